What follows belongs to an exercise in optimizing a design on an open flow for small area; a production flow would make more cautious choices. In this exercise RTL edits were held to simulation tests only and were not proved equivalent to the original. Runs are listed by start time; runs that overlapped did not see each other's results, and the first one shown may already differ from the original design. Not every run is shown, and edits may drop behaviour that the tests do not exercise.

`flow/config.mk`:
```
export PLATFORM = sky130hd
export DESIGN_NAME = irds_ir
export DESIGN_NICKNAME = irds_ir
export VERILOG_FILES = /design/flow/design.v
export SDC_FILE = /design/flow/constraint.sdc
export NUM_CORES = 4
export LEC_CHECK = 0
export CAP_MARGIN = 20
export CORE_MARGIN = 2
export CORE_UTILIZATION = 40
export PLACE_DENSITY = 0.6
export SLEW_MARGIN = 20
```
`flow/constraint.sdc`:
```
create_clock -name core_clock -period 10.0 [get_ports {clk}]
set_input_delay 2.0000 -clock core_clock [delete_from_list [all_inputs] [get_ports {clk}]]
set_output_delay 2.0000 -clock core_clock [all_outputs]
set_load 0.01 [all_outputs]
```
`flow/design.v`:
```
module irds_bindlist #(
    parameter CAP = 16
) (
    input  wire        clk,
    input  wire        rst,
    input  wire        wr_en,
    input  wire [8:0]  wr_code,
    input  wire        wr_present,
    input  wire [15:0] wr_handle,
    output wire        full,
    input  wire [7:0]  key,
    output reg         found,
    output reg         found_present,
    output reg  [15:0] found_handle
);
    localparam WILDCARD = 9'h100;
    reg [4:0]  count;
    reg [8:0]  code    [0:CAP-1];
    reg        present [0:CAP-1];
    reg [15:0] handle  [0:CAP-1];
    assign full = (count == CAP);
    always @(posedge clk) begin
        if (rst) begin
            count <= 5'd0;
        end else if (wr_en && !full) begin
            count <= count + 5'd1;
        end
    end
    always @(posedge clk) begin
        if (wr_en && !full) begin
            code[count[3:0]]    <= wr_code;
            present[count[3:0]] <= wr_present;
            handle[count[3:0]]  <= wr_handle;
        end
    end
    integer i;
    always @(*) begin
        found         = 1'b0;
        found_present = 1'b0;
        found_handle  = 16'd0;
        for (i = CAP - 1; i >= 0; i = i - 1) begin
            if (i < count && (code[i] == {1'b0, key} || code[i] == WILDCARD)) begin
                found         = 1'b1;
                found_present = present[i];
                found_handle  = handle[i];
            end
        end
    end
endmodule
module irds_cbfifo #(
    parameter CAP = 16
) (
    input  wire        clk,
    input  wire        rst,
    input  wire        push0,
    input  wire [15:0] data0,
    input  wire        push1,
    input  wire [15:0] data1,
    input  wire        pop,
    output wire        valid,
    output wire [15:0] head,
    output wire [4:0]  count
);
    reg [15:0] mem [0:CAP-1];
    reg [3:0]  rd_ptr;
    reg [3:0]  wr_ptr;
    reg [4:0]  cnt;
    assign count = cnt;
    assign valid = (cnt != 5'd0);
    assign head  = mem[rd_ptr];
    wire do_pop = pop && valid;
    always @(posedge clk) begin
        if (rst) begin
            rd_ptr <= 4'd0;
            wr_ptr <= 4'd0;
            cnt    <= 5'd0;
        end else begin
            if (do_pop)
                rd_ptr <= rd_ptr + 4'd1;
            wr_ptr <= wr_ptr + {3'd0, push0} + {3'd0, push1};
            cnt    <= cnt + {4'd0, push0} + {4'd0, push1} - {4'd0, do_pop};
        end
    end
    always @(posedge clk) begin
        if (push0)
            mem[wr_ptr] <= data0;
        if (push1)
            mem[push0 ? wr_ptr + 4'd1 : wr_ptr] <= data1;
    end
endmodule
module irds_ir (
    input  wire        clk,
    input  wire        rst,
    input  wire        ev_valid,
    input  wire [2:0]  ev_op,
    input  wire [31:0] ev_data,
    input  wire [31:0] now_ms,
    output wire        cb_valid,
    output wire [15:0] cb_handle,
    input  wire        cb_ready,
    output reg         conn,
    output reg         proto,
    output reg  [2:0]  fault_cause,
    output reg  [5:0]  bits,
    output reg  [15:0] addr,
    output reg  [15:0] cmdf,
    output reg         newdg,
    output reg         ac_valid,
    output reg  [7:0]  ac_code
);
    localparam OP_NOP       = 3'd0;
    localparam OP_PULSE     = 3'd1;
    localparam OP_EDGE_MARK = 3'd2;
    localparam OP_EDGE_SPC  = 3'd3;
    localparam OP_CONNECT   = 3'd4;
    localparam OP_BUTTON    = 3'd5;
    localparam OP_QUERY     = 3'd6;
    localparam OP_RCHECK    = 3'd7;
    localparam F_NONE     = 3'd0;
    localparam F_INS_OVF  = 3'd1;
    localparam F_BIND_OVF = 3'd4;
    localparam [31:0] T_BIT1   = 32'd1600;
    localparam [31:0] T_REPEAT = 32'd2700;
    localparam [31:0] T_START  = 32'd12500;
    localparam [31:0] REPEAT_TIMEOUT_MS = 32'd120;
    localparam        CB_CAP = 16;
    reg [15:0] hiword;
    reg [15:0] loword;
    reg [31:0] mark_latch;
    reg [31:0] deadline;
    wire ok      = ev_valid && (fault_cause == F_NONE);
    wire pulse_path = ok && conn;
    wire [32:0] edge_sum = {1'b0, mark_latch} + {1'b0, ev_data};
    wire [31:0] edge_dur = edge_sum[32] ? 32'hFFFF_FFFF : edge_sum[31:0];
    wire is_pulse = pulse_path && (ev_op == OP_PULSE || ev_op == OP_EDGE_SPC);
    wire [31:0] dur = (ev_op == OP_PULSE) ? ev_data : edge_dur;
    wire c_bit    = dur < T_REPEAT;
    wire c_bitval = dur >= T_BIT1;
    wire c_repeat = (dur >= T_REPEAT) && (dur < T_START);
    reg  [5:0]  asm_bits;
    reg  [15:0] asm_hi;
    reg  [15:0] asm_lo;
    reg         asm_dgram;
    always @(*) begin
        asm_bits  = bits + 6'd1;
        asm_hi    = hiword;
        asm_lo    = loword;
        asm_dgram = 1'b0;
        if (asm_bits <= 6'd8) begin
            asm_hi = {hiword[14:0], c_bitval};
            if (proto && c_bitval) begin
                asm_bits = 6'd9;
                asm_hi   = 16'h0001;
            end
        end else if (asm_bits <= 6'd16) begin
            asm_hi = {hiword[14:0], c_bitval};
        end else begin
            asm_lo = {loword[14:0], c_bitval};
        end
        if (asm_bits == 6'd32) begin
            asm_bits  = 6'd0;
            asm_dgram = 1'b1;
        end
    end
    wire got_dgram  = is_pulse && c_bit && asm_dgram;
    wire got_repeat = is_pulse && c_repeat;
    wire [7:0] new_code = asm_lo[15:8];
    wire       bind_op      = ok && (ev_op == OP_BUTTON);
    wire [8:0] bind_code    = ev_data[8:0];
    wire       bind_kind    = ev_data[9];
    wire       bind_present = ev_data[10];
    wire       bind_legal   = (bind_code <= 9'h100);
    wire       prs_full, rel_full;
    wire       bind_full    = bind_kind ? rel_full : prs_full;
    wire       bind_wr      = bind_op && bind_legal && !bind_full;
    wire        prs_found, prs_present;
    wire [15:0] prs_handle;
    wire        rel_found, rel_present;
    wire [15:0] rel_handle;
    irds_bindlist u_pressed (
        .clk(clk), .rst(rst),
        .wr_en(bind_wr && !bind_kind), .wr_code(bind_code),
        .wr_present(bind_present), .wr_handle(bind_present ? ev_data[31:16] : 16'd0),
        .full(prs_full),
        .key(new_code),
        .found(prs_found), .found_present(prs_present), .found_handle(prs_handle)
    );
    irds_bindlist u_released (
        .clk(clk), .rst(rst),
        .wr_en(bind_wr && bind_kind), .wr_code(bind_code),
        .wr_present(bind_present), .wr_handle(bind_present ? ev_data[31:16] : 16'd0),
        .full(rel_full),
        .key(ac_code),
        .found(rel_found), .found_present(rel_present), .found_handle(rel_handle)
    );
    wire [4:0] cb_count;
    wire       change    = got_dgram && !(ac_valid && ac_code == new_code);
    wire       rchk      = ok && conn && (ev_op == OP_RCHECK);
    wire       timeout   = rchk && ac_valid && (now_ms > deadline);
    wire want_rel = ((change && ac_valid) || timeout) && rel_found && rel_present;
    wire want_prs = change && prs_found && prs_present;
    wire rel_fits = (cb_count < CB_CAP);
    wire prs_fits = want_rel ? (cb_count < CB_CAP - 1) : (cb_count < CB_CAP);
    wire rel_ovf  = want_rel && !rel_fits;
    wire prs_ovf  = want_prs && !rel_ovf && !prs_fits;
    wire ins_ovf  = rel_ovf || prs_ovf;
    wire push_rel = want_rel && rel_fits;
    wire push_prs = want_prs && !ins_ovf;
    irds_cbfifo #(.CAP(CB_CAP)) u_cbq (
        .clk(clk), .rst(rst),
        .push0(push_rel), .data0(rel_handle),
        .push1(push_prs), .data1(prs_handle),
        .pop(cb_ready),
        .valid(cb_valid), .head(cb_handle), .count(cb_count)
    );
    always @(posedge clk) begin
        if (rst) begin
            conn        <= 1'b0;
            proto       <= 1'b0;
            fault_cause <= F_NONE;
            bits        <= 6'd0;
            hiword      <= 16'd0;
            loword      <= 16'd0;
            addr        <= 16'd0;
            cmdf        <= 16'd0;
            newdg       <= 1'b0;
            ac_valid    <= 1'b0;
            ac_code     <= 8'd0;
            mark_latch  <= 32'd0;
            deadline    <= 32'd0;
        end else if (ok) begin
            case (ev_op)
                OP_CONNECT: begin
                    if (!conn) begin
                        conn       <= 1'b1;
                        proto      <= ev_data[0];
                        mark_latch <= 32'd0;
                    end
                end
                OP_BUTTON: begin
                    if (bind_legal && bind_full)
                        fault_cause <= F_BIND_OVF;
                end
                OP_QUERY: begin
                    newdg <= 1'b0;
                end
                OP_EDGE_MARK: begin
                    if (conn)
                        mark_latch <= ev_data;
                end
                OP_RCHECK: begin
                    if (timeout) begin
                        if (rel_ovf) begin
                            fault_cause <= F_INS_OVF;
                        end else begin
                            ac_valid <= 1'b0;
                            ac_code  <= 8'd0;
                            bits     <= 6'd0;
                        end
                    end
                end
                default: ;
            endcase
            if (is_pulse) begin
                if (c_bit) begin
                    bits   <= asm_bits;
                    hiword <= asm_hi;
                    loword <= asm_lo;
                    if (asm_dgram) begin
                        addr <= asm_hi;
                        cmdf <= asm_lo;
                    end
                end else begin
                    bits <= 6'd0;
                end
                if (got_dgram || got_repeat)
                    deadline <= now_ms + REPEAT_TIMEOUT_MS;
                if (got_dgram)
                    newdg <= 1'b1;
                if (change) begin
                    if (ins_ovf) begin
                        fault_cause <= F_INS_OVF;
                    end else begin
                        ac_valid <= 1'b1;
                        ac_code  <= new_code;
                    end
                end
            end
        end
    end
endmodule
```
`flow/run.sh`:
```
#!/bin/bash
# synth_recipe.tcl (not shown) runs the flow's synth.tcl, then flattens the netlist and writes it again
# the make line also repeats each setting of config.mk as NAME=value (left out here)
make -C /OpenROAD-flow-scripts/flow DESIGN_CONFIG=/design/flow/config.mk WORK_HOME=/design/flow/orfs CLKGATE_MAP_FILE= SYNTH_SCRIPT=/design/flow/synth_recipe.tcl finish
```
==> reports/qor.yml, run 1 <==
sta:
  finalSetupViolCount: 0
  rsz0062_at_grt: "false"
  fmax_mhz: 127
  slew_headroom_pct: 20.5
  min_period_ns: 7.90
  setup_tns_ns: 0
  finalMaxSlewViolations: 0
  worst_slew_pin_slew_ns: 1.17
  final-hold-violation-count: 0
  clock_skew_ns: 0.0302
  finalCritPeriodShare_pct: 79.0
  layout_setup_ws_ns: 2.10
floorplanning:
  coreArea_um2: 150000
  io_pins: 141
  initial_core_util_pct: 40.3
  die_h_um: 393
  die_w_um: 393
  fp-row-count: 142
  die_area_um2: 155000
detailed_routing:
  top_layer_used: "met5"
  wl_met2_um: 82100
  firstDrtPassIters: 5
  vias: 41200
  dr_wl_met3_um: 12800
  drc: 0
  ant_nets: 0
  drt-met1-wl_um: 77600
  via_per_inst: 5.83
  drt-initial-drc-count: 4182
  wire_per_inst_um: 25.1
  drt-total-wl_um: 177000
global_routing:
  grt_pass1_wl_um: 262000
  grt_util_all_layers_pct: 22.7
  grt_max_degree: 105
  antenna_found_initial: 7
  grt-ovfl-total: 0
  grt_pass1_vias: 40200
synthesis:
  yosysSeqAreaShare_pct: 59.8
  avgSynthCellArea_um2: 12.7
  yosys_warnings: 3
  synth_top_area_share_pct: 53.9
  synthTopCellsByArea: "edfxtp_1 (54%), dfxtp_1 (5.8%), mux2i_1 (5.6%), mux4_2 (3.0%), xor2_1 (2.6%)"
  postSynthCellCount: 4763
  async_flop_share_pct: 0
  netlist_area_um2: 60600
  synth_edf_count: 1088
  synth_seq_cells: 1264
  synth_top_area_cell: "edfxtp_1"
  ys_types: 117
  synth-main-ff-cell: "edfxtp_1"
worst_setup_path:
  critPathTopFamily: "compound AO/OA/AOI/OAI gates"
  slowest_stage: "o31ai_4"
  critPathBufInv: 4
  critPathMaxFanout: 14
  crit_start: "ev_data[17]"
  r2r_start: "bits[0]"
  cpPeakStageDelay_ns: 0.61
  crit_chain: "clkdlybuf4s50_1 > ha_1 > a21oi_1 > o21bai_1 > a2111oi_2 > and2_1 > a21oi_1 > o31a_1 > a311oi_2 > nand3_1 > o31ai_4 > a31o_2 > nor4_4 > buf_4 > inv_2 > ha_1 > fa_1 > fa_1 > inv_1 > a21oi_1 > nor2_1 > nor2_1 > xor2_1 > nor2_1"
  path_class: "input pin to flip-flop"
  cp.required_ns: 10.62
  arrival_ns: 8.52
  cp-end-kind: "flip-flop"
  critPathLaunchType: "input pin"
clock_network:
  post-cts-setup-buffers: 0
  ctsResizeCount: 0
  cts_hold_buf: 0
  clk_latency_ns: 0.77
  clockRootBuffer: "clkbuf_16"
  path_clk_slew_ns: 0.06
  cts_num_sinks: 1264
  cts_tree: "done"
  htree_levels: 4
  numCtsBuffers: 135
  clock_path_buffers: 3
final_layout:
  drive_gt1_share_pct: 12.2
  final_common_cell: "edfxtp_1"
  area_growth_pct: 14.1
  nNetsFinal: 5089
  fill_cells: 13400
  mostFrequentLayoutCells: "edfxtp_1 (1088), mux2i_1 (339), nor2_1 (333)"
  stdcell_count: 7053
  fin_area_um2: 69100
hold_path:
  holdCritPathClass: "flip-flop to flip-flop"
  worstHoldStart: "deadline[4]"
placement:
  dpl.hpwl_um: 110000
  dp_cells: 6804
  gp_congestion: 0.902
  postPlaceCellArea_um2: 64800
  port_buffers: 140
  place_ws_ns: 1.44
job:
  max_cap_violations: 0
outcome:
  outcome: "timing/DRC/antenna clean"
path summary, 6_finish.rpt:
check                               endpoint  slack (ns)  cells after the start
worst max-delay path            u_cbq.cnt[4]        2.10                     24
worst min-delay path             deadline[4]        0.45                      2
worst max register to register  u_cbq.cnt[4]        2.55                     25
worst min register to register   deadline[4]        0.45                      2
synthesized netlist by cell type, types with 87 or more instances:
master	n
nand3_1	104
o21ai_0	115
nand2_1	297
dfxtp_1	176
clkbuf_1	188
a21oi_1	270
edfxtp_1	1088
ha_1	87
xor2_1	181
mux2i_1	340
inv_1	106
xnor2_1	171
nor2_1	362
area by class of cell:
| class | instances | area, um2 | area share [%] |
|---|---|---|---|
| Tap cell | 2016 | 2520 | 3.65 |
| Antenna cell | 1 | 2.50 | 0.00362 |
| Sequential cell | 1264 | 36200 | 52.4 |
| Multi-Input combinational cell | 3095 | 22900 | 33.2 |
| Inverter | 111 | 417 | 0.603 |
| Timing Repair Buffer | 320 | 2710 | 3.92 |
| Clock inverter | 68 | 729 | 1.06 |
| Clock buffer | 178 | 3600 | 5.21 |
logic make-up after synthesis:
family / count (synthesis) / share of synthesized area (%)
DFF: 1264 / 59.8
and+or+nand+nor: 1235 / 10.2
AOI/OAI and AO/OA: 984 / 11.2
muxes: 432 / 8.89
buffers and inverters: 404 / 2.94
xor gates and xnor gates: 353 / 5.12
adders and majority gates: 91 / 1.93
state kept, by name, summed over array words and instances (netlist names), 16 cells and up, named ones only:
| signal | flops |
|---|---|
| loword | 16 |
| u_released.present | 16 |
| mark_latch | 32 |
| u_released.handle | 256 |
| u_pressed.code | 144 |
| u_cbq.mem | 256 |
| hiword | 16 |
| deadline | 32 |
| addr | 16 |
| u_pressed.handle | 256 |
| u_pressed.present | 16 |
| cmdf | 16 |
| u_released.code | 144 |
per-stage QoR:
step,utilization (%),hold WS [ns]
floorplan,-,0.432
global placement,43.1,0.441
detailed placement,43.1,0.446
CTS,46.0,0.455
global route,46.0,0.478
finish,46.0,0.450
layer usage:
metal  GRT usage (%)  vias to the layer above
met3            3.45                      268
met5               0                        -
met1            32.0                    20700
met2            36.3                     1588
li1                -                    18600
met4            6.28                        2
worst register-to-register path, cell delays in order, from the launching register on:
cell and delay (ns):
dfxtp_1 0.45, ha_1 0.31, nor4b_2 0.31, a22oi_2 0.19, a211oi_4 0.30, buf_4 0.40, mux2i_4 0.69, o2111ai_1 0.25
o41ai_4 0.56, buf_4 0.47, or3b_1 0.18, nor4b_2 0.29, o211ai_1 0.24, o21a_1 0.40, nor4_4 0.26, buf_4 0.25
inv_2 0.12, ha_1 0.31, fa_1 0.43, fa_1 0.41, inv_1 0.07, a21oi_1 0.06, nor2_1 0.10, nor2_1 0.06
xor2_1 0.13, nor2_1 0.05
Power of run 1 is not shown: the default activity estimate is doubtful for this run.
==> inputs of run 2 (changes only) <==
==> flow/design.v (replaced) <==
module irds_bindlist #(
    parameter CAP = 16
) (
    input  wire        clk,
    input  wire        rst,
    input  wire        wr_en,
    input  wire        wr_wild,
    input  wire [7:0]  wr_code,
    input  wire        wr_present,
    input  wire [15:0] wr_handle,
    output wire        full,
    input  wire [7:0]  key,
    output reg         found,
    output reg         found_present,
    output reg  [3:0]  found_idx,
    input  wire [3:0]  rd_idx,
    output wire [15:0] rd_handle
);
    reg [4:0]  count;
    reg        wild;
    reg [3:0]  wpos;
    reg [7:0]  code    [0:CAP-1];
    reg        present [0:CAP-1];
    reg [15:0] handle  [0:CAP-1];
    assign full      = count[4];
    assign rd_handle = handle[rd_idx];
    always @(posedge clk) begin
        if (rst) begin
            count <= 5'd0;
            wild  <= 1'b0;
        end else if (wr_en) begin
            count <= count + 5'd1;
            if (wr_wild && !wild) begin
                wild <= 1'b1;
                wpos <= count[3:0];
            end
        end
    end
    always @(posedge clk) begin
        if (wr_en) begin
            code[count[3:0]]    <= wr_code;
            present[count[3:0]] <= wr_present;
            handle[count[3:0]]  <= wr_handle;
        end
    end
    integer i;
    always @(*) begin
        found         = 1'b0;
        found_present = 1'b0;
        found_idx     = 4'd0;
        for (i = CAP - 1; i >= 0; i = i - 1) begin
            if (i < count && (code[i] == key || (wild && wpos == i))) begin
                found         = 1'b1;
                found_present = present[i];
                found_idx     = i;
            end
        end
    end
endmodule
module irds_cbfifo #(
    parameter CAP = 16,
    parameter W   = 5
) (
    input  wire         clk,
    input  wire         rst,
    input  wire         push0,
    input  wire [W-1:0] data0,
    input  wire         push1,
    input  wire [W-1:0] data1,
    input  wire         pop,
    output wire         valid,
    output wire [W-1:0] head,
    output wire [4:0]   count
);
    reg [W-1:0] mem [0:CAP-1];
    reg [3:0]   rd_ptr;
    reg [3:0]   wr_ptr;
    reg [4:0]   cnt;
    assign count = cnt;
    assign valid = (cnt != 5'd0);
    assign head  = mem[rd_ptr];
    wire do_pop = pop && valid;
    always @(posedge clk) begin
        if (rst) begin
            rd_ptr <= 4'd0;
            wr_ptr <= 4'd0;
            cnt    <= 5'd0;
        end else begin
            if (do_pop)
                rd_ptr <= rd_ptr + 4'd1;
            wr_ptr <= wr_ptr + {3'd0, push0} + {3'd0, push1};
            cnt    <= cnt + {4'd0, push0} + {4'd0, push1} - {4'd0, do_pop};
        end
    end
    always @(posedge clk) begin
        if (push0)
            mem[wr_ptr] <= data0;
        if (push1)
            mem[push0 ? wr_ptr + 4'd1 : wr_ptr] <= data1;
    end
endmodule
module irds_ir (
    input  wire        clk,
    input  wire        rst,
    input  wire        ev_valid,
    input  wire [2:0]  ev_op,
    input  wire [31:0] ev_data,
    input  wire [31:0] now_ms,
    output wire        cb_valid,
    output wire [15:0] cb_handle,
    input  wire        cb_ready,
    output reg         conn,
    output reg         proto,
    output wire [2:0]  fault_cause,
    output wire [5:0]  bits,
    output reg  [15:0] addr,
    output reg  [15:0] cmdf,
    output reg         newdg,
    output reg         ac_valid,
    output reg  [7:0]  ac_code
);
    localparam OP_NOP       = 3'd0;
    localparam OP_PULSE     = 3'd1;
    localparam OP_EDGE_MARK = 3'd2;
    localparam OP_EDGE_SPC  = 3'd3;
    localparam OP_CONNECT   = 3'd4;
    localparam OP_BUTTON    = 3'd5;
    localparam OP_QUERY     = 3'd6;
    localparam OP_RCHECK    = 3'd7;
    localparam [14:0] T_BIT1   = 15'd1600;
    localparam [14:0] T_REPEAT = 15'd2700;
    localparam [14:0] T_START  = 15'd12500;
    localparam [31:0] REPEAT_TIMEOUT_MS = 32'd120;
    localparam        CB_CAP = 16;
    reg        f_ins;
    reg        f_bind;
    assign fault_cause = {f_bind, 1'b0, f_ins};
    reg [4:0]  nbits;
    assign bits = {1'b0, nbits};
    reg [30:0] sreg;
    reg [13:0] mark;
    reg [31:0] deadline;
    wire ok         = ev_valid && !f_ins && !f_bind;
    wire pulse_path = ok && conn;
    wire        is_pulse = pulse_path && (ev_op == OP_PULSE || ev_op == OP_EDGE_SPC);
    wire        d_big    = |ev_data[31:14];
    wire [14:0] d_low    = {1'b0, ev_data[13:0]} + {1'b0, (ev_op[1] ? mark : 14'd0)};
    wire c_bit    = !d_big && (d_low < T_REPEAT);
    wire c_bitval = d_low >= T_BIT1;
    wire c_repeat = !d_big && (d_low >= T_REPEAT) && (d_low < T_START);
    wire [4:0] nb1     = nbits + 5'd1;
    wire       in_addr = (nbits < 5'd8);            
    wire       jump    = in_addr && proto && c_bitval;
    wire       last    = (nbits == 5'd31);          
    wire got_bit    = is_pulse && c_bit;
    wire got_dgram  = got_bit && last;
    wire got_repeat = is_pulse && c_repeat;
    wire [7:0] new_code = sreg[14:7];
    wire       bind_op      = ok && (ev_op == OP_BUTTON);
    wire       bind_wild    = ev_data[8];
    wire       bind_kind    = ev_data[9];
    wire       bind_present = ev_data[10];
    wire       bind_legal   = !ev_data[8] || (ev_data[7:0] == 8'd0);
    wire       prs_full, rel_full;
    wire       bind_full    = bind_kind ? rel_full : prs_full;
    wire       bind_wr      = bind_op && bind_legal && !bind_full;
    wire        prs_found, prs_present;
    wire [3:0]  prs_idx;
    wire        rel_found, rel_present;
    wire [3:0]  rel_idx;
    wire [4:0]  cb_head;
    wire [15:0] prs_rd, rel_rd;
    irds_bindlist u_pressed (
        .clk(clk), .rst(rst),
        .wr_en(bind_wr && !bind_kind), .wr_wild(bind_wild), .wr_code(ev_data[7:0]),
        .wr_present(bind_present), .wr_handle(ev_data[31:16]),
        .full(prs_full),
        .key(new_code),
        .found(prs_found), .found_present(prs_present), .found_idx(prs_idx),
        .rd_idx(cb_head[3:0]), .rd_handle(prs_rd)
    );
    irds_bindlist u_released (
        .clk(clk), .rst(rst),
        .wr_en(bind_wr && bind_kind), .wr_wild(bind_wild), .wr_code(ev_data[7:0]),
        .wr_present(bind_present), .wr_handle(ev_data[31:16]),
        .full(rel_full),
        .key(ac_code),
        .found(rel_found), .found_present(rel_present), .found_idx(rel_idx),
        .rd_idx(cb_head[3:0]), .rd_handle(rel_rd)
    );
    assign cb_handle = cb_head[4] ? rel_rd : prs_rd;
    wire [4:0] cb_count;
    wire       change    = got_dgram && !(ac_valid && ac_code == new_code);
    wire       rchk      = pulse_path && (ev_op == OP_RCHECK);
    wire       timeout   = rchk && ac_valid && (now_ms > deadline);
    wire want_rel = ((change && ac_valid) || timeout) && rel_found && rel_present;
    wire want_prs = change && prs_found && prs_present;
    wire rel_fits = !cb_count[4];
    wire prs_fits = want_rel ? (cb_count < CB_CAP - 1) : !cb_count[4];
    wire rel_ovf  = want_rel && !rel_fits;
    wire prs_ovf  = want_prs && !rel_ovf && !prs_fits;
    wire ins_ovf  = rel_ovf || prs_ovf;
    wire push_rel = want_rel && rel_fits;
    wire push_prs = want_prs && !ins_ovf;
    irds_cbfifo #(.CAP(CB_CAP), .W(5)) u_cbq (
        .clk(clk), .rst(rst),
        .push0(push_rel), .data0({1'b1, rel_idx}),
        .push1(push_prs), .data1({1'b0, prs_idx}),
        .pop(cb_ready),
        .valid(cb_valid), .head(cb_head), .count(cb_count)
    );
    always @(posedge clk) begin
        if (got_bit) begin
            sreg <= {sreg[29:0], c_bitval};
            if (jump)
                sreg[8:1] <= 8'd0;
        end
        if (got_dgram || got_repeat)
            deadline <= now_ms + REPEAT_TIMEOUT_MS;
        if (ok && ev_op == OP_CONNECT && !conn)
            mark <= 14'd0;
        if (pulse_path && ev_op == OP_EDGE_MARK)
            mark <= d_big ? 14'h3FFF : ev_data[13:0];
    end
    always @(posedge clk) begin
        if (rst) begin
            conn     <= 1'b0;
            proto    <= 1'b0;
            f_ins    <= 1'b0;
            f_bind   <= 1'b0;
            nbits    <= 5'd0;
            addr     <= 16'd0;
            cmdf     <= 16'd0;
            newdg    <= 1'b0;
            ac_valid <= 1'b0;
            ac_code  <= 8'd0;
        end else if (ok) begin
            case (ev_op)
                OP_CONNECT: begin
                    if (!conn) begin
                        conn  <= 1'b1;
                        proto <= ev_data[0];
                    end
                end
                OP_BUTTON: begin
                    if (bind_legal && bind_full)
                        f_bind <= 1'b1;
                end
                OP_QUERY: begin
                    newdg <= 1'b0;
                end
                OP_RCHECK: begin
                    if (timeout) begin
                        if (rel_ovf) begin
                            f_ins <= 1'b1;
                        end else begin
                            ac_valid <= 1'b0;
                            ac_code  <= 8'd0;
                            nbits    <= 5'd0;
                        end
                    end
                end
                default: ;
            endcase
            if (is_pulse) begin
                if (c_bit)
                    nbits <= last ? 5'd0 : jump ? 5'd9 : nb1;
                else
                    nbits <= 5'd0;
                if (got_dgram) begin
                    addr  <= sreg[30:15];
                    cmdf  <= {sreg[14:0], c_bitval};
                    newdg <= 1'b1;
                end
                if (change) begin
                    if (ins_ovf) begin
                        f_ins <= 1'b1;
                    end else begin
                        ac_valid <= 1'b1;
                        ac_code  <= new_code;
                    end
                end
            end
        end
    end
endmodule
==> reports/qor.yml, run 2 <==
outcome:
  outcome: "timing/DRC/antenna clean"
sta:
  finalSetupViolCount: 0  # unchanged
  min_period_ns: 7.91  # +0.00423 ns
  rsz0062_at_grt: "false"
  final-hold-violation-count: 0  # unchanged
  fmax_mhz: 126  # about the same
  finalCritPeriodShare_pct: 79.1  # about the same
  slew_headroom_pct: 26.2  # +5.7 points
  layout_setup_ws_ns: 2.09  # -0.00423 ns
  clock_skew_ns: 0.0753  # +0.0451 ns
  setup_tns_ns: 0  # unchanged
  worst_slew_pin_slew_ns: 1.10  # -0.0678 ns
  finalMaxSlewViolations: 0  # unchanged
detailed_routing:
  via_per_inst: 5.43  # -6.9%
  drc: 0  # unchanged
  wire_per_inst_um: 24.2  # -3.3%
  vias: 26300  # -36%
  drt-total-wl_um: 117000  # -34%
  firstDrtPassIters: 5  # unchanged
  drt-initial-drc-count: 2341  # -44%
  ant_nets: 0  # unchanged
final_layout:
  final_common_cell: "edfxtp_1"
  area_growth_pct: 15.2
  drive_gt1_share_pct: 15.7  # +3.5 points
  fin_area_um2: 53100  # -23%
  nNetsFinal: 3371  # -34%
  fill_cells: 9931  # -26%
  mostFrequentLayoutCells: "edfxtp_1 (949), nand2_1 (184), nor2_1 (180)"
clock_network:
  clockRootBuffer: "clkbuf_16"
  cts_num_sinks: 1045  # -17%
  ctsResizeCount: 0  # unchanged
  cts_tree: "done"
  cts_hold_buf: 0  # unchanged
  htree_levels: 3  # -1
  numCtsBuffers: 109  # -19%
  path_clk_slew_ns: 0.06  # about the same
  post-cts-setup-buffers: 0  # unchanged
  clk_latency_ns: 0.74  # -0.03 ns
  clock_path_buffers: 3  # unchanged
synthesis:
  synth_edf_count: 949  # -13%
  synth_seq_cells: 1045  # -17%
  yosysSeqAreaShare_pct: 65.9  # +6.2 points
  synth_commonest_cells: "edfxtp_1 (949), nor2_1 (204), nand2_1 (185), xor2_1 (160), xnor2_1 (157)"
  postSynthCellCount: 3039  # -36%
  ys_types: 91  # -22%
  synth_top_area_share_pct: 61.8  # +7.8 points
  synthTopCellsByArea: "edfxtp_1 (62%), mux4_2 (7.5%), dfxtp_1 (4.2%), xor2_1 (3.0%), xnor2_1 (3.0%)"
  netlist_area_um2: 46100  # -24%
  synth_top_area_cell: "edfxtp_1"
  synth-main-ff-cell: "edfxtp_1"
  yosys_warnings: 3  # unchanged
  synth.most_common_cell: "edfxtp_1"
  avgSynthCellArea_um2: 15.2  # +19%
  async_flop_share_pct: 0  # unchanged
global_routing:
  grt-ovfl-total: 0  # unchanged
  grt_pass1_vias: 26300  # -35%
  grt_util_all_layers_pct: 19.8  # -2.9 points
  antenna_found_initial: 1  # -6
  grt_max_degree: 84  # -20%
  grt_pass1_wl_um: 173000  # -34%
placement:
  dpl.hpwl_um: 70700  # -35%
  postPlaceCellArea_um2: 49400  # -24%
  place_ws_ns: 1.48  # +0.0373 ns
  port_buffers: 138  # -1.4%
  gp_congestion: 0.899  # -0.42%
floorplanning:
  fp-row-count: 124  # -13%
  die_area_um2: 118000  # -24%
  io_pins: 141  # unchanged
  die_h_um: 344  # -13%
  coreArea_um2: 114000  # -24%
  die_w_um: 344  # -13%
  initial_core_util_pct: 40.3  # about the same
worst_setup_path:
  slowest_stage: "clkdlybuf4s50_1"
  cp.required_ns: 10.55  # -0.07 ns
  cp-end-kind: "flip-flop"
  critPathMaxFanout: 19  # +5
  path_class: "input pin to flip-flop"
  critPathLaunchType: "input pin"
  arrival_ns: 8.45  # -0.07 ns
  cpPeakStageDelay_ns: 0.86  # +0.25 ns
  crit_chain: "clkdlybuf4s50_1 > and2_1 > ha_1 > inv_1 > fa_1 > nand2b_1 > a21oi_2 > o221ai_1 > a211oi_1 > a32oi_1 > a221oi_4 > nand4_1 > nor3b_2 > a21boi_0 > inv_1 > ha_1 > fa_1 > inv_1 > fa_1 > a21oi_1 > nor2_1 > nor2_1 > xor2_1 > nor2_1"
job:
  max_cap_violations: 0  # unchanged
hold_path:
  holdCritPathClass: "flip-flop to flip-flop"
[run 2: cell types whose count changed after synthesis, sizes merged, moves of 44 or more]
cell and change:
mux2i -218, a21oi -197, nor2 -158, edfxtp -139, clkbuf -117, nand2 -112, dfxtp -80, mux4 +73
o21ai -69, a211oi -65, nor3 -56, nand3 -51, a221oi -50, o22ai -44
[run 2: cell type report]
class	count	area, um2	share of cell area [%]
inverter	84	315	0.593
antenna	3	7.51	0.0141
clock inverter	68	692	1.30
sequential	1045	30400	57.2
clock buffer	134	2940	5.52
tap	1512	1890	3.56
multi-input combinational	1759	14800	27.9
timing repair buffer	227	2070	3.89
[run 2: worst max-delay path, delay by kind of cell]
kind | cells | cell delay (ns)
adder cells (fa/ha/maj) | 5 | 1.45
AND/OR/NAND/NOR | 7 | 1.67
XOR/XNOR | 1 | 0.16
AO/OA/AOI/OAI | 7 | 2.06
buffers and inverters | 4 | 1.09
[run 2: logic make-up after synthesis]
logic type               share of synthesized area [%]
flip-flops                                        65.9
buffers and inverters                             2.32
multiplexers                                      11.1
other                                          0.00813
AO/OA/AOI/OAI                                     4.87
adder cells (fa/ha/maj)                           2.07
AND/OR/NAND/NOR                                   7.68
XOR/XNOR                                          6.02
[run 2: layer usage]
metal	vias to the layer above	global-route usage (%)	wire, um
li1	11900	-	-
met1	13300	27.4	51300
met2	774	32.0	55400
met3	200	2.81	6210
met4	0	7.35	4160
met5	-	0	0
[run 2: worst paths after layout]
path	from	to	slack (ns)	cells after the start
min	sreg[27]	sreg[28]	0.44	0
min reg2reg	sreg[27]	sreg[28]	0.44	0
max	ev_op[1]	u_cbq.cnt[4]	2.09	24
max reg2reg	sreg[11]	u_cbq.cnt[4]	3.70	20
[run 2: metrics by stage]
| stage | instances | utilization, % | hold WS [ns] |
|---|---|---|---|
| after global routing | 4829 | 46.5 | 0.456 |
| after floorplan | 3040 | - | 0.406 |
| final | 4832 | 46.5 | 0.445 |
| after CTS | 4826 | 46.4 | 0.447 |
| after detailed placement | 4624 | 43.2 | 0.433 |
| after global placement | 4624 | 43.2 | 0.442 |
Power of run 2 is not shown: the default activity estimate is doubtful for this run.
==> inputs of run 3 (changes only) <==
--- a/flow/design.v
+++ b/flow/design.v
@@ -14,6 +14,6 @@
     output reg         found_present,
     output reg  [3:0]  found_idx,
-    input  wire [3:0]  rd_idx,
-    output wire [15:0] rd_handle
+    input  wire [CAP-1:0] rd_sel,
+    output reg  [15:0]    rd_handle
 );
     reg [4:0]  count;
@@ -24,5 +24,4 @@
     reg [15:0] handle  [0:CAP-1];
     assign full      = count[4];
-    assign rd_handle = handle[rd_idx];
     always @(posedge clk) begin
         if (rst) begin
@@ -43,4 +42,10 @@
             handle[count[3:0]]  <= wr_handle;
         end
+    end
+    integer j;
+    always @(*) begin
+        rd_handle = 16'd0;
+        for (j = 0; j < CAP; j = j + 1)
+            rd_handle = rd_handle | (handle[j] & {16{rd_sel[j]}});
     end
     integer i;
@@ -70,5 +75,5 @@
     input  wire         pop,
     output wire         valid,
-    output wire [W-1:0] head,
+    output reg  [W-1:0] head,
     output wire [4:0]   count
 );
@@ -79,5 +84,11 @@
     assign count = cnt;
     assign valid = (cnt != 5'd0);
-    assign head  = mem[rd_ptr];
+    wire [CAP-1:0] rd_dec = {{(CAP-1){1'b0}}, 1'b1} << rd_ptr;
+    integer k;
+    always @(*) begin
+        head = {W{1'b0}};
+        for (k = 0; k < CAP; k = k + 1)
+            head = head | (mem[k] & {W{rd_dec[k]}});
+    end
     wire do_pop = pop && valid;
     always @(posedge clk) begin
@@ -93,9 +104,14 @@
         end
     end
-    always @(posedge clk) begin
-        if (push0)
-            mem[wr_ptr] <= data0;
-        if (push1)
-            mem[push0 ? wr_ptr + 4'd1 : wr_ptr] <= data1;
+    wire         first  = push0 || push1;
+    wire [W-1:0] data_a = push0 ? data0 : data1;    
+    wire [W-1:0] d_even = wr_ptr[0] ? data1 : data_a;
+    wire [W-1:0] d_odd  = wr_ptr[0] ? data_a : data1;
+    wire [3:0]   wr_ptr1 = wr_ptr + 4'd1;
+    integer i;
+    always @(posedge clk) begin
+        for (i = 0; i < CAP; i = i + 1)
+            if ((first && wr_ptr == i) || (push0 && push1 && wr_ptr1 == i))
+                mem[i] <= (i % 2) ? d_odd : d_even;
     end
 endmodule
@@ -171,4 +187,5 @@
     wire [4:0]  cb_head;
     wire [15:0] prs_rd, rel_rd;
+    wire [15:0] prs_sel, rel_sel;
     irds_bindlist u_pressed (
         .clk(clk), .rst(rst),
@@ -178,5 +195,5 @@
         .key(new_code),
         .found(prs_found), .found_present(prs_present), .found_idx(prs_idx),
-        .rd_idx(cb_head[3:0]), .rd_handle(prs_rd)
+        .rd_sel(prs_sel), .rd_handle(prs_rd)
     );
     irds_bindlist u_released (
@@ -187,7 +204,10 @@
         .key(ac_code),
         .found(rel_found), .found_present(rel_present), .found_idx(rel_idx),
-        .rd_idx(cb_head[3:0]), .rd_handle(rel_rd)
+        .rd_sel(rel_sel), .rd_handle(rel_rd)
     );
-    assign cb_handle = cb_head[4] ? rel_rd : prs_rd;
+    wire [15:0] head_dec = 16'd1 << cb_head[3:0];
+    assign prs_sel = cb_head[4] ? 16'd0 : head_dec;
+    assign rel_sel = cb_head[4] ? head_dec : 16'd0;
+    assign cb_handle = prs_rd | rel_rd;
     wire [4:0] cb_count;
     wire       change    = got_dgram && !(ac_valid && ac_code == new_code);
--- a/flow/config.mk
+++ b/flow/config.mk
@@ -8,5 +8,5 @@
 export CAP_MARGIN = 20
 export CORE_MARGIN = 2
-export CORE_UTILIZATION = 40
-export PLACE_DENSITY = 0.6
+export CORE_UTILIZATION = 60
+export PLACE_DENSITY = 0.7
 export SLEW_MARGIN = 20
==> reports/qor.yml, run 3 <==
outcome:
  outcome: "timing/DRC/antenna clean"
worst_setup_path:
  r2r-end: "u_cbq.cnt[4]"
  path_class: "flip-flop to output pin"
  critPathBufInv: 4  # unchanged
  cp.required_ns: 8.00  # -2.55 ns
  arrival_ns: 5.79  # -2.66 ns
  crit_chain: "inv_1 > ha_1 > a21oi_1 > o21ai_0 > a222oi_1 > o21ai_0 > nand2b_1 > nor2_1 > buf_4 > buf_4 > a22o_1 > a221oi_1 > nand3_1 > or4_1 > clkdlybuf4s50_1"
  cpPeakStageDelay_ns: 0.71  # -0.15 ns
  critPathLaunchType: "flip-flop"
  critPathTopFamily: "compound AO/OA/AOI/OAI gates"
  critPathMaxFanout: 15  # -4
  slowest_stage: "or4_1"
  reg2reg_slack_ns: 4.26  # +0.56 ns
  r2r_cells: 22  # +10%
  cp-end-kind: "output pin"
  r2r_start: "mark[0]"
clock_network:
  path_clk_slew_ns: 0.07  # about the same
  numCtsBuffers: 102  # -6.4%
  cts_tree: "done"
  clockRootBuffer: "clkbuf_16"
  ctsResizeCount: 0  # unchanged
  clk_latency_ns: 0.69  # -0.05 ns
  htree_levels: 3  # unchanged
  cts_hold_buf: 0  # unchanged
  post-cts-setup-buffers: 0  # unchanged
  clock_path_buffers: 3  # unchanged
  cts_num_sinks: 1041  # -0.38%
sta:
  min_period_ns: 7.79  # -0.123 ns
  rsz0062_at_grt: "false"
  setup_tns_ns: 0  # unchanged
  slew_headroom_pct: 25.6  # -0.55 points
  worst_slew_pin_slew_ns: 1.11  # +0.00296 ns
  finalCritPeriodShare_pct: 77.9  # -1.2 points
  final-hold-violation-count: 0  # unchanged
  finalMaxSlewViolations: 0  # unchanged
  fmax_mhz: 128  # +1.6%
  clock_skew_ns: 0.0486  # -0.0267 ns
  finalSetupViolCount: 0  # unchanged
final_layout:
  nNetsFinal: 3368  # -0.089%
  area_growth_pct: 14.9
  fill_cells: 4891  # -51%
  mostFrequentLayoutCells: "edfxtp_1 (965), xor2_1 (221), a22oi_1 (184)"
  final_common_cell: "edfxtp_1"
  regArea_um2: 30500  # +0.26%
  num_antenna_cells: 0  # -3
  drive_gt1_share_pct: 10.2  # -5.5 points
  multi_input_area_um2: 12300  # -17%
job:
  max_cap_violations: 0  # unchanged
floorplanning:
  coreArea_um2: 71600  # -37%
  die_w_um: 273  # -20%
  die_h_um: 273  # -20%
  fp-row-count: 98  # -21%
  initial_core_util_pct: 60.8  # +20 points
  die_area_um2: 74700  # -37%
  io_pins: 141  # unchanged
detailed_routing:
  via_per_inst: 6.66  # +23%
  ant_nets: 0  # unchanged
  vias: 28400  # +8.1%
  firstDrtPassIters: 5  # unchanged
  wire_per_inst_um: 29.6  # +22%
  drc: 0  # unchanged
  drt-initial-drc-count: 4082  # +74%
  drt-total-wl_um: 126000  # +7.8%
hold_path:
  worstHoldStart: "sreg[20]"
  holdCritPathClass: "flip-flop to flip-flop"
  hold_depth: 0  # unchanged
  whs_endpoint: "sreg[21]"
synthesis:
  async_flop_share_pct: 0  # unchanged
  ys_types: 89  # -2.2%
  synth_top_area_cell: "edfxtp_1"
  synth.most_common_cell: "edfxtp_1"
  synth-main-ff-cell: "edfxtp_1"
  yosysSeqAreaShare_pct: 70.0  # +4.1 points
  postSynthCellCount: 2999  # -1.3%
  avgSynthCellArea_um2: 14.5  # -4.4%
  synthTopCellsByArea: "edfxtp_1 (67%), xor2_1 (4.4%), dfxtp_1 (3.5%), a22oi_1 (3.2%), ha_1 (2.0%)"
  synth_edf_count: 965  # +1.7%
  synth_seq_cells: 1041  # -0.38%
  yosys_warnings: 4  # +1
  synth_top_area_share_pct: 66.6  # +4.8 points
  synth_commonest_cells: "edfxtp_1 (965), xor2_1 (221), a22oi_1 (184), nor2_1 (181), nand2_1 (147)"
  netlist_area_um2: 43500  # -5.6%
global_routing:
  grt_util_all_layers_pct: 33.6  # +14 points
  grt_pass1_vias: 27400  # +4.1%
  grt_pass1_wl_um: 181000  # +4.9%
  grt-ovfl-total: 0  # unchanged
  antenna_found_initial: 1  # unchanged
  grt_max_degree: 76  # -9.5%
placement:
  dpl.hpwl_um: 75000  # +6.2%
  port_buffers: 138  # unchanged
  gp_congestion: 0.886  # -1.4%
run 3: routing by layer:
metal / track usage (%) / vias up / wire [um]
met5: 0 / - / 13
met4: 12.0 / 2 / 4820
met3: 7.11 / 314 / 14600
met2: 52.6 / 1803 / 58100
met1: 47.0 / 14200 / 48600
li1: - / 12000 / -
run 3: through the flow:
stage / instance area [um2] / util (%) / std cells / setup WS (ns) / hold WS, ns
after detailed placement: 46500 / 65.0 / 4066 / 2.02 / 0.439
after global routing: 50000 / 69.9 / 4260 / 1.97 / 0.452
after global placement: 46500 / 64.9 / 4065 / 2.12 / 0.433
after CTS: 50000 / 69.9 / 4258 / 2.22 / 0.422
final: 50000 / 69.9 / 4260 / 2.21 / 0.426
after floorplan: 43500 / - / 3000 / 0.988 / 0.406
run 3: cell families (layout without fill, tap and decap cells):
group,after synthesis,after routing,synth area share [%]
other,1,2,0.00861
xor gates and xnor gates,308,308,6.20
buffers and inverters,219,529,2.21
DFF,1041,1041,70.0
muxes,25,25,0.606
and+or+nand+nor,731,731,8.65
adders and majority gates,75,75,2.22
AOI/OAI and AO/OA,599,599,10.1
run 3: final cells by class:
| type | count | share of cell area, % |
|---|---|---|
| tap | 950 | 2.37 |
| clock inverter | 65 | 1.53 |
| multi-input combinational | 1740 | 24.6 |
| inverter | 89 | 0.667 |
| sequential | 1041 | 60.9 |
| timing repair buffer | 248 | 4.45 |
| clock buffer | 127 | 5.45 |
run 3: worst max path at each step:
stage,startpoint,end,slack [ns],cells past startpoint
global route,u_cbq.rd_ptr[0],cb_handle[10],1.97,15
CTS,u_cbq.rd_ptr[0],cb_handle[10],2.22,14
global placement,ev_data[17],u_cbq.cnt[4],2.12,17
detailed placement,ev_data[17],u_cbq.cnt[4],2.02,17
floorplan,ev_op[1],u_cbq.cnt[4],0.99,25
finish,u_cbq.rd_ptr[0],cb_handle[10],2.21,15
Power of run 3 is not shown: the default activity estimate is doubtful for this run.
==> inputs of run 4 (changes only) <==
--- a/flow/config.mk
+++ b/flow/config.mk
@@ -9,4 +9,7 @@
 export CORE_MARGIN = 2
 export CORE_UTILIZATION = 60
+export CTS_BUF_LIST = sky130_fd_sc_hd__clkbuf_4
+export CTS_CLUSTER_DIAMETER = 40
+export CTS_CLUSTER_SIZE = 10
 export PLACE_DENSITY = 0.7
 export SLEW_MARGIN = 20
==> reports/qor.yml, run 4 <==
worst_setup_path:
  critPathBufInv: 3  # -1
  r2r_start: "mark[0]"
  critPathLaunchType: "flip-flop"
  cp-end-kind: "output pin"
  slowest_stage: "nor2_1"
  critPathMaxFanout: 15  # unchanged
  crit_chain: "inv_1 > ha_1 > a21oi_1 > o21ai_0 > a222oi_1 > o21ai_0 > nand2_1 > nor2_1 > buf_4 > a22o_1 > a221oi_1 > nand3_1 > or4_1 > clkdlybuf4s50_1"
  cp.required_ns: 8.00  # about the same
  cpPeakStageDelay_ns: 0.88  # +0.17 ns
  arrival_ns: 6.15  # +0.36 ns
  r2r-end: "u_cbq.cnt[4]"
  critPathTopFamily: "simple AND/OR/NAND/NOR gates"
  reg2reg_slack_ns: 4.20  # -0.06 ns
  cp_common_cell: "o21ai_0"
  r2r_cells: 22  # unchanged
  path_class: "flip-flop to output pin"
  cp.depth: 14  # -1
hold_path:
  hold_depth: 0  # unchanged
  worstHoldStart: "sreg[25]"
  holdCritPathClass: "flip-flop to flip-flop"
  whs_endpoint: "sreg[26]"
sta:
  fmax_mhz: 123  # -4.5%
  clock_skew_ns: 0.0787  # +0.0301 ns
  rsz0062_at_grt: "false"
  slew_headroom_pct: 26.6  # +0.95 points
  whs_ns: 0.446  # +0.0200 ns
  final-hold-violation-count: 0  # unchanged
  setup_tns_ns: 0  # unchanged
  min_period_ns: 8.15  # +0.364 ns
  worst_slew_pin_slew_ns: 1.10  # -0.00751 ns
  finalMaxSlewViolations: 0  # unchanged
  finalSetupViolCount: 0  # unchanged
  finalCritPeriodShare_pct: 81.5  # +3.6 points
synthesis:
  synth-main-ff-cell: "edfxtp_1"
  yosysSeqAreaShare_pct: 70.0  # unchanged
  postSynthCellCount: 2999  # unchanged
  ys_types: 89  # unchanged
  synthTopCellsByArea: "edfxtp_1 (67%), xor2_1 (4.4%), dfxtp_1 (3.5%), a22oi_1 (3.2%), ha_1 (2.0%)"
  netlist_area_um2: 43500  # unchanged
  synth_top_area_cell: "edfxtp_1"
  avgSynthCellArea_um2: 14.5  # unchanged
  synth_edf_count: 965  # unchanged
  yosys_warnings: 4  # unchanged
  synth_seq_cells: 1041  # unchanged
  synth.most_common_cell: "edfxtp_1"
  synth_commonest_cells: "edfxtp_1 (965), xor2_1 (221), a22oi_1 (184), nor2_1 (181), nand2_1 (147)"
  synth_top_area_share_pct: 66.6  # unchanged
  async_flop_share_pct: 0  # unchanged
detailed_routing:
  drt-initial-drc-count: 3785  # -7.3%
  drc: 0  # unchanged
  drt-total-wl_um: 126000  # -0.34%
  firstDrtPassIters: 7  # +2
  ant_nets: 0  # unchanged
  vias: 28300  # -0.34%
  via_per_inst: 6.59  # -1.1%
  wire_per_inst_um: 29.3  # -1.1%
final_layout:
  area_growth_pct: 11.1
  drive_gt1_share_pct: 12.0  # +1.7 points
  final_common_cell: "edfxtp_1"
  mostFrequentLayoutCells: "edfxtp_1 (965), xor2_1 (221), a22oi_1 (184)"
  stdcell_count: 4292  # +0.75%
  nNetsFinal: 3406  # +1.1%
floorplanning:
  initial_core_util_pct: 60.8  # unchanged
  coreArea_um2: 71600  # unchanged
  die_h_um: 273  # unchanged
  die_w_um: 273  # unchanged
  io_pins: 141  # unchanged
  die_area_um2: 74700  # unchanged
  fp-row-count: 98  # unchanged
global_routing:
  globalRouteMet3Util_pct: 8.27  # +1.2 points
  grt_util_met1_pct: 45.9  # -1.0 points
  antenna_found_initial: 4  # +3
  grt_max_degree: 76  # unchanged
  busiest_layer: "met2"
  grt_util_met2_pct: 52.6  # about the same
  grt_pass1_wl_um: 181000  # -0.35%
  grt_util_all_layers_pct: 33.6  # about the same
  grt_pass1_vias: 27600  # +0.91%
  grt-ovfl-total: 0  # unchanged
outcome:
  outcome: "timing/DRC/antenna clean"
placement:
  gp_congestion: 0.886  # unchanged
  port_buffers: 138  # unchanged
  dp_cells: 4066  # unchanged
  dpl.hpwl_um: 75000  # unchanged
clock_network:
  numCtsBuffers: 141  # +38%
  cts_num_sinks: 1041  # unchanged
  clockRootBuffer: "clkbuf_4"
  htree_levels: 4  # +1
  cts_tree: "done"
  post-cts-setup-buffers: 0  # unchanged
  path_clk_slew_ns: 0.12  # +0.05 ns
  cts_hold_buf: 0  # unchanged
  clk_latency_ns: 1.07  # +0.38 ns
  clock_path_buffers: 3  # unchanged
  ctsResizeCount: 0  # unchanged
job:
  max_cap_violations: 0  # unchanged
run 4: how the worst max path moves through the flow:
stage	from	to
6_report	u_cbq.rd_ptr[0]	cb_handle[9]
5_1_grt	u_cbq.rd_ptr[0]	cb_handle[10]
4_1_cts	u_cbq.rd_ptr[0]	cb_handle[10]
3_5_place_dp	ev_data[17]	u_cbq.cnt[4]
3_3_place_gp	ev_data[17]	u_cbq.cnt[4]
2_1_floorplan	ev_op[1]	u_cbq.cnt[4]
run 4: cell families after synthesis:
family,share of synthesized area (%)
compound gates,10.1
other cells,0.00861
simple gates,8.65
mux,0.606
fa+ha+maj,2.22
xor+xnor,6.20
flops,70.0
buf+inv,2.21
run 4: metal layers:
layer | share of wire, % | vias up
met2 | 46 | 1756
met3 | 12 | 309
li1 | - | 12100
met5 | 0.017 | -
met1 | 39 | 14100
met4 | 3.5 | 4
run 4: through the flow:
stage	utilization [%]	worst slack [ns]	instance area, um2
after floorplan	-	0.988	43500
after global placement	64.9	2.12	46500
after global routing	67.5	1.63	48300
after CTS	67.5	1.84	48300
final	67.5	1.85	48400
after detailed placement	65.0	2.02	46500
run 4: area by class of cell:
type                       count  area, um2
sequential                  1041      30500
fill                        5144      23300
multi-input combinational   1740      12300
timing repair buffer         247       2220
clock buffer                 170       1280
tap                          950       1190
clock inverter                51        519
inverter                      89        334
antenna                        4       10.0
Power of run 4 is not shown: the default activity estimate is doubtful for this run.
==> inputs of run 5 (changes only) <==
--- a/flow/config.mk
+++ b/flow/config.mk
@@ -9,7 +9,7 @@
 export CORE_MARGIN = 2
 export CORE_UTILIZATION = 60
-export CTS_BUF_LIST = sky130_fd_sc_hd__clkbuf_4
-export CTS_CLUSTER_DIAMETER = 40
-export CTS_CLUSTER_SIZE = 10
+export CTS_BUF_LIST = sky130_fd_sc_hd__clkbuf_16
+export CTS_CLUSTER_DIAMETER = 60
+export CTS_CLUSTER_SIZE = 30
 export PLACE_DENSITY = 0.7
 export SLEW_MARGIN = 20
==> reports/qor.yml, run 5 <==
job:
  max_cap_violations: 0  # unchanged
sta:
  finalMaxSlewViolations: 0  # unchanged
  finalCritPeriodShare_pct: 78.2  # -3.3 points
  worst_slew_pin_slew_ns: 1.13  # +0.0369 ns
  slew_headroom_pct: 24.1  # -2.5 points
  rsz0062_at_grt: "false"
  min_period_ns: 7.82  # -0.331 ns
  clock_skew_ns: 0.0602  # -0.0185 ns
  setup_tns_ns: 0  # unchanged
  fmax_mhz: 128  # +4.2%
  finalSetupViolCount: 0  # unchanged
  final-hold-violation-count: 0  # unchanged
synthesis:
  yosysSeqAreaShare_pct: 70.0  # unchanged
  synth_top_area_share_pct: 66.6  # unchanged
  synth_top_area_cell: "edfxtp_1"
  yosys_warnings: 4  # unchanged
  synth_commonest_cells: "edfxtp_1 (965), xor2_1 (221), a22oi_1 (184), nor2_1 (181), nand2_1 (147)"
  synthAdderAreaFrac_pct: 2.22  # unchanged
  synth_compound_area_share_pct: 10.1  # unchanged
  ys_types: 89  # unchanged
  synth.most_common_cell: "edfxtp_1"
  synth_seq_cells: 1041  # unchanged
  synth-main-ff-cell: "edfxtp_1"
  synth_simple_gate_area_share_pct: 8.65  # unchanged
  muxShareOfSynthArea_pct: 0.606  # unchanged
  avgSynthCellArea_um2: 14.5  # unchanged
  synth_edf_count: 965  # unchanged
  postSynthCellCount: 2999  # unchanged
  synthTopCellsByArea: "edfxtp_1 (67%), xor2_1 (4.4%), dfxtp_1 (3.5%), a22oi_1 (3.2%), ha_1 (2.0%)"
  async_flop_share_pct: 0  # unchanged
  netlist_area_um2: 43500  # unchanged
  synth_comb_area_leader: "compound AO/OA/AOI/OAI gates"
  synth_xor_area_share_pct: 6.20  # unchanged
hold_path:
  hold_depth: 0  # unchanged
  holdCritPathClass: "flip-flop to flip-flop"
worst_setup_path:
  slowest_stage: "nor2_1"
  critPathLaunchType: "flip-flop"
  cp_common_cell: "o21ai_0"
  cp-end-kind: "output pin"
  path_class: "flip-flop to output pin"
  r2r_cells: 22  # unchanged
  cpPeakStageDelay_ns: 0.93  # +0.05 ns
  crit_chain: "inv_1 > ha_1 > a21oi_1 > o21ai_0 > a222oi_1 > o21ai_0 > nand2_1 > nor2_1 > buf_4 > a22o_1 > a221oi_1 > nand3_1 > or4_1 > clkdlybuf4s50_1"
  critPathTopFamily: "simple AND/OR/NAND/NOR gates"
  critPathMaxFanout: 15  # unchanged
  critPathBufInv: 3  # unchanged
  cp.depth: 14  # unchanged
  cp.required_ns: 8.00  # about the same
  arrival_ns: 5.82  # -0.33 ns
clock_network:
  cts_num_sinks: 1041  # unchanged
  post-cts-setup-buffers: 0  # unchanged
  clockRootBuffer: "clkbuf_16"
  numCtsBuffers: 61  # -57%
  htree_levels: 2  # -2
  clk_latency_ns: 0.69  # -0.38 ns
  clock_path_buffers: 3  # unchanged
  cts_tree: "done"
  cts_hold_buf: 0  # unchanged
  path_clk_slew_ns: 0.10  # -0.02 ns
  ctsResizeCount: 0  # unchanged
floorplanning:
  die_area_um2: 74700  # unchanged
  die_w_um: 273  # unchanged
  fp-row-count: 98  # unchanged
  coreArea_um2: 71600  # unchanged
  initial_core_util_pct: 60.8  # unchanged
  die_h_um: 273  # unchanged
  io_pins: 141  # unchanged
detailed_routing:
  wire_per_inst_um: 29.8  # +1.5%
  drt-initial-drc-count: 3779  # -0.16%
  firstDrtPassIters: 6  # -1
  drt-total-wl_um: 125000  # -1.1%
  vias: 27900  # -1.4%
  via_per_inst: 6.66  # +1.2%
  drc: 0  # unchanged
  ant_nets: 0  # unchanged
final_layout:
  final_common_cell: "edfxtp_1"
  drive_gt1_share_pct: 9.31  # -2.6 points
  nNetsFinal: 3327  # -2.3%
  area_growth_pct: 12.3
  mostFrequentLayoutCells: "edfxtp_1 (965), xor2_1 (221), a22oi_1 (184)"
global_routing:
  grt_pass1_wl_um: 179000  # -1.0%
  antenna_found_initial: 1  # -3
  grt_max_degree: 76  # unchanged
  grt-ovfl-total: 0  # unchanged
  grt_pass1_vias: 26800  # -2.9%
  grt_util_all_layers_pct: 33.0  # -0.56 points
placement:
  gp_congestion: 0.886  # unchanged
  port_buffers: 138  # unchanged
  dpl.hpwl_um: 75000  # unchanged
outcome:
  outcome: "timing/DRC/antenna clean"
## run 5: cell counts after synthesis
No cell type changed its count.
## run 5: final timing paths
path                                      start           end  slack, ns
worst max-delay path            u_cbq.rd_ptr[0]  cb_handle[9]       2.18
worst min-delay path                   sreg[24]      sreg[25]       0.46
worst max register to register          mark[0]  u_cbq.cnt[4]       4.19
worst min register to register         sreg[24]      sreg[25]       0.46
## run 5: area by class of cell
| cell class | count | area (um2) |
|---|---|---|
| flip-flops and latches | 1041 | 30500 |
| well taps | 950 | 1190 |
| multi-input cells | 1740 | 12300 |
| diodes | 1 | 2.50 |
| fillers | 5044 | 22700 |
| repair buffers | 248 | 2230 |
| clock buffers | 63 | 1580 |
| inverters | 89 | 334 |
| clock inverters | 51 | 746 |
## run 5: logic make-up (layout without fill, tap and decap cells)
group,Yosys count,after routing
simple gates,731,731
fa+ha+maj,75,75
mux,25,25
xor+xnor,308,308
compound gates,599,599
buf+inv,219,451
other cells,1,3
flops,1041,1041
## run 5: through the flow
stage               hold WS [ns]  instance area [um2]  utilization, %  worst slack (ns)  std cells
floorplan                  0.406                43500               -             0.988       3000
global placement           0.433                46500            64.9              2.12       4065
detailed placement         0.439                46500            65.0              2.02       4066
CTS                        0.459                48800            68.2              2.23       4180
global route               0.471                48900            68.3              1.94       4182
finish                     0.459                48900            68.3              2.18       4183
## run 5: metal layers
layer  wire length (um)  share of wire [%]  up-vias  global-route usage, %
met2              57800                 46     1663                   52.8
met5                  0                  0        -                      0
met3              14400                 12      237                   6.50
met4               3740                3.0        0                   9.78
li1                   -                  -    11900                      -
met1              48500                 39    14000                   46.4
## run 5: worst reg2reg max path, stage by stage, from the launching register on
cell and delay [ns]:
edfxtp_1 0.37, and2_1 0.16, ha_1 0.22, fa_1 0.44
a211oi_1 0.34, o21a_1 0.26, o211ai_1 0.19, a211oi_1 0.35
a41oi_1 0.07, or4_1 0.61, nor3_2 0.30, and4b_1 0.44
nand2_1 0.09, a21o_1 0.17, ha_1 0.28, fa_1 0.42
fa_1 0.41, inv_1 0.08, a21oi_1 0.06, nor2_1 0.13
nor2_1 0.07, xor2_1 0.13, nor2_1 0.05
Power of run 5 is not shown: the default activity estimate is doubtful for this run.
==> inputs of run 6 (changes only) <==
==> flow/flow/run.sh (new file) <==
#!/bin/bash
# The standard layout (standard.sh) with two changes:
#  - synthesis maps the combinational logic with an area-oriented ABC script
#    (flow/abc_speed.script) in place of ORFS's delay-oriented one;
#  - clock tree synthesis inserts no dummy loads.
# Everything else is ORFS's own scripts and the standard flow's config.mk.
set -euo pipefail
W=$PWD
rm -rf "$W/scripts_alt"
cp -r "$FLOW_HOME/scripts" "$W/scripts_alt"
cp "$W/flow/abc_speed.script" "$W/scripts_alt/abc_speed.script"
export SCRIPTS_DIR="$W/scripts_alt"
export CTS_ARGS="-sink_clustering_enable -repair_clock_nets -sink_clustering_size 10 -sink_clustering_max_diameter 40 -buf_list sky130_fd_sc_hd__clkbuf_4 -dont_use_dummy_load"
bash "$W/standard.sh" > "$W/standard.log" 2>&1
==> flow/flow/abc_speed.script (new file) <==
&get -n
&st
&syn2
&dch -f
&nf -p -R 1000
&st
&syn3
&dch -f
&nf -p -R 1000
&st
&syn2
&dch -f
&nf -p -R 1000
&put
topo
stime -c
dnsize -c
==> flow/standard.sh (new file) <==
#!/bin/bash
# synth_recipe.tcl (not shown) runs the flow's synth.tcl, then flattens the netlist and writes it again
# the make line also repeats each setting of config.mk as NAME=value (left out here)
make -C /OpenROAD-flow-scripts/flow DESIGN_CONFIG=/design/flow/config.mk WORK_HOME=/design/flow/orfs CLKGATE_MAP_FILE= SYNTH_SCRIPT=/design/flow/synth_recipe.tcl "${@:-finish}"
--- a/flow/config.mk
+++ b/flow/config.mk
@@ -9,7 +9,7 @@
 export CORE_MARGIN = 2
 export CORE_UTILIZATION = 60
-export CTS_BUF_LIST = sky130_fd_sc_hd__clkbuf_16
-export CTS_CLUSTER_DIAMETER = 60
-export CTS_CLUSTER_SIZE = 30
+export CTS_BUF_LIST = sky130_fd_sc_hd__clkbuf_4
+export CTS_CLUSTER_DIAMETER = 40
+export CTS_CLUSTER_SIZE = 10
 export PLACE_DENSITY = 0.7
 export SLEW_MARGIN = 20
removed: flow/run.sh
==> reports/qor.yml, run 6 <==
worst_setup_path:
  cp.required_ns: 8.00  # about the same
  cpPeakStageDelay_ns: 0.98  # +0.05 ns
  critPathBufInv: 3  # unchanged
  critPathLaunchType: "flip-flop"
  critPathTopFamily: "simple AND/OR/NAND/NOR gates"
  critPathMaxFanout: 18  # +3
  cp-end-kind: "output pin"
  path_class: "flip-flop to output pin"
  slowest_stage: "nor2_1"
  crit_chain: "clkinv_1 > ha_1 > a221oi_1 > a21oi_1 > a31oi_1 > nand2_1 > nor3_1 > nand2_1 > nor2_1 > buf_4 > a222oi_1 > nand3_1 > nor2_1 > nand4_1 > clkdlybuf4s50_1"
  arrival_ns: 6.54  # +0.72 ns
floorplanning:
  die_area_um2: 72100  # -3.6%
  initial_core_util_pct: 60.9  # +0.063 points
  io_pins: 141  # unchanged
  coreArea_um2: 68900  # -3.7%
  die_w_um: 268  # -1.8%
  die_h_um: 268  # -1.8%
  fp-row-count: 96  # -2.0%
global_routing:
  grt-ovfl-total: 0  # unchanged
  antenna_found_initial: 3  # +2
  grt_max_degree: 45  # -41%
  grt_pass1_wl_um: 174000  # -2.5%
  grt_util_all_layers_pct: 34.1  # +1.0 points
  grt_pass1_vias: 26400  # -1.5%
placement:
  gp_congestion: 0.922  # +4.0%
  port_buffers: 138  # unchanged
  dpl.hpwl_um: 72800  # -3.0%
clock_network:
  path_clk_slew_ns: 0.06  # -0.04 ns
  clockRootBuffer: "clkbuf_4"
  numCtsBuffers: 145  # +140%
  htree_levels: 4  # +2
  cts_hold_buf: 0  # unchanged
  post-cts-setup-buffers: 0  # unchanged
  clk_latency_ns: 1.08  # +0.39 ns
  cts_tree: "done"
  clock_path_buffers: 3  # unchanged
  cts_num_sinks: 1041  # unchanged
  ctsResizeCount: 0  # unchanged
sta:
  rsz0062_at_grt: "false"
  slew_headroom_pct: 22.2  # -1.8 points
  finalCritPeriodShare_pct: 85.4  # +7.3 points
  final-hold-violation-count: 0  # unchanged
  worst_slew_pin_slew_ns: 1.16  # +0.0274 ns
  finalSetupViolCount: 0  # unchanged
  min_period_ns: 8.54  # +0.726 ns
  whs_ns: 0.454  # -0.00482 ns
  clock_skew_ns: 0.142  # +0.0821 ns
  finalMaxSlewViolations: 0  # unchanged
  fmax_mhz: 117  # -8.5%
  setup_tns_ns: 0  # unchanged
detailed_routing:
  vias: 27200  # -2.5%
  firstDrtPassIters: 10  # +4
  wire_per_inst_um: 29.7  # -0.31%
  drc: 0  # unchanged
  drt-initial-drc-count: 3969  # +5.0%
  drt-total-wl_um: 121000  # -2.5%
  via_per_inst: 6.64  # -0.39%
  ant_nets: 0  # unchanged
synthesis:
  postSynthCellCount: 2769  # -7.7%
  ys_types: 65  # -27%
  yosysSeqAreaShare_pct: 72.7  # +2.6 points
  synth_seq_cells: 1041  # unchanged
  synth_edf_count: 965  # unchanged
  synthTopCellsByArea: "edfxtp_1 (69%), dfxtp_1 (3.6%), xor2_1 (2.9%), xnor2_1 (2.4%), a222oi_1 (2.4%)"
  synth_commonest_cells: "edfxtp_1 (965), nand2_1 (177), nor2_1 (174), xor2_1 (138), xnor2_1 (117)"
  async_flop_share_pct: 0  # unchanged
  yosys_warnings: 4  # unchanged
  synth.most_common_cell: "edfxtp_1"
  synth_top_area_share_pct: 69.1  # +2.5 points
  synth-main-ff-cell: "edfxtp_1"
  avgSynthCellArea_um2: 15.2  # +4.4%
  synth_top_area_cell: "edfxtp_1"
  netlist_area_um2: 42000  # -3.6%
hold_path:
  holdCritPathClass: "flip-flop to flip-flop"
final_layout:
  final_common_cell: "edfxtp_1"
  nNetsFinal: 3307  # -0.60%
  area_growth_pct: 11.3
  mostFrequentLayoutCells: "edfxtp_1 (965), nand2_1 (177), nor2_1 (150)"
  drive_gt1_share_pct: 9.37  # +0.057 points
job:
  max_cap_violations: 0  # unchanged
outcome:
  outcome: "timing/DRC/antenna clean"
## run 6: cell count changes after synthesis, moves of 31 or more
cell | previous run | this run
a22oi_1 | 184 | 72
clkinv_1 | 1 | 106
a222oi_1 | 5 | 100
inv_1 | 88 | 0
xor2_1 | 221 | 138
clkbuf_1 | 80 | 0
nor4_1 | 66 | 34
o22ai_1 | 8 | 39
## run 6: path summary, 6_finish.rpt
path | from | to | slack [ns] | cells after the start
worst min-delay path | sreg[29] | sreg[30] | 0.45 | 0
worst min register to register | sreg[29] | sreg[30] | 0.45 | 0
worst max-delay path | u_cbq.rd_ptr[2] | cb_handle[0] | 1.46 | 15
worst max register to register | mark[0] | u_cbq.mem[8][3] | 3.38 | 27
## run 6: logic make-up (layout without fill, tap and decap cells)
family | count (synthesis) | in the layout | share of synthesized area [%]
buffers and inverters | 110 | 499 | 1.02
other | 1 | 5 | 0.00894
AOI/OAI and AO/OA | 556 | 556 | 9.89
muxes | 15 | 15 | 0.370
xor gates and xnor gates | 255 | 255 | 5.32
and+or+nand+nor | 716 | 716 | 8.40
adders and majority gates | 75 | 75 | 2.31
DFF | 1041 | 1041 | 72.7
## run 6: stage by stage
stage	setup WS [ns]	std cells	util [%]	area, um2
2_1_floorplan	1.70	2770	-	42000
3_3_place_gp	1.31	3939	65.9	45500
3_5_place_dp	1.06	3942	66.0	45500
4_1_cts	1.57	4087	67.6	46600
5_1_grt	1.20	4091	67.7	46700
6_report	1.46	4093	67.7	46700
## run 6: area by class of cell
class                   instances  area, um2
repair buffers                248       2290
clock buffers                 145       1090
multi-input cells            1619      11300
diodes                          3       7.51
well taps                     931       1160
fillers                      4924      22200
flip-flops and latches       1041      30500
inverters                     106        398
## run 6: layer usage
metal	routed length, um	track usage (%)
met4	6220	16.9
met3	12800	6.28
met2	58200	55.9
met5	81	0
met1	44100	44.2
Power of run 6 is not shown: the default activity estimate is doubtful for this run.
==> inputs of run 7 (changes only) <==
==> flow/flow/run.sh (replaced) <==
#!/bin/bash
# The standard layout (standard.sh) with these changes:
#  - synthesis maps the combinational logic with an area-oriented ABC script
#    (flow/abc_speed.script) in place of ORFS's delay-oriented one;
#  - clock tree synthesis inserts no dummy loads;
#  - the port buffers are the smallest buffer, buf_1 (repair may resize them).
# Everything else is ORFS's own scripts and the standard flow's config.mk.
set -euo pipefail
W=$PWD
rm -rf "$W/scripts_alt"
cp -r "$FLOW_HOME/scripts" "$W/scripts_alt"
cp "$W/flow/abc_speed.script" "$W/scripts_alt/abc_speed.script"
export SCRIPTS_DIR="$W/scripts_alt"
export BUFFER_PORTS_ARGS="-inputs -outputs -buffer_cell sky130_fd_sc_hd__buf_1"
export CTS_ARGS="-sink_clustering_enable -repair_clock_nets -sink_clustering_size 10 -sink_clustering_max_diameter 40 -buf_list sky130_fd_sc_hd__clkbuf_4 -dont_use_dummy_load"
bash "$W/standard.sh" > "$W/standard.log" 2>&1
==> reports/qor.yml, run 7 <==
global_routing:
  grt-ovfl-total: 0  # unchanged
  grt_max_degree: 51  # +13%
  antenna_found_initial: 2  # -1
  grt_util_all_layers_pct: 34.0  # about the same
  grt_pass1_vias: 26600  # +0.70%
  grt_pass1_wl_um: 174000  # about the same
sta:
  slew_headroom_pct: 16.3  # -5.9 points
  finalSetupViolCount: 0  # unchanged
  worst_slew_pin_slew_ns: 1.25  # +0.0885 ns
  finalCritPeriodShare_pct: 82.1  # -3.3 points
  fmax_mhz: 122  # +4.0%
  final-hold-violation-count: 0  # unchanged
  min_period_ns: 8.21  # -0.330 ns
  finalMaxSlewViolations: 0  # unchanged
  layout_setup_ws_ns: 1.79  # +0.330 ns
  rsz0062_at_grt: "false"
  setup_tns_ns: 0  # unchanged
  clock_skew_ns: 0.101  # -0.0413 ns
placement:
  dp_cells: 3936  # -0.15%
  gp_congestion: 0.897  # -2.7%
  place_ws_ns: 1.01  # -0.0555 ns
  port_buffers: 138  # unchanged
  dpl.hpwl_um: 72900  # about the same
worst_setup_path:
  critPathTopFamily: "simple AND/OR/NAND/NOR gates"
  arrival_ns: 6.21  # -0.33 ns
  critPathBufInv: 2  # -1
  cp_common_cell: "nor2b_1"
  cpPeakStageDelay_ns: 0.95  # -0.03 ns
  r2r_start: "mark[1]"
  reg2reg_slack_ns: 3.15  # -0.23 ns
  critPathMaxFanout: 24  # +6
  cp-end-kind: "output pin"
  r2r-end: "u_cbq.mem[4][0]"
  crit_chain: "nor2b_1 > and2_0 > a22o_1 > a221oi_1 > nand3_1 > nor2b_1 > nand2b_1 > nor2_1 > buf_4 > a222oi_1 > and4_1 > nand4_1 > buf_1"
  slowest_stage: "nor2_1"
  path_class: "flip-flop to output pin"
  r2r_cells: 28  # +3.7%
  critPathLaunchType: "flip-flop"
  cp.required_ns: 8.00  # about the same
synthesis:
  yosysSeqAreaShare_pct: 72.7  # unchanged
  synthTopCellsByArea: "edfxtp_1 (69%), dfxtp_1 (3.6%), xor2_1 (2.9%), xnor2_1 (2.4%), a222oi_1 (2.4%)"
  yosys_warnings: 4  # unchanged
  ys_types: 65  # unchanged
  synth_top_area_cell: "edfxtp_1"
  postSynthCellCount: 2769  # unchanged
  synth_top_area_share_pct: 69.1  # unchanged
  synth.most_common_cell: "edfxtp_1"
  synth_commonest_cells: "edfxtp_1 (965), nand2_1 (177), nor2_1 (174), xor2_1 (138), xnor2_1 (117)"
  synth-main-ff-cell: "edfxtp_1"
  synth_edf_count: 965  # unchanged
  netlist_area_um2: 42000  # unchanged
  avgSynthCellArea_um2: 15.2  # unchanged
  async_flop_share_pct: 0  # unchanged
  synth_seq_cells: 1041  # unchanged
hold_path:
  whs_endpoint: "addr[6]"
  holdCritPathClass: "flip-flop to flip-flop"
  worstHoldStart: "addr[6]"
  hold_depth: 2  # +2
detailed_routing:
  wire_per_inst_um: 29.7  # +0.15%
  drt-initial-drc-count: 4255  # +7.2%
  drc: 0  # unchanged
  vias: 27300  # +0.41%
  ant_nets: 0  # unchanged
  drt-total-wl_um: 121000  # about the same
  firstDrtPassIters: 8  # -2
  via_per_inst: 6.68  # +0.56%
clock_network:
  cts_tree: "done"
  post-cts-setup-buffers: 0  # unchanged
  htree_levels: 4  # unchanged
  clockRootBuffer: "clkbuf_4"
  cts_num_sinks: 1041  # unchanged
  clock_path_buffers: 3  # unchanged
  cts_hold_buf: 0  # unchanged
  clk_latency_ns: 1.05  # -0.03 ns
  path_clk_slew_ns: 0.08  # +0.02 ns
  ctsResizeCount: 0  # unchanged
  numCtsBuffers: 140  # -3.4%
final_layout:
  mostFrequentLayoutCells: "edfxtp_1 (965), nand2_1 (177), nor2_1 (150)"
  area_growth_pct: 9.19
  final_common_cell: "edfxtp_1"
  nNetsFinal: 3297  # -0.30%
  fill_cells: 5013  # +1.8%
  final_util_pct: 66.5  # -1.3 points
  multi_input_area_um2: 11300  # +0.18%
  drive_gt1_share_pct: 9.34  # -0.034 points
  stdcell_count: 4087  # -0.15%
  regArea_um2: 30500  # unchanged
floorplanning:
  initial_core_util_pct: 60.9  # unchanged
  die_area_um2: 72100  # unchanged
  die_h_um: 268  # unchanged
  io_pins: 141  # unchanged
  coreArea_um2: 68900  # unchanged
  die_w_um: 268  # unchanged
  fp-row-count: 96  # unchanged
outcome:
  outcome: "timing/DRC/antenna clean"
job:
  max_cap_violations: 0  # unchanged
==> run 7: cell count changes in the layout (fill, tap and decap cells not counted), moves of 5 or more <==
cell             change
clkdlybuf4s50_1    -133
clkbuf_4             -5
buf_4                -5
buf_1              +125
clkbuf_2            +12
==> run 7: worst reg2reg max path: cells and delay by family (launching register included) <==
family,cells,cell delay [ns]
simple gates,13,2.77
compound gates,10,1.82
mux,1,0.71
buf+inv,3,0.51
flops,1,0.38
fa+ha+maj,1,0.29
==> run 7: layout make-up <==
| class | count | area share, % |
|---|---|---|
| Timing Repair Buffer | 243 | 3.10 |
| Sequential cell | 1041 | 66.6 |
| Multi-Input combinational cell | 1619 | 24.6 |
| Clock buffer | 140 | 2.29 |
| Tap cell | 931 | 2.54 |
| Antenna cell | 7 | 0.0382 |
| Inverter | 106 | 0.868 |
==> run 7: worst max-delay path by stage <==
stage | depth (start not counted) | from | endpoint | slack (ns)
after floorplan | 34 | ev_op[1] | u_cbq.cnt[4] | 1.70
after CTS | 16 | u_cbq.rd_ptr[0] | cb_handle[1] | 1.96
after global placement | 33 | ev_op[1] | u_cbq.cnt[4] | 1.44
after global routing | 29 | ev_op[1] | u_cbq.mem[4][0] | 1.02
after detailed placement | 29 | ev_op[1] | u_cbq.mem[4][2] | 1.01
final | 13 | u_cbq.rd_ptr[3] | cb_handle[0] | 1.79
==> run 7: through the flow <==
| step | hold slack (ns) | cell area [um2] |
|---|---|---|
| final | 0.456 | 45800 |
| after global placement | 0.431 | 44600 |
| after CTS | 0.460 | 45700 |
| after floorplan | 0.426 | 42000 |
| after global routing | 0.470 | 45800 |
| after detailed placement | 0.439 | 44600 |
==> run 7: cell families (layout without fill, tap and decap cells) <==
logic type / count (synthesis) / count (layout) / share of synthesized area [%]
DFF: 1041 / 1041 / 72.7
and+or+nand+nor: 716 / 716 / 8.40
AOI/OAI and AO/OA: 556 / 556 / 9.89
xor gates and xnor gates: 255 / 255 / 5.32
buffers and inverters: 110 / 489 / 1.02
adders and majority gates: 75 / 75 / 2.31
muxes: 15 / 15 / 0.370
other: 1 / 9 / 0.00894
==> run 7: layer usage <==
metal | GRT usage, % | up-vias | routed length, um | share of wire (%)
met5 | 0 | - | 0 | 0
met4 | 16.8 | 0 | 5990 | 4.9
met3 | 5.91 | 386 | 12100 | 9.9
met2 | 56.4 | 1736 | 58500 | 48
met1 | 43.9 | 13400 | 44900 | 37
li1 | - | 11700 | - | -
Power of run 7 is not shown: the default activity estimate is doubtful for this run.
==> inputs of run 8 (changes only) <==
--- a/flow/design.v
+++ b/flow/design.v
@@ -79,10 +79,10 @@
 );
     reg [W-1:0] mem [0:CAP-1];
-    reg [3:0]   rd_ptr;
-    reg [3:0]   wr_ptr;
-    reg [4:0]   cnt;
+    reg [4:0]   rd_ptr;
+    reg [4:0]   wr_ptr;
+    wire [4:0]  cnt = wr_ptr - rd_ptr;
     assign count = cnt;
-    assign valid = (cnt != 5'd0);
-    wire [CAP-1:0] rd_dec = {{(CAP-1){1'b0}}, 1'b1} << rd_ptr;
+    assign valid = (wr_ptr != rd_ptr);
+    wire [CAP-1:0] rd_dec = {{(CAP-1){1'b0}}, 1'b1} << rd_ptr[3:0];
     integer k;
     always @(*) begin
@@ -94,12 +94,10 @@
     always @(posedge clk) begin
         if (rst) begin
-            rd_ptr <= 4'd0;
-            wr_ptr <= 4'd0;
-            cnt    <= 5'd0;
+            rd_ptr <= 5'd0;
+            wr_ptr <= 5'd0;
         end else begin
             if (do_pop)
-                rd_ptr <= rd_ptr + 4'd1;
-            wr_ptr <= wr_ptr + {3'd0, push0} + {3'd0, push1};
-            cnt    <= cnt + {4'd0, push0} + {4'd0, push1} - {4'd0, do_pop};
+                rd_ptr <= rd_ptr + 5'd1;
+            wr_ptr <= wr_ptr + {4'd0, push0} + {4'd0, push1};
         end
     end
@@ -108,9 +106,9 @@
     wire [W-1:0] d_even = wr_ptr[0] ? data1 : data_a;
     wire [W-1:0] d_odd  = wr_ptr[0] ? data_a : data1;
-    wire [3:0]   wr_ptr1 = wr_ptr + 4'd1;
+    wire [CAP-1:0] wr_dec = {{(CAP-1){1'b0}}, 1'b1} << wr_ptr[3:0];
     integer i;
     always @(posedge clk) begin
         for (i = 0; i < CAP; i = i + 1)
-            if ((first && wr_ptr == i) || (push0 && push1 && wr_ptr1 == i))
+            if ((first && wr_dec[i]) || (push0 && push1 && wr_dec[(i + CAP - 1) % CAP]))
                 mem[i] <= (i % 2) ? d_odd : d_even;
     end
==> reports/qor.yml, run 8 <==
detailed_routing:
  ant_nets: 0  # unchanged
  firstDrtPassIters: 9  # +1
  wire_per_inst_um: 29.4  # -1.1%
  vias: 27400  # +0.61%
  via_per_inst: 6.70  # +0.44%
  drc: 0  # unchanged
  drt-total-wl_um: 120000  # -0.91%
  drt-initial-drc-count: 4207  # -1.1%
job:
  max_cap_violations: 0  # unchanged
clock_network:
  post-cts-setup-buffers: 0  # unchanged
  cts_num_sinks: 1038  # -0.29%
  path_clk_slew_ns: 0.11  # +0.03 ns
  ctsResizeCount: 0  # unchanged
  clk_latency_ns: 1.02  # -0.03 ns
  htree_levels: 4  # unchanged
  clock_path_buffers: 3  # unchanged
  clockRootBuffer: "clkbuf_4"
  numCtsBuffers: 143  # +2.1%
  cts_tree: "done"
  cts_hold_buf: 0  # unchanged
worst_setup_path:
  critPathLaunchType: "flip-flop"
  crit_start: "u_cbq.rd_ptr[2]"
  r2r-end: "u_cbq.mem[7][1]"
  r2r_start: "mark[0]"
  path_class: "flip-flop to output pin"
  critPathMaxFanout: 21  # -13%
  reg2reg_slack_ns: 2.98  # -0.17 ns
  arrival_ns: 6.51  # +0.30 ns
  cp-end-kind: "output pin"
  cp.required_ns: 8.00  # about the same
  critPathCapture: "cb_handle[0]"
  r2r_cells: 28  # unchanged
final_layout:
  fin_area_um2: 45900  # about the same
  fill_cells: 4912  # -2.0%
  drive_gt1_share_pct: 9.72  # +0.38 points
  mostFrequentLayoutCells: "edfxtp_1 (965), nand2_1 (185), xor2_1 (167)"
  multi_input_area_um2: 11200  # -0.61%
  final_common_cell: "edfxtp_1"
  area_growth_pct: 9.65
  nNetsFinal: 3304  # +0.21%
  regArea_um2: 30400  # -0.20%
floorplanning:
  coreArea_um2: 68800  # -0.17%
  die_h_um: 268  # -0.17%
  initial_core_util_pct: 60.8  # -0.11 points
  die_w_um: 268  # -0.17%
  io_pins: 141  # unchanged
  fp-row-count: 96  # unchanged
  die_area_um2: 71800  # -0.34%
synthesis:
  async_flop_share_pct: 0  # unchanged
  postSynthCellCount: 2768  # -0.036%
  synth_seq_cells: 1038  # -0.29%
  synth_top_area_cell: "edfxtp_1"
  synth_edf_count: 965  # unchanged
  avgSynthCellArea_um2: 15.1  # -0.31%
  yosysSeqAreaShare_pct: 72.8  # +0.11 points
  synth_top_area_share_pct: 69.3  # +0.24 points
  synth_commonest_cells: "edfxtp_1 (965), nand2_1 (185), nor2_1 (183), xor2_1 (167), a21oi_1 (118)"
  synth-main-ff-cell: "edfxtp_1"
  yosys_warnings: 4  # unchanged
  synthTopCellsByArea: "edfxtp_1 (69%), xor2_1 (3.5%), dfxtp_1 (3.5%), a222oi_1 (2.4%), ha_1 (2.0%)"
  netlist_area_um2: 41800  # -0.35%
  ys_types: 63  # -3.1%
  synth.most_common_cell: "edfxtp_1"
hold_path:
  holdCritPathClass: "flip-flop to flip-flop"
sta:
  fmax_mhz: 117  # -3.5%
  finalMaxSlewViolations: 0  # unchanged
  whs_ns: 0.455  # -0.00131 ns
  min_period_ns: 8.51  # +0.301 ns
  rsz0062_at_grt: "false"
  finalCritPeriodShare_pct: 85.1  # +3.0 points
  worst_slew_pin_slew_ns: 1.14  # -0.110 ns
  clock_skew_ns: 0.104  # +0.00291 ns
  final-hold-violation-count: 0  # unchanged
  finalSetupViolCount: 0  # unchanged
  slew_headroom_pct: 23.8  # +7.4 points
  setup_tns_ns: 0  # unchanged
global_routing:
  grt_util_met1_pct: 47.5  # +3.6 points
  grt-ovfl-total: 0  # unchanged
  grt_util_met2_pct: 52.2  # -4.2 points
  grt_pass1_vias: 26700  # +0.18%
  grt_max_degree: 52  # +2.0%
  grt_util_all_layers_pct: 33.8  # -0.20 points
  antenna_found_initial: 4  # +2
  busiest_layer: "met2"
  grt_pass1_wl_um: 174000  # about the same
  globalRouteMet3Util_pct: 6.77  # +0.86 points
placement:
  gp_congestion: 0.914  # +1.8%
  dpl.hpwl_um: 72300  # -0.72%
  postPlaceCellArea_um2: 44600  # -0.20%
  port_buffers: 138  # unchanged
outcome:
  outcome: "timing/DRC/antenna clean"
run 8: critical path, cell delays in order, from the launching register on:
cell       delay, ns
dfxtp_1         0.73
clkinv_1        0.43
ha_1            0.43
a222oi_1        0.34
o21ai_0         0.13
a221oi_1        0.23
o2111ai_1       0.17
nor4_1          0.83
nand2_1         0.29
nor2_2          0.84
buf_4           0.39
a22o_1          0.18
a221oi_1        0.04
nand3_1         0.10
or4_1           0.24
buf_1           0.19
run 8: final cells by class:
cell class	instances	share of cell area (%)
flip-flops and latches	1038	66.4
diodes	3	0.0164
inverters	100	0.819
clock buffers	143	2.34
repair buffers	252	3.47
well taps	931	2.54
multi-input cells	1627	24.4
run 8: layer usage:
metal / vias to the layer above / part of all wire, %
met2: 1852 / 46
met4: 2 / 4.3
met1: 13500 / 38
met3: 345 / 12
li1: 11700 / -
met5: - / 0.011
run 8: cells by family after synthesis:
| kind of cell | share of synthesized area [%] |
|---|---|
| muxes | 0.386 |
| DFF | 72.8 |
| xor gates and xnor gates | 5.38 |
| and+or+nand+nor | 8.52 |
| buffers and inverters | 0.969 |
| AOI/OAI and AO/OA | 9.76 |
| other | 0.00897 |
| adders and majority gates | 2.18 |
run 8: worst min-delay path by stage:
stage,depth (start not counted),endpoint,from,slack (ns)
floorplan,0,sreg[16],sreg[15],0.43
global placement,0,sreg[18],sreg[17],0.43
detailed placement,0,sreg[28],sreg[27],0.44
CTS,0,sreg[26],sreg[25],0.45
global route,0,sreg[18],sreg[17],0.48
finish,0,sreg[26],sreg[25],0.45
run 8: metrics by stage:
stage          utilization, %  std cells  setup slack, ns
4_1_cts                  66.3       4082             1.48
3_3_place_gp             64.6       3936             1.49
3_5_place_dp             64.7       3939             1.11
5_1_grt                  66.6       4094             1.21
6_report                 66.6       4094             1.49
2_1_floorplan               -       2769             1.99
Power of run 8 is not shown: the default activity estimate is doubtful for this run.
==> inputs of run 9 (changes only) <==
--- a/flow/flow/run.sh
+++ b/flow/flow/run.sh
@@ -13,4 +13,4 @@
 export SCRIPTS_DIR="$W/scripts_alt"
 export BUFFER_PORTS_ARGS="-inputs -outputs -buffer_cell sky130_fd_sc_hd__buf_1"
-export CTS_ARGS="-sink_clustering_enable -repair_clock_nets -sink_clustering_size 10 -sink_clustering_max_diameter 40 -buf_list sky130_fd_sc_hd__clkbuf_4 -dont_use_dummy_load"
+export CTS_ARGS="-sink_clustering_enable -repair_clock_nets -sink_clustering_size 11 -sink_clustering_max_diameter 40 -buf_list sky130_fd_sc_hd__clkbuf_4 -dont_use_dummy_load"
 bash "$W/standard.sh" > "$W/standard.log" 2>&1
--- a/flow/config.mk
+++ b/flow/config.mk
@@ -12,4 +12,5 @@
 export CTS_CLUSTER_DIAMETER = 40
 export CTS_CLUSTER_SIZE = 10
+export GPL_TIMING_DRIVEN = 0
 export PLACE_DENSITY = 0.7
 export SLEW_MARGIN = 20
==> reports/qor.yml, run 9 <==
outcome:
  outcome: "timing/DRC/antenna clean"
detailed_routing:
  ant_nets: 0  # unchanged
  wl_met2_um: 55300  # +0.75%
  firstDrtPassIters: 7  # -2
  vias: 27400  # -0.16%
  drt-met1-wl_um: 45400  # -1.5%
  top_layer_used: "met5"
  drt-initial-drc-count: 4114  # -2.2%
  via_per_inst: 6.73  # +0.43%
  drt-total-wl_um: 120000  # -0.62%
  dr_wl_met3_um: 13500  # -4.7%
  wire_per_inst_um: 29.4  # about the same
  drc: 0  # unchanged
synthesis:
  synth_edf_count: 965  # unchanged
  postSynthCellCount: 2768  # unchanged
  synth_top_area_cell: "edfxtp_1"
  yosysSeqAreaShare_pct: 72.8  # unchanged
  synth-main-ff-cell: "edfxtp_1"
  async_flop_share_pct: 0  # unchanged
  ys_types: 63  # unchanged
  synthTopCellsByArea: "edfxtp_1 (69%), xor2_1 (3.5%), dfxtp_1 (3.5%), a222oi_1 (2.4%), ha_1 (2.0%)"
  synth.most_common_cell: "edfxtp_1"
  synth_commonest_cells: "edfxtp_1 (965), nand2_1 (185), nor2_1 (183), xor2_1 (167), a21oi_1 (118)"
  avgSynthCellArea_um2: 15.1  # unchanged
  synth_top_area_share_pct: 69.3  # unchanged
  synth_seq_cells: 1038  # unchanged
  yosys_warnings: 4  # unchanged
  netlist_area_um2: 41800  # unchanged
floorplanning:
  fp-row-count: 96  # unchanged
  die_h_um: 268  # unchanged
  io_pins: 141  # unchanged
  die_area_um2: 71800  # unchanged
  initial_core_util_pct: 60.8  # unchanged
  coreArea_um2: 68800  # unchanged
  die_w_um: 268  # unchanged
sta:
  layout_setup_ws_ns: 0.716  # -0.769 ns
  setup_tns_ns: 0  # unchanged
  clock_skew_ns: 0.105  # +0.000928 ns
  finalCritPeriodShare_pct: 92.8  # +7.7 points
  finalMaxSlewViolations: 0  # unchanged
  min_period_ns: 9.28  # +0.769 ns
  fmax_mhz: 108  # -8.3%
  rsz0062_at_grt: "false"
  slew_headroom_pct: 21.2  # -2.6 points
  finalSetupViolCount: 0  # unchanged
  final-hold-violation-count: 0  # unchanged
  worst_slew_pin_slew_ns: 1.17  # +0.0292 ns
global_routing:
  grt_pass1_wl_um: 172000  # -1.2%
  grt_util_all_layers_pct: 33.6  # -0.28 points
  antenna_found_initial: 5  # +1
  grt-ovfl-total: 0  # unchanged
  grt_max_degree: 38  # -27%
  grt_pass1_vias: 26600  # -0.36%
clock_network:
  clk_latency_ns: 1.07  # +0.05 ns
  clock_path_buffers: 3  # unchanged
  numCtsBuffers: 139  # -2.8%
  cts_tree: "done"
  htree_levels: 4  # unchanged
  cts_hold_buf: 0  # unchanged
  clockRootBuffer: "clkbuf_4"
  cts_num_sinks: 1038  # unchanged
  path_clk_slew_ns: 0.09  # -0.02 ns
worst_setup_path:
  cpPeakStageDelay_ns: 1.01  # +0.17 ns
  crit_chain: "clkinv_1 > and3_1 > a22oi_1 > nand3_1 > a2111oi_0 > nand4_1 > nor2_4 > a222oi_1 > nand3_1 > or4_1 > buf_1"
  slowest_stage: "nor2_4"
  cp.required_ns: 8.00  # about the same
  path_class: "flip-flop to output pin"
  critPathMaxFanout: 25  # +19%
  r2r_start: "mark[1]"
  critPathLaunchType: "flip-flop"
  crit_start: "u_cbq.rd_ptr[3]"
  cp-end-kind: "output pin"
  cp_common_cell: "nand3_1"
  arrival_ns: 7.28  # +0.77 ns
hold_path:
  holdCritPathClass: "flip-flop to flip-flop"
  worstHoldStart: "sreg[22]"
final_layout:
  fill_cells: 4753  # -3.2%
  mostFrequentLayoutCells: "edfxtp_1 (965), nand2_1 (184), xor2_1 (167)"
  area_growth_pct: 11.7
  multi_input_area_um2: 11500  # +2.4%
  final_util_pct: 67.9  # +1.3 points
  final_common_cell: "edfxtp_1"
  nNetsFinal: 3281  # -0.70%
  fin_area_um2: 46700  # +1.9%
  drive_gt1_share_pct: 10.9  # +1.2 points
  regArea_um2: 30400  # about the same
placement:
  port_buffers: 138  # unchanged
  dpl.hpwl_um: 77000  # +6.5%
  postPlaceCellArea_um2: 45600  # +2.3%
  place_ws_ns: -0.817  # -1.92 ns
  gp_congestion: 0.910  # -0.44%
job:
  max_cap_violations: 0  # unchanged
## run 9: worst paths after layout
check	endpoint	slack, ns	cells after the start
setup / recovery	cb_handle[1]	0.72	11
hold / removal	sreg[23]	0.44	0
setup reg to reg	u_cbq.mem[6][3]	2.02	27
hold reg to reg	sreg[23]	0.44	0
## run 9: metrics by stage
stage / std cells / hold slack, ns
4_1_cts: 4065 / 0.435
6_report: 4070 / 0.440
3_3_place_gp: 3838 / 0.431
3_5_place_dp: 3926 / 0.434
5_1_grt: 4070 / 0.452
2_1_floorplan: 2769 / 0.426
## run 9: kinds of logic (layout without fill, tap and decap cells)
logic type	count (synthesis)	in the layout	share of synthesized area, %
compound gates	551	551	9.76
xor+xnor	257	257	5.38
fa+ha+maj	71	71	2.18
buf+inv	104	472	0.969
flops	1038	1038	72.8
mux	16	16	0.386
other cells	1	4	0.00897
simple gates	730	730	8.52
## run 9: metal layers
| metal | vias up | track usage (%) |
|---|---|---|
| li1 | 11700 | - |
| met2 | 1835 | 52.2 |
| met3 | 325 | 7.51 |
| met4 | 6 | 15.4 |
| met1 | 13600 | 45.7 |
| met5 | - | 0 |
## run 9: cell type report
cell class,count,share of cell area [%]
flip-flops and latches,1038,65.2
repair buffers,229,4.68
multi-input cells,1627,24.6
well taps,931,2.49
clock buffers,139,2.23
inverters,100,0.806
diodes,2,0.0107
plain buffers,4,0.0643
## run 9: worst max-delay path, delay by kind of cell, from the launching register on
family	cells	cell delay (ns)
AOI/OAI and AO/OA	3	1.37
buffers and inverters	2	0.91
DFF	1	0.96
and+or+nand+nor	6	3.02
## run 9: what timing repair did
action / CTS / global route
setup buffers: 0 / 0
setup endpoints to repair: 0 / 42
gates resized for setup: 0 / 1
Power of run 9 is not shown: the default activity estimate is doubtful for this run.
==> inputs of run 10 (changes only) <==
--- a/flow/flow/run.sh
+++ b/flow/flow/run.sh
@@ -13,4 +13,4 @@
 export SCRIPTS_DIR="$W/scripts_alt"
 export BUFFER_PORTS_ARGS="-inputs -outputs -buffer_cell sky130_fd_sc_hd__buf_1"
-export CTS_ARGS="-sink_clustering_enable -repair_clock_nets -sink_clustering_size 11 -sink_clustering_max_diameter 40 -buf_list sky130_fd_sc_hd__clkbuf_4 -dont_use_dummy_load"
+export CTS_ARGS="-sink_clustering_enable -repair_clock_nets -sink_clustering_size 10 -sink_clustering_max_diameter 40 -buf_list sky130_fd_sc_hd__clkbuf_4 -dont_use_dummy_load"
 bash "$W/standard.sh" > "$W/standard.log" 2>&1
--- a/flow/config.mk
+++ b/flow/config.mk
@@ -8,9 +8,8 @@
 export CAP_MARGIN = 20
 export CORE_MARGIN = 2
-export CORE_UTILIZATION = 60
+export CORE_UTILIZATION = 70
 export CTS_BUF_LIST = sky130_fd_sc_hd__clkbuf_4
 export CTS_CLUSTER_DIAMETER = 40
 export CTS_CLUSTER_SIZE = 10
-export GPL_TIMING_DRIVEN = 0
-export PLACE_DENSITY = 0.7
+export PLACE_DENSITY = 0.8
 export SLEW_MARGIN = 20
==> reports/qor.yml, run 10 <==
synthesis:
  synthTopCellsByArea: "edfxtp_1 (69%), xor2_1 (3.5%), dfxtp_1 (3.5%), a222oi_1 (2.4%), ha_1 (2.0%)"
  avgSynthCellArea_um2: 15.1  # unchanged
  netlist_area_um2: 41800  # unchanged
  yosysSeqAreaShare_pct: 72.8  # unchanged
  synth_commonest_cells: "edfxtp_1 (965), nand2_1 (185), nor2_1 (183), xor2_1 (167), a21oi_1 (118)"
  async_flop_share_pct: 0  # unchanged
  synth_edf_count: 965  # unchanged
  ys_types: 63  # unchanged
  synth_top_area_share_pct: 69.3  # unchanged
  synth_top_area_cell: "edfxtp_1"
  yosys_warnings: 4  # unchanged
  synth_seq_cells: 1038  # unchanged
  synth-main-ff-cell: "edfxtp_1"
  synth.most_common_cell: "edfxtp_1"
  postSynthCellCount: 2768  # unchanged
sta:
  min_period_ns: 8.55  # -0.733 ns
  slew_headroom_pct: 22.8  # +1.7 points
  worst_slew_pin_slew_ns: 1.15  # -0.0230 ns
  fmax_mhz: 117  # +8.6%
  rsz0062_at_grt: "false"
  finalCritPeriodShare_pct: 85.5  # -7.3 points
  final-hold-violation-count: 0  # unchanged
  setup_tns_ns: 0  # unchanged
  whs_ns: 0.455  # +0.0150 ns
  clock_skew_ns: 0.104  # -0.000646 ns
  finalSetupViolCount: 0  # unchanged
  finalMaxSlewViolations: 0  # unchanged
clock_network:
  post-cts-setup-buffers: 0  # unchanged
  htree_levels: 4  # unchanged
  cts_num_sinks: 1038  # unchanged
  clk_latency_ns: 1.06  # about the same
  path_clk_slew_ns: 0.10  # about the same
  cts_tree: "done"
  numCtsBuffers: 136  # -2.2%
  ctsResizeCount: 0  # unchanged
  clockRootBuffer: "clkbuf_4"
  clock_path_buffers: 3  # unchanged
  cts_hold_buf: 0  # unchanged
global_routing:
  grt_util_all_layers_pct: 38.6  # +5.1 points
  grt_pass1_wl_um: 174000  # +1.1%
  grt-ovfl-total: 0  # unchanged
  grt_max_degree: 42  # +11%
  grt_pass1_vias: 27400  # +2.9%
  antenna_found_initial: 6  # +1
detailed_routing:
  firstDrtPassIters: 9  # +2
  wl_met2_um: 54800  # -0.91%
  wire_per_inst_um: 30.2  # +2.8%
  dr_wl_met3_um: 16700  # +24%
  drt-met1-wl_um: 41100  # -9.4%
  via_per_inst: 7.12  # +5.7%
  top_layer_used: "met5"
  drt-initial-drc-count: 5120  # +24%
  ant_nets: 0  # unchanged
  drc: 0  # unchanged
  drt-total-wl_um: 119000  # -0.52%
  vias: 28000  # +2.2%
final_layout:
  drive_gt1_share_pct: 9.45  # -1.5 points
  final_common_cell: "edfxtp_1"
  area_growth_pct: 9.14
  mostFrequentLayoutCells: "edfxtp_1 (965), nand2_1 (185), xor2_1 (167)"
  fill_cells: 3452  # -27%
  nNetsFinal: 3299  # +0.55%
  final_util_pct: 77.3  # +9.4 points
  fin_area_um2: 45600  # -2.3%
worst_setup_path:
  critPathCapture: "cb_handle[2]"
  reg2reg_slack_ns: 2.99  # +0.97 ns
  r2r_cells: 27  # unchanged
  path_class: "flip-flop to output pin"
  critPathLaunchType: "flip-flop"
  r2r_start: "mark[1]"
  cp-end-kind: "output pin"
  crit_start: "u_cbq.rd_ptr[2]"
  r2r-end: "u_cbq.mem[8][2]"
  cp.required_ns: 8.00  # about the same
  arrival_ns: 6.55  # -0.73 ns
  critPathMaxFanout: 21  # -16%
floorplanning:
  coreArea_um2: 59000  # -14%
  initial_core_util_pct: 70.9  # +10 points
  die_area_um2: 61700  # -14%
  die_h_um: 248  # -7.3%
  fp-row-count: 89  # -7.3%
  die_w_um: 248  # -7.3%
  io_pins: 141  # unchanged
placement:
  gp_congestion: 0.938  # +3.1%
  postPlaceCellArea_um2: 44400  # -2.6%
  dpl.hpwl_um: 71700  # -6.9%
  port_buffers: 138  # unchanged
hold_path:
  holdCritPathClass: "flip-flop to flip-flop"
outcome:
  outcome: "timing/DRC/antenna clean"
job:
  max_cap_violations: 0  # unchanged
run 10: cell counts after synthesis:
No cell type changed its count.
run 10: layer usage:
| layer | GRT usage, % | vias up |
|---|---|---|
| met5 | 0 | - |
| met4 | 18.0 | 2 |
| met3 | 10.5 | 448 |
| met2 | 59.6 | 2318 |
| met1 | 52.0 | 13500 |
| li1 | - | 11700 |
run 10: layout make-up:
cell class	count	area (um2)	share of cell area [%]
Clock buffer	136	1020	2.24
Sequential cell	1038	30400	66.7
Timing Repair Buffer	254	1640	3.59
Antenna cell	9	22.5	0.0493
Tap cell	773	967	2.12
Multi-Input combinational cell	1627	11200	24.5
Inverter	100	375	0.822
run 10: worst min path at each step:
stage              from        to  depth (start not counted)
3_5_place_dp   sreg[15]  sreg[16]                          0
5_1_grt        sreg[26]  sreg[27]                          0
2_1_floorplan  sreg[15]  sreg[16]                          0
6_report       sreg[17]  sreg[18]                          0
3_3_place_gp   sreg[17]  sreg[18]                          0
4_1_cts        sreg[17]  sreg[18]                          0
run 10: cells by family (layout without fill, tap and decap cells):
family | after synthesis | after routing | share of synthesized area, %
AOI/OAI and AO/OA | 551 | 551 | 9.76
and+or+nand+nor | 730 | 730 | 8.52
buffers and inverters | 104 | 490 | 0.969
adders and majority gates | 71 | 71 | 2.18
other | 1 | 11 | 0.00897
xor gates and xnor gates | 257 | 257 | 5.38
DFF | 1038 | 1038 | 72.8
muxes | 16 | 16 | 0.386
run 10: critical path, cell delays in order (launching register included):
cell       delay (ns)
dfxtp_1          0.75
clkinv_1         0.43
ha_1             0.44
a222oi_1         0.35
o21ai_0          0.12
a221oi_1         0.26
o2111ai_1        0.20
nor4_1           0.90
nand2_1          0.27
nor2_1           0.66
buf_4            0.40
a22oi_1          0.11
nand3_1          0.14
or4_1            0.14
buf_1            0.32
run 10: per-stage QoR:
stage	worst slack, ns	instances
floorplan	1.99	2769
global placement	1.36	3776
detailed placement	0.768	3782
CTS	1.64	3918
global route	1.17	3933
finish	1.45	3937
Power of run 10 is not shown: the default activity estimate is doubtful for this run.
==> inputs of run 11 (changes only) <==
--- a/flow/flow/run.sh
+++ b/flow/flow/run.sh
@@ -13,4 +13,4 @@
 export SCRIPTS_DIR="$W/scripts_alt"
 export BUFFER_PORTS_ARGS="-inputs -outputs -buffer_cell sky130_fd_sc_hd__buf_1"
-export CTS_ARGS="-sink_clustering_enable -repair_clock_nets -sink_clustering_size 10 -sink_clustering_max_diameter 40 -buf_list sky130_fd_sc_hd__clkbuf_4 -dont_use_dummy_load"
+export CTS_ARGS="-sink_clustering_enable -repair_clock_nets -sink_clustering_size 20 -sink_clustering_max_diameter 50 -buf_list sky130_fd_sc_hd__clkbuf_8 -dont_use_dummy_load"
 bash "$W/standard.sh" > "$W/standard.log" 2>&1
==> flow/config.mk (replaced) <==
export PLATFORM = sky130hd
export DESIGN_NAME = irds_ir
export DESIGN_NICKNAME = irds_ir
export VERILOG_FILES = /design/flow/design.v
export SDC_FILE = /design/flow/constraint.sdc
export NUM_CORES = 4
export LEC_CHECK = 0
export CAP_MARGIN = 20
export CORE_MARGIN = 2
export CORE_UTILIZATION = 60
export CTS_BUF_LIST = sky130_fd_sc_hd__clkbuf_8
export CTS_CLUSTER_DIAMETER = 50
export CTS_CLUSTER_SIZE = 20
export PLACE_DENSITY = 0.7
export SLEW_MARGIN = 20
==> reports/qor.yml, run 11 <==
sta:
  final-hold-violation-count: 0  # unchanged
  slew_headroom_pct: 23.7  # +0.85 points
  worst_slew_pin_slew_ns: 1.14  # -0.00486 ns
  fmax_mhz: 119  # +1.5%
  finalCritPeriodShare_pct: 84.3  # -1.2 points
  finalSetupViolCount: 0  # unchanged
  clock_skew_ns: 0.106  # +0.00131 ns
  min_period_ns: 8.43  # -0.125 ns
  finalMaxSlewViolations: 0  # unchanged
  rsz0062_at_grt: "false"
  setup_tns_ns: 0  # unchanged
synthesis:
  synth.most_common_cell: "edfxtp_1"
  synth_commonest_cells: "edfxtp_1 (965), nand2_1 (185), nor2_1 (183), xor2_1 (167), a21oi_1 (118)"
  netlist_area_um2: 41800  # unchanged
  synth-main-ff-cell: "edfxtp_1"
  yosysSeqAreaShare_pct: 72.8  # unchanged
  synth_compound_area_share_pct: 9.76  # unchanged
  synth_top_area_cell: "edfxtp_1"
  async_flop_share_pct: 0  # unchanged
  muxShareOfSynthArea_pct: 0.386  # unchanged
  avgSynthCellArea_um2: 15.1  # unchanged
  yosys_warnings: 4  # unchanged
  synth_comb_area_leader: "compound AO/OA/AOI/OAI gates"
  synthTopCellsByArea: "edfxtp_1 (69%), xor2_1 (3.5%), dfxtp_1 (3.5%), a222oi_1 (2.4%), ha_1 (2.0%)"
  synth_edf_count: 965  # unchanged
  ys_types: 63  # unchanged
  synth_top_area_share_pct: 69.3  # unchanged
  synth_simple_gate_area_share_pct: 8.52  # unchanged
  synthAdderAreaFrac_pct: 2.18  # unchanged
  synth_seq_cells: 1038  # unchanged
  postSynthCellCount: 2768  # unchanged
  synth_xor_area_share_pct: 5.38  # unchanged
clock_network:
  post-cts-setup-buffers: 0  # unchanged
  cts_tree: "done"
  clk_latency_ns: 0.76  # -0.30 ns
  clockRootBuffer: "clkbuf_8"
  clock_path_buffers: 3  # unchanged
  cts_hold_buf: 0  # unchanged
  htree_levels: 3  # -1
  numCtsBuffers: 96  # -29%
  ctsResizeCount: 0  # unchanged
  cts_num_sinks: 1038  # unchanged
  path_clk_slew_ns: 0.07  # -0.03 ns
final_layout:
  final_common_cell: "edfxtp_1"
  drive_gt1_share_pct: 8.35  # -1.1 points
  mostFrequentLayoutCells: "edfxtp_1 (965), nand2_1 (185), xor2_1 (167)"
  area_growth_pct: 10.2
  nNetsFinal: 3257  # -1.3%
worst_setup_path:
  path_class: "input pin to flip-flop"
  critPathLaunchType: "input pin"
  arrival_ns: 8.80  # +2.25 ns
  crit_start: "ev_op[1]"
  r2r_cells: 28  # +3.7%
  cp-end-kind: "flip-flop"
  r2r_start: "mark[0]"
  cp_common_cell: "a21oi_1"
  critPathCapture: "u_cbq.mem[7][1]"
  r2r-end: "u_cbq.mem[7][1]"
  cpPeakStageDelay_ns: 0.84  # -0.06 ns
  slowest_stage: "nor2_1"
  reg2reg_slack_ns: 2.94  # -0.05 ns
  critPathMaxFanout: 12  # -43%
  cp.required_ns: 10.37  # +2.37 ns
detailed_routing:
  drc: 0  # unchanged
  vias: 27200  # -2.8%
  wire_per_inst_um: 29.7  # -1.8%
  ant_nets: 0  # unchanged
  drt-initial-drc-count: 4158  # -19%
  via_per_inst: 6.73  # -5.4%
  drt-total-wl_um: 120000  # +0.97%
  firstDrtPassIters: 7  # -2
global_routing:
  grt-ovfl-total: 0  # unchanged
  antenna_found_initial: 2  # -4
  grt_util_all_layers_pct: 33.6  # -5.0 points
  grt_max_degree: 52  # +24%
  grt_pass1_wl_um: 174000  # about the same
  grt_pass1_vias: 26300  # -3.8%
placement:
  port_buffers: 138  # unchanged
  gp_congestion: 0.914  # -2.6%
  dpl.hpwl_um: 72300  # +0.87%
outcome:
  outcome: "timing/DRC/antenna clean"
job:
  max_cap_violations: 0  # unchanged
floorplanning:
  die_area_um2: 71800  # +16%
  initial_core_util_pct: 60.8  # -10 points
  io_pins: 141  # unchanged
  fp-row-count: 96  # +7.9%
  coreArea_um2: 68800  # +17%
  die_h_um: 268  # +7.9%
  die_w_um: 268  # +7.9%
hold_path:
  hold_depth: 2  # +2
  holdCritPathClass: "flip-flop to flip-flop"
run 11: cell types whose count changed in the layout (fill, tap and decap cells not counted), sizes merged:
cell / previous run / this run
clkbuf: 148 / 108
diode: 9 / 2
buf: 242 / 240
run 11: worst max-delay path: cells and delay by family:
| family | cells | cell delay (ns) |
|---|---|---|
| buf+inv | 4 | 0.56 |
| fa+ha+maj | 2 | 0.59 |
| xor+xnor | 1 | 0.12 |
| mux | 1 | 0.72 |
| simple gates | 10 | 2.47 |
| compound gates | 11 | 2.30 |
run 11: kinds of logic after synthesis:
logic type | count (synthesis)
DFF | 1038
and+or+nand+nor | 730
AOI/OAI and AO/OA | 551
xor gates and xnor gates | 257
buffers and inverters | 104
adders and majority gates | 71
muxes | 16
other | 1
run 11: final cells by class:
cell class	count	area, um2
repair buffers	252	1590
diodes	2	5.00
multi-input cells	1627	11200
flip-flops and latches	1038	30400
inverters	100	375
well taps	931	1160
fillers	4834	22700
clock buffers	96	1320
run 11: through the flow:
step	hold WS, ns	area (um2)	setup slack (ns)	std cells	util (%)
6_report	0.456	46100	1.57	4046	67.0
5_1_grt	0.461	46100	0.984	4045	67.0
4_1_cts	0.454	45900	1.79	4035	66.7
3_5_place_dp	0.436	44600	1.11	3939	64.7
3_3_place_gp	0.431	44500	1.49	3936	64.6
2_1_floorplan	0.426	41800	1.99	2769	-
run 11: how the worst min path moves through the flow:
stage | start | endpoint | slack [ns]
2_1_floorplan | sreg[15] | sreg[16] | 0.43
3_5_place_dp | sreg[27] | sreg[28] | 0.44
6_report | cmdf[6] | cmdf[6] | 0.46
5_1_grt | sreg[26] | sreg[27] | 0.46
3_3_place_gp | sreg[17] | sreg[18] | 0.43
4_1_cts | sreg[17] | sreg[18] | 0.45
run 11: routing by layer:
layer / vias to the layer above / wire, um / global-route usage, %
met1: 13500 / 46100 / 47.8
li1: 11600 / - / -
met2: 1835 / 55100 / 52.1
met5: - / 13 / 0
met3: 319 / 14100 / 6.41
met4: 2 / 4860 / 12.6
Power of run 11 is not shown: the default activity estimate is doubtful for this run.
==> inputs of run 12 (changes only) <==
--- a/flow/flow/run.sh
+++ b/flow/flow/run.sh
@@ -13,4 +13,4 @@
 export SCRIPTS_DIR="$W/scripts_alt"
 export BUFFER_PORTS_ARGS="-inputs -outputs -buffer_cell sky130_fd_sc_hd__buf_1"
-export CTS_ARGS="-sink_clustering_enable -repair_clock_nets -sink_clustering_size 20 -sink_clustering_max_diameter 50 -buf_list sky130_fd_sc_hd__clkbuf_8 -dont_use_dummy_load"
+export CTS_ARGS="-sink_clustering_enable -repair_clock_nets -sink_clustering_size 12 -sink_clustering_max_diameter 30 -buf_list sky130_fd_sc_hd__clkbuf_4 -dont_use_dummy_load"
 bash "$W/standard.sh" > "$W/standard.log" 2>&1
==> flow/flow/abc_speed.script (replaced) <==
&get -n
&st
&syn2
&dch -f
&nf -p -R 1000 -F 8 -A 4 -C 32
&st
&syn3
&dch -f
&nf -p -R 1000 -F 8 -A 4 -C 32
&st
&syn2
&dch -f
&nf -p -R 1000 -F 8 -A 4 -C 32
&put
topo
--- a/flow/config.mk
+++ b/flow/config.mk
@@ -9,7 +9,7 @@
 export CORE_MARGIN = 2
 export CORE_UTILIZATION = 60
-export CTS_BUF_LIST = sky130_fd_sc_hd__clkbuf_8
-export CTS_CLUSTER_DIAMETER = 50
-export CTS_CLUSTER_SIZE = 20
+export CTS_BUF_LIST = sky130_fd_sc_hd__clkbuf_4
+export CTS_CLUSTER_DIAMETER = 30
+export CTS_CLUSTER_SIZE = 12
 export PLACE_DENSITY = 0.7
 export SLEW_MARGIN = 20
==> reports/qor.yml, run 12 <==
outcome:
  outcome: "timing/DRC/antenna clean"
clock_network:
  path_clk_slew_ns: 0.12  # +0.05 ns
  post-cts-setup-buffers: 0  # unchanged
  clockRootBuffer: "clkbuf_4"
  ctsResizeCount: 0  # unchanged
  clk_latency_ns: 1.09  # +0.33 ns
  cts_num_sinks: 1038  # unchanged
  cts_hold_buf: 0  # unchanged
  numCtsBuffers: 168  # +75%
  htree_levels: 4  # +1
  cts_tree: "done"
  clock_path_buffers: 3  # unchanged
detailed_routing:
  wire_per_inst_um: 29.5  # -0.48%
  drc: 0  # unchanged
  ant_nets: 0  # unchanged
  vias: 27600  # +1.3%
  via_per_inst: 6.74  # about the same
  drt-initial-drc-count: 4444  # +6.9%
  drt-total-wl_um: 121000  # +0.75%
  firstDrtPassIters: 9  # +2
synthesis:
  synthTopCellsByArea: "edfxtp_1 (69%), dfxtp_1 (3.5%), xnor2_1 (2.6%), xor2_1 (2.5%), a222oi_1 (2.4%)"
  yosys_warnings: 4  # unchanged
  async_flop_share_pct: 0  # unchanged
  ys_types: 66  # +4.8%
  synth.most_common_cell: "edfxtp_1"
  synth_seq_cells: 1038  # unchanged
  synth_top_area_share_pct: 69.5  # +0.20 points
  synth-main-ff-cell: "edfxtp_1"
  synth_top_area_cell: "edfxtp_1"
  netlist_area_um2: 41700  # -0.28%
  synth_commonest_cells: "edfxtp_1 (965), nor2_1 (180), nand2_1 (178), xnor2_1 (123), xor2_1 (119)"
  synth_edf_count: 965  # unchanged
  avgSynthCellArea_um2: 15.2  # +0.66%
  yosysSeqAreaShare_pct: 73.0  # +0.21 points
  postSynthCellCount: 2742  # -0.94%
global_routing:
  grt_util_met2_pct: 54.3  # +2.2 points
  grt-ovfl-total: 0  # unchanged
  grt_max_degree: 41  # -21%
  antenna_found_initial: 2  # unchanged
  globalRouteMet3Util_pct: 7.64  # +1.2 points
  busiest_layer: "met2"
  grt_util_met1_pct: 46.4  # -1.4 points
  grt_pass1_wl_um: 176000  # +1.0%
  grt_pass1_vias: 27000  # +2.5%
  grt_util_all_layers_pct: 34.2  # +0.64 points
worst_setup_path:
  critPathBufInv: 3  # -1
  critPathMaxFanout: 21  # +9
  r2r-end: "u_cbq.mem[1][4]"
  reg2reg_slack_ns: 2.99  # +0.05 ns
  cpPeakStageDelay_ns: 0.89  # +0.05 ns
  cp-end-kind: "output pin"
  path_class: "flip-flop to output pin"
  critPathLaunchType: "flip-flop"
  r2r_cells: 25  # -11%
  critPathTopFamily: "simple AND/OR/NAND/NOR gates"
  arrival_ns: 6.32  # -2.48 ns
  cp.required_ns: 8.00  # -2.37 ns
  slowest_stage: "nor2_1"
  cp_common_cell: "nand2_1"
  crit_chain: "clkinv_1 > and3_1 > a22oi_1 > nand2_1 > a2111oi_0 > and4_1 > nand2_1 > nor2_1 > buf_4 > a22o_1 > a221oi_1 > nand4_1 > or4_1 > buf_1"
  r2r_start: "ac_code[2]"
placement:
  gp_congestion: 0.915  # +0.14%
  dpl.hpwl_um: 73200  # +1.2%
  port_buffers: 138  # unchanged
floorplanning:
  die_h_um: 268  # -0.14%
  initial_core_util_pct: 60.7  # -0.065 points
  die_area_um2: 71600  # -0.28%
  io_pins: 141  # unchanged
  coreArea_um2: 68700  # -0.17%
  fp-row-count: 96  # unchanged
  die_w_um: 268  # -0.14%
sta:
  clock_skew_ns: 0.144  # +0.0389 ns
  fmax_mhz: 120  # +1.3%
  finalMaxSlewViolations: 0  # unchanged
  final-hold-violation-count: 0  # unchanged
  worst_slew_pin_slew_ns: 1.19  # +0.0508 ns
  setup_tns_ns: 0  # unchanged
  finalCritPeriodShare_pct: 83.2  # -1.0 points
  finalSetupViolCount: 0  # unchanged
  rsz0062_at_grt: "false"
  min_period_ns: 8.32  # -0.104 ns
  slew_headroom_pct: 20.3  # -3.4 points
hold_path:
  worstHoldStart: "sreg[17]"
  hold_depth: 0  # -2
  whs_endpoint: "sreg[18]"
  holdCritPathClass: "flip-flop to flip-flop"
final_layout:
  mostFrequentLayoutCells: "edfxtp_1 (965), nand2_1 (178), clkbuf_4 (168)"
  final_common_cell: "edfxtp_1"
  fill_cells: 4937  # +2.1%
  area_growth_pct: 10.1
  drive_gt1_share_pct: 10.5  # +2.1 points
  nNetsFinal: 3306  # +1.5%
job:
  max_cap_violations: 0  # unchanged
[run 12: cell count changes after synthesis, moves of 8 or more]
cell      previous run  this run
and2_0              32        21
nor4_1              48        35
nand4_1             45        75
a221oi_1            40        28
nand3_1             82        52
a22oi_1             67       108
a22o_1              35        14
xnor2_1             90       123
a32oi_1              7        15
xor2_1             167       119
a21oi_1            118       103
[run 12: cell type report]
type                    instances  area, um2  share of cell area, %
inverters                     101        379                  0.826
repair buffers                255       1570                   3.41
flip-flops and latches       1038      30400                   66.3
diodes                          3       7.51                 0.0164
multi-input cells            1600      11100                   24.1
well taps                     931       1160                   2.54
clock buffers                 168       1260                   2.75
[run 12: worst max path at each step]
stage | from | to | depth (start not counted)
final | u_cbq.rd_ptr[3] | cb_handle[7] | 14
after CTS | u_cbq.rd_ptr[3] | cb_handle[7] | 14
after detailed placement | ev_op[1] | u_cbq.mem[1][0] | 30
after floorplan | ev_op[1] | u_cbq.mem[1][0] | 28
after global placement | ev_op[1] | u_cbq.mem[1][2] | 30
after global routing | u_cbq.rd_ptr[3] | cb_handle[7] | 14
[run 12: worst register-to-register path, stage by stage, from the launching register on]
cell       delay, ns
dfxtp_1         0.32
buf_4           0.30
clkinv_1        0.45
a222oi_1        0.45
nand4_1         0.13
a2111oi_0       0.72
a21oi_1         0.19
nor2_1          0.22
a221oi_1        0.08
o21ai_0         0.21
o21ai_0         0.12
a211oi_1        0.25
a21oi_1         0.07
a21oi_1         0.15
a311oi_1        0.06
o311a_1         0.37
o21ai_0         0.18
mux2i_1         0.09
nor2_1          0.10
nor2_1          0.05
a221oi_1        0.27
a21oi_1         0.21
nor4_1          0.52
nor2_1          0.11
or3_1           0.42
nor3_1          0.54
[run 12: cell families (layout without fill, tap and decap cells)]
logic type,count (synthesis),after routing,share of synthesized area [%]
multiplexers,14,14,0.342
buffers and inverters,105,524,0.981
XOR/XNOR,242,242,5.08
AND/OR/NAND/NOR,699,699,8.23
other,1,5,0.00899
adder cells (fa/ha/maj),71,71,2.18
AO/OA/AOI/OAI,572,572,10.2
flip-flops,1038,1038,73.0
[run 12: stage by stage]
step	hold WS [ns]	setup slack (ns)	util (%)	instance area, um2	std cells
5_1_grt	0.449	1.28	66.8	45900	4094
2_1_floorplan	0.426	1.82	-	41700	2743
6_report	0.440	1.68	66.8	45900	4096
4_1_cts	0.444	1.79	66.7	45900	4091
3_5_place_dp	0.439	1.57	64.9	44600	3923
3_3_place_gp	0.432	1.87	64.6	44400	3915
[run 12: layer usage]
metal  share of wire [%]  wire (um)
met5               0.011         13
met4                 3.9       4760
met3                  12      15000
met2                  47      56700
met1                  37      44600
Power of run 12 is not shown: the default activity estimate is doubtful for this run.
==> inputs of run 13 (changes only) <==
--- a/flow/flow/run.sh
+++ b/flow/flow/run.sh
@@ -13,4 +13,4 @@
 export SCRIPTS_DIR="$W/scripts_alt"
 export BUFFER_PORTS_ARGS="-inputs -outputs -buffer_cell sky130_fd_sc_hd__buf_1"
-export CTS_ARGS="-sink_clustering_enable -repair_clock_nets -sink_clustering_size 12 -sink_clustering_max_diameter 30 -buf_list sky130_fd_sc_hd__clkbuf_4 -dont_use_dummy_load"
+export CTS_ARGS="-sink_clustering_enable -repair_clock_nets -sink_clustering_size 10 -sink_clustering_max_diameter 40 -buf_list sky130_fd_sc_hd__clkbuf_4 -dont_use_dummy_load"
 bash "$W/standard.sh" > "$W/standard.log" 2>&1
--- a/flow/config.mk
+++ b/flow/config.mk
@@ -10,6 +10,6 @@
 export CORE_UTILIZATION = 60
 export CTS_BUF_LIST = sky130_fd_sc_hd__clkbuf_4
-export CTS_CLUSTER_DIAMETER = 30
-export CTS_CLUSTER_SIZE = 12
+export CTS_CLUSTER_DIAMETER = 40
+export CTS_CLUSTER_SIZE = 10
 export PLACE_DENSITY = 0.7
 export SLEW_MARGIN = 20
==> reports/qor.yml, run 13 <==
hold_path:
  hold_depth: 0  # unchanged
  holdCritPathClass: "flip-flop to flip-flop"
detailed_routing:
  ant_nets: 0  # unchanged
  firstDrtPassIters: 9  # unchanged
  drc: 0  # unchanged
  drt-total-wl_um: 121000  # about the same
  vias: 27400  # -0.73%
  wire_per_inst_um: 29.7  # +0.65%
  via_per_inst: 6.73  # about the same
  drt-initial-drc-count: 4185  # -5.8%
global_routing:
  grt_util_all_layers_pct: 34.1  # -0.079 points
  grt_max_degree: 41  # unchanged
  grt-ovfl-total: 0  # unchanged
  grt_pass1_wl_um: 175000  # -0.21%
  antenna_found_initial: 2  # unchanged
  grt_pass1_vias: 26700  # -0.84%
placement:
  dpl.hpwl_um: 73200  # unchanged
  gp_congestion: 0.915  # unchanged
  port_buffers: 138  # unchanged
  dp_cells: 3923  # unchanged
worst_setup_path:
  cp.depth: 14  # unchanged
  crit_chain: "clkinv_1 > and3_1 > a22oi_1 > nand2_1 > a2111oi_0 > and4_1 > nand2_1 > nor2_1 > buf_4 > a22o_1 > a221oi_1 > nand4_1 > or4_1 > buf_1"
  critPathLaunchType: "flip-flop"
  critPathBufInv: 3  # unchanged
  cp-end-kind: "output pin"
  r2r_start: "ac_code[2]"
  critPathCapture: "cb_handle[7]"
  cp.required_ns: 8.00  # about the same
  reg2reg_slack_ns: 2.98  # about the same
  cp_common_cell: "nand2_1"
  crit_start: "u_cbq.rd_ptr[3]"
  critPathTopFamily: "simple AND/OR/NAND/NOR gates"
  slowest_stage: "nor2_1"
  r2r-end: "u_cbq.mem[1][3]"
  arrival_ns: 6.35  # +0.03 ns
  path_class: "flip-flop to output pin"
  critPathMaxFanout: 21  # unchanged
  r2r_cells: 25  # unchanged
  cpPeakStageDelay_ns: 0.86  # -0.03 ns
clock_network:
  path_clk_slew_ns: 0.11  # about the same
  htree_levels: 4  # unchanged
  cts_tree: "done"
  clk_latency_ns: 1.04  # -0.05 ns
  numCtsBuffers: 142  # -15%
  cts_hold_buf: 0  # unchanged
  clockRootBuffer: "clkbuf_4"
  cts_num_sinks: 1038  # unchanged
  ctsResizeCount: 0  # unchanged
  post-cts-setup-buffers: 0  # unchanged
  clock_path_buffers: 3  # unchanged
outcome:
  outcome: "timing/DRC/antenna clean"
sta:
  rsz0062_at_grt: "false"
  finalCritPeriodShare_pct: 83.5  # +0.30 points
  slew_headroom_pct: 20.9  # +0.62 points
  min_period_ns: 8.35  # +0.0301 ns
  finalMaxSlewViolations: 0  # unchanged
  final-hold-violation-count: 0  # unchanged
  finalSetupViolCount: 0  # unchanged
  setup_tns_ns: 0  # unchanged
  worst_slew_pin_slew_ns: 1.18  # -0.00933 ns
  fmax_mhz: 120  # -0.36%
  whs_ns: 0.458  # +0.0178 ns
  clock_skew_ns: 0.118  # -0.0266 ns
synthesis:
  synth_simple_gate_area_share_pct: 8.23  # unchanged
  synth_seq_cells: 1038  # unchanged
  synthTopCellsByArea: "edfxtp_1 (69%), dfxtp_1 (3.5%), xnor2_1 (2.6%), xor2_1 (2.5%), a222oi_1 (2.4%)"
  avgSynthCellArea_um2: 15.2  # unchanged
  muxShareOfSynthArea_pct: 0.342  # unchanged
  postSynthCellCount: 2742  # unchanged
  ys_types: 66  # unchanged
  yosys_warnings: 4  # unchanged
  async_flop_share_pct: 0  # unchanged
  synth_commonest_cells: "edfxtp_1 (965), nor2_1 (180), nand2_1 (178), xnor2_1 (123), xor2_1 (119)"
  yosysSeqAreaShare_pct: 73.0  # unchanged
  synth_comb_area_leader: "compound AO/OA/AOI/OAI gates"
  synth_xor_area_share_pct: 5.08  # unchanged
  synth_compound_area_share_pct: 10.2  # unchanged
  synth-main-ff-cell: "edfxtp_1"
  synthAdderAreaFrac_pct: 2.18  # unchanged
  netlist_area_um2: 41700  # unchanged
  synth_edf_count: 965  # unchanged
  synth_top_area_cell: "edfxtp_1"
  synth.most_common_cell: "edfxtp_1"
  synth_top_area_share_pct: 69.5  # unchanged
final_layout:
  area_growth_pct: 9.60
  stdcell_count: 4069  # -0.66%
  drive_gt1_share_pct: 9.76  # -0.74 points
  final_common_cell: "edfxtp_1"
  mostFrequentLayoutCells: "edfxtp_1 (965), nand2_1 (178), nor2_1 (154)"
  nNetsFinal: 3280  # -0.79%
floorplanning:
  die_w_um: 268  # unchanged
  initial_core_util_pct: 60.7  # unchanged
  coreArea_um2: 68700  # unchanged
  fp-row-count: 96  # unchanged
  io_pins: 141  # unchanged
  die_area_um2: 71600  # unchanged
  die_h_um: 268  # unchanged
job:
  max_cap_violations: 0  # unchanged
-- run 13: area by class of cell --
type | instances | area [um2]
diodes | 2 | 5.00
clock buffers | 142 | 1070
repair buffers | 255 | 1570
flip-flops and latches | 1038 | 30400
inverters | 101 | 379
well taps | 931 | 1160
multi-input cells | 1600 | 11100
fillers | 4941 | 23000
-- run 13: cells by family after synthesis --
kind of cell | count (synthesis)
compound gates | 572
xor+xnor | 242
fa+ha+maj | 71
buf+inv | 105
flops | 1038
mux | 14
other cells | 1
simple gates | 699
-- run 13: metrics by stage --
step | setup slack, ns | instance area (um2) | util (%)
floorplan | 1.82 | 41700 | -
global route | 1.27 | 45700 | 66.5
detailed placement | 1.57 | 44600 | 64.9
global placement | 1.87 | 44400 | 64.6
CTS | 1.76 | 45700 | 66.5
finish | 1.65 | 45700 | 66.5
-- run 13: worst min-delay path by stage --
stage | start | endpoint | slack [ns]
after global placement | sreg[24] | sreg[25] | 0.43
after detailed placement | sreg[25] | sreg[26] | 0.44
after CTS | sreg[23] | sreg[24] | 0.46
after floorplan | sreg[15] | sreg[16] | 0.43
after global routing | sreg[27] | sreg[28] | 0.47
final | sreg[26] | sreg[27] | 0.46
-- run 13: worst register-to-register path, stage by stage, from the launching register on --
cell and delay, ns:
dfxtp_1 0.32, buf_4 0.30, clkinv_1 0.45, a222oi_1 0.45, nand4_1 0.14, a2111oi_0 0.74
a21oi_1 0.18, nor2_1 0.21, a221oi_1 0.07, o21ai_0 0.21, o21ai_0 0.12, a211oi_1 0.25
a21oi_1 0.07, a21oi_1 0.15, a311oi_1 0.07, o311a_1 0.37, o21ai_0 0.18, mux2i_1 0.09
nor2_1 0.10, nor2_1 0.05, a221oi_1 0.27, a21oi_1 0.20, nor4_1 0.52, nor2_1 0.11
or3_1 0.42, nor3_1 0.52
-- run 13: layer usage --
metal  vias to the layer above  share of wire, %  track usage (%)
li1                      11700                 -                -
met1                     13500                37             46.2
met2                      1898                47             54.1
met3                       351                12             7.49
met4                         0               4.2             14.1
met5                         -                 0                0
Power of run 13 is not shown: the default activity estimate is doubtful for this run.
==> inputs of run 14 (changes only) <==
--- a/flow/config.mk
+++ b/flow/config.mk
@@ -6,5 +6,5 @@
 export NUM_CORES = 4
 export LEC_CHECK = 0
-export CAP_MARGIN = 20
+export CAP_MARGIN = 5
 export CORE_MARGIN = 2
 export CORE_UTILIZATION = 60
@@ -13,3 +13,3 @@
 export CTS_CLUSTER_SIZE = 10
 export PLACE_DENSITY = 0.7
-export SLEW_MARGIN = 20
+export SLEW_MARGIN = 5
==> reports/qor.yml, run 14 <==
sta:
  rsz0062_at_grt: "false"
  final-hold-violation-count: 0  # unchanged
  finalSetupViolCount: 0  # unchanged
  clock_skew_ns: 0.147  # +0.0296 ns
  finalCritPeriodShare_pct: 84.3  # +0.77 points
  fmax_mhz: 119  # -0.92%
  setup_tns_ns: 0  # unchanged
  slew_headroom_pct: 13.0  # -7.9 points
  finalMaxSlewViolations: 0  # unchanged
  min_period_ns: 8.43  # +0.0772 ns
  worst_slew_pin_slew_ns: 1.30  # +0.118 ns
worst_setup_path:
  reg2reg_slack_ns: 3.07  # +0.09 ns
  cp_common_cell: "nand2_1"
  critPathMaxFanout: 21  # unchanged
  critPathTopFamily: "simple AND/OR/NAND/NOR gates"
  slowest_stage: "nor2_1"
  cp-end-kind: "output pin"
  critPathLaunchType: "flip-flop"
  path_class: "flip-flop to output pin"
  cp.required_ns: 8.00  # about the same
  crit_chain: "clkinv_1 > and3_1 > a22oi_1 > nand2_1 > a2111oi_0 > and4_1 > nand2_1 > nor2_1 > buf_4 > a22o_1 > a221oi_1 > nand4_1 > or4_1 > buf_1"
  arrival_ns: 6.43  # +0.08 ns
  cpPeakStageDelay_ns: 0.96  # +0.10 ns
  critPathBufInv: 3  # unchanged
floorplanning:
  initial_core_util_pct: 60.7  # unchanged
  die_w_um: 268  # unchanged
  io_pins: 141  # unchanged
  die_area_um2: 71600  # unchanged
  coreArea_um2: 68700  # unchanged
  die_h_um: 268  # unchanged
  fp-row-count: 96  # unchanged
clock_network:
  numCtsBuffers: 142  # unchanged
  clockRootBuffer: "clkbuf_4"
  clock_path_buffers: 3  # unchanged
  cts_hold_buf: 0  # unchanged
  ctsResizeCount: 0  # unchanged
  post-cts-setup-buffers: 0  # unchanged
  cts_num_sinks: 1038  # unchanged
  clk_latency_ns: 1.04  # about the same
  path_clk_slew_ns: 0.10  # about the same
  htree_levels: 4  # unchanged
  cts_tree: "done"
detailed_routing:
  dr_wl_met3_um: 15000  # +3.4%
  drt-initial-drc-count: 4410  # +5.4%
  firstDrtPassIters: 8  # -1
  wl_met2_um: 56500  # +0.19%
  drc: 0  # unchanged
  drt-total-wl_um: 120000  # -0.48%
  via_per_inst: 6.74  # +0.11%
  top_layer_used: "met5"
  vias: 27400  # +0.015%
  wire_per_inst_um: 29.6  # -0.38%
  ant_nets: 0  # unchanged
  drt-met1-wl_um: 44400  # -1.3%
synthesis:
  yosys_warnings: 4  # unchanged
  synth_commonest_cells: "edfxtp_1 (965), nor2_1 (180), nand2_1 (178), xnor2_1 (123), xor2_1 (119)"
  synth_seq_cells: 1038  # unchanged
  synth_edf_count: 965  # unchanged
  async_flop_share_pct: 0  # unchanged
  netlist_area_um2: 41700  # unchanged
  synthTopCellsByArea: "edfxtp_1 (69%), dfxtp_1 (3.5%), xnor2_1 (2.6%), xor2_1 (2.5%), a222oi_1 (2.4%)"
  yosysSeqAreaShare_pct: 73.0  # unchanged
  synth_top_area_cell: "edfxtp_1"
  postSynthCellCount: 2742  # unchanged
  ys_types: 66  # unchanged
  synth.most_common_cell: "edfxtp_1"
  avgSynthCellArea_um2: 15.2  # unchanged
  synth-main-ff-cell: "edfxtp_1"
  synth_top_area_share_pct: 69.5  # unchanged
final_layout:
  final_common_cell: "edfxtp_1"
  area_growth_pct: 9.06
  mostFrequentLayoutCells: "edfxtp_1 (965), nand2_1 (178), nor2_1 (155)"
  regArea_um2: 30400  # unchanged
  drive_gt1_share_pct: 9.37  # -0.38 points
  fill_cells: 5003  # +1.3%
  nNetsFinal: 3270  # -0.30%
  multi_input_area_um2: 11100  # about the same
outcome:
  outcome: "timing/DRC/antenna clean"
global_routing:
  grt_util_all_layers_pct: 33.9  # -0.20 points
  antenna_found_initial: 3  # +1
  grt_pass1_wl_um: 174000  # -0.96%
  grt_max_degree: 41  # unchanged
  grt_pass1_vias: 26500  # -1.1%
  grt-ovfl-total: 0  # unchanged
placement:
  port_buffers: 138  # unchanged
  dpl.hpwl_um: 72100  # -1.4%
  gp_congestion: 0.915  # unchanged
job:
  max_cap_violations: 0  # unchanged
hold_path:
  holdCritPathClass: "flip-flop to flip-flop"
[run 14: final cells by class]
cell class,count,share of cell area [%]
multi-input cells,1600,24.4
inverters,101,0.834
diodes,8,0.0440
flip-flops and latches,1038,66.9
repair buffers,245,2.93
clock buffers,142,2.34
well taps,931,2.56
[run 14: logic make-up (layout without fill, tap and decap cells)]
family / count (synthesis) / count (layout) / share of synthesized area, %
adder cells (fa/ha/maj): 71 / 71 / 2.18
AO/OA/AOI/OAI: 572 / 572 / 10.2
other: 1 / 10 / 0.00899
multiplexers: 14 / 14 / 0.342
XOR/XNOR: 242 / 242 / 5.08
AND/OR/NAND/NOR: 699 / 699 / 8.23
buffers and inverters: 105 / 488 / 0.981
flip-flops: 1038 / 1038 / 73.0
[run 14: layer usage]
| metal | up-vias | track usage [%] |
|---|---|---|
| met5 | - | 0 |
| met4 | 2 | 13.3 |
| met3 | 328 | 6.98 |
| met2 | 1921 | 54.0 |
| met1 | 13500 | 46.4 |
| li1 | 11700 | - |
[run 14: final timing paths]
check                                      from         endpoint  depth (start not counted)
worst max-delay path            u_cbq.rd_ptr[3]     cb_handle[7]                         14
worst min-delay path                   sreg[23]         sreg[24]                          0
worst max register to register       ac_code[6]  u_cbq.mem[1][4]                         25
worst min register to register         sreg[23]         sreg[24]                          0
[run 14: metrics by stage]
stage	worst slack [ns]	hold slack [ns]	cell area, um2	util (%)	instances
after floorplan	1.82	0.426	41700	-	2743
after global placement	1.87	0.432	44400	64.6	3915
after detailed placement	1.57	0.439	44400	64.6	3915
after CTS	1.71	0.456	45500	66.2	4057
after global routing	1.22	0.476	45500	66.2	4063
final	1.57	0.454	45500	66.2	4065
Power of run 14 is not shown: the default activity estimate is doubtful for this run.
==> inputs of run 15 (changes only) <==
--- a/flow/config.mk
+++ b/flow/config.mk
@@ -6,5 +6,5 @@
 export NUM_CORES = 4
 export LEC_CHECK = 0
-export CAP_MARGIN = 5
+export CAP_MARGIN = 10
 export CORE_MARGIN = 2
 export CORE_UTILIZATION = 60
@@ -13,3 +13,3 @@
 export CTS_CLUSTER_SIZE = 10
 export PLACE_DENSITY = 0.7
-export SLEW_MARGIN = 5
+export SLEW_MARGIN = 10
==> reports/qor.yml, run 15 <==
floorplanning:
  initial_core_util_pct: 60.7  # unchanged
  coreArea_um2: 68700  # unchanged
  die_area_um2: 71600  # unchanged
  fp-row-count: 96  # unchanged
  io_pins: 141  # unchanged
  die_h_um: 268  # unchanged
  die_w_um: 268  # unchanged
detailed_routing:
  drc: 0  # unchanged
  via_per_inst: 6.75  # +0.11%
  firstDrtPassIters: 8  # unchanged
  drt-total-wl_um: 120000  # -0.16%
  wire_per_inst_um: 29.6  # -0.16%
  vias: 27400  # +0.11%
  ant_nets: 0  # unchanged
  drt-initial-drc-count: 4357  # -1.2%
sta:
  worst_slew_pin_slew_ns: 1.29  # -0.00818 ns
  slew_headroom_pct: 13.6  # +0.55 points
  finalSetupViolCount: 0  # unchanged
  whs_ns: 0.458  # +0.00385 ns
  min_period_ns: 8.36  # -0.0664 ns
  fmax_mhz: 120  # +0.79%
  final-hold-violation-count: 0  # unchanged
  finalCritPeriodShare_pct: 83.6  # -0.66 points
  layout_setup_ws_ns: 1.64  # +0.0664 ns
  clock_skew_ns: 0.146  # -0.000930 ns
  finalMaxSlewViolations: 0  # unchanged
  rsz0062_at_grt: "false"
  setup_tns_ns: 0  # unchanged
worst_setup_path:
  cp_common_cell: "nand2_1"
  path_class: "flip-flop to output pin"
  reg2reg_slack_ns: 3.06  # about the same
  critPathMaxFanout: 21  # unchanged
  slowest_stage: "nor2_1"
  cp-end-kind: "output pin"
  cpPeakStageDelay_ns: 0.91  # -0.05 ns
  r2r_start: "ac_code[6]"
  r2r-end: "u_cbq.mem[1][4]"
  r2r_cells: 25  # unchanged
  critPathTopFamily: "simple AND/OR/NAND/NOR gates"
  crit_chain: "clkinv_1 > and3_1 > a22oi_1 > nand2_1 > a2111oi_0 > and4_1 > nand2_1 > nor2_1 > buf_4 > a22o_1 > a221oi_1 > nand4_1 > or4_1 > buf_1"
  crit_start: "u_cbq.rd_ptr[3]"
  arrival_ns: 6.36  # -0.07 ns
  critPathLaunchType: "flip-flop"
  cp.required_ns: 8.00  # about the same
  critPathBufInv: 3  # unchanged
placement:
  gp_congestion: 0.915  # unchanged
  dpl.hpwl_um: 72100  # unchanged
  place_ws_ns: 1.57  # unchanged
  port_buffers: 138  # unchanged
  postPlaceCellArea_um2: 44400  # unchanged
clock_network:
  cts_hold_buf: 0  # unchanged
  ctsResizeCount: 0  # unchanged
  numCtsBuffers: 142  # unchanged
  post-cts-setup-buffers: 0  # unchanged
  path_clk_slew_ns: 0.10  # about the same
  clk_latency_ns: 1.04  # about the same
  clock_path_buffers: 3  # unchanged
  cts_tree: "done"
  cts_num_sinks: 1038  # unchanged
  clockRootBuffer: "clkbuf_4"
  htree_levels: 4  # unchanged
synthesis:
  synthTopCellsByArea: "edfxtp_1 (69%), dfxtp_1 (3.5%), xnor2_1 (2.6%), xor2_1 (2.5%), a222oi_1 (2.4%)"
  synth-main-ff-cell: "edfxtp_1"
  synth_commonest_cells: "edfxtp_1 (965), nor2_1 (180), nand2_1 (178), xnor2_1 (123), xor2_1 (119)"
  postSynthCellCount: 2742  # unchanged
  synth_top_area_share_pct: 69.5  # unchanged
  yosysSeqAreaShare_pct: 73.0  # unchanged
  avgSynthCellArea_um2: 15.2  # unchanged
  synth.most_common_cell: "edfxtp_1"
  async_flop_share_pct: 0  # unchanged
  yosys_warnings: 4  # unchanged
  synth_top_area_cell: "edfxtp_1"
  synth_edf_count: 965  # unchanged
  netlist_area_um2: 41700  # unchanged
  synth_seq_cells: 1038  # unchanged
  ys_types: 66  # unchanged
final_layout:
  fin_area_um2: 45500  # about the same
  mostFrequentLayoutCells: "edfxtp_1 (965), nand2_1 (178), nor2_1 (155)"
  nNetsFinal: 3271  # +0.031%
  area_growth_pct: 9.08  # about the same
  drive_gt1_share_pct: 9.40  # +0.029 points
  final_common_cell: "edfxtp_1"
global_routing:
  grt-ovfl-total: 0  # unchanged
  antenna_found_initial: 3  # unchanged
  grt_max_degree: 41  # unchanged
  grt_pass1_wl_um: 174000  # unchanged
  grt_pass1_vias: 26500  # unchanged
  grt_util_all_layers_pct: 33.9  # unchanged
outcome:
  outcome: "timing/DRC/antenna clean"
hold_path:
  worstHoldStart: "sreg[23]"
  hold_depth: 0  # unchanged
  holdCritPathClass: "flip-flop to flip-flop"
  whs_endpoint: "sreg[24]"
job:
  max_cap_violations: 0  # unchanged
[run 15: cell type report]
type | count | area (um2)
timing repair buffer | 246 | 1340
sequential | 1038 | 30400
fill | 5001 | 23200
multi-input combinational | 1600 | 11100
antenna | 7 | 17.5
clock buffer | 142 | 1070
inverter | 101 | 379
tap | 931 | 1160
[run 15: how the worst max path moves through the flow]
| stage | slack [ns] | cells past startpoint | end |
|---|---|---|---|
| floorplan | 1.82 | 28 | u_cbq.mem[1][0] |
| global placement | 1.87 | 30 | u_cbq.mem[1][2] |
| detailed placement | 1.57 | 30 | u_cbq.mem[1][0] |
| CTS | 1.71 | 14 | cb_handle[7] |
| global route | 1.22 | 14 | cb_handle[7] |
| finish | 1.64 | 14 | cb_handle[7] |
[run 15: metrics by stage]
step / cells / util, %
floorplan: 2743 / -
global placement: 3915 / 64.6
detailed placement: 3915 / 64.6
CTS: 4057 / 66.2
global route: 4064 / 66.2
finish: 4065 / 66.2
[run 15: logic make-up (layout without fill, tap and decap cells)]
logic type	Yosys count	after routing	synth area share, %
flip-flops	1038	1038	73.0
AND/OR/NAND/NOR	699	699	8.23
AO/OA/AOI/OAI	572	572	10.2
XOR/XNOR	242	242	5.08
buffers and inverters	105	489	0.981
adder cells (fa/ha/maj)	71	71	2.18
multiplexers	14	14	0.342
other	1	9	0.00899
[run 15: metal layers]
layer	part of all wire (%)	vias up	global-route usage [%]	wire length (um)
li1	-	11700	-	-
met1	37	13500	46.4	44200
met2	47	1947	54.0	56500
met3	13	324	6.98	15200
met4	3.6	2	13.3	4380
met5	0.010	-	0	12
[run 15: worst reg2reg max path: cells and delay by family, from the launching register on]
family / cells / cell delay, ns
flops: 1 / 0.34
compound gates: 14 / 3.29
mux: 1 / 0.10
simple gates: 8 / 2.04
buf+inv: 2 / 0.75
Power of run 15 is not shown: the default activity estimate is doubtful for this run.

==> separate check: timing with driven ports <==
How much do the figures lean on ideal ports? The routed layouts below were timed once more, with nothing changed but the port constraints. Step 1 (the two cells are an assumption about what drives the block):
set clk [get_ports {clk}]
set_driving_cell -lib_cell sky130_fd_sc_hd__clkbuf_16 $clk
set_driving_cell -lib_cell sky130_fd_sc_hd__buf_2 [delete_from_list [all_inputs] $clk]
Step 2 adds t to the input delays and takes it off the output delays; t is the mean of the earliest and latest rising clock arrival at the registers after step 1. Input paths then give back, and output paths get back, about the clock's delay inside the block. Three values: no drivers, after step 1, after step 2; two values: the first two.
run | t, ns | setup slack, ns | worst slew at a driven data input, ns
run 1 | 0.833 | 2.096 / 2.131 / 1.298 | 0.08
run 2 | 0.766 | 2.091 / 2.080 / 1.313 | 0.08
run 3 | 0.728 | 2.215 / 2.148 / 1.948 | 0.09
run 4 | 1.099 | 1.851 / 1.787 / 1.901 | 0.09
run 5 | 0.730 | 2.182 / 2.112 / 1.891 | 0.10
run 6 | 1.068 | 1.456 / 1.394 / 0.879 | 0.09
run 7 | 1.061 | 1.786 / 1.724 / 0.848 | 0.08
run 8 | 1.042 | 1.485 / 1.421 / 0.916 | 0.09
run 9 | 1.069 | 0.716 / 0.652 / -0.277 | 0.10
run 10 | 1.062 | 1.449 / 1.387 / 0.614 | 0.09
run 11 | 0.769 | 1.574 / 1.608 / 0.839 | 0.07
run 12 | 1.077 | 1.678 / 1.620 / 1.347 | 0.07
run 13 | 1.046 | 1.648 / 1.583 / 1.388 | 0.08
run 14 | 1.040 | 1.571 / 1.505 / 1.472 | 0.07
run 15 | 1.040 | 1.637 / 1.572 / 1.473 | 0.07
With both steps, setup timing fails in run 9, where it was met with ideal ports. For run 9, which loses most, drivers alone change the setup slack by -0.064 ns; drivers and shift together by -0.993 ns.
